From an optimization exercise on the open Yosys and OpenROAD flow, aimed at small area, a short achievable clock period and few clock cycles; shortcuts taken in it are not production practice.
Where RTL was checked, it was by simulation tests only, not by an equivalence proof against the original.
Runs are listed by start time; runs that overlapped did not see each other's results, and the first one shown may already differ from the original design.
Some runs may be left out. An edit can pass the tests and still lose a function that they never use.
Function not checked in runs 2 and 3: the RTL went through the layout flow alone.
Power is estimated from default activity; no workload was simulated.

`flow/design.v`:
```
module lzw_encoder (
    input  wire       clk,
    input  wire       rst,
    input  wire       in_valid,
    output wire       in_ready,
    input  wire [7:0] in_data,
    input  wire       in_last,
    output wire       out_valid,
    input  wire       out_ready,
    output wire [7:0] out_data,
    output wire       out_last,
    output reg        done,
    output reg        err,
    output reg  [8:0] tok_count,
    output reg  [9:0] next_code
);
    localparam DICT_CAP = 384;
    localparam NENT     = DICT_CAP - 256;    
    localparam S_IN    = 3'd0;   
    localparam S_EMIT  = 3'd1;   
    localparam S_FINAL = 3'd2;   
    localparam S_DRAIN = 3'd3;   
    localparam S_DONE  = 3'd4;   
    reg [2:0] state;
    reg [8:0] dict_pfx [0:NENT-1];
    reg [7:0] dict_byt [0:NENT-1];
    reg       have_cur;      
    reg [8:0] cur;           
    reg [7:0] ebuf [0:3];
    reg [2:0] elen;          
    reg [2:0] eidx;          
    reg       elast;         
    reg [1:0] eafter;        
    localparam A_IN    = 2'd0;
    localparam A_FINAL = 2'd1;
    localparam A_DRAIN = 2'd2;
    localparam A_DONE  = 2'd3;
    reg       hit;
    reg [8:0] hit_code;
    integer   i;
    always @(*) begin
        hit      = 1'b0;
        hit_code = 9'd0;
        for (i = 0; i < NENT; i = i + 1) begin
            if ((i < next_code - 10'd256) &&
                dict_pfx[i] == cur && dict_byt[i] == in_data) begin
                hit      = 1'b1;
                hit_code = hit_code | (9'd256 + i[8:0]);
            end
        end
    end
    reg [31:0] txt;      
    reg [2:0]  txt_len;
    reg [3:0]  d2, d1, d0;
    always @(*) begin
        d2      = cur / 100;
        d1      = (cur / 10) % 10;
        d0      = cur % 10;
        txt     = 32'd0;
        txt_len = 3'd0;
        if (tok_count != 9'd0) begin
            txt = {txt[23:0], 8'h2C}; txt_len = txt_len + 3'd1;
        end
        if (cur >= 9'd100) begin
            txt = {txt[23:0], 4'h3, d2}; txt_len = txt_len + 3'd1;
        end
        if (cur >= 9'd10) begin
            txt = {txt[23:0], 4'h3, d1}; txt_len = txt_len + 3'd1;
        end
        txt = {txt[23:0], 4'h3, d0}; txt_len = txt_len + 3'd1;
        txt = txt << (8 * (3'd4 - txt_len));
    end
    wire in_fire  = in_valid && in_ready;
    wire out_fire = out_valid && out_ready;
    assign in_ready  = (state == S_IN) || (state == S_DRAIN);
    assign out_valid = (state == S_EMIT);
    assign out_data  = ebuf[eidx[1:0]];
    assign out_last  = elast && (eidx == elen - 3'd1);
    always @(posedge clk) begin
        done <= 1'b0;
        if (rst) begin
            state     <= S_IN;
            have_cur  <= 1'b0;
            cur       <= 9'd0;
            next_code <= 10'd256;
            tok_count <= 9'd0;
            err       <= 1'b0;
            elen      <= 3'd0;
            eidx      <= 3'd0;
            elast     <= 1'b0;
            eafter    <= A_IN;
        end else begin
            case (state)
            S_IN: if (in_fire) begin
                if (!have_cur) begin
                    have_cur  <= 1'b1;
                    cur       <= {1'b0, in_data};
                    err       <= 1'b0;
                    tok_count <= 9'd0;
                    next_code <= 10'd256;
                    if (in_last) state <= S_FINAL;
                end else if (hit) begin
                    cur <= hit_code;
                    if (in_last) state <= S_FINAL;
                end else begin
                    elen      <= txt_len;
                    ebuf[0]   <= txt[31:24];
                    ebuf[1]   <= txt[23:16];
                    ebuf[2]   <= txt[15:8];
                    ebuf[3]   <= txt[7:0];
                    eidx      <= 3'd0;
                    tok_count <= tok_count + 9'd1;
                    state     <= S_EMIT;
                    if (next_code == DICT_CAP) begin
                        err    <= 1'b1;
                        elast  <= 1'b1;
                        eafter <= in_last ? A_DONE : A_DRAIN;
                    end else begin
                        dict_pfx[next_code - 10'd256] <= cur;
                        dict_byt[next_code - 10'd256] <= in_data;
                        next_code <= next_code + 10'd1;
                        cur       <= {1'b0, in_data};
                        elast     <= 1'b0;
                        eafter    <= in_last ? A_FINAL : A_IN;
                    end
                end
            end
            S_FINAL: begin
                elen      <= txt_len;
                ebuf[0]   <= txt[31:24];
                ebuf[1]   <= txt[23:16];
                ebuf[2]   <= txt[15:8];
                ebuf[3]   <= txt[7:0];
                eidx      <= 3'd0;
                elast     <= 1'b1;
                eafter    <= A_DONE;
                tok_count <= tok_count + 9'd1;
                state     <= S_EMIT;
            end
            S_EMIT: if (out_fire) begin
                if (eidx == elen - 3'd1) begin
                    case (eafter)
                    A_IN:    state <= S_IN;
                    A_FINAL: state <= S_FINAL;
                    A_DRAIN: state <= S_DRAIN;
                    default: state <= S_DONE;
                    endcase
                end else begin
                    eidx <= eidx + 3'd1;
                end
            end
            S_DRAIN: if (in_fire && in_last) begin
                state <= S_DONE;
            end
            default: begin   
                done     <= 1'b1;
                have_cur <= 1'b0;
                state    <= S_IN;
            end
            endcase
        end
    end
endmodule
```
`flow/run.sh`:
```
#!/bin/bash
# synth_recipe.tcl (not shown) runs the flow's synth.tcl, then flattens the netlist and writes it again
# the make line also repeats each setting of config.mk as NAME=value (left out here)
make -C /OpenROAD-flow-scripts/flow DESIGN_CONFIG=/design/flow/config.mk WORK_HOME=/design/flow/orfs CLKGATE_MAP_FILE= SYNTH_SCRIPT=/design/flow/synth_recipe.tcl finish
```
`flow/config.mk`:
```
export PLATFORM = sky130hd
export DESIGN_NAME = lzw_encoder
export DESIGN_NICKNAME = lzw_encoder
export VERILOG_FILES = /design/flow/design.v
export SDC_FILE = /design/flow/constraint.sdc
export NUM_CORES = 4
export LEC_CHECK = 0
export CAP_MARGIN = 20
export CORE_MARGIN = 2
export CORE_UTILIZATION = 40
export SLEW_MARGIN = 20
```
`flow/constraint.sdc`:
```
create_clock -name core_clock -period 10.0 [get_ports {clk}]
set_input_delay 2.0000 -clock core_clock [delete_from_list [all_inputs] [get_ports {clk}]]
set_output_delay 2.0000 -clock core_clock [all_outputs]
set_load 0.01 [all_outputs]
```
==> results of run 1 <==
report_power, final:
part	internal, W	switching, W
registers	0.0104	0.0000654
clock network	0.00451	0.00365
logic	0.000642	0.00116
total	0.0155	0.00488
layout make-up:
cell class	count	area, um^2	area share (%)
clock inverter	146	1200	1.08
inverter	55	206	0.185
clock buffer	272	5890	5.27
multi-input combinational	3966	30000	26.8
antenna	3	7.51	0.00672
sequential	2241	66900	59.9
timing repair buffer	373	3540	3.16
tap	3220	4030	3.61
sequential cells by signal, summed over array words and instances, names as in the netlist:
register and cells:
done 1, eidx 3, tok_count 9, next_code 10
dict_pfx 1152, cur 9, eafter 2, state 3
dict_byt 1024, err 1, have_cur 1, ebuf 23
elen 3
worst max-delay path: cells and delay by family, from the launching register on:
family	cells	cell delay, ns
AND/OR/NAND/NOR	9	4.29
AO/OA/AOI/OAI	2	1.35
buffers and inverters	4	1.25
flip-flops	1	0.51
adder cells (fa/ha/maj)	1	0.38
metrics by stage:
step	setup WS [ns]	hold WS, ns
after global placement	1.49	0.455
after floorplan	3.37	0.455
final	1.84	0.482
after detailed placement	1.58	0.468
after CTS	2.03	0.484
after global routing	1.78	0.532
kinds of logic (layout without fill, tap and decap cells):
group / count (synthesis) / after routing / share of synthesized area, %
compound gates: 384 / 384 / 2.78
xor+xnor: 2197 / 2197 / 19.4
fa+ha+maj: 27 / 27 / 0.346
buf+inv: 390 / 846 / 2.26
flops: 2241 / 2241 / 67.6
mux: 20 / 20 / 0.207
other cells: 1 / 5 / 0.00379
simple gates: 1336 / 1336 / 7.38
metal layers:
metal | wire length [um] | share of wire [%]
met5 | 13 | 0.0048
met4 | 7730 | 2.9
met3 | 16600 | 6.1
met2 | 125000 | 46
met1 | 120000 | 45
cell usage after synthesis (7+ instances only):
library cell,instances,area share (%)
ha_1,24,0.30
a31oi_1,12,0.076
nor3b_1,7,0.053
dfxtp_1,42,0.85
o2111ai_1,22,0.19
nor2_1,258,0.98
a2111oi_0,38,0.34
nor2b_1,12,0.076
edfxtp_1,2199,67
nand2_1,121,0.46
a41o_1,7,0.071
buf_6,16,0.18
mux2i_1,19,0.19
o21ai_0,101,0.51
nand2b_1,17,0.11
inv_1,53,0.20
a211oi_1,10,0.076
o21a_1,11,0.083
or4_1,13,0.099
xnor2_1,1205,11
nand3_1,121,0.61
and2_1,19,0.12
nor4_1,232,1.5
or3_1,11,0.070
a21oi_1,61,0.31
nand4_1,312,2.0
xor2_1,992,8.8
buf_2,136,0.69
a21o_1,13,0.099
o22ai_1,8,0.051
buf_4,128,0.97
nor3_1,134,0.68
and3_1,20,0.13
clkbuf_1,49,0.19
final timing paths:
path | start | end
worst max-delay path | next_code[1]$_SDFFE_PP0P_ | dict_pfx[19][8]$_DFFE_PP_
worst min-delay path | err$_SDFFE_PP0P_ | err$_SDFFE_PP0P_
worst max register to register | next_code[1]$_SDFFE_PP0P_ | dict_pfx[19][8]$_DFFE_PP_
worst min register to register | err$_SDFFE_PP0P_ | err$_SDFFE_PP0P_
placed cells by master, fill, tap and decap left out, types with 121 or more instances in the layout:
master | netlist | final
buf_4 | 128 | 283
clkbuf_16 | 0 | 229
edfxtp_1 | 2199 | 2199
nand3_1 | 121 | 121
nand4_1 | 312 | 312
nor2_1 | 258 | 244
nor3_1 | 134 | 133
nor4_1 | 232 | 229
xnor2_1 | 1205 | 1205
xor2_1 | 992 | 992
==> results.json, run 1 <==
{
  "cts-resized-gates": 0,
  "hold_violations": 0,
  "fin_skew_ns": 0.0840,
  "die_height_um": 501,
  "firstDrtPassIters": 6,
  "grtUsageMet3_pct": 3.07,
  "num_vias": 55700,
  "synth_edf_count": 2199,
  "drive_above_1_share_pct": 10.3,
  "layout.cells.non_filler": 10300,
  "max_cap_violations": 0,
  "clk_latency_ns": 0.91,
  "critical_path_class": "flop to flop",
  "drc": 0,
  "dieArea_um2": 251000,
  "cts_hold_buf": 0,
  "start_kind": "flop",
  "nNetsFinal": 6902,
  "final-setup-viol-count": 0,
  "maxSlewHeadroom_pct": 13.5,
  "die_x_um": 501,
  "worst_pin_slew_ns": 1.28,
  "fin_crit_sh_pct": 81.6,
  "io_pins": 45,
  "place_inst": 9855,
  "final_max_slew_viol_count": 0,
  "postSynthCellCount": 6596,
  "dp_hpwl_um": 165000,
  "hold_depth": 2,
  "vdd_drop_max_uv": 159,
  "grt_max_degree": 98,
  "rows": 182,
  "design_area_um2": 112000,
  "grt_first_pass_wirelength_um": 390000,
  "synth_cell_types": 108,
  "initial_utilization_pct": 40.2,
  "max-clock-path-buffers": 3,
  "cts_sinks": 2241,
  "dpl-instance-area_um2": 105000,
  "ys_ff_latch": 2241,
  "synth_flop_cell": "edfxtp_1",
  "postLayoutCoreUtil_pct": 45.4,
  "path_cells": "inv_1 -> ha_1 -> nand2b_1 -> nand2b_1 -> o2111ai_1 -> o21ai_0 -> nor4_1 -> and4_1 -> nand4_1 -> or3_1 -> buf_4 -> nor4_2 -> nand2_1 -> buf_4 -> nor2_1 -> buf_4",
  "crit_path_frequent_cell": "buf_4",
  "gp_congestion": 0.893,
  "p_leak_nw": 35.9,
  "hp-class": "flop to flop",
  "total_power_w": 0.0204,
  "synth-seq-area-share_pct": 67.6,
  "ys_async_sr_fraction_pct": 0,
  "final.min_clock_period_ns": 8.16,
  "drtAntennaViolNets": 0,
  "crit_fanout": 17,
  "wirelength_um": 269000,
  "grt_pass1_vias": 54600,
  "yosysWarnings": 2,
  "clkTransAtPathRegs_ns": 0.06,
  "postCtsSetupRepairBufs": 0,
  "antenna_found_initial": 12,
  "area_delta_synth_final_pct": 12.9,
  "rrSetupSlack_ns": 1.84,
  "cts_tree": "built",
  "final.setup.tns_ns": 0,
  "via_per_inst": 5.42,
  "cp-end-kind": "flop",
  "met1_usage_pct": 30.1,
  "fmax_mhz": 123,
  "rsz0062_at_grt": "false",
  "cts_root_buf": "clkbuf_16",
  "arrival_ns": 8.69,
  "drtIter0Drc": 5924,
  "r2r_cells": 16,
  "fillCellCount": 21500,
  "wire_per_inst_um": 26.2,
  "htreeDepth": 4,
  "cellPowerDensity_nw_per_um2": 183,
  "slowest_stage": "o2111ai_1",
  "status": "no timing/DRC/antenna violations",
  "port_buffers": 42,
  "cpPeakStageDelay_ns": 0.89,
  "grt_util_all_layers_pct": 21.2,
  "cp.required_ns": 10.53,
  "grt.overflow.total": 0,
  "busiest_layer": "met2",
  "grtUsageMet2_pct": 33.6,
  "numCtsBuffers": 227,
  "syn-cell-area_um2": 99000,
  "syn_avg_cell_area_um2": 15.0,
  "core-area_um2": 246000
}
Testbench counts, summed over its fixed seeds: cycles 208,212.
==> run 2: changes to the inputs <==
==> flow/design.v (replaced) <==
module lzw_encoder (
    input  wire       clk,
    input  wire       rst,
    input  wire       in_valid,
    output wire       in_ready,
    input  wire [7:0] in_data,
    input  wire       in_last,
    output wire       out_valid,
    input  wire       out_ready,
    output wire [7:0] out_data,
    output wire       out_last,
    output reg        done,
    output reg        err,
    output reg  [8:0] tok_count,
    output reg  [9:0] next_code
);
    localparam DICT_CAP = 384;
    localparam NENT     = DICT_CAP - 256;    
    localparam QD       = 4;                 
    localparam QW       = 2;                 
    reg       h_v, h_l, s_v, s_l;
    reg [7:0] h_d, s_d;
    assign in_ready = !s_v;
    wire in_fire = in_valid && !s_v;
    reg [8:0] pfx [0:NENT-1];    
    reg [7:0] byt [0:NENT-1];
    reg [7:0] ncnt;              
    reg [8:0] cur;               
    reg       have_cur;          
    reg       pend;              
    reg       drain;             
    reg [8:0]    q_code [0:QD-1];
    reg          q_last [0:QD-1];
    reg          q_err  [0:QD-1];
    reg [QW-1:0] q_wp, q_rp;
    reg [QW:0]   q_cnt;
    reg          q_full;         
    reg       hit;
    reg [6:0] hit_idx;
    integer   i;
    always @(*) begin
        hit     = 1'b0;
        hit_idx = 7'd0;
        for (i = 0; i < NENT; i = i + 1) begin
            if ((i < ncnt) && pfx[i] == cur && byt[i] == h_d) begin
                hit     = 1'b1;
                hit_idx = hit_idx | i[6:0];
            end
        end
    end
    wire full = ncnt[7];                        
    wire go   = h_v && !pend && !q_full;        
    wire miss_push = go && !drain && have_cur && !hit;
    wire pend_push = pend && !q_full;
    wire push = pend_push || miss_push;
    wire push_last = pend || full;
    wire push_err  = !pend && full;
    wire pop;    
    always @(posedge clk) begin
        if (go && have_cur && !drain && !full) begin
            pfx[ncnt[6:0]] <= cur;
            byt[ncnt[6:0]] <= h_d;
        end
        if (push) begin
            q_code[q_wp] <= cur;
            q_last[q_wp] <= push_last;
            q_err[q_wp]  <= push_err;
        end
    end
    always @(posedge clk) begin
        if (rst) begin
            h_v <= 1'b0; s_v <= 1'b0;
            have_cur <= 1'b0; pend <= 1'b0; drain <= 1'b0;
            ncnt <= 8'd0;
            q_wp <= {QW{1'b0}}; q_rp <= {QW{1'b0}};
            q_cnt <= {(QW+1){1'b0}}; q_full <= 1'b0;
        end else begin
            if (go) begin
                if (s_v) begin
                    h_v <= 1'b1; h_d <= s_d; h_l <= s_l;
                    s_v <= 1'b0;
                end else begin
                    h_v <= in_fire; h_d <= in_data; h_l <= in_last;
                end
            end else if (!h_v) begin
                h_v <= in_fire; h_d <= in_data; h_l <= in_last;
            end else if (in_fire) begin
                s_v <= 1'b1; s_d <= in_data; s_l <= in_last;
            end
            if (pend) begin
                if (!q_full) pend <= 1'b0;
            end else if (go) begin
                if (drain) begin
                    if (h_l) drain <= 1'b0;
                end else if (!have_cur) begin
                    cur  <= {1'b0, h_d};
                    ncnt <= 8'd0;
                    if (h_l) pend <= 1'b1;
                    else     have_cur <= 1'b1;
                end else if (hit) begin
                    cur <= {2'b10, hit_idx};
                    if (h_l) begin pend <= 1'b1; have_cur <= 1'b0; end
                end else if (full) begin
                    have_cur <= 1'b0;
                    if (!h_l) drain <= 1'b1;
                end else begin
                    ncnt <= ncnt + 8'd1;
                    cur  <= {1'b0, h_d};
                    if (h_l) begin pend <= 1'b1; have_cur <= 1'b0; end
                end
            end
            if (push) q_wp <= q_wp + 1'b1;
            if (pop)  q_rp <= q_rp + 1'b1;
            if (push && !pop) begin
                q_cnt  <= q_cnt + 1'b1;
                q_full <= (q_cnt == QD - 1);
            end else if (pop && !push) begin
                q_cnt  <= q_cnt - 1'b1;
                q_full <= 1'b0;
            end
        end
    end
    wire [8:0] hc = q_code[q_rp];
    wire       hl = q_last[q_rp];
    wire       he = q_err[q_rp];
    wire [3:0] c2 = hc / 100;
    wire [3:0] c1 = (hc / 10) % 10;
    wire [3:0] c0 = hc % 10;
    reg [15:0] csym;
    reg [2:0]  clen;
    always @(*) begin
        if (hc >= 9'd100) begin
            csym = {c2, c1, c0, 4'hC}; clen = 3'd4;
        end else if (hc >= 9'd10) begin
            csym = {c1, c0, 4'hC, 4'hC}; clen = 3'd3;
        end else begin
            csym = {c0, 4'hC, 4'hC, 4'hC}; clen = 3'd2;
        end
        if (hl) clen = clen - 3'd1;
    end
    reg        c_v, c_l, c_e;
    reg [15:0] c_sym;
    reg [2:0]  c_len;
    wire       c_take;           
    assign pop = (q_cnt != 0) && (!c_v || c_take);
    always @(posedge clk) begin
        if (rst) begin
            c_v <= 1'b0;
        end else if (!c_v || c_take) begin
            c_v <= (q_cnt != 0);
            c_sym <= csym; c_len <= clen; c_l <= hl; c_e <= he;
        end
    end
    reg        ov, ol;
    reg [7:0]  ob;
    reg [11:0] t_sym;        
    reg [1:0]  t_cnt;
    reg        t_last, t_err;
    reg [8:0]  ctok;         
    reg        newmsg;       
    reg        dwait;        
    assign out_valid = ov;
    assign out_data  = ob;
    assign out_last  = ol;
    wire adv = !ov || out_ready;
    wire blk = (ov && ol) || dwait;
    assign c_take = adv && !blk && (t_cnt == 2'd0) && c_v;
    wire last_fire = ov && out_ready && ol;
    function [7:0] symbyte(input [3:0] s);
        symbyte = {3'b001, s != 4'hC, s};
    endfunction
    always @(posedge clk) begin
        if (rst) begin
            ov <= 1'b0; ol <= 1'b0; t_cnt <= 2'd0;
            newmsg <= 1'b1; ctok <= 9'd0; dwait <= 1'b0;
            done <= 1'b0;
        end else begin
            if (adv) begin
                if (blk) begin
                    ov <= 1'b0;
                end else if (t_cnt != 2'd0) begin
                    ov    <= 1'b1;
                    ob    <= symbyte(t_sym[11:8]);
                    ol    <= t_last && (t_cnt == 2'd1);
                    t_sym <= {t_sym[7:0], 4'h0};
                    t_cnt <= t_cnt - 2'd1;
                end else if (c_v) begin
                    ov     <= 1'b1;
                    ob     <= symbyte(c_sym[15:12]);
                    ol     <= c_l && (c_len == 3'd1);
                    t_sym  <= c_sym[11:0];
                    t_cnt  <= c_len[1:0] - 2'd1;
                    t_last <= c_l;
                    t_err  <= c_e;
                    newmsg <= c_l;
                    ctok   <= newmsg ? 9'd1 : ctok + 9'd1;
                end else begin
                    ov <= 1'b0;
                end
            end
            done <= 1'b0;
            if (last_fire) begin
                err       <= t_err;
                tok_count <= ctok;
                next_code <= {1'b0, ctok} + 10'd255;
                if (t_err && drain) dwait <= 1'b1;
                else                done  <= 1'b1;
            end else if (dwait && !drain) begin
                dwait <= 1'b0;
                done  <= 1'b1;
            end
        end
    end
endmodule
==> results.json, run 2 <==
{
  "postCtsSetupRepairBufs": 0,
  "yosys.area.top_type": "edfxtp_1",
  "via_per_inst": 5.35,
  "mostFrequentLayoutCell": "edfxtp_1",
  "worst_pin_slew_ns": 1.20,
  "rsz0062_at_grt": "false",
  "max-clock-path-buffers": 3,
  "io_pins": 45,
  "setup_ws_ns": 2.85,
  "cts_root_buf": "clkbuf_16",
  "yosysWarnings": 1,
  "status": "no timing/DRC/antenna violations",
  "numCtsBuffers": 234,
  "nNetsFinal": 6881,
  "synth-seq-area-share_pct": 69.0,
  "die_x_um": 507,
  "clkTransAtPathRegs_ns": 0.07,
  "largest_register_ffs": 1152,
  "dp_hpwl_um": 154000,
  "postSynthCellCount": 6596,
  "grt_pass1_vias": 55100,
  "syn_avg_cell_area_um2": 15.4,
  "hold_ws_ns": 0.434,
  "fin_skew_ns": 0.0610,
  "gp_congestion": 0.880,
  "wire_per_inst_um": 25.0,
  "firstDrtPassIters": 6,
  "area_delta_synth_final_pct": 13.0,
  "drtIter0Drc": 5293,
  "synth_edf_count": 2300,
  "synth_area_leaders": "edfxtp_1 68%, xor2_1 9.7%, xnor2_1 9.3%, nor4_1 2.0%, nand4_1 1.7%",
  "drc": 0,
  "final_max_slew_viol_count": 0,
  "grt_first_pass_wirelength_um": 383000,
  "yosys.cell_count.top_type": "edfxtp_1",
  "core-area_um2": 252000,
  "synthTopCellsByCount": "2,300 x edfxtp_1, 1,123 x xor2_1, 1,079 x xnor2_1, 324 x nor4_1, 282 x nand4_1",
  "final.setup.tns_ns": 0,
  "num_vias": 55700,
  "final-setup-viol-count": 0,
  "ys_async_sr_fraction_pct": 0,
  "fmax_mhz": 140,
  "cts_sinks": 2340,
  "port_buffers": 41,
  "max_cap_violations": 0,
  "postLayoutCoreUtil_pct": 45.5,
  "grt.overflow.total": 0,
  "critical_path_class": "flop to flop",
  "grt_max_degree": 114,
  "dieArea_um2": 257000,
  "start_kind": "flop",
  "cp-end-kind": "flop",
  "grt_util_all_layers_pct": 20.0,
  "ys_ff_latch": 2340,
  "hp-class": "flop to flop",
  "p_leak_nw": 36.0,
  "final_cell_mix": "2,300 x edfxtp_1, 1,123 x xor2_1, 1,079 x xnor2_1",
  "arrival_ns": 7.96,
  "clk_latency_ns": 0.90,
  "cts-resized-gates": 0,
  "cts_tree": "built",
  "dpl-instance-area_um2": 107000,
  "hold_violations": 0,
  "design_area_um2": 114000,
  "vdd_drop_max_uv": 172,
  "initial_utilization_pct": 40.2,
  "drtAntennaViolNets": 0,
  "final.min_clock_period_ns": 7.15,
  "cts_hold_buf": 0,
  "crit_fanout": 27,
  "drive_above_1_share_pct": 9.67,
  "wirelength_um": 260000,
  "fin_crit_sh_pct": 71.5,
  "synth_cell_types": 99,
  "synth_flop_cell": "edfxtp_1",
  "yosysTopAreaCellShare_pct": 68.2,
  "pre_cts_ws_ns": 3.03,
  "cellPowerDensity_nw_per_um2": 192,
  "syn-cell-area_um2": 101000,
  "cp.required_ns": 10.81,
  "antenna_found_initial": 6,
  "htreeDepth": 4,
  "maxSlewHeadroom_pct": 19.7,
  "die_height_um": 507,
  "rows": 184
}
[run 2: changes by cell type after synthesis, sizes merged, moves of 30 or more]
| cell | before | now |
|---|---|---|
| xor2 | 992 | 1123 |
| o21ai | 105 | 39 |
| nand4 | 312 | 282 |
| nor4 | 235 | 325 |
| xnor2 | 1205 | 1079 |
| nor3 | 135 | 80 |
| edfxtp | 2199 | 2300 |
[run 2: cell type report]
class	count	area (um^2)
Timing Repair Buffer	333	3040
Sequential cell	2340	69900
Clock buffer	295	6170
Inverter	39	148
Multi-Input combinational cell	3900	29800
Clock inverter	138	1180
Tap cell	3348	4190
Fill cell	21700	137000
Antenna cell	7	17.5
[run 2: metal layers]
layer	share of wire [%]	up-vias	track usage, %
met5	0	-	0
met2	46	1747	31.7
met4	2.8	0	6.09
li1	-	24800	-
met3	6.4	375	3.18
met1	44	28700	28.2
[run 2: per-stage QoR]
| step | cells | power, W |
|---|---|---|
| floorplan | 6597 | 0.0131 |
| CTS | 10400 | 0.0221 |
| global route | 10400 | 0.0228 |
| detailed placement | 9959 | 0.0137 |
| global placement | 9957 | 0.0137 |
| finish | 10400 | 0.0220 |
[run 2: report_power, final]
part | total [W] | switching [W] | internal (W)
Sequential | 0.0110 | 0.0000744 | 0.0109
Combinational | 0.00256 | 0.00161 | 0.000947
Clock | 0.00844 | 0.00374 | 0.00470
[run 2: worst paths after layout]
check	end	slack, ns	depth (start not counted)	start
setup / recovery	q_cnt[2]$_SDFFE_PP0P_	2.85	17	ncnt[6]$_SDFFE_PP0P_
hold / removal	t_err$_DFFE_PP_	0.43	0	c_e$_DFFE_PP_
setup reg to reg	q_cnt[2]$_SDFFE_PP0P_	2.85	17	ncnt[6]$_SDFFE_PP0P_
hold reg to reg	t_err$_DFFE_PP_	0.43	0	c_e$_DFFE_PP_
[run 2: critical path, stage by stage (launching register included)]
cell       delay [ns]
dfxtp_1          0.98
nor2b_1          0.68
nand2_1          0.61
o2111ai_1        0.37
nor4_1           0.18
a31oi_1          0.53
nand4b_1         0.48
nor3_1           0.39
nand4_1          0.31
nor2_1           0.34
nand2_1          0.25
o22ai_1          0.54
ha_1             0.32
inv_1            0.07
fa_1             0.38
xor2_1           0.17
or3_1            0.30
a21oi_1          0.15
[run 2: cell families (layout without fill, tap and decap cells)]
| family | Yosys count | in the layout | synth area share (%) |
|---|---|---|---|
| buffers and inverters | 357 | 805 | 1.70 |
| multiplexers | 43 | 43 | 0.577 |
| AO/OA/AOI/OAI | 320 | 320 | 2.34 |
| flip-flops | 2340 | 2340 | 69.0 |
| AND/OR/NAND/NOR | 1310 | 1310 | 7.08 |
| other | 2 | 10 | 0.00742 |
| XOR/XNOR | 2202 | 2202 | 19.0 |
| adder cells (fa/ha/maj) | 22 | 22 | 0.274 |
==> run 3: changes to the inputs <==
--- a/flow/config.mk
+++ b/flow/config.mk
@@ -6,6 +6,8 @@
 export NUM_CORES = 4
 export LEC_CHECK = 0
+export ABC_CLOCK_PERIOD_IN_PS = 5000
 export CAP_MARGIN = 20
 export CORE_MARGIN = 2
 export CORE_UTILIZATION = 40
+export SETUP_SLACK_MARGIN = 5
 export SLEW_MARGIN = 20
==> results.json, run 3 <==
{
  "status": "no timing/DRC/antenna violations",
  "fmax_mhz": 189,
  "die_x_um": 507,
  "area_delta_synth_final_pct": 18.1,
  "clkTransAtPathRegs_ns": 0.06,
  "synth-seq-area-share_pct": 69.0,
  "cts_sinks": 2340,
  "synth_area_leaders": "edfxtp_1 68%, xor2_1 9.7%, xnor2_1 9.3%, nor4_1 2.0%, nand4_1 1.7%",
  "numCtsBuffers": 236,
  "max_cap_violations": 0,
  "final.min_clock_period_ns": 5.30,
  "nNetsFinal": 7089,
  "arrival_ns": 5.90,
  "core-area_um2": 252000,
  "busiest_layer": "met2",
  "drtIter0Drc": 7563,
  "maxSlewHeadroom_pct": 16.1,
  "antenna_found_initial": 15,
  "dp_hpwl_um": 153000,
  "drtAntennaViolNets": 0,
  "yosysTopAreaCellShare_pct": 68.2,
  "hold_violations": 0,
  "synth_flop_cell": "edfxtp_1",
  "final_cell_mix": "2,300 x edfxtp_1, 1,123 x xor2_1, 1,077 x xnor2_1",
  "mostFrequentLayoutCell": "edfxtp_1",
  "synth_cell_types": 99,
  "wirelength_um": 312000,
  "syn-cell-area_um2": 101000,
  "drc": 0,
  "largest_register_ffs": 1152,
  "cts_hold_buf": 0,
  "vdd_drop_max_uv": 189,
  "via_per_inst": 5.61,
  "postSynthCellCount": 6596,
  "rrSetupSlack_ns": 4.70,
  "p_leak_nw": 38.5,
  "synth_edf_count": 2300,
  "initial_utilization_pct": 40.2,
  "worst_pin_slew_ns": 1.25,
  "cts_tree": "built",
  "cp.required_ns": 10.59,
  "hp-class": "flop to flop",
  "rsz0062_at_grt": "true",
  "final-setup-viol-count": 0,
  "rows": 184,
  "max-clock-path-buffers": 3,
  "final.setup.tns_ns": 0,
  "hp-start": "c_e$_DFFE_PP_",
  "cellPowerDensity_nw_per_um2": 193,
  "clk_latency_ns": 0.90,
  "wire_per_inst_um": 29.4,
  "grt.overflow.total": 0,
  "cp-end-kind": "flop",
  "yosys.area.top_type": "edfxtp_1",
  "cpPeakStageDelay_ns": 0.59,
  "num_vias": 59500,
  "yosysWarnings": 1,
  "grt_pass1_vias": 55400,
  "yosys.cell_count.top_type": "edfxtp_1",
  "syn_avg_cell_area_um2": 15.4,
  "fin_skew_ns": 0.0732,
  "htreeDepth": 4,
  "synthTopCellsByCount": "2,300 x edfxtp_1, 1,123 x xor2_1, 1,079 x xnor2_1, 324 x nor4_1, 282 x nand4_1",
  "gp_congestion": 0.888,
  "crit_fanout": 6,
  "grt_max_degree": 91,
  "final_max_slew_viol_count": 0,
  "grtUsageMet3_pct": 3.78,
  "grtUsageMet2_pct": 34.7,
  "die_height_um": 507,
  "dieArea_um2": 257000,
  "firstDrtPassIters": 6,
  "drive_above_1_share_pct": 14.1,
  "grt_util_all_layers_pct": 22.3,
  "slowest_stage": "mux4_2",
  "cts_root_buf": "clkbuf_16",
  "grt_first_pass_wirelength_um": 415000,
  "ys_async_sr_fraction_pct": 0,
  "start_kind": "flop",
  "hold_ws_ns": 0.420,
  "met1_usage_pct": 31.7,
  "postLayoutCoreUtil_pct": 47.5,
  "fin_crit_sh_pct": 53.0,
  "path_cells": "mux4_2 -> nor2_4 -> inv_2 -> ha_4 -> or3b_4 -> o221a_4 -> a32oi_2 -> and2_4 -> buf_6 -> a21o_1 -> o211ai_1 -> or3_4 -> inv_4 -> ha_4 -> nand2_1 -> a221o_1 -> o31a_1 -> a221o_1 -> a211o_1 -> nand3_1 -> o311ai_1",
  "port_buffers": 41,
  "io_pins": 45,
  "critical_path_class": "flop to flop",
  "ys_ff_latch": 2340
}
run 3: cell counts after synthesis:
No cell type changed its count.
run 3: final cells by class:
class / instances / area (um^2)
Inverter: 39 / 154
Antenna cell: 6 / 15.0
Clock buffer: 282 / 6140
Clock inverter: 158 / 1480
Sequential cell: 2340 / 69900
Tap cell: 3348 / 4190
Timing Repair Buffer: 536 / 7020
Fill cell: 21300 / 132000
Multi-Input combinational cell: 3903 / 30700
run 3: routing by layer:
| layer | part of all wire (%) | wire length (um) | up-vias |
|---|---|---|---|
| met4 | 3.6 | 11100 | 4 |
| met2 | 46 | 142000 | 2863 |
| met5 | 0.0077 | 24 | - |
| li1 | - | - | 25300 |
| met3 | 8.9 | 27700 | 541 |
| met1 | 42 | 131000 | 30800 |
run 3: cells by family after synthesis:
| logic type | Yosys count | share of synthesized area [%] |
|---|---|---|
| flops | 2340 | 69.0 |
| xor+xnor | 2202 | 19.0 |
| simple gates | 1310 | 7.08 |
| buf+inv | 357 | 1.70 |
| compound gates | 320 | 2.34 |
| mux | 43 | 0.577 |
| fa+ha+maj | 22 | 0.274 |
| other cells | 2 | 0.00742 |
run 3: through the flow:
step	cell area [um^2]	total power, W	setup WS [ns]	cells
global route	120000	0.0239	4.51	10600
CTS	118000	0.0230	4.74	10500
detailed placement	107000	0.0138	3.40	9949
global placement	107000	0.0137	3.51	9947
floorplan	102000	0.0132	4.04	6597
finish	120000	0.0231	4.70	10600
run 3: path summary, 6_finish.rpt:
| kind | cells past startpoint | to |
|---|---|---|
| worst max register to register | 21 | c_sym[13]$_DFFE_PP_ |
| worst max-delay path | 21 | c_sym[13]$_DFFE_PP_ |
| worst min register to register | 0 | t_err$_DFFE_PP_ |
| worst min-delay path | 0 | t_err$_DFFE_PP_ |
run 3: timing repair:
item | in CTS | in global routing
pin swaps | 28 | 27
endpoints found under the hold margin | 0 | 0
setup endpoints to repair | 90 | 79
gates resized for setup | 216 | 146
setup buffers | 81 | 65
gates cloned | 35 | 35
run 3: critical path: cells and delay by family (launching register included):
kind	cells	cell delay [ns]
AO/OA/AOI/OAI	9	2.03
adder cells (fa/ha/maj)	2	0.35
buffers and inverters	3	0.25
flip-flops	1	0.40
multiplexers	1	0.59
AND/OR/NAND/NOR	6	1.35
run 3: report_power, final:
part           switching, W  internal (W)
Clock               0.00383       0.00494
Combinational       0.00198       0.00140
Sequential        0.0000643        0.0109
==> run 4: changes to the inputs <==
--- a/flow/design.v
+++ b/flow/design.v
@@ -51,5 +51,6 @@
     wire full = ncnt[7];                        
     wire go   = h_v && !pend && !q_full;        
-    wire miss_push = go && !drain && have_cur && !hit;
+    wire look = go && !drain && have_cur;       
+    wire miss_push = look && !hit;
     wire pend_push = pend && !q_full;
     wire push = pend_push || miss_push;
@@ -58,9 +59,9 @@
     wire pop;    
     always @(posedge clk) begin
-        if (go && have_cur && !drain && !full) begin
+        if (look && !full) begin
             pfx[ncnt[6:0]] <= cur;
             byt[ncnt[6:0]] <= h_d;
         end
-        if (push) begin
+        if (pend_push || look) begin
             q_code[q_wp] <= cur;
             q_last[q_wp] <= push_last;
@@ -68,4 +69,7 @@
         end
     end
+    wire [QW:0] q_inc = q_cnt + 1'b1;
+    wire [QW:0] q_dec = q_cnt - 1'b1;
+    wire        q_nf  = (q_cnt == QD - 1);
     always @(posedge clk) begin
         if (rst) begin
@@ -93,19 +97,19 @@
                 if (drain) begin
                     if (h_l) drain <= 1'b0;
-                end else if (!have_cur) begin
-                    cur  <= {1'b0, h_d};
-                    ncnt <= 8'd0;
-                    if (h_l) pend <= 1'b1;
-                    else     have_cur <= 1'b1;
-                end else if (hit) begin
-                    cur <= {2'b10, hit_idx};
-                    if (h_l) begin pend <= 1'b1; have_cur <= 1'b0; end
-                end else if (full) begin
-                    have_cur <= 1'b0;
-                    if (!h_l) drain <= 1'b1;
                 end else begin
-                    ncnt <= ncnt + 8'd1;
-                    cur  <= {1'b0, h_d};
-                    if (h_l) begin pend <= 1'b1; have_cur <= 1'b0; end
+                    cur <= (have_cur && hit) ? {2'b10, hit_idx} : {1'b0, h_d};
+                    if (!have_cur) begin
+                        ncnt <= 8'd0;
+                        if (h_l) pend <= 1'b1;
+                        else     have_cur <= 1'b1;
+                    end else if (hit) begin
+                        if (h_l) begin pend <= 1'b1; have_cur <= 1'b0; end
+                    end else if (full) begin
+                        have_cur <= 1'b0;
+                        if (!h_l) drain <= 1'b1;
+                    end else begin
+                        ncnt <= ncnt + 8'd1;
+                        if (h_l) begin pend <= 1'b1; have_cur <= 1'b0; end
+                    end
                 end
             end
@@ -113,29 +117,40 @@
             if (pop)  q_rp <= q_rp + 1'b1;
             if (push && !pop) begin
-                q_cnt  <= q_cnt + 1'b1;
-                q_full <= (q_cnt == QD - 1);
+                q_cnt  <= q_inc;
+                q_full <= q_nf;
             end else if (pop && !push) begin
-                q_cnt  <= q_cnt - 1'b1;
+                q_cnt  <= q_dec;
                 q_full <= 1'b0;
             end
         end
     end
-    wire [8:0] hc = q_code[q_rp];
-    wire       hl = q_last[q_rp];
-    wire       he = q_err[q_rp];
-    wire [3:0] c2 = hc / 100;
-    wire [3:0] c1 = (hc / 10) % 10;
-    wire [3:0] c0 = hc % 10;
+    reg       a_v, a_l, a_e;
+    reg [8:0] a_code;
+    wire      a_take;            
+    assign pop = (q_cnt != 0) && (!a_v || a_take);
+    always @(posedge clk) begin
+        if (rst) begin
+            a_v <= 1'b0;
+        end else if (!a_v || a_take) begin
+            a_v    <= (q_cnt != 0);
+            a_code <= q_code[q_rp];
+            a_l    <= q_last[q_rp];
+            a_e    <= q_err[q_rp];
+        end
+    end
+    wire [3:0] c2 = a_code / 100;
+    wire [3:0] c1 = (a_code / 10) % 10;
+    wire [3:0] c0 = a_code % 10;
     reg [15:0] csym;
     reg [2:0]  clen;
     always @(*) begin
-        if (hc >= 9'd100) begin
+        if (a_code >= 9'd100) begin
             csym = {c2, c1, c0, 4'hC}; clen = 3'd4;
-        end else if (hc >= 9'd10) begin
+        end else if (a_code >= 9'd10) begin
             csym = {c1, c0, 4'hC, 4'hC}; clen = 3'd3;
         end else begin
             csym = {c0, 4'hC, 4'hC, 4'hC}; clen = 3'd2;
         end
-        if (hl) clen = clen - 3'd1;
+        if (a_l) clen = clen - 3'd1;
     end
     reg        c_v, c_l, c_e;
@@ -143,11 +158,11 @@
     reg [2:0]  c_len;
     wire       c_take;           
-    assign pop = (q_cnt != 0) && (!c_v || c_take);
+    assign a_take = a_v && (!c_v || c_take);
     always @(posedge clk) begin
         if (rst) begin
             c_v <= 1'b0;
         end else if (!c_v || c_take) begin
-            c_v <= (q_cnt != 0);
-            c_sym <= csym; c_len <= clen; c_l <= hl; c_e <= he;
+            c_v <= a_v;
+            c_sym <= csym; c_len <= clen; c_l <= a_l; c_e <= a_e;
         end
     end
--- a/flow/config.mk
+++ b/flow/config.mk
@@ -6,8 +6,8 @@
 export NUM_CORES = 4
 export LEC_CHECK = 0
-export ABC_CLOCK_PERIOD_IN_PS = 5000
+export ABC_CLOCK_PERIOD_IN_PS = 3000
 export CAP_MARGIN = 20
 export CORE_MARGIN = 2
-export CORE_UTILIZATION = 40
+export CORE_UTILIZATION = 50
 export SETUP_SLACK_MARGIN = 5
 export SLEW_MARGIN = 20
==> results.json, run 4 <==
{
  "status": "no timing/DRC/antenna violations",
  "ys_async_sr_fraction_pct": 0,
  "fillCellCount": 15400,
  "nNetsFinal": 7078,
  "fmax_mhz": 190,
  "final.setup.tns_ns": 0,
  "cellPowerDensity_nw_per_um2": 184,
  "mostFrequentLayoutCell": "edfxtp_1",
  "drtAntennaViolNets": 0,
  "initial_utilization_pct": 50.4,
  "synth_area_leaders": "edfxtp_1 68%, xor2_1 9.5%, xnor2_1 9.4%, nor4_1 2.0%, nand4_1 1.6%",
  "antenna_found_initial": 15,
  "worst_pin_slew_ns": 1.26,
  "critical_path_class": "flop to flop",
  "numCtsBuffers": 240,
  "synth_cell_types": 105,
  "arrival_ns": 5.89,
  "grtUsageMet3_pct": 5.59,
  "syn_avg_cell_area_um2": 15.6,
  "wire_per_inst_um": 33.4,
  "dp_hpwl_um": 152000,
  "clk_latency_ns": 0.88,
  "clkTransAtPathRegs_ns": 0.06,
  "die_x_um": 456,
  "vdd_drop_max_uv": 171,
  "r2r_end": "cur[0]$_DFFE_PP_",
  "crit_path_end": "cur[0]$_DFFE_PP_",
  "final.min_clock_period_ns": 5.27,
  "r2r_cells": 11,
  "fin_skew_ns": 0.0351,
  "final-setup-viol-count": 0,
  "max-clock-path-buffers": 3,
  "cp.required_ns": 10.62,
  "p_leak_nw": 38.6,
  "met1_usage_pct": 40.4,
  "final_cell_mix": "2,311 x edfxtp_1, 1,104 x xor2_1, 1,099 x xnor2_1",
  "rrSetupSlack_ns": 4.73,
  "cp-startpoint": "ncnt[2]$_SDFFE_PP0P_",
  "crit_fanout": 24,
  "firstDrtPassIters": 8,
  "final_max_slew_viol_count": 0,
  "rsz0062_at_grt": "true",
  "hp-class": "flop to flop",
  "ys_ff_latch": 2350,
  "grt_util_all_layers_pct": 28.4,
  "num_vias": 60600,
  "yosys.cell_count.top_type": "edfxtp_1",
  "grt_max_degree": 96,
  "grt_pass1_vias": 55400,
  "r2r_start": "ncnt[2]$_SDFFE_PP0P_",
  "drive_above_1_share_pct": 14.3,
  "grt.overflow.total": 0,
  "die_height_um": 456,
  "wirelength_um": 332000,
  "yosys.area.top_type": "edfxtp_1",
  "yosysWarnings": 1,
  "postSynthCellCount": 6556,
  "io_pins": 45,
  "dieArea_um2": 208000,
  "htreeDepth": 4,
  "cts_tree": "built",
  "port_buffers": 41,
  "via_per_inst": 6.11,
  "grt_first_pass_wirelength_um": 423000,
  "design_area_um2": 119000,
  "syn-cell-area_um2": 102000,
  "maxSlewHeadroom_pct": 15.1,
  "yosysTopAreaCellShare_pct": 68.0,
  "dpl-instance-area_um2": 106000,
  "drc": 0,
  "largest_register_ffs": 1152,
  "busiest_layer": "met2",
  "max_cap_violations": 0,
  "fin_crit_sh_pct": 52.7,
  "cp-end-kind": "flop",
  "synthTopCellsByCount": "2,311 x edfxtp_1, 1,105 x xor2_1, 1,100 x xnor2_1, 323 x nor4_1, 264 x nand4_1",
  "hold_violations": 0,
  "synth-seq-area-share_pct": 68.8,
  "synth_edf_count": 2311,
  "cts_sinks": 2350,
  "start_kind": "flop",
  "grtUsageMet2_pct": 44.4,
  "core-area_um2": 203000,
  "gp_congestion": 0.880,
  "cts_root_buf": "clkbuf_16",
  "rows": 165,
  "drtIter0Drc": 8703,
  "area_delta_synth_final_pct": 16.6,
  "synth_flop_cell": "edfxtp_1"
}
==> run 4: cell count changes after synthesis, sizes merged, moves of 11 or more <==
cell     previous run  this run
nand2             139       109
o2111ai            48        66
xnor2            1079      1100
nand4             282       264
xor2             1123      1105
edfxtp           2300      2311
==> run 4: report_power, final <==
part	total (W)	switching, W	internal (W)	leakage, nW
combinational	0.00239	0.00144	0.000942	13.9
sequential	0.0110	0.0000839	0.0109	21.1
clock	0.00848	0.00377	0.00471	3.55
==> run 4: area by class of cell <==
class / instances / area [um^2] / share of cell area (%)
clock buffer: 319 / 6400 / 5.38
timing repair buffer: 562 / 7550 / 6.34
antenna: 6 / 15.0 / 0.0126
tap: 2672 / 3340 / 2.81
clock inverter: 122 / 887 / 0.745
sequential: 2350 / 70200 / 59.0
inverter: 36 / 144 / 0.121
multi-input combinational: 3855 / 30500 / 25.6
==> run 4: timing repair <==
| item | 4_1_cts | 5_1_grt |
|---|---|---|
| hold buffers | 0 | 0 |
| pin swaps | 9 | 15 |
| setup buffers | 64 | 96 |
| gates resized for setup | 192 | 150 |
| endpoints found under the hold margin | 0 | 0 |
| setup endpoints to repair | 30 | 8 |
| gates cloned | 38 | 47 |
==> run 4: metal layers <==
layer,vias up,wire [um]
li1,25200,-
met1,31300,134000
met2,3410,151000
met3,659,34400
met4,6,11800
met5,-,86
==> run 4: logic make-up after synthesis <==
group,Yosys count,synth area share [%]
buffers and inverters,352,2.19
adder cells (fa/ha/maj),21,0.262
other,2,0.00736
XOR/XNOR,2205,18.9
AO/OA/AOI/OAI,326,2.44
flip-flops,2350,68.8
AND/OR/NAND/NOR,1259,6.81
multiplexers,41,0.575
==> run 4: per-stage QoR <==
stage	total power [W]	std cells	utilization, %	hold slack [ns]	setup slack (ns)
2_1_floorplan	0.0127	6557	-	0.400	4.46
3_3_place_gp	0.0131	9228	52.5	0.403	3.78
3_5_place_dp	0.0131	9230	52.5	0.407	3.75
4_1_cts	0.0217	9773	57.4	0.421	4.96
5_1_grt	0.0225	9917	58.8	0.434	4.85
6_report	0.0219	9922	58.8	0.419	4.73
==> run 4: worst min-delay path by stage <==
stage | from | endpoint | slack, ns | cells after the start
after floorplan | a_e$_DFFE_PP_ | c_e$_DFFE_PP_ | 0.40 | 0
after global placement | c_e$_DFFE_PP_ | t_err$_DFFE_PP_ | 0.40 | 0
after detailed placement | c_e$_DFFE_PP_ | t_err$_DFFE_PP_ | 0.41 | 0
after CTS | c_e$_DFFE_PP_ | t_err$_DFFE_PP_ | 0.42 | 0
after global routing | c_e$_DFFE_PP_ | t_err$_DFFE_PP_ | 0.43 | 0
final | c_e$_DFFE_PP_ | t_err$_DFFE_PP_ | 0.42 | 0
==> run 4: critical path: stages (launching register included) <==
cell and delay [ns]:
dfxtp_2 0.47, nor2_2 0.43, nand2_4 0.26, buf_4 0.31
o2111ai_1 0.21, or4_1 0.28, inv_1 0.25, nor4_1 0.95
nand4_1 0.39, or4_1 0.67, or3_1 0.46, mux2_2 0.28
Testbench counts for the RTL of run 4, summed over its fixed seeds: cycles 145,037.
==> run 5: changes to the inputs <==
==> flow/flow/run.sh (new file) <==
#!/bin/bash
set -euo pipefail
MARGIN=$(cat flow/margin.txt)
grep -v '^export SETUP_SLACK_MARGIN' config.mk > config.mk.new
echo "export SETUP_SLACK_MARGIN = ${MARGIN}" >> config.mk.new
mv config.mk.new config.mk
bash standard.sh > standard.log 2>&1
==> flow/flow/margin.txt (new file) <==
6.0
==> flow/standard.sh (new file) <==
#!/bin/bash
# synth_recipe.tcl (not shown) runs the flow's synth.tcl, then flattens the netlist and writes it again
# the make line also repeats each setting of config.mk as NAME=value (left out here)
make -C /OpenROAD-flow-scripts/flow DESIGN_CONFIG=/design/flow/config.mk WORK_HOME=/design/flow/orfs CLKGATE_MAP_FILE= SYNTH_SCRIPT=/design/flow/synth_recipe.tcl "${@:-finish}"
--- a/flow/config.mk
+++ b/flow/config.mk
@@ -6,8 +6,7 @@
 export NUM_CORES = 4
 export LEC_CHECK = 0
-export ABC_CLOCK_PERIOD_IN_PS = 3000
 export CAP_MARGIN = 20
 export CORE_MARGIN = 2
-export CORE_UTILIZATION = 50
-export SETUP_SLACK_MARGIN = 5
+export CORE_UTILIZATION = 40
 export SLEW_MARGIN = 20
+export SETUP_SLACK_MARGIN = 6.0
removed: flow/run.sh
==> results.json, run 5 <==
{
  "seq_area_um2": 70200,
  "final.min_clock_period_ns": 4.75,
  "internal_power_w": 0.0178,
  "ys_async_sr_fraction_pct": 0,
  "layout.cells.non_filler": 10800,
  "cp.required_ns": 10.83,
  "clkTransAtPathRegs_ns": 0.06,
  "final_max_slew_viol_count": 0,
  "grt_pass1_vias": 58600,
  "firstDrtPassIters": 8,
  "switchingPower_w": 0.00560,
  "max-clock-path-buffers": 4,
  "die_height_um": 509,
  "pwr-share-clk_pct": 40.8,
  "yosysTopAreaCellShare_pct": 68.0,
  "synthTopCellsByCount": "2,311 x edfxtp_1, 1,105 x xor2_1, 1,100 x xnor2_1, 323 x nor4_1, 264 x nand4_1",
  "max_cap_violations": 0,
  "postSynthCellCount": 6556,
  "area_delta_synth_final_pct": 22.1,
  "synthSimpleGateAreaFrac_pct": 6.81,
  "grt.overflow.total": 0,
  "pwr-share-comb_pct": 12.1,
  "arrival_ns": 5.58,
  "place_inst": 9936,
  "maxSlewHeadroom_pct": 26.8,
  "critical_path_class": "flop to flop",
  "initial_utilization_pct": 40.2,
  "synth_fa_ha_area_share_pct": 0.262,
  "drtIter0Drc": 8591,
  "synth_flop_cell": "edfxtp_1",
  "rsz0062_at_grt": "true",
  "synth-xor-area-share_pct": 18.9,
  "vdd_drop_max_uv": 195,
  "final-setup-viol-count": 0,
  "worst_pin_slew_ns": 1.09,
  "final.setup.tns_ns": 0,
  "wire_per_inst_um": 31.7,
  "final_cell_mix": "2,311 x edfxtp_1, 1,095 x xor2_1, 1,094 x xnor2_1",
  "cellPowerDensity_nw_per_um2": 187,
  "cp-startpoint": "ncnt[5]$_SDFFE_PP0P_",
  "syn_avg_cell_area_um2": 15.6,
  "fillCellCount": 20900,
  "mostFrequentLayoutCell": "edfxtp_1",
  "synth_cell_types": 105,
  "cts_root_buf": "clkbuf_16",
  "muxShareOfSynthArea_pct": 0.575,
  "cts_hold_buf": 0,
  "drive_above_1_share_pct": 19.0,
  "grt_util_all_layers_pct": 25.0,
  "nNetsFinal": 7289,
  "grt_max_degree": 84,
  "multi_input_area_um2": 31800,
  "via_per_inst": 5.73,
  "fin_crit_sh_pct": 47.5,
  "hp-start": "c_e$_DFFE_PP_",
  "crit_fanout": 6,
  "status": "no timing/DRC/antenna violations",
  "htreeDepth": 5,
  "ys_ff_latch": 2350,
  "hold_violations": 0,
  "port_buffers": 41,
  "r2r_start": "ncnt[5]$_SDFFE_PP0P_",
  "swShare_pct": 24.0,
  "synth_area_leaders": "edfxtp_1 68%, xor2_1 9.5%, xnor2_1 9.4%, nor4_1 2.0%, nand4_1 1.6%",
  "dieArea_um2": 259000,
  "drc": 0,
  "drtAntennaViolNets": 0,
  "yosys.cell_count.top_type": "edfxtp_1",
  "antenna_found_initial": 21,
  "fin_skew_ns": 0.0673,
  "hp-class": "flop to flop",
  "wirelength_um": 343000,
  "cp-end-kind": "flop",
  "grt_first_pass_wirelength_um": 459000,
  "yosysWarnings": 1,
  "fmax_mhz": 210,
  "start_kind": "flop",
  "clk_latency_ns": 0.92,
  "die_x_um": 509,
  "yosys.area.top_type": "edfxtp_1",
  "synth_comb_area_leader": "XOR/XNOR gates",
  "numCtsBuffers": 274,
  "cts_sinks": 2350,
  "dp_hpwl_um": 158000,
  "cts_tree": "built",
  "syn-cell-area_um2": 102000,
  "synth-seq-area-share_pct": 68.8,
  "pwr-share-seq_pct": 47.1,
  "p_leak_nw": 40.8,
  "io_pins": 45,
  "synth_compound_gate_area_share_pct": 2.44,
  "synth_edf_count": 2311,
  "num_vias": 62000,
  "largest_register_ffs": 1152,
  "core-area_um2": 254000,
  "rows": 185,
  "gp_congestion": 0.898
}
==> run 5: repair_timing <==
action,CTS,global route
endpoints found under the setup margin,512,1153
gates cloned,71,22
hold endpoints to repair,0,0
gates resized for setup,428,198
pin swaps,53,85
setup buffers,194,123
==> run 5: worst paths after layout <==
path,end,slack (ns),depth (start not counted)
worst max-delay path,q_cnt[2]$_SDFFE_PP0P_,5.25,20
worst min-delay path,t_err$_DFFE_PP_,0.42,0
worst max register to register,q_cnt[2]$_SDFFE_PP0P_,5.25,20
worst min register to register,t_err$_DFFE_PP_,0.42,0
==> run 5: logic make-up after synthesis <==
logic type | count (synthesis)
flops | 2350
xor+xnor | 2205
simple gates | 1259
buf+inv | 352
compound gates | 326
mux | 41
fa+ha+maj | 21
other cells | 2
==> run 5: stage by stage <==
stage | hold WS (ns) | util (%) | total power [W] | instance area, um^2 | setup slack [ns]
global route | 0.437 | 49.1 | 0.0240 | 125000 | 5.22
floorplan | 0.400 | - | 0.0128 | 103000 | 4.46
global placement | 0.405 | 42.3 | 0.0131 | 107000 | 3.64
finish | 0.421 | 49.1 | 0.0234 | 125000 | 5.25
detailed placement | 0.409 | 42.3 | 0.0132 | 107000 | 3.65
CTS | 0.422 | 48.0 | 0.0231 | 122000 | 5.27
==> run 5: layout make-up <==
class                      instances  area share, %
multi-input combinational       3855           25.5
clock inverter                   114          0.796
inverter                          36          0.133
clock buffer                     346           5.87
tap                             3366           3.38
antenna                            7         0.0141
timing repair buffer             739           7.92
sequential                      2350           56.3
==> run 5: worst max-delay path: stages, from the launching register on <==
cell,delay [ns]
dfxtp_4,0.36
buf_6,0.13
or2_1,0.32
a21o_2,0.38
buf_4,0.23
o2111ai_1,0.12
nor4_2,0.10
a31oi_1,0.34
nand2_1,0.18
a2111oi_4,0.53
and4_4,0.34
nand3_4,0.11
nor2_4,0.21
a21oi_4,0.06
inv_2,0.09
ha_4,0.14
inv_2,0.04
fa_2,0.32
xor2_1,0.17
or3_1,0.31
a21oi_1,0.16
==> run 5: power by group through the flow <==
| stage | sequential [W] | clock, W | combinational, W |
|---|---|---|---|
| 2_1_floorplan | 0.0113 | 0 | 0.00149 |
| 3_3_place_gp | 0.0112 | 0 | 0.00189 |
| 3_5_place_dp | 0.0112 | 0 | 0.00192 |
| 4_1_cts | 0.0110 | 0.00960 | 0.00247 |
| 5_1_grt | 0.0110 | 0.00999 | 0.00298 |
| 6_report | 0.0110 | 0.00952 | 0.00282 |
==> run 5: per-layer routing <==
| layer | track usage [%] | vias up | share of wire (%) |
|---|---|---|---|
| met3 | 5.66 | 786 | 11 |
| met5 | 0 | - | 0.044 |
| met1 | 34.1 | 31800 | 39 |
| met2 | 38.8 | 3611 | 45 |
| met4 | 9.87 | 20 | 4.7 |
| li1 | - | 25700 | - |
==> run 6: changes to the inputs <==
==> flow/run.sh (new file) <==
#!/bin/bash
# synth_recipe.tcl (not shown) runs the flow's synth.tcl, then flattens the netlist and writes it again
# the make line also repeats each setting of config.mk as NAME=value (left out here)
make -C /OpenROAD-flow-scripts/flow DESIGN_CONFIG=/design/flow/config.mk WORK_HOME=/design/flow/orfs CLKGATE_MAP_FILE= SYNTH_SCRIPT=/design/flow/synth_recipe.tcl finish
--- a/flow/config.mk
+++ b/flow/config.mk
@@ -6,7 +6,8 @@
 export NUM_CORES = 4
 export LEC_CHECK = 0
+export ABC_CLOCK_PERIOD_IN_PS = 5000
 export CAP_MARGIN = 20
 export CORE_MARGIN = 2
 export CORE_UTILIZATION = 40
+export SETUP_SLACK_MARGIN = 5
 export SLEW_MARGIN = 20
-export SETUP_SLACK_MARGIN = 6.0
removed: flow/flow/run.sh
removed: flow/flow/margin.txt
removed: flow/standard.sh
==> results.json, run 6 <==
{
  "status": "no timing/DRC/antenna violations",
  "max-clock-path-buffers": 3,
  "area_delta_synth_final_pct": 17.0,
  "syn-cell-area_um2": 102000,
  "top_layer_used": "met5",
  "cp.required_ns": 10.83,
  "pre_cts_ws_ns": 2.98,
  "grt_first_pass_wirelength_um": 412000,
  "final-setup-viol-count": 0,
  "synth_cell_types": 105,
  "clk_latency_ns": 0.92,
  "synth_edf_count": 2311,
  "num_vias": 59300,
  "final.min_clock_period_ns": 4.95,
  "r2r_cells": 20,
  "final.setup.tns_ns": 0,
  "rows": 185,
  "yosysTopAreaCellShare_pct": 68.0,
  "yosys.area.top_type": "edfxtp_1",
  "dp_hpwl_um": 155000,
  "cts_sinks": 2350,
  "port_buffers": 41,
  "design_area_um2": 119000,
  "cp-startpoint": "h_d[7]$_DFFE_PP_",
  "postSynthCellCount": 6556,
  "synth_flop_cell": "edfxtp_1",
  "drtAntennaViolNets": 0,
  "fin_crit_sh_pct": 49.5,
  "htreeDepth": 4,
  "hp-start": "c_e$_DFFE_PP_",
  "drtIter0Drc": 7309,
  "hold_violations": 0,
  "numCtsBuffers": 236,
  "largest_register_ffs": 1152,
  "via_per_inst": 5.59,
  "cp-end-kind": "flop",
  "initial_utilization_pct": 40.2,
  "worst_pin_slew_ns": 1.27,
  "die_height_um": 509,
  "cts_hold_buf": 0,
  "cpPeakStageDelay_ns": 0.63,
  "die_x_um": 509,
  "grt_util_all_layers_pct": 21.9,
  "mostFrequentLayoutCell": "edfxtp_1",
  "synth_area_leaders": "edfxtp_1 68%, xor2_1 9.5%, xnor2_1 9.4%, nor4_1 2.0%, nand4_1 1.6%",
  "clkTransAtPathRegs_ns": 0.06,
  "cp.buffers_inverters": 4,
  "hold_depth": 0,
  "nNetsFinal": 7068,
  "syn_avg_cell_area_um2": 15.6,
  "cts_tree": "built",
  "ys_ff_latch": 2350,
  "wl_met1_um": 129000,
  "cellPowerDensity_nw_per_um2": 184,
  "r2r_end": "q_cnt[2]$_SDFFE_PP0P_",
  "drc": 0,
  "maxSlewHeadroom_pct": 14.8,
  "io_pins": 45,
  "yosysWarnings": 1,
  "gp_congestion": 0.888,
  "wl_met2_um": 143000,
  "antenna_found_initial": 16,
  "grt.overflow.total": 0,
  "synth-seq-area-share_pct": 68.8,
  "wirelength_um": 312000,
  "dieArea_um2": 259000,
  "final_cell_mix": "2,311 x edfxtp_1, 1,104 x xor2_1, 1,099 x xnor2_1",
  "met3_length_um": 29200,
  "hp-class": "flop to flop",
  "yosys.cell_count.top_type": "edfxtp_1",
  "grt_pass1_vias": 55000,
  "setup_ws_ns": 5.05,
  "rsz0062_at_grt": "true",
  "worstHoldEndpoint": "t_err$_DFFE_PP_",
  "arrival_ns": 5.78,
  "vdd_drop_max_uv": 185,
  "fillCellCount": 21700,
  "p_leak_nw": 38.3,
  "synthTopCellsByCount": "2,311 x edfxtp_1, 1,105 x xor2_1, 1,100 x xnor2_1, 323 x nor4_1, 264 x nand4_1",
  "path_cells": "buf_8 -> buf_16 -> xor2_1 -> nor4_1 -> nand3_1 -> nor4_1 -> or4_4 -> a311o_1 -> or4_4 -> nor4_4 -> nand3_2 -> nor2_4 -> a21oi_2 -> inv_2 -> ha_4 -> inv_2 -> fa_2 -> xor2_1 -> or3_1 -> a21oi_1",
  "r2r_start": "h_d[7]$_DFFE_PP_",
  "dpl-instance-area_um2": 107000,
  "slowest_stage": "or4_4",
  "fmax_mhz": 202,
  "cp_top_family": "simple AND/OR/NAND/NOR gates",
  "crit_fanout": 18,
  "critical_path_class": "flop to flop",
  "fin_skew_ns": 0.0492,
  "start_kind": "flop",
  "cts_root_buf": "clkbuf_16",
  "core-area_um2": 254000,
  "max_cap_violations": 0,
  "grt_max_degree": 89,
  "final_max_slew_viol_count": 0,
  "ys_async_sr_fraction_pct": 0,
  "wire_per_inst_um": 29.4,
  "rrSetupSlack_ns": 5.05,
  "firstDrtPassIters": 5,
  "drive_above_1_share_pct": 14.2
}
==> run 6: cell counts after synthesis <==
Identical to the previous run, type by type.
==> run 6: timing repair <==
action | in CTS | in global routing
pin swaps | 6 | 11
endpoints found under the setup margin | 31 | 9
resized for setup | 169 | 147
setup buffers | 55 | 93
gates cloned | 26 | 35
==> run 6: area by class of cell <==
| cell class | count | area [um^2] | area share (%) |
|---|---|---|---|
| tap | 3366 | 4210 | 3.53 |
| clock inverter | 138 | 1390 | 1.16 |
| sequential | 2350 | 70200 | 58.8 |
| clock buffer | 300 | 6150 | 5.15 |
| antenna | 6 | 15.0 | 0.0126 |
| inverter | 36 | 141 | 0.118 |
| multi-input combinational | 3855 | 30300 | 25.4 |
| timing repair buffer | 556 | 6920 | 5.80 |
==> run 6: layer usage <==
layer	vias up	global-route usage (%)
met5	-	0
met3	546	4.11
li1	25200	-
met4	12	6.97
met2	2877	34.4
met1	30700	30.9
==> run 6: logic make-up after synthesis <==
kind of cell / Yosys count / share of synthesized area, %
adders and majority gates: 21 / 0.262
DFF: 2350 / 68.8
AOI/OAI and AO/OA: 326 / 2.44
buffers and inverters: 352 / 2.19
other: 2 / 0.00736
xor gates and xnor gates: 2205 / 18.9
and+or+nand+nor: 1259 / 6.81
muxes: 41 / 0.575
==> run 6: worst max-delay path by stage <==
stage	end	slack (ns)	cells past startpoint
3_3_place_gp	q_cnt[2]$_SDFFE_PP0P_	2.99	18
2_1_floorplan	q_cnt[2]$_SDFFE_PP0P_	4.46	19
4_1_cts	q_cnt[2]$_SDFFE_PP0P_	5.00	20
3_5_place_dp	q_cnt[2]$_SDFFE_PP0P_	2.98	18
5_1_grt	c_sym[10]$_DFFE_PP_	4.96	21
6_report	q_cnt[2]$_SDFFE_PP0P_	5.05	20
==> run 6: report_power, final <==
group,switching (W),internal (W),leakage (nW)
Combinational,0.00137,0.000896,13.6
Sequential,0.0000825,0.0109,21.1
Clock,0.00385,0.00482,3.66
Total,0.00530,0.0166,38.3
==> run 6: metrics by stage <==
| step | cells | hold WS, ns | util (%) | total power, W |
|---|---|---|---|---|
| after floorplan | 6557 | 0.400 | - | 0.0127 |
| after global placement | 9950 | 0.406 | 42.3 | 0.0131 |
| after detailed placement | 9954 | 0.410 | 42.3 | 0.0131 |
| after CTS | 10500 | 0.422 | 46.1 | 0.0219 |
| after global routing | 10600 | 0.437 | 47.0 | 0.0226 |
| final | 10600 | 0.420 | 47.0 | 0.0219 |
==> run 7: changes to the inputs <==
--- a/flow/design.v
+++ b/flow/design.v
@@ -17,6 +17,6 @@
     localparam DICT_CAP = 384;
     localparam NENT     = DICT_CAP - 256;    
-    localparam QD       = 4;                 
-    localparam QW       = 2;                 
+    localparam QD       = 2;                 
+    localparam QW       = 1;                 
     reg       h_v, h_l, s_v, s_l;
     reg [7:0] h_d, s_d;
@@ -59,9 +59,9 @@
     wire pop;    
     always @(posedge clk) begin
-        if (look && !full) begin
+        if (!full) begin
             pfx[ncnt[6:0]] <= cur;
             byt[ncnt[6:0]] <= h_d;
         end
-        if (pend_push || look) begin
+        if (!q_full) begin
             q_code[q_wp] <= cur;
             q_last[q_wp] <= push_last;
==> results.json, run 7 <==
{
  "yosysTopAreaCellShare_pct": 68.0,
  "pwr-share-clk_pct": 41.3,
  "drtIter0Drc": 5944,
  "cp.required_ns": 10.74,
  "drive_above_1_share_pct": 11.2,
  "syn_avg_cell_area_um2": 15.4,
  "hold_violations": 0,
  "firstDrtPassIters": 5,
  "final.setup.tns_ns": 0,
  "cellPowerDensity_nw_per_um2": 185,
  "status": "no timing/DRC/antenna violations",
  "nNetsFinal": 6854,
  "clk_latency_ns": 0.92,
  "synth-seq-area-share_pct": 68.7,
  "synth_fa_ha_area_share_pct": 0.220,
  "synth_compound_gate_area_share_pct": 2.51,
  "fmax_mhz": 201,
  "io_pins": 45,
  "numCtsBuffers": 235,
  "ys_ff_latch": 2325,
  "yosys.cell_count.top_type": "edfxtp_1",
  "muxShareOfSynthArea_pct": 0.406,
  "crit_fanout": 41,
  "layout.cells.non_filler": 10400,
  "p_leak_nw": 36.4,
  "final.min_clock_period_ns": 4.97,
  "place_inst": 9903,
  "max-clock-path-buffers": 3,
  "cts_sinks": 2325,
  "arrival_ns": 5.71,
  "postSynthCellCount": 6563,
  "gp_congestion": 0.898,
  "cts_tree": "built",
  "largest_register_ffs": 1152,
  "synthSimpleGateAreaFrac_pct": 7.02,
  "core-area_um2": 251000,
  "start_kind": "flop",
  "grt_util_all_layers_pct": 20.5,
  "dp_hpwl_um": 155000,
  "final_cell_mix": "2,289 x edfxtp_1, 1,119 x xor2_1, 1,085 x xnor2_1",
  "synthTopCellsByCount": "2,289 x edfxtp_1, 1,119 x xor2_1, 1,085 x xnor2_1, 297 x nand4_1, 295 x nor4_1",
  "dieArea_um2": 257000,
  "final_max_slew_viol_count": 0,
  "switchingPower_w": 0.00488,
  "syn-cell-area_um2": 101000,
  "htreeDepth": 4,
  "drtAntennaViolNets": 0,
  "rsz0062_at_grt": "true",
  "synth-xor-area-share_pct": 19.1,
  "fin_crit_sh_pct": 49.7,
  "grt_pass1_vias": 54000,
  "wire_per_inst_um": 26.9,
  "hp-class": "flop to flop",
  "cp-end-kind": "flop",
  "max_cap_violations": 0,
  "area_delta_synth_final_pct": 13.9,
  "yosys.area.top_type": "edfxtp_1",
  "antenna_found_initial": 13,
  "die_x_um": 507,
  "mostFrequentLayoutCell": "edfxtp_1",
  "fin_skew_ns": 0.0660,
  "cts_root_buf": "clkbuf_16",
  "maxSlewHeadroom_pct": 21.2,
  "grt_max_degree": 107,
  "die_height_um": 507,
  "wirelength_um": 279000,
  "pwr-share-comb_pct": 7.6,
  "synth_cell_types": 96,
  "yosysWarnings": 1,
  "design_area_um2": 115000,
  "internal_power_w": 0.0164,
  "grt_first_pass_wirelength_um": 388000,
  "ys_async_sr_fraction_pct": 0,
  "critical_path_class": "flop to flop",
  "port_buffers": 41,
  "swShare_pct": 22.9,
  "synth_edf_count": 2289,
  "initial_utilization_pct": 40.2,
  "total_power_w": 0.0213,
  "synth_area_leaders": "edfxtp_1 68%, xor2_1 9.7%, xnor2_1 9.4%, nand4_1 1.8%, nor4_1 1.8%",
  "dpl-instance-area_um2": 107000,
  "clkTransAtPathRegs_ns": 0.06,
  "drc": 0,
  "vdd_drop_max_uv": 202,
  "final-setup-viol-count": 0,
  "rows": 184,
  "num_vias": 56400,
  "grt.overflow.total": 0,
  "cts_hold_buf": 0,
  "via_per_inst": 5.43,
  "synth_flop_cell": "edfxtp_1",
  "worst_pin_slew_ns": 1.18,
  "pwr-share-seq_pct": 51.1,
  "synth_comb_area_leader": "XOR/XNOR gates"
}
run 7: changes by cell type in the layout (fill, tap and decap cells not counted), sizes merged, moves of 15 or more:
cell	before	now
buf	454	298
clkbuf	336	295
edfxtp	2311	2289
o2111ai	66	35
nand4	264	297
nor4	324	298
bufbuf	26	2
xnor2	1100	1085
a2111oi	24	45
run 7: power by group through the flow:
stage | Sequential [W] | Clock (W) | Combinational, W
floorplan | 0.0111 | 0 | 0.00107
finish | 0.0109 | 0.00879 | 0.00162
detailed placement | 0.0111 | 0 | 0.00153
global placement | 0.0111 | 0 | 0.00151
CTS | 0.0109 | 0.00893 | 0.00156
global route | 0.0109 | 0.00930 | 0.00175
run 7: repair_timing:
action                     4_1_cts  5_1_grt
setup endpoints to repair       26       16
cloned                           2       11
pin swaps                        1        4
setup buffers                    7       12
gates resized for setup         34       78
run 7: cell type report:
cell class,instances,area (um^2)
Inverter,30,113
Fill cell,21600,136000
Clock inverter,155,1550
Clock buffer,286,6140
Tap cell,3348,4190
Multi-Input combinational cell,3883,30100
Sequential cell,2325,69500
Timing Repair Buffer,349,3570
Antenna cell,3,7.51
run 7: layer usage:
metal	global-route usage, %	share of wire, %
met1	28.9	44
met2	31.6	46
met3	3.61	7.0
met4	7.48	3.7
met5	0	0.013
run 7: worst paths after layout:
check | from | to | slack, ns | depth (start not counted)
worst max-delay path | h_d[4]$_DFFE_PP_ | q_cnt[1]$_SDFFE_PP0P_ | 5.03 | 17
worst min-delay path | a_e$_DFFE_PP_ | c_e$_DFFE_PP_ | 0.42 | 0
worst max register to register | h_d[4]$_DFFE_PP_ | q_cnt[1]$_SDFFE_PP0P_ | 5.03 | 17
worst min register to register | a_e$_DFFE_PP_ | c_e$_DFFE_PP_ | 0.42 | 0
run 7: stage by stage:
stage	worst slack, ns	hold WS (ns)	utilization (%)
floorplan	4.95	0.400	-
global placement	3.07	0.410	42.4
detailed placement	4.10	0.417	42.4
CTS	5.00	0.423	45.6
global route	4.94	0.432	45.8
finish	5.03	0.419	45.8
run 7: cells by family after synthesis:
family          count (synthesis)
simple gates                 1274
fa+ha+maj                      18
buf+inv                       356
other cells                     2
mux                            36
flops                        2325
compound gates                348
xor+xnor                     2204
run 7: worst max-delay path, stage by stage (launching register included):
cell       delay, ns
edfxtp_1        0.43
buf_8           0.40
buf_16          0.39
xor2_1          0.13
nor4_1          0.50
o2111ai_1       0.20
or4_1           0.72
nand3_1         0.36
or4_1           0.23
nor4_1          0.08
and3_4          0.27
a32oi_2         0.28
inv_1           0.11
ha_4            0.17
xor2_1          0.15
nor2_1          0.06
a21oi_1         0.13
nor2_1          0.06
Testbench counts for the RTL of run 7, summed over its fixed seeds: cycles 146,031.
==> run 8: changes to the inputs <==
--- a/flow/config.mk
+++ b/flow/config.mk
@@ -10,4 +10,7 @@
 export CORE_MARGIN = 2
 export CORE_UTILIZATION = 40
+export CTS_BUF_LIST = sky130_fd_sc_hd__clkbuf_16
+export CTS_CLUSTER_DIAMETER = 80
+export CTS_CLUSTER_SIZE = 24
 export SETUP_SLACK_MARGIN = 5
 export SLEW_MARGIN = 20
==> results.json, run 8 <==
{
  "status": "no timing/DRC/antenna violations",
  "num_vias": 55500,
  "drtAntennaViolNets": 0,
  "fin_skew_ns": 0.0477,
  "grt.overflow.total": 0,
  "area_delta_synth_final_pct": 9.86,
  "cpPeakStageDelay_ns": 0.67,
  "final-setup-viol-count": 0,
  "fillCellCount": 21900,
  "dp_hpwl_um": 155000,
  "start_kind": "flop",
  "grt_util_all_layers_pct": 20.0,
  "via_per_inst": 5.49,
  "synth_cell_types": 96,
  "max-clock-path-buffers": 3,
  "cts_root_buf": "clkbuf_16",
  "crit_fanout": 30,
  "cp-end-kind": "flop",
  "slowest_stage": "a2111oi_2",
  "die_height_um": 507,
  "initial_utilization_pct": 40.2,
  "yosysTopAreaCellShare_pct": 68.0,
  "gp_congestion": 0.898,
  "ys_async_sr_fraction_pct": 0,
  "max_cap_violations": 0,
  "hold_violations": 0,
  "syn-cell-area_um2": 101000,
  "port_buffers": 41,
  "dieArea_um2": 257000,
  "yosys.cell_count.top_type": "edfxtp_1",
  "core-area_um2": 251000,
  "clkTransAtPathRegs_ns": 0.10,
  "ys_ff_latch": 2325,
  "cp.required_ns": 10.67,
  "maxSlewHeadroom_pct": 22.5,
  "wirelength_um": 274000,
  "cts_hold_buf": 0,
  "htreeDepth": 3,
  "final.setup.tns_ns": 0,
  "fin_crit_sh_pct": 49.1,
  "nNetsFinal": 6735,
  "final_max_slew_viol_count": 0,
  "rsz0062_at_grt": "false",
  "clk_latency_ns": 0.83,
  "cp.buffers_inverters": 3,
  "firstDrtPassIters": 8,
  "yosys.area.top_type": "edfxtp_1",
  "yosysWarnings": 1,
  "antenna_found_initial": 16,
  "synth_area_leaders": "edfxtp_1 68%, xor2_1 9.7%, xnor2_1 9.4%, nand4_1 1.8%, nor4_1 1.8%",
  "grt_pass1_vias": 52300,
  "syn_avg_cell_area_um2": 15.4,
  "fmax_mhz": 203,
  "grt_max_degree": 107,
  "die_x_um": 507,
  "grt_first_pass_wirelength_um": 380000,
  "postSynthCellCount": 6563,
  "numCtsBuffers": 117,
  "cts_tree": "built",
  "synth_edf_count": 2289,
  "final.min_clock_period_ns": 4.91,
  "io_pins": 45,
  "drive_above_1_share_pct": 9.05,
  "arrival_ns": 5.58,
  "synth_flop_cell": "edfxtp_1",
  "mostFrequentLayoutCell": "edfxtp_1",
  "cp_top_family": "simple AND/OR/NAND/NOR gates",
  "worst_pin_slew_ns": 1.16,
  "cellPowerDensity_nw_per_um2": 162,
  "cts_sinks": 2325,
  "critical_path_class": "flop to flop",
  "rows": 184,
  "vdd_drop_max_uv": 158,
  "wire_per_inst_um": 27.1,
  "p_leak_nw": 34.5,
  "synthTopCellsByCount": "2,289 x edfxtp_1, 1,119 x xor2_1, 1,085 x xnor2_1, 297 x nand4_1, 295 x nor4_1",
  "drc": 0,
  "total_power_w": 0.0180,
  "largest_register_ffs": 1152,
  "synth-seq-area-share_pct": 68.7,
  "final_cell_mix": "2,289 x edfxtp_1, 1,119 x xor2_1, 1,085 x xnor2_1",
  "path_cells": "buf_4 -> buf_4 -> xor2_1 -> nor4_1 -> nand4_1 -> a2111oi_2 -> nor3_1 -> nand4_1 -> nor4_1 -> and3_4 -> a32oi_2 -> inv_1 -> ha_4 -> xor2_1 -> nor2_1 -> a21oi_1 -> nor2_1",
  "hp-class": "flop to flop",
  "drtIter0Drc": 6117
}
-- run 8: kinds of logic (layout without fill, tap and decap cells) --
family                   count (synthesis)  in the layout  share of synthesized area, %
AO/OA/AOI/OAI                          348            348                          2.51
XOR/XNOR                              2204           2204                          19.1
adder cells (fa/ha/maj)                 18             18                         0.220
buffers and inverters                  356            557                          2.00
flip-flops                            2325           2325                          68.7
multiplexers                            36             36                         0.406
other                                    2              5                       0.00743
AND/OR/NAND/NOR                       1274           1274                          7.02
-- run 8: worst paths after layout --
kind	from	slack [ns]	endpoint	cells past startpoint
hold reg to reg	a_e$_DFFE_PP_	0.43	c_e$_DFFE_PP_	0
setup reg to reg	cur[2]$_DFFE_PP_	5.09	q_cnt[1]$_SDFFE_PP0P_	17
hold / removal	a_e$_DFFE_PP_	0.43	c_e$_DFFE_PP_	0
setup / recovery	cur[2]$_DFFE_PP_	5.09	q_cnt[1]$_SDFFE_PP0P_	17
-- run 8: routing by layer --
metal / global-route usage [%] / vias up / wire length (um)
met3: 2.81 / 387 / 18700
met5: 0 / - / 60
met2: 31.4 / 1976 / 126000
met1: 28.8 / 28800 / 120000
li1: - / 24300 / -
met4: 6.05 / 10 / 8760
-- run 8: final cells by class --
cell class,instances,area (um^2),area share [%]
well taps,3348,4190,3.77
clock inverters,59,638,0.575
multi-input cells,3883,30100,27.1
repair buffers,348,3530,3.18
flip-flops and latches,2325,69500,62.6
diodes,2,5.00,0.00451
inverters,30,113,0.101
clock buffers,120,3000,2.70
-- run 8: repair_timing --
action | in CTS | in global routing
pin swaps | 1 | 3
gates cloned | 1 | 10
gates resized for setup | 42 | 70
hold endpoints to repair | 0 | 0
endpoints found under the setup margin | 26 | 15
setup buffers | 7 | 13
-- run 8: report_power, final --
part | total [W] | internal, W | switching [W]
clock | 0.00555 | 0.00242 | 0.00313
combinational | 0.00161 | 0.000578 | 0.00103
sequential | 0.0108 | 0.0108 | 0.0000544
total | 0.0180 | 0.0138 | 0.00422
-- run 8: per-stage QoR --
step	area [um^2]	hold slack, ns	utilization (%)	worst slack [ns]	cells
after floorplan	102000	0.400	-	4.95	6564
after global placement	106000	0.410	42.4	3.07	9900
after detailed placement	107000	0.417	42.4	4.10	9903
after CTS	110000	0.431	44.0	5.02	10100
after global routing	111000	0.444	44.2	4.98	10100
final	111000	0.431	44.2	5.09	10100
==> run 9: changes to the inputs <==
--- a/flow/config.mk
+++ b/flow/config.mk
@@ -9,5 +9,5 @@
 export CAP_MARGIN = 20
 export CORE_MARGIN = 2
-export CORE_UTILIZATION = 40
+export CORE_UTILIZATION = 55
 export CTS_BUF_LIST = sky130_fd_sc_hd__clkbuf_16
 export CTS_CLUSTER_DIAMETER = 80
==> results.json, run 9 <==
{
  "pre_cts_ws_ns": 4.04,
  "num_vias": 55600,
  "worstHoldEndpoint": "t_err$_DFFE_PP_",
  "initial_utilization_pct": 55.3,
  "cp.buffers_inverters": 3,
  "grt.overflow.total": 0,
  "r2r_start": "ncnt[6]$_SDFFE_PP0P_",
  "wirelength_um": 279000,
  "max_cap_violations": 0,
  "hp-class": "flop to flop",
  "yosys.area.top_type": "edfxtp_1",
  "slowest_stage": "nor2_1",
  "final_cell_mix": "2,289 x edfxtp_1, 1,119 x xor2_1, 1,085 x xnor2_1",
  "largest_register_ffs": 1152,
  "yosysTopAreaCellShare_pct": 68.0,
  "synth_cell_types": 96,
  "arrival_ns": 5.71,
  "yosysWarnings": 1,
  "crit_path_frequent_cell": "nor2_1",
  "drc": 0,
  "start_kind": "flop",
  "port_buffers": 41,
  "drive_above_1_share_pct": 9.83,
  "swShare_pct": 23.7,
  "clk_latency_ns": 0.83,
  "drtIter0Drc": 6346,
  "pwr-share-seq_pct": 59.5,
  "rsz0062_at_grt": "true",
  "vdd_drop_max_uv": 163,
  "worst_pin_slew_ns": 1.25,
  "fillCellCount": 13800,
  "final_max_slew_viol_count": 0,
  "cp.required_ns": 10.68,
  "hold_depth": 0,
  "rows": 157,
  "setup_ws_ns": 4.97,
  "gp_congestion": 0.923,
  "firstDrtPassIters": 8,
  "fin_crit_sh_pct": 50.3,
  "via_per_inst": 5.99,
  "rrSetupSlack_ns": 4.97,
  "synth_flop_cell": "edfxtp_1",
  "cp_top_family": "simple AND/OR/NAND/NOR gates",
  "hold_violations": 0,
  "cts_hold_buf": 0,
  "switchingPower_w": 0.00432,
  "internal_power_w": 0.0139,
  "pwr-share-comb_pct": 9.1,
  "fin_skew_ns": 0.0550,
  "htreeDepth": 3,
  "multi_input_area_um2": 30100,
  "path_cells": "buf_4 -> nand2b_1 -> nor2_1 -> a2111oi_2 -> buf_2 -> nand4_1 -> o21ai_0 -> or4_4 -> nor4_4 -> and3_2 -> a32oi_2 -> inv_1 -> ha_4 -> xor2_1 -> nor2_1 -> a21oi_1 -> nor2_1",
  "nNetsFinal": 6766,
  "crit_fanout": 17,
  "ys_async_sr_fraction_pct": 0,
  "syn-cell-area_um2": 101000,
  "cts_sinks": 2325,
  "r2r_end": "q_cnt[1]$_SDFFE_PP0P_",
  "fmax_mhz": 199,
  "mostFrequentLayoutCell": "edfxtp_1",
  "core-area_um2": 183000,
  "numCtsBuffers": 121,
  "syn_avg_cell_area_um2": 15.4,
  "cpPeakStageDelay_ns": 0.66,
  "max-clock-path-buffers": 3,
  "grt_util_all_layers_pct": 28.3,
  "final.setup.tns_ns": 0,
  "drtAntennaViolNets": 0,
  "synth-seq-area-share_pct": 68.7,
  "synth_edf_count": 2289,
  "die_height_um": 433,
  "cp-end-kind": "flop",
  "grt_first_pass_wirelength_um": 383000,
  "dp_hpwl_um": 153000,
  "final-setup-viol-count": 0,
  "synth_area_leaders": "edfxtp_1 68%, xor2_1 9.7%, xnor2_1 9.4%, nand4_1 1.8%, nor4_1 1.8%",
  "wire_per_inst_um": 30.0,
  "ys_ff_latch": 2325,
  "yosys.cell_count.top_type": "edfxtp_1",
  "seq_area_um2": 69500,
  "clkTransAtPathRegs_ns": 0.10,
  "area_delta_synth_final_pct": 9.50,
  "status": "no timing/DRC/antenna violations",
  "maxSlewHeadroom_pct": 15.9,
  "die_x_um": 433,
  "dieArea_um2": 187000,
  "critical_path_class": "flop to flop",
  "cellPowerDensity_nw_per_um2": 165,
  "grt_max_degree": 121,
  "hp-start": "c_e$_DFFE_PP_",
  "io_pins": 45,
  "cts_tree": "built",
  "pwr-share-clk_pct": 31.4,
  "r2r_cells": 17,
  "postSynthCellCount": 6563,
  "p_leak_nw": 34.9,
  "final.min_clock_period_ns": 5.03,
  "cts_root_buf": "clkbuf_16",
  "synthTopCellsByCount": "2,289 x edfxtp_1, 1,119 x xor2_1, 1,085 x xnor2_1, 297 x nand4_1, 295 x nor4_1",
  "grt_pass1_vias": 51900,
  "antenna_found_initial": 14
}
[run 9: cell counts after synthesis]
No cell type changed its count.
[run 9: area by class of cell]
| class | count | share of cell area, % |
|---|---|---|
| Multi-Input combinational cell | 3883 | 27.2 |
| Clock buffer | 126 | 2.85 |
| Inverter | 30 | 0.102 |
| Tap cell | 2464 | 2.79 |
| Antenna cell | 6 | 0.0136 |
| Clock inverter | 77 | 0.656 |
| Sequential cell | 2325 | 62.8 |
| Timing Repair Buffer | 375 | 3.61 |
[run 9: layer usage]
layer  GRT usage, %  part of all wire (%)  vias up
li1               -                     -    24500
met3           4.47                   7.3      441
met1           41.3                    43    28600
met4           8.03                   3.2       14
met2           44.3                    46     2107
met5              0                 0.029        -
[run 9: repair_timing]
action                     CTS  global route
gates resized for setup     66            83
pin swaps                    5             5
setup endpoints to repair   26            14
gates cloned                 9            13
setup buffers               22            17
[run 9: worst max path at each step]
stage,end,depth (start not counted),from
floorplan,q_cnt[1]$_SDFFE_PP0P_,18,cur[1]$_DFFE_PP_
global placement,cur[1]$_DFFE_PP_,11,cur[7]$_SDFFCE_PP0P_
detailed placement,cur[0]$_DFFE_PP_,13,h_d[1]$_DFFE_PP_
CTS,cur[0]$_DFFE_PP_,13,h_d[0]$_DFFE_PP_
global route,c_sym[10]$_DFFE_PP_,21,a_code[6]$_DFFE_PP_
finish,q_cnt[1]$_SDFFE_PP0P_,17,ncnt[6]$_SDFFE_PP0P_
[run 9: power groups by stage]
stage | clock network [W] | logic, W | registers, W
2_1_floorplan | 0 | 0.00107 | 0.0111
3_3_place_gp | 0 | 0.00149 | 0.0111
3_5_place_dp | 0 | 0.00152 | 0.0111
4_1_cts | 0.00581 | 0.00159 | 0.0108
5_1_grt | 0.00613 | 0.00179 | 0.0108
6_report | 0.00572 | 0.00166 | 0.0108
[run 9: through the flow]
| stage | area [um^2] | hold slack (ns) | power (W) | util (%) | std cells |
|---|---|---|---|---|---|
| 2_1_floorplan | 102000 | 0.400 | 0.0122 | - | 6564 |
| 3_3_place_gp | 105000 | 0.414 | 0.0126 | 57.5 | 9012 |
| 3_5_place_dp | 105000 | 0.422 | 0.0126 | 57.6 | 9015 |
| 4_1_cts | 110000 | 0.443 | 0.0182 | 60.1 | 9249 |
| 5_1_grt | 111000 | 0.452 | 0.0188 | 60.5 | 9280 |
| 6_report | 111000 | 0.437 | 0.0182 | 60.5 | 9286 |
[run 9: kinds of logic (layout without fill, tap and decap cells)]
logic type / Yosys count / count (layout) / share of synthesized area [%]
DFF: 2325 / 2325 / 68.7
xor gates and xnor gates: 2204 / 2204 / 19.1
and+or+nand+nor: 1274 / 1274 / 7.02
buffers and inverters: 356 / 608 / 2.00
AOI/OAI and AO/OA: 348 / 348 / 2.51
muxes: 36 / 36 / 0.406
adders and majority gates: 18 / 18 / 0.220
other: 2 / 9 / 0.00743
[run 9: worst register-to-register path, stage by stage, from the launching register on]
cell and delay, ns:
dfxtp_1 0.49, buf_4 0.30, nand2b_1 0.16, nor2_1 0.66, a2111oi_2 0.16, buf_2 0.22
nand4_1 0.16, o21ai_0 0.36, or4_4 0.64, nor4_4 0.34, and3_2 0.47, a32oi_2 0.21
inv_1 0.17, ha_4 0.15, xor2_1 0.16, nor2_1 0.06, a21oi_1 0.13, nor2_1 0.05
==> run 10: changes to the inputs <==
--- a/flow/design.v
+++ b/flow/design.v
@@ -19,6 +19,6 @@
     localparam QD       = 2;                 
     localparam QW       = 1;                 
-    reg       h_v, h_l, s_v, s_l;
-    reg [7:0] h_d, s_d;
+    reg       h_v, h_l, n_v, n_l, s_v, s_l;
+    reg [7:0] h_d, n_d, s_d;
     assign in_ready = !s_v;
     wire in_fire = in_valid && !s_v;
@@ -26,4 +26,8 @@
     reg [7:0] byt [0:NENT-1];
     reg [7:0] ncnt;              
+    reg [NENT-1:0] be;           
+    reg       be_ok;             
+    reg       nm;                
+    reg [6:0] nm_idx;            
     reg [8:0] cur;               
     reg       have_cur;          
@@ -40,8 +44,8 @@
     integer   i;
     always @(*) begin
-        hit     = 1'b0;
-        hit_idx = 7'd0;
+        hit     = nm;
+        hit_idx = nm ? nm_idx : 7'd0;
         for (i = 0; i < NENT; i = i + 1) begin
-            if ((i < ncnt) && pfx[i] == cur && byt[i] == h_d) begin
+            if (be[i] && pfx[i] == cur) begin
                 hit     = 1'b1;
                 hit_idx = hit_idx | i[6:0];
@@ -50,5 +54,6 @@
     end
     wire full = ncnt[7];                        
-    wire go   = h_v && !pend && !q_full;        
+    wire go   = h_v && !pend && !q_full &&      
+                (be_ok || drain || !have_cur);
     wire look = go && !drain && have_cur;       
     wire miss_push = look && !hit;
@@ -58,4 +63,12 @@
     wire push_err  = !pend && full;
     wire pop;    
+    wire [7:0] nh    = go ? n_d : h_d;
+    wire       nh_ok = go ? n_v : h_v;
+    reg [NENT-1:0] be_nx;
+    always @(*) begin
+        for (i = 0; i < NENT; i = i + 1)
+            be_nx[i] = (i < ncnt) && byt[i] == nh;
+    end
+    wire nm_nx = look && !hit && !full && (cur == {1'b0, h_d}) && (nh == h_d);
     always @(posedge clk) begin
         if (!full) begin
@@ -74,5 +87,6 @@
     always @(posedge clk) begin
         if (rst) begin
-            h_v <= 1'b0; s_v <= 1'b0;
+            h_v <= 1'b0; n_v <= 1'b0; s_v <= 1'b0;
+            be_ok <= 1'b0; nm <= 1'b0;
             have_cur <= 1'b0; pend <= 1'b0; drain <= 1'b0;
             ncnt <= 8'd0;
@@ -81,15 +95,22 @@
         end else begin
             if (go) begin
-                if (s_v) begin
-                    h_v <= 1'b1; h_d <= s_d; h_l <= s_l;
-                    s_v <= 1'b0;
-                end else begin
-                    h_v <= in_fire; h_d <= in_data; h_l <= in_last;
-                end
+                h_v <= n_v || in_fire;
+                if (n_v) begin h_d <= n_d; h_l <= n_l; end
+                else     begin h_d <= in_data; h_l <= in_last; end
+                n_v <= s_v || (n_v && in_fire);
+                if (s_v) begin n_d <= s_d; n_l <= s_l; end
+                else     begin n_d <= in_data; n_l <= in_last; end
+                s_v <= 1'b0;
             end else if (!h_v) begin
                 h_v <= in_fire; h_d <= in_data; h_l <= in_last;
+            end else if (!n_v) begin
+                n_v <= in_fire; n_d <= in_data; n_l <= in_last;
             end else if (in_fire) begin
                 s_v <= 1'b1; s_d <= in_data; s_l <= in_last;
             end
+            be    <= be_nx;
+            be_ok <= nh_ok;
+            nm    <= nm_nx;
+            nm_idx <= ncnt[6:0];
             if (pend) begin
                 if (!q_full) pend <= 1'b0;
@@ -100,15 +121,15 @@
                     cur <= (have_cur && hit) ? {2'b10, hit_idx} : {1'b0, h_d};
                     if (!have_cur) begin
-                        ncnt <= 8'd0;
                         if (h_l) pend <= 1'b1;
                         else     have_cur <= 1'b1;
                     end else if (hit) begin
-                        if (h_l) begin pend <= 1'b1; have_cur <= 1'b0; end
+                        if (h_l) begin pend <= 1'b1; have_cur <= 1'b0; ncnt <= 8'd0; end
                     end else if (full) begin
                         have_cur <= 1'b0;
+                        ncnt <= 8'd0;
                         if (!h_l) drain <= 1'b1;
                     end else begin
-                        ncnt <= ncnt + 8'd1;
-                        if (h_l) begin pend <= 1'b1; have_cur <= 1'b0; end
+                        if (h_l) begin pend <= 1'b1; have_cur <= 1'b0; ncnt <= 8'd0; end
+                        else     ncnt <= ncnt + 8'd1;
                     end
                 end
@@ -116,36 +137,42 @@
             if (push) q_wp <= q_wp + 1'b1;
             if (pop)  q_rp <= q_rp + 1'b1;
-            if (push && !pop) begin
-                q_cnt  <= q_inc;
-                q_full <= q_nf;
-            end else if (pop && !push) begin
-                q_cnt  <= q_dec;
-                q_full <= 1'b0;
+            if (push) begin
+                q_cnt  <= pop ? q_cnt : q_inc;
+                q_full <= pop ? q_full : q_nf;
+            end else begin
+                q_cnt  <= pop ? q_dec : q_cnt;
+                q_full <= pop ? 1'b0 : q_full;
             end
         end
     end
     reg       a_v, a_l, a_e;
-    reg [8:0] a_code;
+    reg [1:0] a_d2;              
+    reg [6:0] a_r;               
     wire      a_take;            
     assign pop = (q_cnt != 0) && (!a_v || a_take);
+    wire [8:0] hc = q_code[q_rp];
+    wire [1:0] hd2 = (hc >= 9'd300) ? 2'd3 : (hc >= 9'd200) ? 2'd2 :
+                     (hc >= 9'd100) ? 2'd1 : 2'd0;
+    wire [8:0] hr  = hc - 9'd100 * hd2;
     always @(posedge clk) begin
         if (rst) begin
             a_v <= 1'b0;
         end else if (!a_v || a_take) begin
-            a_v    <= (q_cnt != 0);
-            a_code <= q_code[q_rp];
-            a_l    <= q_last[q_rp];
-            a_e    <= q_err[q_rp];
-        end
-    end
-    wire [3:0] c2 = a_code / 100;
-    wire [3:0] c1 = (a_code / 10) % 10;
-    wire [3:0] c0 = a_code % 10;
+            a_v  <= (q_cnt != 0);
+            a_d2 <= hd2;
+            a_r  <= hr[6:0];
+            a_l  <= q_last[q_rp];
+            a_e  <= q_err[q_rp];
+        end
+    end
+    wire [3:0] c2 = {2'b00, a_d2};
+    wire [3:0] c1 = a_r / 10;
+    wire [3:0] c0 = a_r % 10;
     reg [15:0] csym;
     reg [2:0]  clen;
     always @(*) begin
-        if (a_code >= 9'd100) begin
+        if (a_d2 != 2'd0) begin
             csym = {c2, c1, c0, 4'hC}; clen = 3'd4;
-        end else if (a_code >= 9'd10) begin
+        end else if (a_r >= 7'd10) begin
             csym = {c1, c0, 4'hC, 4'hC}; clen = 3'd3;
         end else begin
==> flow/flow/run.sh (new file) <==
#!/bin/bash
set -euo pipefail
MARGIN=$(cat flow/margin.txt)
grep -v '^export SETUP_SLACK_MARGIN' config.mk > config.mk.new
echo "export SETUP_SLACK_MARGIN = ${MARGIN}" >> config.mk.new
mv config.mk.new config.mk
bash standard.sh > standard.log 2>&1
==> flow/flow/margin.txt (new file) <==
6.5
==> flow/standard.sh (new file) <==
#!/bin/bash
# synth_recipe.tcl (not shown) runs the flow's synth.tcl, then flattens the netlist and writes it again
# the make line also repeats each setting of config.mk as NAME=value (left out here)
make -C /OpenROAD-flow-scripts/flow DESIGN_CONFIG=/design/flow/config.mk WORK_HOME=/design/flow/orfs CLKGATE_MAP_FILE= SYNTH_SCRIPT=/design/flow/synth_recipe.tcl "${@:-finish}"
--- a/flow/config.mk
+++ b/flow/config.mk
@@ -6,11 +6,10 @@
 export NUM_CORES = 4
 export LEC_CHECK = 0
-export ABC_CLOCK_PERIOD_IN_PS = 5000
 export CAP_MARGIN = 20
 export CORE_MARGIN = 2
-export CORE_UTILIZATION = 55
+export CORE_UTILIZATION = 40
 export CTS_BUF_LIST = sky130_fd_sc_hd__clkbuf_16
 export CTS_CLUSTER_DIAMETER = 80
 export CTS_CLUSTER_SIZE = 24
-export SETUP_SLACK_MARGIN = 5
 export SLEW_MARGIN = 20
+export SETUP_SLACK_MARGIN = 6.5
removed: flow/run.sh
==> results.json, run 10 <==
{
  "gp_congestion": 0.842,
  "drtAntennaViolNets": 0,
  "final.min_clock_period_ns": 3.64,
  "muxShareOfSynthArea_pct": 0.401,
  "synth_comb_area_leader": "XOR/XNOR gates",
  "arrival_ns": 4.37,
  "fillCellCount": 22500,
  "cp-end-kind": "flop",
  "cp.required_ns": 10.73,
  "synth-xor-area-share_pct": 18.5,
  "clk_latency_ns": 0.86,
  "synth_edf_count": 2433,
  "clkTransAtPathRegs_ns": 0.10,
  "hold_ws_ns": 0.426,
  "yosysTopAreaCellShare_pct": 69.6,
  "grt_pass1_vias": 57400,
  "io_pins": 45,
  "hp-class": "flop to flop",
  "firstDrtPassIters": 8,
  "cellPowerDensity_nw_per_um2": 171,
  "syn-cell-area_um2": 105000,
  "fin_crit_sh_pct": 36.4,
  "ys_async_sr_fraction_pct": 0,
  "max_cap_violations": 0,
  "vdd_drop_max_uv": 154,
  "largest_register_ffs": 1152,
  "critical_path_class": "flop to flop",
  "worstHoldEndpoint": "t_err$_DFFE_PP_",
  "synthTopCellsByCount": "2,433 x edfxtp_1, 1,658 x xnor2_1, 560 x xor2_1, 283 x nand4_1, 271 x nor4_1",
  "met3_length_um": 35900,
  "postSynthCellCount": 6676,
  "wl_met1_um": 138000,
  "drc": 0,
  "synth-seq-area-share_pct": 70.4,
  "yosys.area.top_type": "edfxtp_1",
  "grt_first_pass_wirelength_um": 461000,
  "drive_above_1_share_pct": 13.1,
  "cts_tree": "built",
  "fin_skew_ns": 0.0510,
  "area_delta_synth_final_pct": 13.7,
  "nNetsFinal": 7072,
  "hold_violations": 0,
  "synth_area_leaders": "edfxtp_1 70%, xnor2_1 14%, xor2_1 4.7%, nand4_1 1.7%, nor4_1 1.6%",
  "maxSlewHeadroom_pct": 18.5,
  "wl_met2_um": 157000,
  "r2r_start": "cur[0]$_DFFE_PP_",
  "die_height_um": 516,
  "dp_hpwl_um": 163000,
  "status": "no timing/DRC/antenna violations",
  "cts_sinks": 2473,
  "grt_util_all_layers_pct": 24.7,
  "num_vias": 61200,
  "p_leak_nw": 36.8,
  "yosysWarnings": 1,
  "wirelength_um": 346000,
  "final-setup-viol-count": 0,
  "yosys.cell_count.top_type": "edfxtp_1",
  "cts_root_buf": "clkbuf_16",
  "die_x_um": 516,
  "synth_compound_gate_area_share_pct": 1.73,
  "worst_pin_slew_ns": 1.22,
  "htreeDepth": 3,
  "rows": 188,
  "rsz0062_at_grt": "true",
  "numCtsBuffers": 120,
  "hold_depth": 0,
  "r2r_cells": 14,
  "start_kind": "flop",
  "max-clock-path-buffers": 3,
  "final.setup.tns_ns": 0,
  "final_cell_mix": "2,433 x edfxtp_1, 1,649 x xnor2_1, 558 x xor2_1",
  "synth_fa_ha_area_share_pct": 0.193,
  "synthSimpleGateAreaFrac_pct": 6.69,
  "mostFrequentLayoutCell": "edfxtp_1",
  "synth_flop_cell": "edfxtp_1",
  "r2r_end": "ncnt[2]$_SDFFE_PP0P_",
  "antenna_found_initial": 29,
  "dieArea_um2": 267000,
  "grt.overflow.total": 0,
  "synth_cell_types": 78,
  "drtIter0Drc": 9126,
  "syn_avg_cell_area_um2": 15.7,
  "port_buffers": 41,
  "ys_ff_latch": 2473,
  "top_layer_used": "met5",
  "crit_fanout": 23,
  "grt_max_degree": 133,
  "fmax_mhz": 275,
  "final_max_slew_viol_count": 0,
  "core-area_um2": 262000,
  "wire_per_inst_um": 32.5,
  "via_per_inst": 5.76,
  "initial_utilization_pct": 40.1,
  "rrSetupSlack_ns": 6.36,
  "hp-start": "c_e$_DFFE_PP_"
}
==> run 10: repair_timing <==
| action | CTS | global route |
|---|---|---|
| hold buffers | 0 | 0 |
| gates cloned | 59 | 25 |
| setup buffers | 90 | 66 |
| endpoints found under the setup margin | 298 | 114 |
| pin swaps | 20 | 56 |
| gates resized for setup | 312 | 145 |
==> run 10: cell type report <==
class / count / area (um^2) / area share, %
tap: 3515 / 4400 / 3.69
clock inverter: 53 / 368 / 0.308
multi-input combinational: 3856 / 30000 / 25.1
sequential: 2473 / 73900 / 61.9
inverter: 36 / 143 / 0.120
antenna: 9 / 22.5 / 0.0189
clock buffer: 123 / 3080 / 2.58
timing repair buffer: 558 / 7450 / 6.25
==> run 10: kinds of logic after synthesis <==
logic type	count (synthesis)
flops	2473
xor+xnor	2218
simple gates	1327
buf+inv	348
compound gates	253
mux	39
fa+ha+maj	16
other cells	2
==> run 10: where the power goes <==
group,switching (W),internal (W),total (W)
Combinational,0.00200,0.00120,0.00320
Clock,0.00332,0.00227,0.00559
Sequential,0.0000839,0.0116,0.0117
==> run 10: critical path: stages (launching register included) <==
cell and delay [ns]:
edfxtp_1 0.45, buf_12 0.18, buf_4 0.16, bufbuf_16 0.35, xnor2_1 0.17, nand4_1 0.15, nor3_1 0.11, nor3_1 0.44
nand4_1 0.35, nor2_4 0.22, nand4_4 0.11, buf_12 0.18, nor2_4 0.14, nand4b_1 0.16, a221oi_2 0.33
==> run 10: worst max path at each step <==
stage,startpoint,endpoint,slack (ns)
2_1_floorplan,rst,t_err$_DFFE_PP_,5.36
3_3_place_gp,cur[5]$_DFFE_PP_,cur[6]$_DFFE_PP_,5.10
3_5_place_dp,cur[5]$_DFFE_PP_,cur[1]$_DFFE_PP_,5.05
4_1_cts,cur[4]$_DFFE_PP_,cur[0]$_DFFE_PP_,6.48
5_1_grt,cur[2]$_DFFE_PP_,ncnt[2]$_SDFFE_PP0P_,6.37
6_report,cur[0]$_DFFE_PP_,ncnt[2]$_SDFFE_PP0P_,6.36
==> run 10: stage by stage <==
step | total power (W) | worst slack [ns] | std cells | util (%) | instance area [um^2]
2_1_floorplan | 0.0137 | 5.36 | 6677 | - | 105000
3_3_place_gp | 0.0144 | 5.10 | 10200 | 42.2 | 110000
6_report | 0.0205 | 6.36 | 10600 | 45.6 | 119000
3_5_place_dp | 0.0145 | 5.05 | 10200 | 42.2 | 110000
5_1_grt | 0.0210 | 6.37 | 10600 | 45.6 | 119000
4_1_cts | 0.0203 | 6.48 | 10500 | 45.0 | 118000
==> run 10: routing by layer <==
layer  GRT usage, %  vias to the layer above
met2           38.9                     3590
met1           34.4                    31900
li1               -                    25100
met4           8.95                       12
met3           4.02                      651
met5              0                        -
Testbench counts for the RTL of run 10, summed over its fixed seeds: cycles 146,039.
==> run 11: changes to the inputs <==
==> flow/flow/margin.txt (replaced) <==
6.0
--- a/flow/config.mk
+++ b/flow/config.mk
@@ -13,3 +13,3 @@
 export CTS_CLUSTER_SIZE = 24
 export SLEW_MARGIN = 20
-export SETUP_SLACK_MARGIN = 6.5
+export SETUP_SLACK_MARGIN = 6.0
==> results.json, run 11 <==
{
  "crit_fanout": 18,
  "ys_ff_latch": 2473,
  "clk_latency_ns": 0.84,
  "fillCellCount": 23000,
  "wirelength_um": 304000,
  "final_max_slew_viol_count": 0,
  "cpPeakStageDelay_ns": 0.91,
  "synth_cell_types": 78,
  "drive_above_1_share_pct": 8.44,
  "yosys.cell_count.top_type": "edfxtp_1",
  "syn-cell-area_um2": 105000,
  "nNetsFinal": 6869,
  "die_x_um": 516,
  "cp-end-kind": "flop",
  "final_cell_mix": "2,433 x edfxtp_1, 1,654 x xnor2_1, 560 x xor2_1",
  "htreeDepth": 3,
  "grt.overflow.total": 0,
  "wire_per_inst_um": 29.2,
  "synthTopCellsByCount": "2,433 x edfxtp_1, 1,658 x xnor2_1, 560 x xor2_1, 283 x nand4_1, 271 x nor4_1",
  "synth_edf_count": 2433,
  "status": "no timing/DRC/antenna violations",
  "slowest_stage": "nor3_2",
  "drc": 0,
  "io_pins": 45,
  "fin_skew_ns": 0.0548,
  "grt_pass1_vias": 55100,
  "hold_violations": 0,
  "drtAntennaViolNets": 0,
  "clkTransAtPathRegs_ns": 0.09,
  "yosysTopAreaCellShare_pct": 69.6,
  "antenna_found_initial": 19,
  "numCtsBuffers": 121,
  "setup_ws_ns": 6.01,
  "via_per_inst": 5.53,
  "worst_pin_slew_ns": 1.30,
  "cts_root_buf": "clkbuf_16",
  "grt_max_degree": 133,
  "arrival_ns": 4.44,
  "p_leak_nw": 34.7,
  "dp_hpwl_um": 159000,
  "pre_cts_ws_ns": 4.99,
  "final-setup-viol-count": 0,
  "gp_congestion": 0.866,
  "vdd_drop_max_uv": 162,
  "fmax_mhz": 250,
  "final.setup.tns_ns": 0,
  "port_buffers": 41,
  "die_height_um": 516,
  "area_delta_synth_final_pct": 9.85,
  "maxSlewHeadroom_pct": 13.5,
  "cts_hold_buf": 0,
  "mostFrequentLayoutCell": "edfxtp_1",
  "firstDrtPassIters": 6,
  "yosysWarnings": 1,
  "cp.required_ns": 10.45,
  "crit_path_frequent_cell": "buf_4",
  "grt_util_all_layers_pct": 21.9,
  "rows": 188,
  "critical_path_class": "flop to flop",
  "dieArea_um2": 267000,
  "max_cap_violations": 0,
  "drtIter0Drc": 7637,
  "start_kind": "flop",
  "cts_tree": "built",
  "fin_crit_sh_pct": 39.9,
  "path_cells": "buf_4 -> nor3_2 -> buf_4 -> nand2b_1 -> or2_2 -> nor2_2",
  "num_vias": 57600,
  "rsz0062_at_grt": "false",
  "syn_avg_cell_area_um2": 15.7,
  "initial_utilization_pct": 40.1,
  "synth_flop_cell": "edfxtp_1",
  "cts_sinks": 2473,
  "postSynthCellCount": 6676,
  "largest_register_ffs": 1152,
  "cellPowerDensity_nw_per_um2": 173,
  "final.min_clock_period_ns": 3.99,
  "hp-class": "flop to flop",
  "yosys.area.top_type": "edfxtp_1",
  "grt_first_pass_wirelength_um": 419000,
  "synth_area_leaders": "edfxtp_1 70%, xnor2_1 14%, xor2_1 4.7%, nand4_1 1.7%, nor4_1 1.6%",
  "max-clock-path-buffers": 3,
  "core-area_um2": 262000,
  "ys_async_sr_fraction_pct": 0,
  "synth-seq-area-share_pct": 70.4
}
-- run 11: cell count changes in the layout (fill, tap and decap cells not counted), moves of 20 or more --
cell             before  now
buf_4               324  218
nor3_1               89  130
buf_16               53   16
bufbuf_16            46   11
nor3_2               48   16
clkdlybuf4s50_1      11   40
buf_2                21    1
-- run 11: final timing paths --
path,depth (start not counted),slack (ns),to,start
max,6,6.01,byt[6][3]$_DFFE_PP_,ncnt[5]$_SDFFE_PP0P_
min,0,0.43,c_e$_DFFE_PP_,a_e$_DFFE_PP_
max reg2reg,6,6.01,byt[6][3]$_DFFE_PP_,ncnt[5]$_SDFFE_PP0P_
min reg2reg,0,0.43,c_e$_DFFE_PP_,a_e$_DFFE_PP_
-- run 11: area by class of cell --
| class | count | area (um^2) | area share (%) |
|---|---|---|---|
| Tap cell | 3515 | 4400 | 3.81 |
| Sequential cell | 2473 | 73900 | 64.1 |
| Multi-Input combinational cell | 3856 | 29300 | 25.4 |
| Antenna cell | 4 | 10.0 | 0.00868 |
| Timing Repair Buffer | 354 | 4070 | 3.53 |
| Clock inverter | 49 | 402 | 0.348 |
| Inverter | 36 | 139 | 0.120 |
| Clock buffer | 124 | 3100 | 2.69 |
-- run 11: cells by family after synthesis --
kind of cell / after synthesis / share of synthesized area, %
AND/OR/NAND/NOR: 1327 / 6.69
buffers and inverters: 348 / 2.10
multiplexers: 39 / 0.401
flip-flops: 2473 / 70.4
XOR/XNOR: 2218 / 18.5
adder cells (fa/ha/maj): 16 / 0.193
other: 2 / 0.00716
AO/OA/AOI/OAI: 253 / 1.73
-- run 11: timing repair --
item | 4_1_cts | 5_1_grt
setup buffers | 14 | 10
pin swaps | 2 | 5
endpoints found under the setup margin | 86 | 68
gates resized for setup | 70 | 61
gates cloned | 11 | 11
-- run 11: critical path: cells and delay by family, from the launching register on --
| kind | cells | cell delay [ns] |
|---|---|---|
| flops | 1 | 0.31 |
| buf+inv | 2 | 0.55 |
| simple gates | 4 | 2.74 |
-- run 11: report_power, final --
part / switching, W / internal [W] / total (W)
combinational: 0.00175 / 0.000970 / 0.00272
clock: 0.00328 / 0.00232 / 0.00560
sequential: 0.0000956 / 0.0116 / 0.0117
-- run 11: metal layers --
layer / vias to the layer above / wire (um) / GRT usage [%]
met1: 30000 / 128000 / 30.8
met4: 6 / 10500 / 6.71
met3: 438 / 24200 / 2.73
li1: 24600 / - / -
met5: - / 43 / 0
met2: 2513 / 141000 / 35.5
-- run 11: stage by stage --
step / cell area (um^2) / hold slack (ns) / instances / total power [W] / util, %
after global routing: 115000 / 0.449 / 10400 / 0.0206 / 44.1
after CTS: 115000 / 0.434 / 10400 / 0.0200 / 43.8
after global placement: 110000 / 0.409 / 10200 / 0.0144 / 42.2
final: 115000 / 0.433 / 10400 / 0.0200 / 44.1
after detailed placement: 110000 / 0.414 / 10200 / 0.0145 / 42.2
after floorplan: 105000 / 0.400 / 6677 / 0.0137 / -
==> run 12: changes to the inputs <==
--- a/flow/design.v
+++ b/flow/design.v
@@ -76,4 +76,6 @@
             byt[ncnt[6:0]] <= h_d;
         end
+        be     <= be_nx;
+        nm_idx <= ncnt[6:0];
         if (!q_full) begin
             q_code[q_wp] <= cur;
@@ -109,8 +111,6 @@
                 s_v <= 1'b1; s_d <= in_data; s_l <= in_last;
             end
-            be    <= be_nx;
             be_ok <= nh_ok;
             nm    <= nm_nx;
-            nm_idx <= ncnt[6:0];
             if (pend) begin
                 if (!q_full) pend <= 1'b0;
==> flow/flow/margin.txt (replaced) <==
6.5
--- a/flow/config.mk
+++ b/flow/config.mk
@@ -13,3 +13,3 @@
 export CTS_CLUSTER_SIZE = 24
 export SLEW_MARGIN = 20
-export SETUP_SLACK_MARGIN = 6.0
+export SETUP_SLACK_MARGIN = 6.5
==> results.json, run 12 <==
{
  "postSynthCellCount": 6690,
  "synthTopCellsByCount": "2,298 x edfxtp_1, 1,598 x xnor2_1, 610 x xor2_1, 314 x nand4_1, 245 x nor4_1",
  "cp-end-kind": "flop",
  "max-clock-path-buffers": 3,
  "clkTransAtPathRegs_ns": 0.09,
  "num_vias": 60200,
  "clk_latency_ns": 0.86,
  "arrival_ns": 4.62,
  "via_per_inst": 5.68,
  "drc": 0,
  "numCtsBuffers": 131,
  "synth_area_leaders": "edfxtp_1 67%, xnor2_1 14%, xor2_1 5.2%, dfxtp_1 3.4%, nand4_1 1.9%",
  "fmax_mhz": 258,
  "area_delta_synth_final_pct": 14.3,
  "io_pins": 45,
  "drive_above_1_share_pct": 12.8,
  "htreeDepth": 4,
  "yosysTopAreaCellShare_pct": 66.6,
  "synth-seq-area-share_pct": 70.0,
  "yosys.area.top_type": "edfxtp_1",
  "total_power_w": 0.0201,
  "drtAntennaViolNets": 0,
  "fin_crit_sh_pct": 38.7,
  "grt.overflow.total": 0,
  "cts_sinks": 2473,
  "mostFrequentLayoutCell": "edfxtp_1",
  "syn_avg_cell_area_um2": 15.5,
  "critical_path_class": "flop to flop",
  "vdd_drop_max_uv": 172,
  "hold_violations": 0,
  "worst_pin_slew_ns": 1.26,
  "ys_async_sr_fraction_pct": 0,
  "dp_hpwl_um": 170000,
  "r2r_start": "cur[5]$_DFFE_PP_",
  "nNetsFinal": 7121,
  "cp.required_ns": 10.75,
  "die_height_um": 513,
  "final.setup.tns_ns": 0,
  "dieArea_um2": 263000,
  "core-area_um2": 257000,
  "yosys.cell_count.top_type": "edfxtp_1",
  "firstDrtPassIters": 6,
  "yosysWarnings": 1,
  "rows": 186,
  "hp-class": "flop to flop",
  "cts_hold_buf": 0,
  "fillCellCount": 22000,
  "grt_util_all_layers_pct": 24.6,
  "max_cap_violations": 0,
  "syn-cell-area_um2": 104000,
  "r2r_cells": 14,
  "hold_ws_ns": 0.438,
  "die_x_um": 513,
  "port_buffers": 41,
  "antenna_found_initial": 29,
  "cts_root_buf": "clkbuf_16",
  "hp-start": "c_e$_DFFE_PP_",
  "synth_edf_count": 2298,
  "largest_register_ffs": 1152,
  "fin_skew_ns": 0.0413,
  "final-setup-viol-count": 0,
  "maxSlewHeadroom_pct": 16.0,
  "drtIter0Drc": 8242,
  "grt_max_degree": 106,
  "wire_per_inst_um": 31.4,
  "start_kind": "flop",
  "seq_area_um2": 72500,
  "hold_depth": 0,
  "status": "no timing/DRC/antenna violations",
  "final.min_clock_period_ns": 3.87,
  "cp-startpoint": "cur[5]$_DFFE_PP_",
  "crit_fanout": 26,
  "ys_ff_latch": 2473,
  "grt_first_pass_wirelength_um": 457000,
  "cellPowerDensity_nw_per_um2": 170,
  "p_leak_nw": 37.0,
  "wirelength_um": 332000,
  "grt_pass1_vias": 56900,
  "final_max_slew_viol_count": 0,
  "final_cell_mix": "2,298 x edfxtp_1, 1,593 x xnor2_1, 610 x xor2_1",
  "multi_input_area_um2": 29700,
  "cts_tree": "built",
  "rsz0062_at_grt": "true",
  "gp_congestion": 0.903,
  "synth_flop_cell": "edfxtp_1",
  "initial_utilization_pct": 40.3,
  "synth_cell_types": 77
}
==> run 12: cell types whose count changed after synthesis, moves of 33 or more <==
| cell | delta |
|---|---|
| nand3_1 | +37 |
| xor2_1 | +50 |
| dfxtp_1 | +135 |
| xnor2_1 | -60 |
| buf_2 | -33 |
| edfxtp_1 | -135 |
==> run 12: worst max-delay path, stage by stage, from the launching register on <==
cell and delay [ns]:
edfxtp_1 0.50, buf_6 0.18, buf_12 0.13, bufbuf_16 0.35
xnor2_1 0.21, nand4_1 0.10, nor3_1 0.57, nor2_1 0.25
and3_1 0.28, nand3_1 0.20, or4_4 0.21, buf_4 0.12
o22ai_4 0.08, or3_1 0.33, a41oi_1 0.23
==> run 12: final timing paths <==
kind	end	slack, ns
max	q_cnt[1]$_SDFFE_PP0P_	6.13
min	t_err$_DFFE_PP_	0.44
max reg2reg	q_cnt[1]$_SDFFE_PP0P_	6.13
min reg2reg	t_err$_DFFE_PP_	0.44
==> run 12: repair_timing <==
action | 4_1_cts | 5_1_grt
setup buffers | 126 | 54
resized for setup | 392 | 53
endpoints found under the setup margin | 229 | 146
pin swaps | 27 | 22
cloned | 71 | 5
==> run 12: kinds of logic (layout without fill, tap and decap cells) <==
logic type | count (synthesis) | after routing | synth area share, %
mux | 43 | 43 | 0.447
xor+xnor | 2208 | 2208 | 18.7
simple gates | 1336 | 1336 | 6.80
fa+ha+maj | 14 | 14 | 0.176
compound gates | 258 | 258 | 1.71
flops | 2473 | 2473 | 70.0
other cells | 2 | 13 | 0.00725
buf+inv | 356 | 865 | 2.16
==> run 12: area by class of cell <==
type,count,share of cell area [%]
antenna,10,0.0212
inverter,44,0.143
clock inverter,102,0.586
clock buffer,137,2.90
tap,3384,3.58
multi-input combinational,3862,25.1
timing repair buffer,582,6.39
sequential,2473,61.3
==> run 12: layer usage <==
layer	up-vias	GRT usage [%]	part of all wire, %
met1	31200	33.5	40
met4	24	9.84	4.4
li1	25100	-	-
met5	-	0.0731	0.054
met2	3134	38.7	46
met3	635	5.03	9.9
==> run 12: stage by stage <==
stage | instance area [um^2] | setup slack, ns | utilization [%] | cells
floorplan | 104000 | 5.20 | - | 6691
detailed placement | 109000 | 4.69 | 42.3 | 10100
finish | 118000 | 6.13 | 46.0 | 10600
global route | 118000 | 6.11 | 46.0 | 10600
global placement | 109000 | 4.82 | 42.3 | 10100
CTS | 118000 | 6.23 | 45.7 | 10500
==> run 12: power breakdown <==
part	switching, W	internal (W)
logic	0.00157	0.000986
registers	0.0000729	0.0114
clock network	0.00345	0.00262
total	0.00509	0.0150
Testbench counts for the RTL of run 12, summed over its fixed seeds: cycles 146,039.
==> run 13: changes to the inputs <==
==> flow/flow/margin.txt (replaced) <==
7.0
--- a/flow/config.mk
+++ b/flow/config.mk
@@ -13,3 +13,3 @@
 export CTS_CLUSTER_SIZE = 24
 export SLEW_MARGIN = 20
-export SETUP_SLACK_MARGIN = 6.5
+export SETUP_SLACK_MARGIN = 7.0
==> results.json, run 13 <==
{
  "largest_register_ffs": 1152,
  "synth_edf_count": 2298,
  "gp_congestion": 0.900,
  "drtIter0Drc": 9129,
  "cp-end-kind": "flop",
  "cellPowerDensity_nw_per_um2": 171,
  "status": "no timing/DRC/antenna violations",
  "ys_async_sr_fraction_pct": 0,
  "clkTransAtPathRegs_ns": 0.10,
  "arrival_ns": 4.42,
  "die_x_um": 513,
  "synth-seq-area-share_pct": 70.0,
  "start_kind": "flop",
  "rrSetupSlack_ns": 6.21,
  "synth_cell_types": 77,
  "antenna_found_initial": 23,
  "r2r_end": "cur[0]$_DFFE_PP_",
  "busiest_layer": "met2",
  "clk_latency_ns": 0.87,
  "r2r_cells": 11,
  "crit_fanout": 15,
  "grt.overflow.total": 0,
  "layout.cells.non_filler": 10700,
  "syn-cell-area_um2": 104000,
  "vdd_drop_max_uv": 151,
  "critical_path_class": "flop to flop",
  "final-setup-viol-count": 0,
  "num_vias": 61500,
  "grt_first_pass_wirelength_um": 482000,
  "final.min_clock_period_ns": 3.79,
  "initial_utilization_pct": 40.3,
  "pre_cts_ws_ns": 4.95,
  "grtUsageMet2_pct": 40.3,
  "cts_root_buf": "clkbuf_16",
  "yosysWarnings": 1,
  "cts_sinks": 2473,
  "place_inst": 10100,
  "syn_avg_cell_area_um2": 15.5,
  "dp_hpwl_um": 169000,
  "maxSlewHeadroom_pct": 22.2,
  "final_cell_mix": "2,298 x edfxtp_1, 1,588 x xnor2_1, 610 x xor2_1",
  "die_height_um": 513,
  "final_max_slew_viol_count": 0,
  "p_leak_nw": 38.1,
  "hold_violations": 0,
  "mostFrequentLayoutCell": "edfxtp_1",
  "rsz0062_at_grt": "true",
  "seq_area_um2": 72500,
  "io_pins": 45,
  "crit_path_end": "cur[0]$_DFFE_PP_",
  "cts_hold_buf": 0,
  "cts_tree": "built",
  "rows": 186,
  "port_buffers": 41,
  "postSynthCellCount": 6690,
  "fillCellCount": 21700,
  "drive_above_1_share_pct": 15.5,
  "numCtsBuffers": 131,
  "synth_flop_cell": "edfxtp_1",
  "grt_max_degree": 98,
  "r2r_start": "cur[6]$_DFFE_PP_",
  "grt_util_all_layers_pct": 26.4,
  "yosys.cell_count.top_type": "edfxtp_1",
  "synthTopCellsByCount": "2,298 x edfxtp_1, 1,598 x xnor2_1, 610 x xor2_1, 314 x nand4_1, 245 x nor4_1",
  "wirelength_um": 353000,
  "htreeDepth": 4,
  "drtAntennaViolNets": 0,
  "multi_input_area_um2": 30400,
  "met1_usage_pct": 35.4,
  "max-clock-path-buffers": 3,
  "wire_per_inst_um": 33.1,
  "dieArea_um2": 263000,
  "setup_ws_ns": 6.21,
  "firstDrtPassIters": 12,
  "fin_crit_sh_pct": 37.9,
  "yosys.area.top_type": "edfxtp_1",
  "area_delta_synth_final_pct": 16.5,
  "max_cap_violations": 0,
  "core-area_um2": 257000,
  "grtUsageMet3_pct": 6.17,
  "synth_area_leaders": "edfxtp_1 67%, xnor2_1 14%, xor2_1 5.2%, dfxtp_1 3.4%, nand4_1 1.9%",
  "nNetsFinal": 7189,
  "drc": 0,
  "ys_ff_latch": 2473,
  "worst_pin_slew_ns": 1.16,
  "hp-class": "flop to flop",
  "cp.required_ns": 10.63,
  "fin_skew_ns": 0.0451,
  "yosysTopAreaCellShare_pct": 66.6,
  "total_power_w": 0.0207,
  "final.setup.tns_ns": 0,
  "fmax_mhz": 264,
  "cp-startpoint": "cur[6]$_DFFE_PP_",
  "via_per_inst": 5.77,
  "grt_pass1_vias": 58400,
  "postLayoutCoreUtil_pct": 46.9
}
-- run 13: cell counts after synthesis --
No cell type changed its count.
-- run 13: cells by family after synthesis --
family | Yosys count | synth area share, %
flip-flops | 2473 | 70.0
XOR/XNOR | 2208 | 18.7
AND/OR/NAND/NOR | 1336 | 6.80
buffers and inverters | 356 | 2.16
AO/OA/AOI/OAI | 258 | 1.71
multiplexers | 43 | 0.447
adder cells (fa/ha/maj) | 14 | 0.176
other | 2 | 0.00725
-- run 13: per-layer routing --
| metal | wire (um) | share of wire, % |
|---|---|---|
| met1 | 139000 | 39 |
| met4 | 20700 | 5.9 |
| met2 | 157000 | 44 |
| met5 | 48 | 0.014 |
| met3 | 36900 | 10 |
-- run 13: worst min path at each step --
stage / cells past startpoint / from / slack, ns / end
final: 0 / a_e$_DFFE_PP_ / 0.44 / c_e$_DFFE_PP_
after detailed placement: 0 / a_e$_DFFE_PP_ / 0.43 / c_e$_DFFE_PP_
after CTS: 0 / a_e$_DFFE_PP_ / 0.45 / c_e$_DFFE_PP_
after global routing: 0 / a_e$_DFFE_PP_ / 0.45 / c_e$_DFFE_PP_
after global placement: 0 / a_e$_DFFE_PP_ / 0.43 / c_e$_DFFE_PP_
after floorplan: 0 / ncnt[2]$_SDFFE_PP0P_ / 0.33 / nm_idx[2]$_DFF_P_
-- run 13: timing repair --
action	4_1_cts	5_1_grt
gates cloned	102	1
endpoints found under the hold margin	0	0
setup endpoints to repair	1660	514
pin swaps	49	42
setup buffers	200	32
gates resized for setup	556	87
-- run 13: cell type report --
class	count	share of cell area, %
Sequential cell	2473	60.1
Multi-Input combinational cell	3863	25.2
Timing Repair Buffer	649	7.52
Tap cell	3384	3.51
Clock buffer	133	2.76
Clock inverter	105	0.720
Inverter	44	0.148
Antenna cell	15	0.0311
-- run 13: worst max-delay path: stages (launching register included) --
cell	delay, ns
edfxtp_1	0.55
buf_12	0.21
buf_12	0.14
bufbuf_16	0.32
xnor2_1	0.14
nand4_1	0.11
nor3_1	0.10
nor4_1	0.93
nand3_1	0.22
nor4_1	0.33
nand4_1	0.15
mux2_4	0.32
-- run 13: metrics by stage --
stage / instance area [um^2] / hold WS, ns
2_1_floorplan: 105000 / 0.329
6_report: 121000 / 0.442
4_1_cts: 120000 / 0.451
5_1_grt: 121000 / 0.452
3_5_place_dp: 109000 / 0.431
3_3_place_gp: 109000 / 0.426
-- run 13: report_power, final --
group	switching (W)	internal, W
Clock	0.00352	0.00266
Sequential	0.0000730	0.0114
Combinational	0.00178	0.00121
==> run 14: changes to the inputs <==
--- a/flow/design.v
+++ b/flow/design.v
@@ -31,4 +31,5 @@
     reg [6:0] nm_idx;            
     reg [8:0] cur;               
+    reg [8:0] cur_n;             
     reg       have_cur;          
     reg       pend;              
@@ -47,5 +48,5 @@
         hit_idx = nm ? nm_idx : 7'd0;
         for (i = 0; i < NENT; i = i + 1) begin
-            if (be[i] && pfx[i] == cur) begin
+            if (be[i] && pfx[i] == (i < NENT / 2 ? cur : ~cur_n)) begin
                 hit     = 1'b1;
                 hit_idx = hit_idx | i[6:0];
@@ -63,4 +64,10 @@
     wire push_err  = !pend && full;
     wire pop;    
+    wire       cur_ld = go && !pend && !drain;
+    wire [8:0] cur_x  = (have_cur && hit) ? {2'b10, hit_idx} : {1'b0, h_d};
+    always @(posedge clk) begin
+        cur   <= cur_ld ?  cur_x : ~cur_n;
+        cur_n <= cur_ld ? ~cur_x : ~cur;
+    end
     wire [7:0] nh    = go ? n_d : h_d;
     wire       nh_ok = go ? n_v : h_v;
@@ -119,5 +126,4 @@
                     if (h_l) drain <= 1'b0;
                 end else begin
-                    cur <= (have_cur && hit) ? {2'b10, hit_idx} : {1'b0, h_d};
                     if (!have_cur) begin
                         if (h_l) pend <= 1'b1;
==> flow/flow/margin.txt (replaced) <==
6.5
--- a/flow/config.mk
+++ b/flow/config.mk
@@ -13,3 +13,3 @@
 export CTS_CLUSTER_SIZE = 24
 export SLEW_MARGIN = 20
-export SETUP_SLACK_MARGIN = 7.0
+export SETUP_SLACK_MARGIN = 6.5
==> results.json, run 14 <==
{
  "fin_skew_ns": 0.0515,
  "synth_area_leaders": "edfxtp_1 66%, xor2_1 9.7%, xnor2_1 9.0%, dfxtp_1 3.7%, nand4_1 1.8%",
  "grt_pass1_vias": 57400,
  "pwr-share-clk_pct": 26.5,
  "die_x_um": 513,
  "firstDrtPassIters": 8,
  "port_buffers": 41,
  "switchingPower_w": 0.00674,
  "num_vias": 60100,
  "cts_root_buf": "clkbuf_16",
  "ys_async_sr_fraction_pct": 0,
  "hold_violations": 0,
  "start_kind": "flop",
  "setup_ws_ns": 6.43,
  "fmax_mhz": 280,
  "cellPowerDensity_nw_per_um2": 196,
  "syn_avg_cell_area_um2": 15.4,
  "final_cell_mix": "2,289 x edfxtp_1, 1,141 x xor2_1, 1,066 x xnor2_1",
  "cts_sinks": 2482,
  "critical_path_class": "flop to flop",
  "clk_latency_ns": 0.85,
  "grt_first_pass_wirelength_um": 449000,
  "yosysWarnings": 1,
  "grt_util_all_layers_pct": 24.1,
  "rsz0062_at_grt": "false",
  "final.min_clock_period_ns": 3.57,
  "pre_cts_ws_ns": 5.00,
  "status": "no timing/DRC/antenna violations",
  "crit_path_frequent_cell": "buf_4",
  "dpl-instance-area_um2": 109000,
  "pwr-share-comb_pct": 21.5,
  "pwr-share-seq_pct": 51.9,
  "drc": 0,
  "cp.buffers_inverters": 3,
  "fin_crit_sh_pct": 35.7,
  "gp_congestion": 0.891,
  "grt.overflow.total": 0,
  "max_cap_violations": 0,
  "swShare_pct": 29.3,
  "drtIter0Drc": 7776,
  "wire_per_inst_um": 31.3,
  "area_delta_synth_final_pct": 13.4,
  "synth-seq-area-share_pct": 70.1,
  "ys_ff_latch": 2482,
  "yosys.area.top_type": "edfxtp_1",
  "p_leak_nw": 37.4,
  "mostFrequentLayoutCell": "edfxtp_1",
  "clkTransAtPathRegs_ns": 0.10,
  "arrival_ns": 4.26,
  "final.setup.tns_ns": 0,
  "io_pins": 45,
  "syn-cell-area_um2": 104000,
  "total_power_w": 0.0230,
  "yosys.cell_count.top_type": "edfxtp_1",
  "slowest_stage": "nor3_1",
  "max-clock-path-buffers": 3,
  "rows": 186,
  "numCtsBuffers": 132,
  "synthTopCellsByCount": "2,289 x edfxtp_1, 1,142 x xor2_1, 1,067 x xnor2_1, 300 x nand4_1, 261 x nor4_1",
  "design_area_um2": 117000,
  "drive_above_1_share_pct": 12.0,
  "vdd_drop_max_uv": 135,
  "drtAntennaViolNets": 0,
  "maxSlewHeadroom_pct": 19.5,
  "worst_pin_slew_ns": 1.21,
  "crit_fanout": 16,
  "final-setup-viol-count": 0,
  "htreeDepth": 4,
  "cts_tree": "built",
  "cp_top_family": "simple AND/OR/NAND/NOR gates",
  "synth_edf_count": 2289,
  "path_cells": "buf_4 -> buf_16 -> xnor2_1 -> nand4_1 -> nor3_1 -> nor4_2 -> nand3_1 -> nor4_4 -> nand4_4 -> o21ai_4 -> buf_4 -> a221oi_1 -> a21oi_1",
  "yosysTopAreaCellShare_pct": 66.3,
  "dp_hpwl_um": 171000,
  "final_max_slew_viol_count": 0,
  "internal_power_w": 0.0163,
  "cp.required_ns": 10.69,
  "hp-class": "flop to flop",
  "wirelength_um": 331000,
  "initial_utilization_pct": 40.3,
  "hold_ws_ns": 0.428,
  "synth_flop_cell": "edfxtp_1",
  "dieArea_um2": 263000,
  "via_per_inst": 5.68,
  "nNetsFinal": 7110,
  "largest_register_ffs": 1152,
  "core-area_um2": 257000,
  "postSynthCellCount": 6734,
  "synth_cell_types": 86,
  "cp-end-kind": "flop",
  "die_height_um": 513,
  "cpPeakStageDelay_ns": 0.84,
  "grt_max_degree": 131,
  "cts_hold_buf": 0,
  "antenna_found_initial": 22
}
[run 14: changes by cell type after synthesis, sizes merged, moves of 13 or more]
cell	change
dfxtp	+18
nand4	-13
nor3	-16
nor4	+16
xnor2	-531
xor2	+532
[run 14: repair_timing]
item,CTS,global route
endpoints found under the setup margin,312,147
pin swaps,13,18
cloned,26,14
setup buffers,105,77
gates resized for setup,232,93
[run 14: cell families (layout without fill, tap and decap cells)]
group / Yosys count / in the layout / share of synthesized area (%)
other: 2 / 15 / 0.00725
AO/OA/AOI/OAI: 285 / 285 / 1.88
flip-flops: 2482 / 2482 / 70.1
multiplexers: 49 / 49 / 0.500
AND/OR/NAND/NOR: 1335 / 1335 / 6.77
adder cells (fa/ha/maj): 17 / 17 / 0.205
XOR/XNOR: 2209 / 2209 / 18.7
buffers and inverters: 355 / 807 / 1.91
[run 14: power by group through the flow]
stage | Combinational [W] | Clock [W] | Sequential [W]
floorplan | 0.00256 | 0 | 0.0123
global placement | 0.00349 | 0 | 0.0124
detailed placement | 0.00355 | 0 | 0.0125
CTS | 0.00459 | 0.00618 | 0.0119
global route | 0.00519 | 0.00653 | 0.0120
finish | 0.00496 | 0.00611 | 0.0119
[run 14: metrics by stage]
step | util, % | cells
6_report | 45.7 | 10600
2_1_floorplan | - | 6735
4_1_cts | 45.1 | 10500
3_5_place_dp | 42.4 | 10100
5_1_grt | 45.7 | 10600
3_3_place_gp | 42.4 | 10100
[run 14: per-layer routing]
metal / track usage, % / wire length (um)
met1: 32.4 / 134000
met2: 37.8 / 150000
met3: 5.45 / 32200
met4: 9.31 / 14900
met5: 0 / 108
[run 14: final timing paths]
check                      start          endpoint  slack (ns)  depth (start not counted)
hold / removal     a_e$_DFFE_PP_     c_e$_DFFE_PP_        0.43                          0
setup reg to reg  cur[5]$_DFF_P_  cur_n[6]$_DFF_P_        6.43                         13
setup / recovery  cur[5]$_DFF_P_  cur_n[6]$_DFF_P_        6.43                         13
hold reg to reg    a_e$_DFFE_PP_     c_e$_DFFE_PP_        0.43                          0
[run 14: cell type report]
class                      count  area, um^2
timing repair buffer         531        6400
fill                       22000      140000
tap                         3384        4230
sequential                  2482       72700
inverter                      38         143
multi-input combinational   3898       29900
clock buffer                 137        3430
clock inverter               101         718
antenna                       12        30.0
Testbench counts for the RTL of run 14, summed over its fixed seeds: cycles 146,039.
==> run 15: changes to the inputs <==
==> flow/flow/margin.txt (replaced) <==
7.0
--- a/flow/config.mk
+++ b/flow/config.mk
@@ -13,3 +13,3 @@
 export CTS_CLUSTER_SIZE = 24
 export SLEW_MARGIN = 20
-export SETUP_SLACK_MARGIN = 6.5
+export SETUP_SLACK_MARGIN = 7.0
==> results.json, run 15 <==
{
  "status": "no timing/DRC/antenna violations",
  "rows": 186,
  "firstDrtPassIters": 6,
  "ys_ff_latch": 2482,
  "via_per_inst": 5.67,
  "cp-end-kind": "flop",
  "wire_per_inst_um": 31.6,
  "maxSlewHeadroom_pct": 11.3,
  "antenna_found_initial": 25,
  "syn-cell-area_um2": 104000,
  "cp.required_ns": 10.77,
  "postSynthCellCount": 6734,
  "wirelength_um": 340000,
  "synth_flop_cell": "edfxtp_1",
  "r2r_cells": 13,
  "grt_first_pass_wirelength_um": 462000,
  "yosys.area.top_type": "edfxtp_1",
  "synth_edf_count": 2289,
  "yosysTopAreaCellShare_pct": 66.3,
  "rsz0062_at_grt": "true",
  "cellPowerDensity_nw_per_um2": 193,
  "final_max_slew_viol_count": 0,
  "fin_crit_sh_pct": 35.9,
  "grt_pass1_vias": 58200,
  "mostFrequentLayoutCell": "edfxtp_1",
  "fin_skew_ns": 0.0570,
  "htreeDepth": 3,
  "pre_cts_ws_ns": 5.07,
  "final.setup.tns_ns": 0,
  "drc": 0,
  "setup_ws_ns": 6.41,
  "final-setup-viol-count": 0,
  "crit_cells": 13,
  "vdd_drop_max_uv": 182,
  "slowest_stage": "nand4_1",
  "fmax_mhz": 279,
  "area_delta_synth_final_pct": 16.2,
  "cp_top_family": "simple AND/OR/NAND/NOR gates",
  "grt_util_all_layers_pct": 24.9,
  "yosys.cell_count.top_type": "edfxtp_1",
  "drive_above_1_share_pct": 15.9,
  "path_cells": "buf_12 -> buf_16 -> xnor2_1 -> nand4_1 -> nor3_4 -> a41oi_4 -> nand4_1 -> nor2_4 -> nand4_4 -> o21ai_4 -> buf_6 -> mux2i_2 -> a21boi_2",
  "hold_depth": 0,
  "synth_cell_types": 86,
  "io_pins": 45,
  "cts_tree": "built",
  "start_kind": "flop",
  "gp_congestion": 0.905,
  "nNetsFinal": 7277,
  "clk_latency_ns": 0.87,
  "syn_avg_cell_area_um2": 15.4,
  "worst_pin_slew_ns": 1.32,
  "port_buffers": 41,
  "max-clock-path-buffers": 3,
  "die_height_um": 513,
  "cpPeakStageDelay_ns": 0.57,
  "max_cap_violations": 0,
  "cts_sinks": 2482,
  "arrival_ns": 4.36,
  "critical_path_class": "flop to flop",
  "cts_hold_buf": 0,
  "synth_area_leaders": "edfxtp_1 66%, xor2_1 9.7%, xnor2_1 9.0%, dfxtp_1 3.7%, nand4_1 1.8%",
  "grt.overflow.total": 0,
  "die_x_um": 513,
  "clkTransAtPathRegs_ns": 0.10,
  "p_leak_nw": 38.8,
  "yosysWarnings": 1,
  "ys_async_sr_fraction_pct": 0,
  "final.min_clock_period_ns": 3.59,
  "initial_utilization_pct": 40.3,
  "cts_root_buf": "clkbuf_16",
  "final_cell_mix": "2,289 x edfxtp_1, 1,140 x xor2_1, 1,058 x xnor2_1",
  "hp-class": "flop to flop",
  "cp.buffers_inverters": 3,
  "drtAntennaViolNets": 0,
  "numCtsBuffers": 121,
  "grt_max_degree": 96,
  "num_vias": 60900,
  "synth-seq-area-share_pct": 70.1,
  "dieArea_um2": 263000,
  "synthTopCellsByCount": "2,289 x edfxtp_1, 1,142 x xor2_1, 1,067 x xnor2_1, 300 x nand4_1, 261 x nor4_1",
  "core-area_um2": 257000,
  "crit_path_frequent_cell": "nand4_1",
  "dp_hpwl_um": 173000,
  "crit_fanout": 17,
  "drtIter0Drc": 8314,
  "largest_register_ffs": 1152,
  "hold_violations": 0
}
==> run 15: worst register-to-register path: cells and delay by family, from the launching register on <==
kind	cells	cell delay, ns
AO/OA/AOI/OAI	3	0.80
XOR/XNOR	1	0.23
AND/OR/NAND/NOR	5	1.37
multiplexers	1	0.22
buffers and inverters	3	0.50
flip-flops	1	0.36
==> run 15: worst paths after layout <==
check | from | endpoint | slack, ns
setup / recovery | cur[4]$_DFF_P_ | cur_n[3]$_DFF_P_ | 6.41
hold reg to reg | a_e$_DFFE_PP_ | c_e$_DFFE_PP_ | 0.43
setup reg to reg | cur[4]$_DFF_P_ | cur_n[3]$_DFF_P_ | 6.41
hold / removal | a_e$_DFFE_PP_ | c_e$_DFFE_PP_ | 0.43
==> run 15: power by group <==
group          switching (W)  leakage (nW)  total (W)  internal [W]
logic                0.00328          14.5    0.00538       0.00210
registers           0.000141          22.3     0.0120        0.0118
clock network        0.00333          2.07    0.00586       0.00253
==> run 15: layout make-up <==
| cell class | instances | area (um^2) |
|---|---|---|
| inverter | 38 | 154 |
| tap | 3384 | 4230 |
| sequential | 2482 | 72700 |
| fill | 21700 | 137000 |
| clock inverter | 101 | 791 |
| clock buffer | 123 | 3080 |
| antenna | 14 | 35.0 |
| timing repair buffer | 708 | 8670 |
| multi-input combinational | 3899 | 30700 |
==> run 15: metal layers <==
metal  vias up  track usage, %  routed length (um)
met2      3298            39.1              154000
met1     31300            32.6              133000
met4        20            11.5               19100
met3       826            5.88               33700
met5         -           0.219                 200
li1      25500               -                   -
==> run 15: cells by family after synthesis <==
family                     count (synthesis)  synth area share [%]
and+or+nand+nor                         1335                  6.77
xor gates and xnor gates                2209                  18.7
DFF                                     2482                  70.1
other                                      2               0.00725
buffers and inverters                    355                  1.91
AOI/OAI and AO/OA                        285                  1.88
muxes                                     49                 0.500
adders and majority gates                 17                 0.205
==> run 15: timing repair <==
action                                  CTS  global route
resized for setup                       537           132
pin swaps                                68            39
endpoints found under the setup margin  820           445
setup buffers                           222            83
cloned                                   47            12
==> run 15: through the flow <==
step / hold slack [ns] / power (W) / cells / instance area (um^2) / util, %
final: 0.430 / 0.0232 / 10700 / 120000 / 46.8
after global routing: 0.437 / 0.0238 / 10700 / 120000 / 46.8
after CTS: 0.431 / 0.0230 / 10600 / 119000 / 46.2
after detailed placement: 0.408 / 0.0161 / 10100 / 109000 / 42.5
after global placement: 0.409 / 0.0160 / 10100 / 109000 / 42.5
after floorplan: 0.329 / 0.0150 / 6735 / 105000 / -
==> run 16: changes to the inputs <==
==> flow/flow/margin.txt (replaced) <==
6.7
--- a/flow/config.mk
+++ b/flow/config.mk
@@ -13,3 +13,3 @@
 export CTS_CLUSTER_SIZE = 24
 export SLEW_MARGIN = 20
-export SETUP_SLACK_MARGIN = 7.0
+export SETUP_SLACK_MARGIN = 6.7
==> results.json, run 16 <==
{
  "status": "no timing/DRC/antenna violations",
  "yosys.area.top_type": "edfxtp_1",
  "wire_per_inst_um": 32.5,
  "core-area_um2": 257000,
  "maxSlewHeadroom_pct": 20.6,
  "crit_fanout": 10,
  "rrSetupSlack_ns": 6.41,
  "final_max_slew_viol_count": 0,
  "syn-cell-area_um2": 104000,
  "clkTransAtPathRegs_ns": 0.11,
  "postSynthCellCount": 6734,
  "cellPowerDensity_nw_per_um2": 194,
  "r2r_cells": 13,
  "htreeDepth": 3,
  "fmax_mhz": 278,
  "cts_root_buf": "clkbuf_16",
  "synth-seq-area-share_pct": 70.1,
  "cts_tree": "built",
  "cp-end-kind": "flop",
  "largest_register_ffs": 1152,
  "hold_violations": 0,
  "synth_flop_cell": "edfxtp_1",
  "layout.cells.non_filler": 10700,
  "arrival_ns": 4.41,
  "initial_utilization_pct": 40.3,
  "yosys.cell_count.top_type": "edfxtp_1",
  "final.setup.tns_ns": 0,
  "grt.overflow.total": 0,
  "rsz0062_at_grt": "true",
  "via_per_inst": 5.74,
  "grt_max_degree": 87,
  "hp-class": "flop to flop",
  "gp_congestion": 0.879,
  "dp_hpwl_um": 169000,
  "wirelength_um": 349000,
  "synthTopCellsByCount": "2,289 x edfxtp_1, 1,142 x xor2_1, 1,067 x xnor2_1, 300 x nand4_1, 261 x nor4_1",
  "fillCellCount": 21900,
  "p_leak_nw": 38.8,
  "max-clock-path-buffers": 3,
  "fin_skew_ns": 0.0889,
  "nNetsFinal": 7267,
  "grt_first_pass_wirelength_um": 473000,
  "cp.required_ns": 10.81,
  "drtAntennaViolNets": 0,
  "design_area_um2": 120000,
  "io_pins": 45,
  "clk_latency_ns": 0.87,
  "num_vias": 61700,
  "numCtsBuffers": 120,
  "hold_ws_ns": 0.446,
  "drc": 0,
  "synth_edf_count": 2289,
  "synth_cell_types": 86,
  "start_kind": "flop",
  "max_cap_violations": 0,
  "rows": 186,
  "final.min_clock_period_ns": 3.59,
  "drtIter0Drc": 8562,
  "vdd_drop_max_uv": 183,
  "yosysWarnings": 1,
  "dpl-instance-area_um2": 109000,
  "syn_avg_cell_area_um2": 15.4,
  "ys_ff_latch": 2482,
  "port_buffers": 41,
  "dieArea_um2": 263000,
  "fin_crit_sh_pct": 35.9,
  "grt_pass1_vias": 58200,
  "cts_sinks": 2482,
  "r2r_start": "cur[4]$_DFF_P_",
  "drive_above_1_share_pct": 14.9,
  "hold_depth": 0,
  "final-setup-viol-count": 0,
  "postLayoutCoreUtil_pct": 46.6,
  "area_delta_synth_final_pct": 15.7,
  "final_cell_mix": "2,289 x edfxtp_1, 1,140 x xor2_1, 1,063 x xnor2_1",
  "die_height_um": 513,
  "cp-startpoint": "cur[4]$_DFF_P_",
  "worst_pin_slew_ns": 1.19,
  "place_inst": 10100,
  "hp-start": "a_e$_DFFE_PP_",
  "critical_path_class": "flop to flop",
  "grt_util_all_layers_pct": 25.6,
  "mostFrequentLayoutCell": "edfxtp_1",
  "antenna_found_initial": 19,
  "firstDrtPassIters": 5,
  "synth_area_leaders": "edfxtp_1 66%, xor2_1 9.7%, xnor2_1 9.0%, dfxtp_1 3.7%, nand4_1 1.8%",
  "ys_async_sr_fraction_pct": 0,
  "yosysTopAreaCellShare_pct": 66.3,
  "die_x_um": 513
}
## run 16: cell counts after synthesis
No cell type changed its count.
## run 16: per-stage QoR
step | setup slack [ns] | total power (W)
after CTS | 6.52 | 0.0229
final | 6.41 | 0.0233
after global routing | 6.39 | 0.0238
after global placement | 4.40 | 0.0160
after detailed placement | 4.86 | 0.0160
after floorplan | 6.60 | 0.0149
## run 16: critical path, stage by stage, from the launching register on
cell and delay (ns):
dfxtp_4 0.43, buf_12 0.18, buf_16 0.18, buf_4 0.18, xor2_1 0.15, nor4_1 0.08
nand4_1 0.31, nand2_1 0.29, nor4_4 0.40, nand4_4 0.25, buf_12 0.21, o21a_4 0.23
or4_1 0.44, a21oi_2 0.14
## run 16: what timing repair did
item / 4_1_cts / 5_1_grt
endpoints found under the setup margin: 683 / 172
pin swaps: 43 / 50
cloned: 59 / 10
hold buffers: 0 / 0
resized for setup: 431 / 115
setup buffers: 219 / 92
## run 16: routing by layer
| layer | up-vias | global-route usage, % | share of wire, % |
|---|---|---|---|
| li1 | 25500 | - | - |
| met3 | 766 | 5.07 | 9.9 |
| met2 | 3405 | 39.8 | 45 |
| met5 | - | 0 | 0.033 |
| met1 | 32000 | 35.0 | 40 |
| met4 | 18 | 11.0 | 5.4 |
## run 16: final timing paths
check                                            end
worst max-delay path            ncnt[5]$_SDFFE_PP0P_
worst min-delay path                   c_e$_DFFE_PP_
worst max register to register  ncnt[5]$_SDFFE_PP0P_
worst min register to register         c_e$_DFFE_PP_
## run 16: power breakdown
group / internal (W) / switching (W) / leakage (nW)
clock: 0.00228 / 0.00340 / 2.05
sequential: 0.0118 / 0.000142 / 22.3
combinational: 0.00224 / 0.00339 / 14.4
total: 0.0163 / 0.00693 / 38.8
## run 16: area by class of cell
| cell class | count | area (um^2) | area share (%) |
|---|---|---|---|
| repair buffers | 700 | 8830 | 7.37 |
| well taps | 3384 | 4230 | 3.53 |
| diodes | 10 | 25.0 | 0.0209 |
| inverters | 38 | 143 | 0.119 |
| clock buffers | 121 | 3030 | 2.53 |
| multi-input cells | 3898 | 30300 | 25.3 |
| flip-flops and latches | 2482 | 72700 | 60.6 |
| clock inverters | 106 | 611 | 0.509 |
## run 16: logic make-up after synthesis
group,after synthesis,synth area share (%)
other cells,2,0.00725
fa+ha+maj,17,0.205
simple gates,1335,6.77
mux,49,0.500
xor+xnor,2209,18.7
buf+inv,355,1.91
flops,2482,70.1
compound gates,285,1.88
==> run 17: changes to the inputs <==
==> flow/flow/margin.txt (replaced) <==
6.5
--- a/flow/config.mk
+++ b/flow/config.mk
@@ -9,7 +9,7 @@
 export CORE_MARGIN = 2
 export CORE_UTILIZATION = 40
-export CTS_BUF_LIST = sky130_fd_sc_hd__clkbuf_16
-export CTS_CLUSTER_DIAMETER = 80
-export CTS_CLUSTER_SIZE = 24
+export CTS_BUF_LIST = sky130_fd_sc_hd__clkbuf_8
+export CTS_CLUSTER_DIAMETER = 60
+export CTS_CLUSTER_SIZE = 16
 export SLEW_MARGIN = 20
-export SETUP_SLACK_MARGIN = 6.7
+export SETUP_SLACK_MARGIN = 6.5
==> results.json, run 17 <==
{
  "port_buffers": 41,
  "ys_ff_latch": 2482,
  "final_max_slew_viol_count": 0,
  "design_area_um2": 118000,
  "wl_met2_um": 153000,
  "dieArea_um2": 263000,
  "path_cells": "buf_4 -> clkbuf_16 -> xnor2_1 -> nand4_1 -> nor3_4 -> or4b_4 -> nor3_4 -> nand4_4 -> buf_6 -> o21ai_4 -> buf_4 -> mux2i_2 -> mux2i_1",
  "r2r_cells": 13,
  "yosys.area.top_type": "edfxtp_1",
  "clk_latency_ns": 1.07,
  "critical_path_class": "flop to flop",
  "synth_area_leaders": "edfxtp_1 66%, xor2_1 9.7%, xnor2_1 9.0%, dfxtp_1 3.7%, nand4_1 1.8%",
  "die_height_um": 513,
  "mostFrequentLayoutCell": "edfxtp_1",
  "maxSlewHeadroom_pct": 16.8,
  "fillCellCount": 22000,
  "die_x_um": 513,
  "p_leak_nw": 37.9,
  "r2r_start": "cur[3]$_DFF_P_",
  "cellPowerDensity_nw_per_um2": 194,
  "htreeDepth": 4,
  "yosysWarnings": 1,
  "drtAntennaViolNets": 0,
  "synth-seq-area-share_pct": 70.1,
  "synth_cell_types": 86,
  "gp_congestion": 0.891,
  "yosys.cell_count.top_type": "edfxtp_1",
  "grt.overflow.total": 0,
  "worst_pin_slew_ns": 1.25,
  "wire_per_inst_um": 31.4,
  "dp_hpwl_um": 171000,
  "hold_violations": 0,
  "cp_top_family": "simple AND/OR/NAND/NOR gates",
  "drc": 0,
  "rows": 186,
  "final.setup.tns_ns": 0,
  "dpl-instance-area_um2": 109000,
  "firstDrtPassIters": 10,
  "grt_max_degree": 131,
  "drive_above_1_share_pct": 14.2,
  "arrival_ns": 4.55,
  "synthTopCellsByCount": "2,289 x edfxtp_1, 1,142 x xor2_1, 1,067 x xnor2_1, 300 x nand4_1, 261 x nor4_1",
  "slowest_stage": "or4b_4",
  "hp-class": "flop to flop",
  "max-clock-path-buffers": 3,
  "initial_utilization_pct": 40.3,
  "fmax_mhz": 278,
  "cts_sinks": 2482,
  "hp-start": "a_e$_DFFE_PP_",
  "synth_edf_count": 2289,
  "cp.required_ns": 10.96,
  "final_cell_mix": "2,289 x edfxtp_1, 1,140 x xor2_1, 1,065 x xnor2_1",
  "worstHoldEndpoint": "c_e$_DFFE_PP_",
  "cp-end-kind": "flop",
  "max_cap_violations": 0,
  "fin_skew_ns": 0.0761,
  "cpPeakStageDelay_ns": 0.62,
  "cts_tree": "built",
  "core-area_um2": 257000,
  "hold_depth": 0,
  "drtIter0Drc": 8126,
  "largest_register_ffs": 1152,
  "io_pins": 45,
  "postLayoutCoreUtil_pct": 45.9,
  "grt_pass1_vias": 58100,
  "ys_async_sr_fraction_pct": 0,
  "yosysTopAreaCellShare_pct": 66.3,
  "top_layer_used": "met5",
  "via_per_inst": 5.66,
  "grt_util_all_layers_pct": 24.3,
  "status": "no timing/DRC/antenna violations",
  "grt_first_pass_wirelength_um": 453000,
  "num_vias": 60900,
  "vdd_drop_max_uv": 141,
  "r2r_end": "cur[1]$_DFF_P_",
  "final.min_clock_period_ns": 3.60,
  "final-setup-viol-count": 0,
  "numCtsBuffers": 188,
  "synth_flop_cell": "edfxtp_1",
  "antenna_found_initial": 20,
  "wl_met1_um": 135000,
  "wirelength_um": 338000,
  "fin_crit_sh_pct": 36.0,
  "syn-cell-area_um2": 104000,
  "cts_root_buf": "clkbuf_8",
  "rrSetupSlack_ns": 6.40,
  "nNetsFinal": 7239,
  "met3_length_um": 34400,
  "syn_avg_cell_area_um2": 15.4,
  "cts_hold_buf": 0,
  "rsz0062_at_grt": "true",
  "clkTransAtPathRegs_ns": 0.12,
  "area_delta_synth_final_pct": 13.9,
  "start_kind": "flop",
  "postSynthCellCount": 6734,
  "cp.buffers_inverters": 4,
  "crit_fanout": 17
}
## run 17: worst max-delay path by stage
stage | startpoint | slack [ns] | cells after the start | to
finish | cur[3]$_DFF_P_ | 6.40 | 13 | cur[1]$_DFF_P_
global placement | cur[5]$_DFF_P_ | 4.72 | 11 | cur[0]$_DFF_P_
CTS | ob[1]$_DFFE_PP_ | 6.35 | 1 | out_data[1]
global route | ob[4]$_DFFE_PP_ | 6.34 | 1 | out_data[4]
detailed placement | cur_n[1]$_DFF_P_ | 5.00 | 11 | cur[0]$_DFF_P_
floorplan | cur[3]$_DFF_P_ | 6.47 | 13 | cur[0]$_DFF_P_
## run 17: report_power, final
group	leakage (nW)	switching (W)	internal [W]	total [W]
sequential	22.3	0.000131	0.0118	0.0119
clock	2.30	0.00347	0.00225	0.00572
combinational	13.3	0.00324	0.00198	0.00522
total	37.9	0.00685	0.0160	0.0229
## run 17: timing repair
action | 4_1_cts | 5_1_grt
endpoints found under the hold margin | 0 | 0
pin swaps | 8 | 23
setup buffers | 123 | 123
cloned | 27 | 22
endpoints found under the setup margin | 290 | 157
gates resized for setup | 287 | 107
## run 17: logic make-up (layout without fill, tap and decap cells)
group | after synthesis | in the layout | synth area share [%]
buffers and inverters | 355 | 995 | 1.91
adder cells (fa/ha/maj) | 17 | 17 | 0.205
AO/OA/AOI/OAI | 285 | 285 | 1.88
multiplexers | 49 | 49 | 0.500
XOR/XNOR | 2209 | 2209 | 18.7
other | 2 | 13 | 0.00725
flip-flops | 2482 | 2482 | 70.1
AND/OR/NAND/NOR | 1335 | 1335 | 6.77
## run 17: cell type report
| cell class | count | area (um^2) | area share, % |
|---|---|---|---|
| Clock buffer | 211 | 2900 | 2.46 |
| Sequential cell | 2482 | 72700 | 61.6 |
| Antenna cell | 10 | 25.0 | 0.0212 |
| Timing Repair Buffer | 604 | 7130 | 6.04 |
| Tap cell | 3384 | 4230 | 3.59 |
| Inverter | 38 | 143 | 0.121 |
| Multi-Input combinational cell | 3898 | 29900 | 25.3 |
| Clock inverter | 142 | 967 | 0.820 |
## run 17: per-stage QoR
stage,std cells,setup WS (ns),total power [W],hold slack [ns]
floorplan,6735,6.47,0.0149,0.329
global placement,10100,4.72,0.0159,0.403
detailed placement,10100,5.00,0.0160,0.406
CTS,10600,6.35,0.0224,0.398
global route,10800,6.34,0.0235,0.401
finish,10800,6.40,0.0229,0.391
## run 17: routing by layer
layer	track usage, %	up-vias
met1	32.6	31500
met2	38.0	3366
met4	9.55	10
met5	0	-
met3	5.77	721
li1	-	25400
## run 17: worst register-to-register path, stage by stage, from the launching register on
cell	delay (ns)
dfxtp_4	0.48
buf_4	0.23
clkbuf_16	0.26
xnor2_1	0.10
nand4_1	0.13
nor3_4	0.10
or4b_4	0.62
nor3_4	0.30
nand4_4	0.25
buf_6	0.21
o21ai_4	0.21
buf_4	0.20
mux2i_2	0.28
mux2i_1	0.12

-- what the ideal ports hide --
Ports are ideal in the flow. The routed layouts listed here were re-timed in OpenROAD. Step 1, drivers: a clkbuf_16 drives clk and a buf_2 each remaining input, both assumed. Step 2 times the ports against the registers' clock, not the clock port: input delays grow and output delays shrink by t, the midpoint of the rising clock arrivals with the driver on. Three values: ideal, step 1, step 2; two values: the first two.
| run | shift t [ns] | setup slack, ns | hold WS [ns] | worst setup path after step 2 |
|---|---|---|---|---|
| run 1 | 0.955 | 1.837 / 1.837 / 1.321 | 0.482 / 0.482 / 0.482 | input to register |
| run 2 | 0.952 | 2.846 / 2.846 / 2.846 | 0.434 / 0.434 / 0.434 | register to register |
| run 3 | 0.966 | 4.697 / 4.697 / 4.697 | 0.420 / 0.420 / 0.420 | register to register |
| run 4 | 0.954 | 4.729 / 4.729 / 4.729 | 0.419 / 0.419 / 0.419 | register to register |
| run 5 | 0.988 | 5.247 / 5.247 / 5.075 | 0.421 / 0.421 / 0.421 | input to register |
| run 6 | 0.982 | 5.054 / 5.054 / 5.054 | 0.420 / 0.420 / 0.420 | register to register |
| run 7 | 0.988 | 5.035 / 5.035 / 5.035 | 0.419 / 0.419 / 0.419 | register to register |
| run 8 | 0.905 | 5.085 / 5.085 / 5.085 | 0.431 / 0.431 / 0.431 | register to register |
| run 9 | 0.890 | 4.968 / 4.968 / 4.968 | 0.437 / 0.437 / 0.437 | register to register |
| run 10 | 0.941 | 6.362 / 6.362 / 5.735 | 0.426 / 0.426 / 0.426 | input to register |
| run 11 | 0.908 | 6.006 / 6.006 / 5.354 | 0.433 / 0.433 / 0.433 | input to register |
| run 12 | 0.944 | 6.126 / 6.126 / 5.556 | 0.438 / 0.438 / 0.438 | input to register |
| run 13 | 0.954 | 6.210 / 6.210 / 5.749 | 0.442 / 0.442 / 0.442 | input to register |
| run 14 | 0.925 | 6.433 / 6.433 / 5.759 | 0.428 / 0.428 / 0.428 | input to register |
| run 15 | 0.933 | 6.413 / 6.413 / 6.214 | 0.430 / 0.430 / 0.430 | input to register |
| run 16 | 0.925 | 6.406 / 6.406 / 5.790 | 0.446 / 0.446 / 0.446 | input to register |
| run 17 | 1.117 | 6.404 / 6.341 / 5.538 | 0.391 / 0.391 / 0.391 | input to register |
After both steps every run listed still meets setup and hold. The setup slack of run 17, which loses most, moves by -0.063 ns with the drivers and by -0.866 ns with both steps.
